Source: an optimization exercise on an open RTL-to-GDS flow (aim: small area). Production flows keep margins and buffers that such runs may drop.
RTL that was checked went through simulation tests only; none was proved equivalent to the original.
The runs stand in the order in which they began. Some may have run side by side, so a run need not build on the results above it, and the first need not be the original design.
The series may have gaps, and a smaller design here may also do less where the tests do not look.
For runs 10 and 11, only the layout was checked, not whether the RTL still works.
No activity file was given, so power comes from the tool's default toggle rates.

**flow/design.v**
```verilog
module fxp_mul (
    input  wire [31:0] acc,
    input  wire [31:0] m,
    input  wire [1:0]  d,
    input  wire [1:0]  inj,
    output wire [33:0] s
);
    wire pp0_0;
    wire pp0_1;
    wire pp0_2;
    wire pp0_3;
    wire pp0_4;
    wire pp0_5;
    wire pp0_6;
    wire pp0_7;
    wire pp0_8;
    wire pp0_9;
    wire pp0_10;
    wire pp0_11;
    wire pp0_12;
    wire pp0_13;
    wire pp0_14;
    wire pp0_15;
    wire pp0_16;
    wire pp0_17;
    wire pp0_18;
    wire pp0_19;
    wire pp0_20;
    wire pp0_21;
    wire pp0_22;
    wire pp0_23;
    wire pp0_24;
    wire pp0_25;
    wire pp0_26;
    wire pp0_27;
    wire pp0_28;
    wire pp0_29;
    wire pp0_30;
    wire pp0_31;
    wire pp1_0;
    wire pp1_1;
    wire pp1_2;
    wire pp1_3;
    wire pp1_4;
    wire pp1_5;
    wire pp1_6;
    wire pp1_7;
    wire pp1_8;
    wire pp1_9;
    wire pp1_10;
    wire pp1_11;
    wire pp1_12;
    wire pp1_13;
    wire pp1_14;
    wire pp1_15;
    wire pp1_16;
    wire pp1_17;
    wire pp1_18;
    wire pp1_19;
    wire pp1_20;
    wire pp1_21;
    wire pp1_22;
    wire pp1_23;
    wire pp1_24;
    wire pp1_25;
    wire pp1_26;
    wire pp1_27;
    wire pp1_28;
    wire pp1_29;
    wire pp1_30;
    wire pp1_31;
    wire s1;
    wire c2;
    wire s3;
    wire c4;
    wire s5;
    wire c6;
    wire s7;
    wire c8;
    wire s9;
    wire c10;
    wire s11;
    wire c12;
    wire s13;
    wire c14;
    wire s15;
    wire c16;
    wire s17;
    wire c18;
    wire s19;
    wire c20;
    wire s21;
    wire c22;
    wire s23;
    wire c24;
    wire s25;
    wire c26;
    wire s27;
    wire c28;
    wire s29;
    wire c30;
    wire s31;
    wire c32;
    wire s33;
    wire c34;
    wire s35;
    wire c36;
    wire s37;
    wire c38;
    wire s39;
    wire c40;
    wire s41;
    wire c42;
    wire s43;
    wire c44;
    wire s45;
    wire c46;
    wire s47;
    wire c48;
    wire s49;
    wire c50;
    wire s51;
    wire c52;
    wire s53;
    wire c54;
    wire s55;
    wire c56;
    wire s57;
    wire c58;
    wire s59;
    wire c60;
    wire s61;
    wire c62;
    wire s63;
    wire c64;
    wire s65;
    wire c66;
    wire s67;
    wire c68;
    wire s69;
    wire c70;
    wire s71;
    wire c72;
    wire s73;
    wire c74;
    wire s75;
    wire c76;
    wire s77;
    wire c78;
    wire s79;
    wire c80;
    wire s81;
    wire c82;
    wire s83;
    wire c84;
    wire s85;
    wire c86;
    wire s87;
    wire c88;
    wire s89;
    wire c90;
    wire s91;
    wire c92;
    wire s93;
    wire c94;
    wire s95;
    wire c96;
    wire s97;
    wire c98;
    wire s99;
    wire c100;
    wire s101;
    wire c102;
    wire s103;
    wire c104;
    wire s105;
    wire c106;
    wire s107;
    wire c108;
    wire s109;
    wire c110;
    wire s111;
    wire c112;
    wire s113;
    wire c114;
    wire s115;
    wire c116;
    wire s117;
    wire c118;
    wire s119;
    wire c120;
    wire s121;
    wire c122;
    wire s123;
    wire c124;
    wire s125;
    wire c126;
    wire s127;
    wire c128;
    assign pp0_0 = m[0] & d[0];
    assign pp0_1 = m[1] & d[0];
    assign pp0_2 = m[2] & d[0];
    assign pp0_3 = m[3] & d[0];
    assign pp0_4 = m[4] & d[0];
    assign pp0_5 = m[5] & d[0];
    assign pp0_6 = m[6] & d[0];
    assign pp0_7 = m[7] & d[0];
    assign pp0_8 = m[8] & d[0];
    assign pp0_9 = m[9] & d[0];
    assign pp0_10 = m[10] & d[0];
    assign pp0_11 = m[11] & d[0];
    assign pp0_12 = m[12] & d[0];
    assign pp0_13 = m[13] & d[0];
    assign pp0_14 = m[14] & d[0];
    assign pp0_15 = m[15] & d[0];
    assign pp0_16 = m[16] & d[0];
    assign pp0_17 = m[17] & d[0];
    assign pp0_18 = m[18] & d[0];
    assign pp0_19 = m[19] & d[0];
    assign pp0_20 = m[20] & d[0];
    assign pp0_21 = m[21] & d[0];
    assign pp0_22 = m[22] & d[0];
    assign pp0_23 = m[23] & d[0];
    assign pp0_24 = m[24] & d[0];
    assign pp0_25 = m[25] & d[0];
    assign pp0_26 = m[26] & d[0];
    assign pp0_27 = m[27] & d[0];
    assign pp0_28 = m[28] & d[0];
    assign pp0_29 = m[29] & d[0];
    assign pp0_30 = m[30] & d[0];
    assign pp0_31 = m[31] & d[0];
    assign pp1_0 = m[0] & d[1];
    assign pp1_1 = m[1] & d[1];
    assign pp1_2 = m[2] & d[1];
    assign pp1_3 = m[3] & d[1];
    assign pp1_4 = m[4] & d[1];
    assign pp1_5 = m[5] & d[1];
    assign pp1_6 = m[6] & d[1];
    assign pp1_7 = m[7] & d[1];
    assign pp1_8 = m[8] & d[1];
    assign pp1_9 = m[9] & d[1];
    assign pp1_10 = m[10] & d[1];
    assign pp1_11 = m[11] & d[1];
    assign pp1_12 = m[12] & d[1];
    assign pp1_13 = m[13] & d[1];
    assign pp1_14 = m[14] & d[1];
    assign pp1_15 = m[15] & d[1];
    assign pp1_16 = m[16] & d[1];
    assign pp1_17 = m[17] & d[1];
    assign pp1_18 = m[18] & d[1];
    assign pp1_19 = m[19] & d[1];
    assign pp1_20 = m[20] & d[1];
    assign pp1_21 = m[21] & d[1];
    assign pp1_22 = m[22] & d[1];
    assign pp1_23 = m[23] & d[1];
    assign pp1_24 = m[24] & d[1];
    assign pp1_25 = m[25] & d[1];
    assign pp1_26 = m[26] & d[1];
    assign pp1_27 = m[27] & d[1];
    assign pp1_28 = m[28] & d[1];
    assign pp1_29 = m[29] & d[1];
    assign pp1_30 = m[30] & d[1];
    assign pp1_31 = m[31] & d[1];
    assign s1 = acc[0] ^ pp0_0 ^ inj[0];
    assign c2 = (acc[0] & pp0_0) | (inj[0] & (acc[0] ^ pp0_0));
    assign s3 = acc[1] ^ pp0_1 ^ pp1_0;
    assign c4 = (acc[1] & pp0_1) | (pp1_0 & (acc[1] ^ pp0_1));
    assign s5 = acc[2] ^ pp0_2 ^ pp1_1;
    assign c6 = (acc[2] & pp0_2) | (pp1_1 & (acc[2] ^ pp0_2));
    assign s7 = acc[3] ^ pp0_3 ^ pp1_2;
    assign c8 = (acc[3] & pp0_3) | (pp1_2 & (acc[3] ^ pp0_3));
    assign s9 = acc[4] ^ pp0_4 ^ pp1_3;
    assign c10 = (acc[4] & pp0_4) | (pp1_3 & (acc[4] ^ pp0_4));
    assign s11 = acc[5] ^ pp0_5 ^ pp1_4;
    assign c12 = (acc[5] & pp0_5) | (pp1_4 & (acc[5] ^ pp0_5));
    assign s13 = acc[6] ^ pp0_6 ^ pp1_5;
    assign c14 = (acc[6] & pp0_6) | (pp1_5 & (acc[6] ^ pp0_6));
    assign s15 = acc[7] ^ pp0_7 ^ pp1_6;
    assign c16 = (acc[7] & pp0_7) | (pp1_6 & (acc[7] ^ pp0_7));
    assign s17 = acc[8] ^ pp0_8 ^ pp1_7;
    assign c18 = (acc[8] & pp0_8) | (pp1_7 & (acc[8] ^ pp0_8));
    assign s19 = acc[9] ^ pp0_9 ^ pp1_8;
    assign c20 = (acc[9] & pp0_9) | (pp1_8 & (acc[9] ^ pp0_9));
    assign s21 = acc[10] ^ pp0_10 ^ pp1_9;
    assign c22 = (acc[10] & pp0_10) | (pp1_9 & (acc[10] ^ pp0_10));
    assign s23 = acc[11] ^ pp0_11 ^ pp1_10;
    assign c24 = (acc[11] & pp0_11) | (pp1_10 & (acc[11] ^ pp0_11));
    assign s25 = acc[12] ^ pp0_12 ^ pp1_11;
    assign c26 = (acc[12] & pp0_12) | (pp1_11 & (acc[12] ^ pp0_12));
    assign s27 = acc[13] ^ pp0_13 ^ pp1_12;
    assign c28 = (acc[13] & pp0_13) | (pp1_12 & (acc[13] ^ pp0_13));
    assign s29 = acc[14] ^ pp0_14 ^ pp1_13;
    assign c30 = (acc[14] & pp0_14) | (pp1_13 & (acc[14] ^ pp0_14));
    assign s31 = acc[15] ^ pp0_15 ^ pp1_14;
    assign c32 = (acc[15] & pp0_15) | (pp1_14 & (acc[15] ^ pp0_15));
    assign s33 = acc[16] ^ pp0_16 ^ pp1_15;
    assign c34 = (acc[16] & pp0_16) | (pp1_15 & (acc[16] ^ pp0_16));
    assign s35 = acc[17] ^ pp0_17 ^ pp1_16;
    assign c36 = (acc[17] & pp0_17) | (pp1_16 & (acc[17] ^ pp0_17));
    assign s37 = acc[18] ^ pp0_18 ^ pp1_17;
    assign c38 = (acc[18] & pp0_18) | (pp1_17 & (acc[18] ^ pp0_18));
    assign s39 = acc[19] ^ pp0_19 ^ pp1_18;
    assign c40 = (acc[19] & pp0_19) | (pp1_18 & (acc[19] ^ pp0_19));
    assign s41 = acc[20] ^ pp0_20 ^ pp1_19;
    assign c42 = (acc[20] & pp0_20) | (pp1_19 & (acc[20] ^ pp0_20));
    assign s43 = acc[21] ^ pp0_21 ^ pp1_20;
    assign c44 = (acc[21] & pp0_21) | (pp1_20 & (acc[21] ^ pp0_21));
    assign s45 = acc[22] ^ pp0_22 ^ pp1_21;
    assign c46 = (acc[22] & pp0_22) | (pp1_21 & (acc[22] ^ pp0_22));
    assign s47 = acc[23] ^ pp0_23 ^ pp1_22;
    assign c48 = (acc[23] & pp0_23) | (pp1_22 & (acc[23] ^ pp0_23));
    assign s49 = acc[24] ^ pp0_24 ^ pp1_23;
    assign c50 = (acc[24] & pp0_24) | (pp1_23 & (acc[24] ^ pp0_24));
    assign s51 = acc[25] ^ pp0_25 ^ pp1_24;
    assign c52 = (acc[25] & pp0_25) | (pp1_24 & (acc[25] ^ pp0_25));
    assign s53 = acc[26] ^ pp0_26 ^ pp1_25;
    assign c54 = (acc[26] & pp0_26) | (pp1_25 & (acc[26] ^ pp0_26));
    assign s55 = acc[27] ^ pp0_27 ^ pp1_26;
    assign c56 = (acc[27] & pp0_27) | (pp1_26 & (acc[27] ^ pp0_27));
    assign s57 = acc[28] ^ pp0_28 ^ pp1_27;
    assign c58 = (acc[28] & pp0_28) | (pp1_27 & (acc[28] ^ pp0_28));
    assign s59 = acc[29] ^ pp0_29 ^ pp1_28;
    assign c60 = (acc[29] & pp0_29) | (pp1_28 & (acc[29] ^ pp0_29));
    assign s61 = acc[30] ^ pp0_30 ^ pp1_29;
    assign c62 = (acc[30] & pp0_30) | (pp1_29 & (acc[30] ^ pp0_30));
    assign s63 = acc[31] ^ pp0_31 ^ pp1_30;
    assign c64 = (acc[31] & pp0_31) | (pp1_30 & (acc[31] ^ pp0_31));
    assign s65 = inj[1] ^ c2 ^ s3;
    assign c66 = (inj[1] & c2) | (s3 & (inj[1] ^ c2));
    assign s67 = c4 ^ s5 ^ c66;
    assign c68 = (c4 & s5) | (c66 & (c4 ^ s5));
    assign s69 = c6 ^ s7 ^ c68;
    assign c70 = (c6 & s7) | (c68 & (c6 ^ s7));
    assign s71 = c8 ^ s9 ^ c70;
    assign c72 = (c8 & s9) | (c70 & (c8 ^ s9));
    assign s73 = c10 ^ s11 ^ c72;
    assign c74 = (c10 & s11) | (c72 & (c10 ^ s11));
    assign s75 = c12 ^ s13 ^ c74;
    assign c76 = (c12 & s13) | (c74 & (c12 ^ s13));
    assign s77 = c14 ^ s15 ^ c76;
    assign c78 = (c14 & s15) | (c76 & (c14 ^ s15));
    assign s79 = c16 ^ s17 ^ c78;
    assign c80 = (c16 & s17) | (c78 & (c16 ^ s17));
    assign s81 = c18 ^ s19 ^ c80;
    assign c82 = (c18 & s19) | (c80 & (c18 ^ s19));
    assign s83 = c20 ^ s21 ^ c82;
    assign c84 = (c20 & s21) | (c82 & (c20 ^ s21));
    assign s85 = c22 ^ s23 ^ c84;
    assign c86 = (c22 & s23) | (c84 & (c22 ^ s23));
    assign s87 = c24 ^ s25 ^ c86;
    assign c88 = (c24 & s25) | (c86 & (c24 ^ s25));
    assign s89 = c26 ^ s27 ^ c88;
    assign c90 = (c26 & s27) | (c88 & (c26 ^ s27));
    assign s91 = c28 ^ s29 ^ c90;
    assign c92 = (c28 & s29) | (c90 & (c28 ^ s29));
    assign s93 = c30 ^ s31 ^ c92;
    assign c94 = (c30 & s31) | (c92 & (c30 ^ s31));
    assign s95 = c32 ^ s33 ^ c94;
    assign c96 = (c32 & s33) | (c94 & (c32 ^ s33));
    assign s97 = c34 ^ s35 ^ c96;
    assign c98 = (c34 & s35) | (c96 & (c34 ^ s35));
    assign s99 = c36 ^ s37 ^ c98;
    assign c100 = (c36 & s37) | (c98 & (c36 ^ s37));
    assign s101 = c38 ^ s39 ^ c100;
    assign c102 = (c38 & s39) | (c100 & (c38 ^ s39));
    assign s103 = c40 ^ s41 ^ c102;
    assign c104 = (c40 & s41) | (c102 & (c40 ^ s41));
    assign s105 = c42 ^ s43 ^ c104;
    assign c106 = (c42 & s43) | (c104 & (c42 ^ s43));
    assign s107 = c44 ^ s45 ^ c106;
    assign c108 = (c44 & s45) | (c106 & (c44 ^ s45));
    assign s109 = c46 ^ s47 ^ c108;
    assign c110 = (c46 & s47) | (c108 & (c46 ^ s47));
    assign s111 = c48 ^ s49 ^ c110;
    assign c112 = (c48 & s49) | (c110 & (c48 ^ s49));
    assign s113 = c50 ^ s51 ^ c112;
    assign c114 = (c50 & s51) | (c112 & (c50 ^ s51));
    assign s115 = c52 ^ s53 ^ c114;
    assign c116 = (c52 & s53) | (c114 & (c52 ^ s53));
    assign s117 = c54 ^ s55 ^ c116;
    assign c118 = (c54 & s55) | (c116 & (c54 ^ s55));
    assign s119 = c56 ^ s57 ^ c118;
    assign c120 = (c56 & s57) | (c118 & (c56 ^ s57));
    assign s121 = c58 ^ s59 ^ c120;
    assign c122 = (c58 & s59) | (c120 & (c58 ^ s59));
    assign s123 = c60 ^ s61 ^ c122;
    assign c124 = (c60 & s61) | (c122 & (c60 ^ s61));
    assign s125 = c62 ^ s63 ^ c124;
    assign c126 = (c62 & s63) | (c124 & (c62 ^ s63));
    assign s127 = pp1_31 ^ c64 ^ c126;
    assign c128 = (pp1_31 & c64) | (c126 & (pp1_31 ^ c64));
    assign s[0] = s1;
    assign s[1] = s65;
    assign s[2] = s67;
    assign s[3] = s69;
    assign s[4] = s71;
    assign s[5] = s73;
    assign s[6] = s75;
    assign s[7] = s77;
    assign s[8] = s79;
    assign s[9] = s81;
    assign s[10] = s83;
    assign s[11] = s85;
    assign s[12] = s87;
    assign s[13] = s89;
    assign s[14] = s91;
    assign s[15] = s93;
    assign s[16] = s95;
    assign s[17] = s97;
    assign s[18] = s99;
    assign s[19] = s101;
    assign s[20] = s103;
    assign s[21] = s105;
    assign s[22] = s107;
    assign s[23] = s109;
    assign s[24] = s111;
    assign s[25] = s113;
    assign s[26] = s115;
    assign s[27] = s117;
    assign s[28] = s119;
    assign s[29] = s121;
    assign s[30] = s123;
    assign s[31] = s125;
    assign s[32] = s127;
    assign s[33] = c128;
endmodule
module fxp_arith32 (
    input  wire        clk,
    input  wire        rst,
    input  wire        in_valid,
    output wire        in_ready,
    input  wire [1:0]  op,
    input  wire [31:0] a,
    input  wire [31:0] b,
    output reg         out_valid,
    output wire [62:0] result,
    output reg         ovf,
    output wire        trunc,
    output wire [1:0]  div_state,
    output wire [2:0]  div_iter,
    output reg  [10:0] cost
);
    localparam [6:0] T_ACCEPT = 7'd57;
    reg        busy;
    reg        pre;        
    reg [6:0]  t;
    reg [1:0]  opr;
    reg        conv;
    reg        nc;
    reg [31:0] ar, br, acc;
    wire t_acc = (t == T_ACCEPT);
    assign in_ready = busy ? (pre & t_acc) : ~(in_valid & op[1] & op[0]);
    wire is_div = opr[1] & opr[0];
    wire is_mul = opr[1] & ~opr[0];
    wire addsub = ~opr[1];
    wire t_fin    = t[6] & t[5];               
    wire div_norm = is_div & ~t_fin;
    wire mul_pre  = is_mul & (t[4:3] == 2'd0);
    wire step15   = (t[3:0] == 4'd15);
    wire t_is103 = (t == 7'd103);
    wire t_is119 = (t == 7'd119);
    wire mul_t7  = (t[4:0] == 5'd7);
    wire done    = is_div ? t_is119 : (is_mul ? (t[4:0] == 5'd23) : step15);
    wire pend    = is_div ? ((~t_fin & step15) | t_is103 | t_is119)
                          : (is_mul ? mul_t7 : step15);
    wire pre_end = (is_mul & mul_t7) | (is_div & t_is103);
    wire       shift = addsub | (is_mul & ~mul_pre);
    wire [3:0] didx  = shift ? 4'd0 : {t[3] ^ (mul_pre | t_fin), t[2:0]};
    reg  [1:0] raw;
    always @(*) begin
        case (didx)
            4'd0:  raw = br[1:0];
            4'd1:  raw = br[3:2];
            4'd2:  raw = br[5:4];
            4'd3:  raw = br[7:6];
            4'd4:  raw = br[9:8];
            4'd5:  raw = br[11:10];
            4'd6:  raw = br[13:12];
            4'd7:  raw = br[15:14];
            4'd8:  raw = br[17:16];
            4'd9:  raw = br[19:18];
            4'd10: raw = br[21:20];
            4'd11: raw = br[23:22];
            4'd12: raw = br[25:24];
            4'd13: raw = br[27:26];
            4'd14: raw = br[29:28];
            default: raw = br[31:30];
        endcase
    end
    wire       inv = opr[0];                  
    wire       c0  = (is_div & (t == 7'd96)) ? ~|br[15:0] : nc;
    wire [1:0] rv  = raw ^ {2{inv}};
    wire [2:0] xc  = {1'b0, rv} + {2'd0, c0};
    wire [1:0] x   = xc[1:0];
    wire [1:0]  d   = addsub ? {1'b0, t == 7'd0} : x;
    wire [1:0]  inj = addsub ? x : 2'd0;
    wire        selB = div_norm & t[4];
    wire [31:0] m   = selB ? br : ar;
    wire [33:0] s;
    fxp_mul u_step (.acc(acc), .m(m), .d(d), .inj(inj), .s(s));
    wire        ld_ai = div_norm & ~t[4] & step15;
    wire        ld_bi = (div_norm & t[4] & step15) | (is_div & t_is119);
    always @(posedge clk) begin
        if (rst) begin
            busy      <= 1'b0;
            pre       <= 1'b0;
            out_valid <= 1'b0;
        end else begin
            out_valid <= busy & done;
            if (!busy) begin
                busy <= in_valid;
                pre  <= in_valid & op[1] & op[0];
            end else if (pre) begin
                if (!in_valid) begin
                    busy <= 1'b0;
                    pre  <= 1'b0;
                end else if (t_acc)
                    pre  <= 1'b0;
            end else if (done)
                busy <= 1'b0;
        end
    end
    always @(posedge clk) begin
        t <= busy ? t + 7'd1 : 7'd0;
        if (!busy) begin
            opr  <= op;
            conv <= (b == 32'h8000_0000);
            nc   <= op[0];
            ar   <= a;
            br   <= b;
            acc  <= 32'd0;
        end else begin
            nc  <= (is_div & pend) ? 1'b1 : xc[2];
            acc <= pend ? 32'd0 : s[33:2];    
            if (ld_ai)
                ar <= s[32:1];
            if (ld_bi)
                br <= s[32:1];
            else if (shift)
                br <= {s[1:0], br[31:2]};
            if (pre_end)
                ovf <= s[33];
            else if (done)
                ovf <= addsub ? s[2] : (s[33] & ~ovf);
        end
    end
    assign result    = {acc[30:0], br};
    assign trunc     = is_div;
    assign div_state = {is_div, is_div & ~conv};
    assign div_iter  = {is_div & ~conv, 1'b0, is_div};
    always @(*) begin
        case (opr)
            2'd0:    cost = 11'd128;
            2'd1:    cost = 11'd160;
            2'd2:    cost = 11'd273;
            default: cost = conv ? 11'd273 : 11'd1525;
        endcase
    end
endmodule
```
**flow/run.sh**
```bash
#!/bin/bash
# synth_recipe.tcl (not shown) runs the flow's synth.tcl, then flattens the netlist and writes it again
# the make line also repeats each setting of config.mk as NAME=value (left out here)
make -C /OpenROAD-flow-scripts/flow DESIGN_CONFIG=/design/flow/config.mk WORK_HOME=/design/flow/orfs CLKGATE_MAP_FILE= SYNTH_SCRIPT=/design/flow/synth_recipe.tcl finish
```
**flow/config.mk**
```make
export PLATFORM = sky130hd
export DESIGN_NAME = fxp_arith32
export DESIGN_NICKNAME = fxp_arith32
export VERILOG_FILES = /design/flow/design.v
export SDC_FILE = /design/flow/constraint.sdc
export NUM_CORES = 4
export LEC_CHECK = 0
export ABC_AREA = 1
export CAP_MARGIN = 20
export CORE_MARGIN = 2
export CORE_UTILIZATION = 40
export PLACE_DENSITY = 0.6
export SLEW_MARGIN = 20
```
**flow/constraint.sdc**
```tcl
create_clock -name core_clock -period 15.0 [get_ports {clk}]
set_input_delay 3.0000 -clock core_clock [delete_from_list [all_inputs] [get_ports {clk}]]
set_output_delay 3.0000 -clock core_clock [all_outputs]
set_load 0.01 [all_outputs]
```
==> summary.txt, run 1 <==
met1 GRT Util 32.08%; Core Area 0.01871 mm^2; Syn Area/Cell 8.268 um^2; min-delay worst type reg2reg; clk latency of the worst-skew pair 360 ps; Yosys cell types 37; drc violations 0; Root Buffer clkbuf_16; crit path max fanout 6; Layout area overhead 30.27%; clock buffer depth 2; worst-case clock skew 10.75 ps; total number of vias 6612; status finished clean; largest net degree at the start of global routing 76; fin crit share 97.23%; WP data arrival 14670 ps; Worst path most repeated cell fa_2; busiest layer in global routing met2; EDFF count, synth 68; met3 track demand over resource 4.441%; Leakage 0.004007 uW; total grt overflow 0; CTS buffer count 9; Crit-path slowest cell fa_1; vias in the first global route 6677; placed insts 1301; worst rel slew slack 40.62%; Rows 50; Max VDD drop 64.71 uV; Worst Tran Pin Value 890.7 ps; Worst setup EP type flop; YS warnings 1; TritonCTS Sinks 111; setup_tns 0 ps; share of synthesized registers carrying an async set or reset 0%; Main synth FF type edfxtp_1; share of layout cells above drive strength 1 15.27%; fin crit period 14580 ps; hpwl dp 16760 um; worst slack at placement -464.3 ps; Initial Util 40.84%; Max Cap Viol 0; Routed WL 22080 um; Pre-Repair DR Iteration Count 5; Die Ht 142.2 um; crit path kind reg2reg; routed vias/inst 5.005; GPL Wtd Cong 0.9244; met2 Usage GRT 36.84%; WL per Instance 16.71 um; Die Wd 142.2 um; Cell Area, Synth 0.007640 mm^2; startpoint types flop; CTS H-tree lvls 3; setup ws final 415.2 ps; power per cell area 129.5 mW/mm^2; I/O pins 152; Yosys reg bits 111; Iter 0 DRT Violations 452; RSZ-0062 raised after global routing no; PortBufs 147; Mapped Cells 924; Finished Layout Cells 1321; Final Hold Violating Endpoints 0; CP Data Required Time 15090 ps; first-pass GRT wire length 35700 um; TritonCTS clock tree done; initial antenna violation count 0; # diodes 0; Die ar. 0.02022 mm^2; crit-path max cell delay 500 ps; Reg clk slew, reported paths 70 ps; Final Max Tran Viols 0; register area share after synthesis 38.00%; final setup fails 0; GRT Util Overall 22.94%; Nets 1220; Peak Freq 68.56 MHz; Final ANT Viol Nets 0; Fin Hold WS 524.1 ps
worst max-delay path, delay by kind of cell (launching register included):
family | cells | cell delay (ps)
fa+ha+maj | 34 | 11960
buf+inv | 4 | 250
flops | 1 | 430
simple gates | 16 | 1320
compound gates | 3 | 350
per-layer routing:
metal / part of all wire, % / vias to the layer above
met3: 7.0 / 20
met1: 46 / 3107
met5: 0 / -
met4: 1.2 / 0
li1: - / 3256
met2: 46 / 229
placed cells by master, fill, tap and decap left out, types with 6 or more instances in the layout:
cell / synthesis / routed
inv_1: 76 / 74
nand3_1: 32 / 27
o21ai_0: 50 / 49
edfxtp_1: 68 / 68
clkdlybuf4s50_1: 0 / 147
nor4_1: 12 / 12
fa_1: 64 / 32
inv_2: 5 / 6
fa_2: 0 / 32
nand2_2: 6 / 8
dfxtp_1: 43 / 42
buf_4: 46 / 78
nand4_1: 15 / 15
nand2_1: 287 / 284
nor2_1: 84 / 79
a21oi_1: 37 / 37
o21ai_1: 30 / 29
clkbuf_16: 0 / 9
where the power goes:
part	switching (uW)	leakage, uW	total (uW)	internal (uW)
sequential	44.6	0.00106	447	403
combinational	320	0.00281	612	292
clock	112	0.000134	229	118
state kept, by name, indices dropped and copies added, names as in the netlist:
signal,cells
conv,1
br,32
pre,1
out_valid,1
ovf,1
opr,2
ar,32
t,7
busy,1
acc,32
nc,1
cell type report:
| class | instances | area, um^2 |
|---|---|---|
| fillers | 1741 | 8753 |
| multi-input cells | 651 | 4096 |
| well taps | 234 | 292.8 |
| clock inverters | 3 | 18.77 |
| clock buffers | 13 | 250.2 |
| inverters | 82 | 310.3 |
| repair buffers | 227 | 2079 |
| flip-flops and latches | 111 | 2904 |
stage by stage:
step / util (%) / total power [uW] / cell area (um^2)
global placement: 51.06 / 1050 / 9552
floorplan: - / 833.9 / 7724
detailed placement: 51.10 / 1051 / 9559
global route: 53.20 / 1383 / 9952
finish: 53.20 / 1289 / 9952
CTS: 53.00 / 1294 / 9913
cell usage after synthesis, drive strengths merged, types with 2 or more instances:
library cell  instances  share of area, %
o21ai                81               5.4
nand3                33               2.2
clkbuf               24               1.2
fa                   64                17
mux2i                 3              0.39
a211oi                2              0.20
nor3                  3              0.20
a21oi                37               2.4
ha                    5              0.82
or2                   2              0.16
dfxtp                43                11
buf                  59               5.8
edfxtp               68                27
nand2               295                15
inv                  81               4.0
nor2                 89               4.7
nand4                15               1.2
nor4                 12              0.98
final timing paths:
check | startpoint | end | slack, ps | cells past startpoint
setup / recovery | opr[0] | br[31] | 420 | 57
hold / removal | pre | pre | 520 | 2
setup reg to reg | opr[0] | br[31] | 420 | 57
hold reg to reg | pre | pre | 520 | 2
cell families after synthesis:
family | count (synthesis) | synth area share, %
muxes | 3 | 0.3931
and+or+nand+nor | 449 | 24.35
buffers and inverters | 165 | 10.97
other | 1 | 0.04908
AOI/OAI and AO/OA | 126 | 8.647
adders and majority gates | 69 | 17.59
DFF | 111 | 38.00
repair_timing:
action                                 in CTS  in global routing
setup endpoints to repair                   7                  5
hold buffers                                0                  0
resized for setup                          17                  8
cloned                                      0                  0
setup buffers                               3                  1
endpoints found under the hold margin       0                  0
pin swaps                                  38                 27
==> run 2: changes to the inputs <==
--- a/flow/design.v
+++ b/flow/design.v
@@ -197,6 +197,46 @@
     wire c126;
     wire s127;
     wire c128;
+    wire r129;
+    wire p130;
+    wire r131;
+    wire q132;
+    wire p133;
+    wire r134;
+    wire q135;
+    wire p136;
+    wire r137;
+    wire q138;
+    wire p139;
+    wire r140;
+    wire q141;
+    wire p142;
+    wire r143;
+    wire q144;
+    wire p145;
+    wire r146;
+    wire q147;
+    wire p148;
+    wire r149;
+    wire q150;
+    wire p151;
+    wire r152;
+    wire q153;
+    wire p154;
+    wire r155;
+    wire q156;
+    wire p157;
+    wire r158;
+    wire q159;
+    wire p160;
+    wire r161;
+    wire q162;
+    wire p163;
+    wire r164;
+    wire q165;
+    wire p166;
+    wire r167;
+    wire q168;
     assign pp0_0 = m[0] & d[0];
     assign pp0_1 = m[1] & d[0];
     assign pp0_2 = m[2] & d[0];
@@ -363,8 +403,8 @@
     assign c100 = (c36 & s37) | (c98 & (c36 ^ s37));
     assign s101 = c38 ^ s39 ^ c100;
     assign c102 = (c38 & s39) | (c100 & (c38 ^ s39));
-    assign s103 = c40 ^ s41 ^ c102;
-    assign c104 = (c40 & s41) | (c102 & (c40 ^ s41));
+    assign s103 = c40 ^ s41;
+    assign c104 = c40 & s41;
     assign s105 = c42 ^ s43 ^ c104;
     assign c106 = (c42 & s43) | (c104 & (c42 ^ s43));
     assign s107 = c44 ^ s45 ^ c106;
@@ -389,6 +429,46 @@
     assign c126 = (c62 & s63) | (c124 & (c62 ^ s63));
     assign s127 = pp1_31 ^ c64 ^ c126;
     assign c128 = (pp1_31 & c64) | (c126 & (pp1_31 ^ c64));
+    assign r129 = s103 ^ c102;
+    assign p130 = c102 & s103;
+    assign r131 = s105 ^ p130;
+    assign q132 = s103 & s105;
+    assign p133 = c102 & q132;
+    assign r134 = s107 ^ p133;
+    assign q135 = q132 & s107;
+    assign p136 = c102 & q135;
+    assign r137 = s109 ^ p136;
+    assign q138 = q135 & s109;
+    assign p139 = c102 & q138;
+    assign r140 = s111 ^ p139;
+    assign q141 = q138 & s111;
+    assign p142 = c102 & q141;
+    assign r143 = s113 ^ p142;
+    assign q144 = q141 & s113;
+    assign p145 = c102 & q144;
+    assign r146 = s115 ^ p145;
+    assign q147 = q144 & s115;
+    assign p148 = c102 & q147;
+    assign r149 = s117 ^ p148;
+    assign q150 = q147 & s117;
+    assign p151 = c102 & q150;
+    assign r152 = s119 ^ p151;
+    assign q153 = q150 & s119;
+    assign p154 = c102 & q153;
+    assign r155 = s121 ^ p154;
+    assign q156 = q153 & s121;
+    assign p157 = c102 & q156;
+    assign r158 = s123 ^ p157;
+    assign q159 = q156 & s123;
+    assign p160 = c102 & q159;
+    assign r161 = s125 ^ p160;
+    assign q162 = q159 & s125;
+    assign p163 = c102 & q162;
+    assign r164 = s127 ^ p163;
+    assign q165 = q162 & s127;
+    assign p166 = c102 & q165;
+    assign r167 = c128 ^ p166;
+    assign q168 = q165 & c128;
     assign s[0] = s1;
     assign s[1] = s65;
     assign s[2] = s67;
@@ -409,20 +489,20 @@
     assign s[17] = s97;
     assign s[18] = s99;
     assign s[19] = s101;
-    assign s[20] = s103;
-    assign s[21] = s105;
-    assign s[22] = s107;
-    assign s[23] = s109;
-    assign s[24] = s111;
-    assign s[25] = s113;
-    assign s[26] = s115;
-    assign s[27] = s117;
-    assign s[28] = s119;
-    assign s[29] = s121;
-    assign s[30] = s123;
-    assign s[31] = s125;
-    assign s[32] = s127;
-    assign s[33] = c128;
+    assign s[20] = r129;
+    assign s[21] = r131;
+    assign s[22] = r134;
+    assign s[23] = r137;
+    assign s[24] = r140;
+    assign s[25] = r143;
+    assign s[26] = r146;
+    assign s[27] = r149;
+    assign s[28] = r152;
+    assign s[29] = r155;
+    assign s[30] = r158;
+    assign s[31] = r161;
+    assign s[32] = r164;
+    assign s[33] = r167;
 endmodule
 module fxp_arith32 (
     input  wire        clk,
==> flow/flow/run.sh (new file) <==
#!/bin/bash
# Layout flow: the standard layout (standard.sh) with one change: the
# buffer that global placement puts on every input and output port is the
# smallest buffer cell, sky130_fd_sc_hd__buf_1, instead of the cell
# buffer_ports picks by default. Every port still gets its own buffer; the
# synthesis, floorplan, power grid, tap cells, clock tree and routing are
# the standard ones. make's output goes to layout.log, each step's to
# orfs/logs/.
set -euo pipefail
bash standard.sh 'BUFFER_PORTS_ARGS=-buffer_cell sky130_fd_sc_hd__buf_1' finish > layout.log 2>&1
test -f out/final.def
==> flow/standard.sh (new file) <==
#!/bin/bash
# synth_recipe.tcl (not shown) runs the flow's synth.tcl, then flattens the netlist and writes it again
# the make line also repeats each setting of config.mk as NAME=value (left out here)
make -C /OpenROAD-flow-scripts/flow DESIGN_CONFIG=/design/flow/config.mk WORK_HOME=/design/flow/orfs CLKGATE_MAP_FILE= SYNTH_SCRIPT=/design/flow/synth_recipe.tcl "${@:-finish}"
--- a/flow/config.mk
+++ b/flow/config.mk
@@ -9,5 +9,8 @@
 export CAP_MARGIN = 20
 export CORE_MARGIN = 2
 export CORE_UTILIZATION = 40
+export CTS_BUF_LIST = sky130_fd_sc_hd__clkbuf_8
+export CTS_CLUSTER_DIAMETER = 100
+export CTS_CLUSTER_SIZE = 40
 export PLACE_DENSITY = 0.6
 export SLEW_MARGIN = 20
removed: flow/run.sh
==> run 2 against run 1 <==
Critical path type unchanged. Clock skew grew 4.7 ps. Largest power group unchanged. Non-clock buffer count shrank 74. Final cell count shrank 3.9%. Critical path depth shrank 13. Synthesized cell count shrank 1.7%. Clock power shrank 19%. Wire length grew 4.1%. Total power shrank 15%. Die area grew 2.4%. Register-to-register slack gained 1800 ps. Critical endpoint unchanged.
==> summary.txt, run 2 <==
most common cell in the netlist nand2_1; hpwl dp 17310 um; Initial Util 40.50%; Leakage 0.003403 uW; first-pass GRT wire length 35010 um; Hold EP pre; share of the synthesized area in the top cell type 26.07%; Die Ht 143.9 um; RSZ-0062 raised after global routing no; fin crit period 12820 ps; GPL Wtd Cong 0.9058; Worst path most repeated cell fa_1; clk latency of the worst-skew pair 400 ps; crit path kind reg2reg; YS warnings 1; startpoint types flop; commonest cells after routing, fill and taps aside nand2_1 (201), buf_1 (147), inv_1 (117); instance count on the critical path 44; Post-CTS Setup Bufs 0; clock power share 17.0%; combinational power share 43.9%; Final Hold Violating Endpoints 0; post-cts resize count 0; Routed WL 22980 um; setup_tns 0 ps; # diodes 0; largest registers acc (32), ar (32), br (32); EDFF count, synth 68; Layout area overhead 8.468%; Mapped Cells 908; share of layout cells above drive strength 1 6.673%; Yosys top cell by area edfxtp_1; total grt overflow 0; crit-path max cell delay 810 ps; Yosys reg bits 111; switch share 41.92%; worst reg-to-reg setup slack 2180 ps; Peak Freq 77.97 MHz; most common cell after layout, fill and taps aside nand2_1; hold_buf cts 0; register area share after synthesis 37.07%; I/O pins 152; Hold Crit Depth 2; Root Buffer clkbuf_8; largest net degree at the start of global routing 77; Max VDD drop 45.63 uV; vias in the first global route 6220; worst r2r path cells 44; CP bufs+invs 3; Rows 51; Die Wd 143.9 um; reg2reg end br[31]; total number of vias 6545; Final ANT Viol Nets 0; Worst Tran Pin Value 885.4 ps; Core Area 0.01933 mm^2; main area contributors after synthesis edfxtp_1 (26%), fa_1 (16%), dfxtp_1 (11%), nand2_1 (9.7%), inv_1 (5.6%); Finished Layout Cells 1269; Crit-path slowest cell edfxtp_1; Max Cap Viol 0; CTS H-tree lvls 3; CTS buffer count 9; final setup fails 0; WL per Instance 18.11 um; initial antenna violation count 0; routed vias/inst 5.158; crit path max fanout 28; Post-synth top cells nand2_1 (202), inv_1 (117), nor2_1 (101); share of synthesized registers carrying an async set or reset 0%; Syn Area/Cell 8.625 um^2; CP Data Required Time 15130 ps; worst rel slew slack 40.61%; Iter 0 DRT Violations 566; critical path's top delay family adder cells; Critical path origin opr[1]; reg-to-reg startpoint opr[1]; drc violations 0; Yosys cell types 43; worst-case clock skew 15.45 ps; clock buffer depth 2; Main synth FF type edfxtp_1; WP data arrival 12960 ps; Cell Area, Synth 0.007831 mm^2; PortBufs 147; Worst setup EP type flop; TritonCTS Sinks 111; status finished clean; worst hold start pre; Pre-Repair DR Iteration Count 5; Final Max Tran Viols 0; fin crit share 85.50%; placed insts 1253; Nets 1138; Reg clk slew, reported paths 110 ps; min-delay worst type reg2reg; Int Pwr 636.2 uW; Psw 459.2 uW; Die ar. 0.02071 mm^2; power per cell area 129.0 mW/mm^2; register share of total power 39.1%; TritonCTS clock tree done; GRT Util Overall 22.56%
==> run 2: cell count changes in the layout (fill, tap and decap cells not counted), sizes merged, moves of 23 or more <==
cell           delta
buf              +73
clkdlybuf4s50   -147
nand2            -89
inv              +46
a21oi            -28
nor2             +23
==> run 2: layer usage <==
layer,routed length (um),track usage [%],up-vias
li1,-,-,3094
met1,9941,30.82,3128
met2,10740,36.04,281
met3,1541,3.499,42
met4,757,8.978,0
met5,0,0,-
==> run 2: cells by family (layout without fill, tap and decap cells) <==
group / count (synthesis) / in the layout / share of synthesized area [%]
buf+inv: 202 / 295 / 12.14
fa+ha+maj: 70 / 70 / 17.22
compound gates: 128 / 128 / 11.12
xor+xnor: 10 / 10 / 1.118
simple gates: 386 / 386 / 21.28
other cells: 1 / 4 / 0.04789
flops: 111 / 111 / 37.07
==> run 2: final cells by class <==
| type | count | area [um^2] |
|---|---|---|
| flip-flops and latches | 111 | 2903 |
| clock buffers | 9 | 123.9 |
| repair buffers | 153 | 596.8 |
| well taps | 265 | 331.6 |
| multi-input cells | 598 | 4003 |
| inverters | 126 | 473.0 |
| fillers | 2025 | 10840 |
| clock inverters | 7 | 63.81 |
==> run 2: power by group through the flow <==
| stage | combinational (uW) | sequential [uW] | clock, uW |
|---|---|---|---|
| after CTS | 485 | 428 | 188 |
| after detailed placement | 481 | 435 | 0 |
| final | 481 | 428 | 186 |
| after floorplan | 367 | 423 | 0 |
| after global routing | 542 | 434 | 197 |
| after global placement | 473 | 435 | 0 |
==> run 2: worst max path at each step <==
stage,to,slack [ps]
CTS,br[31],2310
floorplan,br[31],3720
global placement,br[31],2620
detailed placement,br[31],2370
global route,br[31],1560
finish,br[31],2180
==> run 2: worst min-delay path, cell delays in order, from the launching register on <==
cell,delay [ps]
dfxtp_1,320
nand3_1,70
a21oi_1,50
==> run 2: per-stage QoR <==
step | utilization (%) | power [uW] | cell area, um^2 | hold slack (ps) | setup slack [ps]
floorplan | - | 789.7 | 7843 | 453.0 | 3720
global placement | 42.92 | 907.5 | 8299 | 470.1 | 2616
detailed placement | 42.96 | 915.8 | 8307 | 476.8 | 2375
CTS | 43.93 | 1101 | 8494 | 492.4 | 2310
global route | 43.93 | 1173 | 8494 | 530.4 | 1561
finish | 43.93 | 1095 | 8494 | 485.5 | 2175
==> run 3: changes to the inputs <==
==> flow/design.v (replaced) <==
module fxp_mul (
    input  wire [31:0] acc,
    input  wire [31:0] m,
    input  wire [3:0]  d,
    input  wire [3:0]  inj,
    output wire [35:0] s
);
    wire pp0_0;
    wire pp0_1;
    wire pp0_2;
    wire pp0_3;
    wire pp0_4;
    wire pp0_5;
    wire pp0_6;
    wire pp0_7;
    wire pp0_8;
    wire pp0_9;
    wire pp0_10;
    wire pp0_11;
    wire pp0_12;
    wire pp0_13;
    wire pp0_14;
    wire pp0_15;
    wire pp0_16;
    wire pp0_17;
    wire pp0_18;
    wire pp0_19;
    wire pp0_20;
    wire pp0_21;
    wire pp0_22;
    wire pp0_23;
    wire pp0_24;
    wire pp0_25;
    wire pp0_26;
    wire pp0_27;
    wire pp0_28;
    wire pp0_29;
    wire pp0_30;
    wire pp0_31;
    wire pp1_0;
    wire pp1_1;
    wire pp1_2;
    wire pp1_3;
    wire pp1_4;
    wire pp1_5;
    wire pp1_6;
    wire pp1_7;
    wire pp1_8;
    wire pp1_9;
    wire pp1_10;
    wire pp1_11;
    wire pp1_12;
    wire pp1_13;
    wire pp1_14;
    wire pp1_15;
    wire pp1_16;
    wire pp1_17;
    wire pp1_18;
    wire pp1_19;
    wire pp1_20;
    wire pp1_21;
    wire pp1_22;
    wire pp1_23;
    wire pp1_24;
    wire pp1_25;
    wire pp1_26;
    wire pp1_27;
    wire pp1_28;
    wire pp1_29;
    wire pp1_30;
    wire pp1_31;
    wire pp2_0;
    wire pp2_1;
    wire pp2_2;
    wire pp2_3;
    wire pp2_4;
    wire pp2_5;
    wire pp2_6;
    wire pp2_7;
    wire pp2_8;
    wire pp2_9;
    wire pp2_10;
    wire pp2_11;
    wire pp2_12;
    wire pp2_13;
    wire pp2_14;
    wire pp2_15;
    wire pp2_16;
    wire pp2_17;
    wire pp2_18;
    wire pp2_19;
    wire pp2_20;
    wire pp2_21;
    wire pp2_22;
    wire pp2_23;
    wire pp2_24;
    wire pp2_25;
    wire pp2_26;
    wire pp2_27;
    wire pp2_28;
    wire pp2_29;
    wire pp2_30;
    wire pp2_31;
    wire pp3_0;
    wire pp3_1;
    wire pp3_2;
    wire pp3_3;
    wire pp3_4;
    wire pp3_5;
    wire pp3_6;
    wire pp3_7;
    wire pp3_8;
    wire pp3_9;
    wire pp3_10;
    wire pp3_11;
    wire pp3_12;
    wire pp3_13;
    wire pp3_14;
    wire pp3_15;
    wire pp3_16;
    wire pp3_17;
    wire pp3_18;
    wire pp3_19;
    wire pp3_20;
    wire pp3_21;
    wire pp3_22;
    wire pp3_23;
    wire pp3_24;
    wire pp3_25;
    wire pp3_26;
    wire pp3_27;
    wire pp3_28;
    wire pp3_29;
    wire pp3_30;
    wire pp3_31;
    wire s1;
    wire c2;
    wire s3;
    wire c4;
    wire s5;
    wire c6;
    wire s7;
    wire c8;
    wire s9;
    wire c10;
    wire s11;
    wire c12;
    wire s13;
    wire c14;
    wire s15;
    wire c16;
    wire s17;
    wire c18;
    wire s19;
    wire c20;
    wire s21;
    wire c22;
    wire s23;
    wire c24;
    wire s25;
    wire c26;
    wire s27;
    wire c28;
    wire s29;
    wire c30;
    wire s31;
    wire c32;
    wire s33;
    wire c34;
    wire s35;
    wire c36;
    wire s37;
    wire c38;
    wire s39;
    wire c40;
    wire s41;
    wire c42;
    wire s43;
    wire c44;
    wire s45;
    wire c46;
    wire s47;
    wire c48;
    wire s49;
    wire c50;
    wire s51;
    wire c52;
    wire s53;
    wire c54;
    wire s55;
    wire c56;
    wire s57;
    wire c58;
    wire s59;
    wire c60;
    wire s61;
    wire c62;
    wire s63;
    wire c64;
    wire s65;
    wire c66;
    wire s67;
    wire c68;
    wire s69;
    wire c70;
    wire s71;
    wire c72;
    wire s73;
    wire c74;
    wire s75;
    wire c76;
    wire s77;
    wire c78;
    wire s79;
    wire c80;
    wire s81;
    wire c82;
    wire s83;
    wire c84;
    wire s85;
    wire c86;
    wire s87;
    wire c88;
    wire s89;
    wire c90;
    wire s91;
    wire c92;
    wire s93;
    wire c94;
    wire s95;
    wire c96;
    wire s97;
    wire c98;
    wire s99;
    wire c100;
    wire s101;
    wire c102;
    wire s103;
    wire c104;
    wire s105;
    wire c106;
    wire s107;
    wire c108;
    wire s109;
    wire c110;
    wire s111;
    wire c112;
    wire s113;
    wire c114;
    wire s115;
    wire c116;
    wire s117;
    wire c118;
    wire s119;
    wire c120;
    wire s121;
    wire c122;
    wire s123;
    wire c124;
    wire s125;
    wire c126;
    wire s127;
    wire c128;
    wire s129;
    wire c130;
    wire s131;
    wire c132;
    wire s133;
    wire c134;
    wire s135;
    wire c136;
    wire s137;
    wire c138;
    wire s139;
    wire c140;
    wire s141;
    wire c142;
    wire s143;
    wire c144;
    wire s145;
    wire c146;
    wire s147;
    wire c148;
    wire s149;
    wire c150;
    wire s151;
    wire c152;
    wire s153;
    wire c154;
    wire s155;
    wire c156;
    wire s157;
    wire c158;
    wire s159;
    wire c160;
    wire s161;
    wire c162;
    wire s163;
    wire c164;
    wire s165;
    wire c166;
    wire s167;
    wire c168;
    wire s169;
    wire c170;
    wire s171;
    wire c172;
    wire s173;
    wire c174;
    wire s175;
    wire c176;
    wire s177;
    wire c178;
    wire s179;
    wire c180;
    wire s181;
    wire c182;
    wire s183;
    wire c184;
    wire s185;
    wire c186;
    wire s187;
    wire c188;
    wire s189;
    wire c190;
    wire s191;
    wire c192;
    wire s193;
    wire c194;
    wire s195;
    wire c196;
    wire s197;
    wire c198;
    wire s199;
    wire c200;
    wire s201;
    wire c202;
    wire s203;
    wire c204;
    wire s205;
    wire c206;
    wire s207;
    wire c208;
    wire s209;
    wire c210;
    wire s211;
    wire c212;
    wire s213;
    wire c214;
    wire s215;
    wire c216;
    wire s217;
    wire c218;
    wire s219;
    wire c220;
    wire s221;
    wire c222;
    wire s223;
    wire c224;
    wire s225;
    wire c226;
    wire s227;
    wire c228;
    wire s229;
    wire c230;
    wire s231;
    wire c232;
    wire s233;
    wire c234;
    wire s235;
    wire c236;
    wire s237;
    wire c238;
    wire s239;
    wire c240;
    wire s241;
    wire c242;
    wire s243;
    wire c244;
    wire s245;
    wire c246;
    wire s247;
    wire c248;
    wire s249;
    wire c250;
    wire s251;
    wire c252;
    wire s253;
    wire c254;
    wire s255;
    wire c256;
    wire r257;
    wire p258;
    wire r259;
    wire q260;
    wire p261;
    wire r262;
    wire q263;
    wire p264;
    wire r265;
    wire q266;
    wire p267;
    wire r268;
    wire q269;
    wire p270;
    wire r271;
    wire q272;
    wire p273;
    wire r274;
    wire q275;
    wire p276;
    wire r277;
    wire q278;
    wire p279;
    wire r280;
    wire q281;
    wire p282;
    wire r283;
    wire q284;
    wire p285;
    wire r286;
    wire q287;
    wire p288;
    wire r289;
    wire q290;
    wire p291;
    wire r292;
    wire q293;
    wire p294;
    wire r295;
    wire q296;
    assign pp0_0 = m[0] & d[0];
    assign pp0_1 = m[1] & d[0];
    assign pp0_2 = m[2] & d[0];
    assign pp0_3 = m[3] & d[0];
    assign pp0_4 = m[4] & d[0];
    assign pp0_5 = m[5] & d[0];
    assign pp0_6 = m[6] & d[0];
    assign pp0_7 = m[7] & d[0];
    assign pp0_8 = m[8] & d[0];
    assign pp0_9 = m[9] & d[0];
    assign pp0_10 = m[10] & d[0];
    assign pp0_11 = m[11] & d[0];
    assign pp0_12 = m[12] & d[0];
    assign pp0_13 = m[13] & d[0];
    assign pp0_14 = m[14] & d[0];
    assign pp0_15 = m[15] & d[0];
    assign pp0_16 = m[16] & d[0];
    assign pp0_17 = m[17] & d[0];
    assign pp0_18 = m[18] & d[0];
    assign pp0_19 = m[19] & d[0];
    assign pp0_20 = m[20] & d[0];
    assign pp0_21 = m[21] & d[0];
    assign pp0_22 = m[22] & d[0];
    assign pp0_23 = m[23] & d[0];
    assign pp0_24 = m[24] & d[0];
    assign pp0_25 = m[25] & d[0];
    assign pp0_26 = m[26] & d[0];
    assign pp0_27 = m[27] & d[0];
    assign pp0_28 = m[28] & d[0];
    assign pp0_29 = m[29] & d[0];
    assign pp0_30 = m[30] & d[0];
    assign pp0_31 = m[31] & d[0];
    assign pp1_0 = m[0] & d[1];
    assign pp1_1 = m[1] & d[1];
    assign pp1_2 = m[2] & d[1];
    assign pp1_3 = m[3] & d[1];
    assign pp1_4 = m[4] & d[1];
    assign pp1_5 = m[5] & d[1];
    assign pp1_6 = m[6] & d[1];
    assign pp1_7 = m[7] & d[1];
    assign pp1_8 = m[8] & d[1];
    assign pp1_9 = m[9] & d[1];
    assign pp1_10 = m[10] & d[1];
    assign pp1_11 = m[11] & d[1];
    assign pp1_12 = m[12] & d[1];
    assign pp1_13 = m[13] & d[1];
    assign pp1_14 = m[14] & d[1];
    assign pp1_15 = m[15] & d[1];
    assign pp1_16 = m[16] & d[1];
    assign pp1_17 = m[17] & d[1];
    assign pp1_18 = m[18] & d[1];
    assign pp1_19 = m[19] & d[1];
    assign pp1_20 = m[20] & d[1];
    assign pp1_21 = m[21] & d[1];
    assign pp1_22 = m[22] & d[1];
    assign pp1_23 = m[23] & d[1];
    assign pp1_24 = m[24] & d[1];
    assign pp1_25 = m[25] & d[1];
    assign pp1_26 = m[26] & d[1];
    assign pp1_27 = m[27] & d[1];
    assign pp1_28 = m[28] & d[1];
    assign pp1_29 = m[29] & d[1];
    assign pp1_30 = m[30] & d[1];
    assign pp1_31 = m[31] & d[1];
    assign pp2_0 = m[0] & d[2];
    assign pp2_1 = m[1] & d[2];
    assign pp2_2 = m[2] & d[2];
    assign pp2_3 = m[3] & d[2];
    assign pp2_4 = m[4] & d[2];
    assign pp2_5 = m[5] & d[2];
    assign pp2_6 = m[6] & d[2];
    assign pp2_7 = m[7] & d[2];
    assign pp2_8 = m[8] & d[2];
    assign pp2_9 = m[9] & d[2];
    assign pp2_10 = m[10] & d[2];
    assign pp2_11 = m[11] & d[2];
    assign pp2_12 = m[12] & d[2];
    assign pp2_13 = m[13] & d[2];
    assign pp2_14 = m[14] & d[2];
    assign pp2_15 = m[15] & d[2];
    assign pp2_16 = m[16] & d[2];
    assign pp2_17 = m[17] & d[2];
    assign pp2_18 = m[18] & d[2];
    assign pp2_19 = m[19] & d[2];
    assign pp2_20 = m[20] & d[2];
    assign pp2_21 = m[21] & d[2];
    assign pp2_22 = m[22] & d[2];
    assign pp2_23 = m[23] & d[2];
    assign pp2_24 = m[24] & d[2];
    assign pp2_25 = m[25] & d[2];
    assign pp2_26 = m[26] & d[2];
    assign pp2_27 = m[27] & d[2];
    assign pp2_28 = m[28] & d[2];
    assign pp2_29 = m[29] & d[2];
    assign pp2_30 = m[30] & d[2];
    assign pp2_31 = m[31] & d[2];
    assign pp3_0 = m[0] & d[3];
    assign pp3_1 = m[1] & d[3];
    assign pp3_2 = m[2] & d[3];
    assign pp3_3 = m[3] & d[3];
    assign pp3_4 = m[4] & d[3];
    assign pp3_5 = m[5] & d[3];
    assign pp3_6 = m[6] & d[3];
    assign pp3_7 = m[7] & d[3];
    assign pp3_8 = m[8] & d[3];
    assign pp3_9 = m[9] & d[3];
    assign pp3_10 = m[10] & d[3];
    assign pp3_11 = m[11] & d[3];
    assign pp3_12 = m[12] & d[3];
    assign pp3_13 = m[13] & d[3];
    assign pp3_14 = m[14] & d[3];
    assign pp3_15 = m[15] & d[3];
    assign pp3_16 = m[16] & d[3];
    assign pp3_17 = m[17] & d[3];
    assign pp3_18 = m[18] & d[3];
    assign pp3_19 = m[19] & d[3];
    assign pp3_20 = m[20] & d[3];
    assign pp3_21 = m[21] & d[3];
    assign pp3_22 = m[22] & d[3];
    assign pp3_23 = m[23] & d[3];
    assign pp3_24 = m[24] & d[3];
    assign pp3_25 = m[25] & d[3];
    assign pp3_26 = m[26] & d[3];
    assign pp3_27 = m[27] & d[3];
    assign pp3_28 = m[28] & d[3];
    assign pp3_29 = m[29] & d[3];
    assign pp3_30 = m[30] & d[3];
    assign pp3_31 = m[31] & d[3];
    assign s1 = acc[0] ^ pp0_0 ^ inj[0];
    assign c2 = (acc[0] & pp0_0) | (inj[0] & (acc[0] ^ pp0_0));
    assign s3 = acc[1] ^ pp0_1 ^ pp1_0;
    assign c4 = (acc[1] & pp0_1) | (pp1_0 & (acc[1] ^ pp0_1));
    assign s5 = acc[2] ^ pp0_2 ^ pp1_1;
    assign c6 = (acc[2] & pp0_2) | (pp1_1 & (acc[2] ^ pp0_2));
    assign s7 = acc[3] ^ pp0_3 ^ pp1_2;
    assign c8 = (acc[3] & pp0_3) | (pp1_2 & (acc[3] ^ pp0_3));
    assign s9 = pp2_1 ^ pp3_0 ^ inj[3];
    assign c10 = (pp2_1 & pp3_0) | (inj[3] & (pp2_1 ^ pp3_0));
    assign s11 = acc[4] ^ pp0_4 ^ pp1_3;
    assign c12 = (acc[4] & pp0_4) | (pp1_3 & (acc[4] ^ pp0_4));
    assign s13 = acc[5] ^ pp0_5 ^ pp1_4;
    assign c14 = (acc[5] & pp0_5) | (pp1_4 & (acc[5] ^ pp0_5));
    assign s15 = acc[6] ^ pp0_6 ^ pp1_5;
    assign c16 = (acc[6] & pp0_6) | (pp1_5 & (acc[6] ^ pp0_6));
    assign s17 = acc[7] ^ pp0_7 ^ pp1_6;
    assign c18 = (acc[7] & pp0_7) | (pp1_6 & (acc[7] ^ pp0_7));
    assign s19 = acc[8] ^ pp0_8 ^ pp1_7;
    assign c20 = (acc[8] & pp0_8) | (pp1_7 & (acc[8] ^ pp0_8));
    assign s21 = acc[9] ^ pp0_9 ^ pp1_8;
    assign c22 = (acc[9] & pp0_9) | (pp1_8 & (acc[9] ^ pp0_9));
    assign s23 = acc[10] ^ pp0_10 ^ pp1_9;
    assign c24 = (acc[10] & pp0_10) | (pp1_9 & (acc[10] ^ pp0_10));
    assign s25 = acc[11] ^ pp0_11 ^ pp1_10;
    assign c26 = (acc[11] & pp0_11) | (pp1_10 & (acc[11] ^ pp0_11));
    assign s27 = acc[12] ^ pp0_12 ^ pp1_11;
    assign c28 = (acc[12] & pp0_12) | (pp1_11 & (acc[12] ^ pp0_12));
    assign s29 = acc[13] ^ pp0_13 ^ pp1_12;
    assign c30 = (acc[13] & pp0_13) | (pp1_12 & (acc[13] ^ pp0_13));
    assign s31 = acc[14] ^ pp0_14 ^ pp1_13;
    assign c32 = (acc[14] & pp0_14) | (pp1_13 & (acc[14] ^ pp0_14));
    assign s33 = acc[15] ^ pp0_15 ^ pp1_14;
    assign c34 = (acc[15] & pp0_15) | (pp1_14 & (acc[15] ^ pp0_15));
    assign s35 = acc[16] ^ pp0_16 ^ pp1_15;
    assign c36 = (acc[16] & pp0_16) | (pp1_15 & (acc[16] ^ pp0_16));
    assign s37 = acc[17] ^ pp0_17 ^ pp1_16;
    assign c38 = (acc[17] & pp0_17) | (pp1_16 & (acc[17] ^ pp0_17));
    assign s39 = acc[18] ^ pp0_18 ^ pp1_17;
    assign c40 = (acc[18] & pp0_18) | (pp1_17 & (acc[18] ^ pp0_18));
    assign s41 = acc[19] ^ pp0_19 ^ pp1_18;
    assign c42 = (acc[19] & pp0_19) | (pp1_18 & (acc[19] ^ pp0_19));
    assign s43 = acc[20] ^ pp0_20 ^ pp1_19;
    assign c44 = (acc[20] & pp0_20) | (pp1_19 & (acc[20] ^ pp0_20));
    assign s45 = acc[21] ^ pp0_21 ^ pp1_20;
    assign c46 = (acc[21] & pp0_21) | (pp1_20 & (acc[21] ^ pp0_21));
    assign s47 = acc[22] ^ pp0_22 ^ pp1_21;
    assign c48 = (acc[22] & pp0_22) | (pp1_21 & (acc[22] ^ pp0_22));
    assign s49 = acc[23] ^ pp0_23 ^ pp1_22;
    assign c50 = (acc[23] & pp0_23) | (pp1_22 & (acc[23] ^ pp0_23));
    assign s51 = acc[24] ^ pp0_24 ^ pp1_23;
    assign c52 = (acc[24] & pp0_24) | (pp1_23 & (acc[24] ^ pp0_24));
    assign s53 = acc[25] ^ pp0_25 ^ pp1_24;
    assign c54 = (acc[25] & pp0_25) | (pp1_24 & (acc[25] ^ pp0_25));
    assign s55 = acc[26] ^ pp0_26 ^ pp1_25;
    assign c56 = (acc[26] & pp0_26) | (pp1_25 & (acc[26] ^ pp0_26));
    assign s57 = acc[27] ^ pp0_27 ^ pp1_26;
    assign c58 = (acc[27] & pp0_27) | (pp1_26 & (acc[27] ^ pp0_27));
    assign s59 = acc[28] ^ pp0_28 ^ pp1_27;
    assign c60 = (acc[28] & pp0_28) | (pp1_27 & (acc[28] ^ pp0_28));
    assign s61 = acc[29] ^ pp0_29 ^ pp1_28;
    assign c62 = (acc[29] & pp0_29) | (pp1_28 & (acc[29] ^ pp0_29));
    assign s63 = acc[30] ^ pp0_30 ^ pp1_29;
    assign c64 = (acc[30] & pp0_30) | (pp1_29 & (acc[30] ^ pp0_30));
    assign s65 = acc[31] ^ pp0_31 ^ pp1_30;
    assign c66 = (acc[31] & pp0_31) | (pp1_30 & (acc[31] ^ pp0_31));
    assign s67 = pp1_31 ^ pp2_30 ^ pp3_29;
    assign c68 = (pp1_31 & pp2_30) | (pp3_29 & (pp1_31 ^ pp2_30));
    assign s69 = inj[1] ^ c2 ^ s3;
    assign c70 = (inj[1] & c2) | (s3 & (inj[1] ^ c2));
    assign s71 = pp2_0 ^ inj[2] ^ c4;
    assign c72 = (pp2_0 & inj[2]) | (c4 & (pp2_0 ^ inj[2]));
    assign s73 = c6 ^ s7 ^ s9;
    assign c74 = (c6 & s7) | (s9 & (c6 ^ s7));
    assign s75 = pp2_2 ^ pp3_1 ^ c8;
    assign c76 = (pp2_2 & pp3_1) | (c8 & (pp2_2 ^ pp3_1));
    assign s77 = pp2_3 ^ pp3_2 ^ c12;
    assign c78 = (pp2_3 & pp3_2) | (c12 & (pp2_3 ^ pp3_2));
    assign s79 = pp2_4 ^ pp3_3 ^ c14;
    assign c80 = (pp2_4 & pp3_3) | (c14 & (pp2_4 ^ pp3_3));
    assign s81 = pp2_5 ^ pp3_4 ^ c16;
    assign c82 = (pp2_5 & pp3_4) | (c16 & (pp2_5 ^ pp3_4));
    assign s83 = pp2_6 ^ pp3_5 ^ c18;
    assign c84 = (pp2_6 & pp3_5) | (c18 & (pp2_6 ^ pp3_5));
    assign s85 = pp2_7 ^ pp3_6 ^ c20;
    assign c86 = (pp2_7 & pp3_6) | (c20 & (pp2_7 ^ pp3_6));
    assign s87 = pp2_8 ^ pp3_7 ^ c22;
    assign c88 = (pp2_8 & pp3_7) | (c22 & (pp2_8 ^ pp3_7));
    assign s89 = pp2_9 ^ pp3_8 ^ c24;
    assign c90 = (pp2_9 & pp3_8) | (c24 & (pp2_9 ^ pp3_8));
    assign s91 = pp2_10 ^ pp3_9 ^ c26;
    assign c92 = (pp2_10 & pp3_9) | (c26 & (pp2_10 ^ pp3_9));
    assign s93 = pp2_11 ^ pp3_10 ^ c28;
    assign c94 = (pp2_11 & pp3_10) | (c28 & (pp2_11 ^ pp3_10));
    assign s95 = pp2_12 ^ pp3_11 ^ c30;
    assign c96 = (pp2_12 & pp3_11) | (c30 & (pp2_12 ^ pp3_11));
    assign s97 = pp2_13 ^ pp3_12 ^ c32;
    assign c98 = (pp2_13 & pp3_12) | (c32 & (pp2_13 ^ pp3_12));
    assign s99 = pp2_14 ^ pp3_13 ^ c34;
    assign c100 = (pp2_14 & pp3_13) | (c34 & (pp2_14 ^ pp3_13));
    assign s101 = pp2_15 ^ pp3_14 ^ c36;
    assign c102 = (pp2_15 & pp3_14) | (c36 & (pp2_15 ^ pp3_14));
    assign s103 = pp2_16 ^ pp3_15 ^ c38;
    assign c104 = (pp2_16 & pp3_15) | (c38 & (pp2_16 ^ pp3_15));
    assign s105 = pp2_17 ^ pp3_16 ^ c40;
    assign c106 = (pp2_17 & pp3_16) | (c40 & (pp2_17 ^ pp3_16));
    assign s107 = pp2_18 ^ pp3_17 ^ c42;
    assign c108 = (pp2_18 & pp3_17) | (c42 & (pp2_18 ^ pp3_17));
    assign s109 = pp2_19 ^ pp3_18 ^ c44;
    assign c110 = (pp2_19 & pp3_18) | (c44 & (pp2_19 ^ pp3_18));
    assign s111 = pp2_20 ^ pp3_19 ^ c46;
    assign c112 = (pp2_20 & pp3_19) | (c46 & (pp2_20 ^ pp3_19));
    assign s113 = pp2_21 ^ pp3_20 ^ c48;
    assign c114 = (pp2_21 & pp3_20) | (c48 & (pp2_21 ^ pp3_20));
    assign s115 = pp2_22 ^ pp3_21 ^ c50;
    assign c116 = (pp2_22 & pp3_21) | (c50 & (pp2_22 ^ pp3_21));
    assign s117 = pp2_23 ^ pp3_22 ^ c52;
    assign c118 = (pp2_23 & pp3_22) | (c52 & (pp2_23 ^ pp3_22));
    assign s119 = pp2_24 ^ pp3_23 ^ c54;
    assign c120 = (pp2_24 & pp3_23) | (c54 & (pp2_24 ^ pp3_23));
    assign s121 = pp2_25 ^ pp3_24 ^ c56;
    assign c122 = (pp2_25 & pp3_24) | (c56 & (pp2_25 ^ pp3_24));
    assign s123 = pp2_26 ^ pp3_25 ^ c58;
    assign c124 = (pp2_26 & pp3_25) | (c58 & (pp2_26 ^ pp3_25));
    assign s125 = pp2_27 ^ pp3_26 ^ c60;
    assign c126 = (pp2_27 & pp3_26) | (c60 & (pp2_27 ^ pp3_26));
    assign s127 = pp2_28 ^ pp3_27 ^ c62;
    assign c128 = (pp2_28 & pp3_27) | (c62 & (pp2_28 ^ pp3_27));
    assign s129 = pp2_29 ^ pp3_28 ^ c64;
    assign c130 = (pp2_29 & pp3_28) | (c64 & (pp2_29 ^ pp3_28));
    assign s131 = pp2_31 ^ pp3_30 ^ c68;
    assign c132 = (pp2_31 & pp3_30) | (c68 & (pp2_31 ^ pp3_30));
    assign s133 = s5 ^ c70 ^ s71;
    assign c134 = (s5 & c70) | (s71 & (s5 ^ c70));
    assign s135 = c10 ^ s11 ^ c74;
    assign c136 = (c10 & s11) | (c74 & (c10 ^ s11));
    assign s137 = s13 ^ c76 ^ s77;
    assign c138 = (s13 & c76) | (s77 & (s13 ^ c76));
    assign s139 = s15 ^ c78 ^ s79;
    assign c140 = (s15 & c78) | (s79 & (s15 ^ c78));
    assign s141 = s17 ^ c80 ^ s81;
    assign c142 = (s17 & c80) | (s81 & (s17 ^ c80));
    assign s143 = s19 ^ c82 ^ s83;
    assign c144 = (s19 & c82) | (s83 & (s19 ^ c82));
    assign s145 = s21 ^ c84 ^ s85;
    assign c146 = (s21 & c84) | (s85 & (s21 ^ c84));
    assign s147 = s23 ^ c86 ^ s87;
    assign c148 = (s23 & c86) | (s87 & (s23 ^ c86));
    assign s149 = s25 ^ c88 ^ s89;
    assign c150 = (s25 & c88) | (s89 & (s25 ^ c88));
    assign s151 = s27 ^ c90 ^ s91;
    assign c152 = (s27 & c90) | (s91 & (s27 ^ c90));
    assign s153 = s29 ^ c92 ^ s93;
    assign c154 = (s29 & c92) | (s93 & (s29 ^ c92));
    assign s155 = s31 ^ c94 ^ s95;
    assign c156 = (s31 & c94) | (s95 & (s31 ^ c94));
    assign s157 = s33 ^ c96 ^ s97;
    assign c158 = (s33 & c96) | (s97 & (s33 ^ c96));
    assign s159 = s35 ^ c98 ^ s99;
    assign c160 = (s35 & c98) | (s99 & (s35 ^ c98));
    assign s161 = s37 ^ c100 ^ s101;
    assign c162 = (s37 & c100) | (s101 & (s37 ^ c100));
    assign s163 = s39 ^ c102 ^ s103;
    assign c164 = (s39 & c102) | (s103 & (s39 ^ c102));
    assign s165 = s41 ^ c104 ^ s105;
    assign c166 = (s41 & c104) | (s105 & (s41 ^ c104));
    assign s167 = s43 ^ c106 ^ s107;
    assign c168 = (s43 & c106) | (s107 & (s43 ^ c106));
    assign s169 = s45 ^ c108 ^ s109;
    assign c170 = (s45 & c108) | (s109 & (s45 ^ c108));
    assign s171 = s47 ^ c110 ^ s111;
    assign c172 = (s47 & c110) | (s111 & (s47 ^ c110));
    assign s173 = s49 ^ c112 ^ s113;
    assign c174 = (s49 & c112) | (s113 & (s49 ^ c112));
    assign s175 = s51 ^ c114 ^ s115;
    assign c176 = (s51 & c114) | (s115 & (s51 ^ c114));
    assign s177 = s53 ^ c116 ^ s117;
    assign c178 = (s53 & c116) | (s117 & (s53 ^ c116));
    assign s179 = s55 ^ c118 ^ s119;
    assign c180 = (s55 & c118) | (s119 & (s55 ^ c118));
    assign s181 = s57 ^ c120 ^ s121;
    assign c182 = (s57 & c120) | (s121 & (s57 ^ c120));
    assign s183 = s59 ^ c122 ^ s123;
    assign c184 = (s59 & c122) | (s123 & (s59 ^ c122));
    assign s185 = s61 ^ c124 ^ s125;
    assign c186 = (s61 & c124) | (s125 & (s61 ^ c124));
    assign s187 = s63 ^ c126 ^ s127;
    assign c188 = (s63 & c126) | (s127 & (s63 ^ c126));
    assign s189 = s65 ^ c128 ^ s129;
    assign c190 = (s65 & c128) | (s129 & (s65 ^ c128));
    assign s191 = c66 ^ s67 ^ c130;
    assign c192 = (c66 & s67) | (c130 & (c66 ^ s67));
    assign s193 = c72 ^ s73 ^ c134;
    assign c194 = (c72 & s73) | (c134 & (c72 ^ s73));
    assign s195 = s75 ^ s135 ^ c194;
    assign c196 = (s75 & s135) | (c194 & (s75 ^ s135));
    assign s197 = c136 ^ s137 ^ c196;
    assign c198 = (c136 & s137) | (c196 & (c136 ^ s137));
    assign s199 = c138 ^ s139 ^ c198;
    assign c200 = (c138 & s139) | (c198 & (c138 ^ s139));
    assign s201 = c140 ^ s141 ^ c200;
    assign c202 = (c140 & s141) | (c200 & (c140 ^ s141));
    assign s203 = c142 ^ s143 ^ c202;
    assign c204 = (c142 & s143) | (c202 & (c142 ^ s143));
    assign s205 = c144 ^ s145 ^ c204;
    assign c206 = (c144 & s145) | (c204 & (c144 ^ s145));
    assign s207 = c146 ^ s147 ^ c206;
    assign c208 = (c146 & s147) | (c206 & (c146 ^ s147));
    assign s209 = c148 ^ s149 ^ c208;
    assign c210 = (c148 & s149) | (c208 & (c148 ^ s149));
    assign s211 = c150 ^ s151 ^ c210;
    assign c212 = (c150 & s151) | (c210 & (c150 ^ s151));
    assign s213 = c152 ^ s153 ^ c212;
    assign c214 = (c152 & s153) | (c212 & (c152 ^ s153));
    assign s215 = c154 ^ s155 ^ c214;
    assign c216 = (c154 & s155) | (c214 & (c154 ^ s155));
    assign s217 = c156 ^ s157 ^ c216;
    assign c218 = (c156 & s157) | (c216 & (c156 ^ s157));
    assign s219 = c158 ^ s159 ^ c218;
    assign c220 = (c158 & s159) | (c218 & (c158 ^ s159));
    assign s221 = c160 ^ s161 ^ c220;
    assign c222 = (c160 & s161) | (c220 & (c160 ^ s161));
    assign s223 = c162 ^ s163 ^ c222;
    assign c224 = (c162 & s163) | (c222 & (c162 ^ s163));
    assign s225 = c164 ^ s165 ^ c224;
    assign c226 = (c164 & s165) | (c224 & (c164 ^ s165));
    assign s227 = c166 ^ s167 ^ c226;
    assign c228 = (c166 & s167) | (c226 & (c166 ^ s167));
    assign s229 = c168 ^ s169 ^ c228;
    assign c230 = (c168 & s169) | (c228 & (c168 ^ s169));
    assign s231 = c170 ^ s171;
    assign c232 = c170 & s171;
    assign s233 = c172 ^ s173 ^ c232;
    assign c234 = (c172 & s173) | (c232 & (c172 ^ s173));
    assign s235 = c174 ^ s175 ^ c234;
    assign c236 = (c174 & s175) | (c234 & (c174 ^ s175));
    assign s237 = c176 ^ s177 ^ c236;
    assign c238 = (c176 & s177) | (c236 & (c176 ^ s177));
    assign s239 = c178 ^ s179 ^ c238;
    assign c240 = (c178 & s179) | (c238 & (c178 ^ s179));
    assign s241 = c180 ^ s181 ^ c240;
    assign c242 = (c180 & s181) | (c240 & (c180 ^ s181));
    assign s243 = c182 ^ s183 ^ c242;
    assign c244 = (c182 & s183) | (c242 & (c182 ^ s183));
    assign s245 = c184 ^ s185 ^ c244;
    assign c246 = (c184 & s185) | (c244 & (c184 ^ s185));
    assign s247 = c186 ^ s187 ^ c246;
    assign c248 = (c186 & s187) | (c246 & (c186 ^ s187));
    assign s249 = c188 ^ s189 ^ c248;
    assign c250 = (c188 & s189) | (c248 & (c188 ^ s189));
    assign s251 = c190 ^ s191 ^ c250;
    assign c252 = (c190 & s191) | (c250 & (c190 ^ s191));
    assign s253 = s131 ^ c192 ^ c252;
    assign c254 = (s131 & c192) | (c252 & (s131 ^ c192));
    assign s255 = pp3_31 ^ c132 ^ c254;
    assign c256 = (pp3_31 & c132) | (c254 & (pp3_31 ^ c132));
    assign r257 = s231 ^ c230;
    assign p258 = c230 & s231;
    assign r259 = s233 ^ p258;
    assign q260 = s231 & s233;
    assign p261 = c230 & q260;
    assign r262 = s235 ^ p261;
    assign q263 = q260 & s235;
    assign p264 = c230 & q263;
    assign r265 = s237 ^ p264;
    assign q266 = q263 & s237;
    assign p267 = c230 & q266;
    assign r268 = s239 ^ p267;
    assign q269 = q266 & s239;
    assign p270 = c230 & q269;
    assign r271 = s241 ^ p270;
    assign q272 = q269 & s241;
    assign p273 = c230 & q272;
    assign r274 = s243 ^ p273;
    assign q275 = q272 & s243;
    assign p276 = c230 & q275;
    assign r277 = s245 ^ p276;
    assign q278 = q275 & s245;
    assign p279 = c230 & q278;
    assign r280 = s247 ^ p279;
    assign q281 = q278 & s247;
    assign p282 = c230 & q281;
    assign r283 = s249 ^ p282;
    assign q284 = q281 & s249;
    assign p285 = c230 & q284;
    assign r286 = s251 ^ p285;
    assign q287 = q284 & s251;
    assign p288 = c230 & q287;
    assign r289 = s253 ^ p288;
    assign q290 = q287 & s253;
    assign p291 = c230 & q290;
    assign r292 = s255 ^ p291;
    assign q293 = q290 & s255;
    assign p294 = c230 & q293;
    assign r295 = c256 ^ p294;
    assign q296 = q293 & c256;
    assign s[0] = s1;
    assign s[1] = s69;
    assign s[2] = s133;
    assign s[3] = s193;
    assign s[4] = s195;
    assign s[5] = s197;
    assign s[6] = s199;
    assign s[7] = s201;
    assign s[8] = s203;
    assign s[9] = s205;
    assign s[10] = s207;
    assign s[11] = s209;
    assign s[12] = s211;
    assign s[13] = s213;
    assign s[14] = s215;
    assign s[15] = s217;
    assign s[16] = s219;
    assign s[17] = s221;
    assign s[18] = s223;
    assign s[19] = s225;
    assign s[20] = s227;
    assign s[21] = s229;
    assign s[22] = r257;
    assign s[23] = r259;
    assign s[24] = r262;
    assign s[25] = r265;
    assign s[26] = r268;
    assign s[27] = r271;
    assign s[28] = r274;
    assign s[29] = r277;
    assign s[30] = r280;
    assign s[31] = r283;
    assign s[32] = r286;
    assign s[33] = r289;
    assign s[34] = r292;
    assign s[35] = r295;
endmodule
module fxp_arith32 (
    input  wire        clk,
    input  wire        rst,
    input  wire        in_valid,
    output wire        in_ready,
    input  wire [1:0]  op,
    input  wire [31:0] a,
    input  wire [31:0] b,
    output reg         out_valid,
    output wire [62:0] result,
    output reg         ovf,
    output wire        trunc,
    output wire [1:0]  div_state,
    output wire [2:0]  div_iter,
    output reg  [10:0] cost
);
    reg        busy;
    reg [5:0]  t;
    reg [1:0]  opr;
    reg        conv;
    reg        nc;
    reg [31:0] ar, br, acc;
    assign in_ready = !busy;
    wire is_div = opr[1] & opr[0];
    wire is_mul = opr[1] & ~opr[0];
    wire addsub = ~opr[1];
    wire t_ge48   = t[5] & t[4];
    wire div_norm = is_div & ~t_ge48;
    wire mul_pre  = is_mul & (t[3:2] == 2'd0);
    wire step7    = (t[2:0] == 3'd7);
    wire t_is51  = (t == 6'd51);
    wire t_is59  = (t == 6'd59);
    wire mul_t3  = (t[3:0] == 4'd3);
    wire done    = is_div ? t_is59 : (is_mul ? (t[3:0] == 4'd11) : step7);
    wire pend    = is_div ? ((~t_ge48 & step7) | t_is51 | t_is59)
                          : (is_mul ? mul_t3 : step7);
    wire pre_end = (is_mul & mul_t3) | (is_div & t_is51);
    wire       shift = addsub | (is_mul & ~mul_pre);
    wire [2:0] didx  = shift ? 3'd0 : {t[2] ^ (mul_pre | t_ge48), t[1:0]};
    reg  [3:0] raw;
    always @(*) begin
        case (didx)
            3'd0: raw = br[3:0];
            3'd1: raw = br[7:4];
            3'd2: raw = br[11:8];
            3'd3: raw = br[15:12];
            3'd4: raw = br[19:16];
            3'd5: raw = br[23:20];
            3'd6: raw = br[27:24];
            default: raw = br[31:28];
        endcase
    end
    wire       inv = opr[0];                  
    wire       c0  = (is_div & (t == 6'd48)) ? ~|br[15:0] : nc;
    wire [3:0] rv  = raw ^ {4{inv}};
    wire [4:0] xc  = {1'b0, rv} + {4'd0, c0};
    wire [3:0] x   = xc[3:0];
    wire [3:0]  d   = addsub ? {3'b000, t == 6'd0} : x;
    wire [3:0]  inj = addsub ? x : 4'd0;
    wire        selB = div_norm & t[3];
    wire [31:0] m   = selB ? br : ar;
    wire [35:0] s;
    fxp_mul u_step (.acc(acc), .m(m), .d(d), .inj(inj), .s(s));
    wire        ld_ai = div_norm & ~t[3] & step7;
    wire        ld_bi = (div_norm & t[3] & step7) | (is_div & t_is59);
    always @(posedge clk) begin
        if (rst) begin
            busy      <= 1'b0;
            out_valid <= 1'b0;
        end else begin
            out_valid <= busy & done;
            if (!busy)
                busy <= in_valid;
            else if (done)
                busy <= 1'b0;
        end
    end
    always @(posedge clk) begin
        t <= busy ? t + 6'd1 : 6'd0;
        if (!busy) begin
            opr  <= op;
            conv <= (b == 32'h8000_0000);
            nc   <= op[0];
            ar   <= a;
            br   <= b;
            acc  <= 32'd0;
        end else begin
            nc  <= (is_div & pend) ? 1'b1 : xc[4];
            acc <= pend ? 32'd0 : s[35:4];    
            if (ld_ai)
                ar <= s[34:3];
            if (ld_bi)
                br <= s[34:3];
            else if (shift)
                br <= {s[3:0], br[31:4]};
            if (pre_end)
                ovf <= s[35];
            else if (done)
                ovf <= addsub ? s[4] : (s[35] & ~ovf);
        end
    end
    assign result    = {acc[30:0], br};
    assign trunc     = is_div;
    assign div_state = {is_div, is_div & ~conv};
    assign div_iter  = {is_div & ~conv, 1'b0, is_div};
    always @(*) begin
        case (opr)
            2'd0:    cost = 11'd128;
            2'd1:    cost = 11'd160;
            2'd2:    cost = 11'd273;
            default: cost = conv ? 11'd273 : 11'd1525;
        endcase
    end
endmodule
==> flow/flow/run.sh (replaced) <==
#!/bin/bash
# Layout flow: the standard layout (standard.sh) with two changes.
# 1. Synthesis runs Yosys's synth with -noabc, which skips the generic
#    "abc -fast" pass that precedes full-adder extraction, so the adder
#    equations of rtl/fxp_mul.v map to full-adder cells without inverters
#    between them. The rest of the synthesis script is the standard flow's unchanged
#    (-nofsm -noshare, the same registers, flattening, renaming and the
#    final technology mapping).
# 2. The buffer that global placement puts on every input and output port
#    is the smallest buffer cell, sky130_fd_sc_hd__buf_1, instead of the
#    cell buffer_ports picks by default. Every port still gets its own
#    buffer.
# Floorplan, power grid, tap cells, clock tree and routing are standard.
# Each make run's output goes to its own log here, each step's to orfs/logs/.
set -euo pipefail
sed -e '1s/yosys synth -nofsm -noshare /yosys synth -nofsm -noshare -noabc /' \
    synth_recipe.tcl > synth_noabc.tcl
grep -q -- '-noabc' synth_noabc.tcl
sed -e 's#synth_recipe\.tcl#synth_noabc.tcl#g' standard.sh > synth_noabc.sh
grep -q 'synth_noabc\.tcl' synth_noabc.sh
bash synth_noabc.sh synth > synth.log 2>&1
bash standard.sh 'BUFFER_PORTS_ARGS=-buffer_cell sky130_fd_sc_hd__buf_1' finish > layout.log 2>&1
test -f out/final.def
==> run 3 against run 2 <==
Still clean. Clock power about the same. Utilization up 0.30 points. Via count up 14%. Hold slack better by 89 ps. Non-clock buffer count up 11. Critical path type unchanged.
==> summary.txt, run 3 <==
worst slack at placement 511.4 ps; EDFF count, synth 68; setup_tns 0 ps; Rows 55; Worst path most repeated cell fa_1; GPL Wtd Cong 0.8692; Iter 0 DRT Violations 579; Crit-path slowest cell fa_1; YS warnings 1; Mapped Cells 1015; Die Ht 156.6 um; storage element area 0.002864 mm^2; dpl cell area 0.009846 mm^2; register area share after synthesis 30.72%; Root Buffer clkbuf_8; Peak Freq 70.37 MHz; Routed WL 27600 um; clock buffer depth 2; min-delay worst type reg2reg; status finished clean; initial antenna violation count 0; total number of vias 7438; fin crit period 14210 ps; Post-synth top cells nor2_1 (195), nand2_1 (145), fa_1 (127); Reg clk slew, reported paths 120 ps; Final Max Tran Viols 0; power per cell area 239.6 mW/mm^2; share of synthesized registers carrying an async set or reset 0%; Nets 1317; Worst Tran Pin Value 1047 ps; routed vias/inst 5.216; main area contributors after synthesis fa_1 (27%), edfxtp_1 (22%), dfxtp_1 (8.8%), nor2_1 (7.9%), nand2_1 (5.8%); commonest cells after routing, fill and taps aside nor2_1 (195), buf_1 (147), nand2_1 (145); share of layout cells above drive strength 1 7.907%; critical path's top delay family adder cells; PortBufs 147; first-pass GRT wire length 42860 um; Final Hold Violating Endpoints 0; GRT Util Overall 23.42%; worst-case clock skew 20.62 ps; startpoint types flop; final setup fails 0; Leakage 0.004335 uW; Fin Hold WS 574.8 ps; Syn Area/Cell 9.181 um^2; most common cell after layout, fill and taps aside nor2_1; Max VDD drop 119.9 uV; hpwl dp 21540 um; setup ws final 788.9 ps; total grt overflow 0; vias in the first global route 7551; largest registers acc (32), ar (32), br (32); crit path max fanout 12; hold_buf cts 0; Pre-Repair DR Iteration Count 5; Final ANT Viol Nets 0; Layout area overhead 8.110%; TritonCTS Sinks 109; CTS H-tree lvls 3; RSZ-0062 raised after global routing no; Yosys reg bits 109; fin crit share 94.74%; WP data arrival 14380 ps; Die Wd 156.6 um; drc violations 0; multi-input logic area 0.005634 mm^2; Die ar. 0.02453 mm^2; # diodes 0; clk latency of the worst-skew pair 400 ps; crit path kind reg2reg; CP Data Required Time 15170 ps; Yosys cell types 44; share of the synthesized area in the top cell type 27.28%; Yosys top cell by area fa_1; CP bufs+invs 2; Max Cap Viol 0; most common cell in the netlist nor2_1; finished layout cell area 0.01007 mm^2; I/O pins 152; Fill cells 2289; largest net degree at the start of global routing 56; Worst setup EP type flop; worst rel slew slack 29.43%; crit-path max cell delay 470 ps; TritonCTS clock tree done; Core Area 0.02278 mm^2; Main synth FF type edfxtp_1; Util after Layout 44.23%; WL per Instance 19.36 um; CTS buffer count 9; Initial Util 40.91%; Cell Area, Synth 0.009319 mm^2
[run 3: cell families after synthesis]
logic type,Yosys count,synth area share (%)
AO/OA/AOI/OAI,127,7.492
buffers and inverters,167,9.304
XOR/XNOR,8,0.7519
multiplexers,15,1.611
other,1,0.04024
adder cells (fa/ha/maj),140,29.03
flip-flops,109,30.72
AND/OR/NAND/NOR,448,21.05
[run 3: layer usage]
metal  share of wire, %  vias to the layer above  global-route usage (%)
li1                   -                     3398                       -
met1                 43                     3664                   32.86
met2                 47                      340                   37.57
met3                7.4                       36                   3.739
met4                2.1                        0                   6.990
met5                  0                        -                       0
[run 3: path summary, 6_finish.rpt]
kind / start / end / slack [ps] / cells after the start
worst max-delay path: opr[0] / br[30] / 790 / 47
worst min-delay path: t[5] / t[5] / 570 / 2
worst max register to register: opr[0] / br[30] / 790 / 47
worst min register to register: t[5] / t[5] / 570 / 2
[run 3: through the flow]
step                power, uW  instances
global route             2680       1426
detailed placement       2228       1408
floorplan                1751       1018
CTS                      2424       1424
finish                   2414       1426
global placement         2218       1408
[run 3: final cells by class]
| class | count | area share, % |
|---|---|---|
| Inverter | 82 | 3.068 |
| Sequential cell | 109 | 28.43 |
| Timing Repair Buffer | 164 | 6.868 |
| Clock buffer | 9 | 1.230 |
| Tap cell | 313 | 3.887 |
| Multi-Input combinational cell | 742 | 55.92 |
| Clock inverter | 7 | 0.5961 |
[run 3: what timing repair did]
action                                  4_1_cts  5_1_grt
endpoints found under the setup margin        0        7
gates resized for setup                       0        4
setup buffers                                 0        2
[run 3: where the power goes]
group,leakage [uW],internal [uW],switching [uW]
registers,0.00103,457,83.1
clock network,0.000103,75.9,109
logic,0.00320,646,1040
total,0.00433,1180,1230
[run 3: worst register-to-register path: cells and delay by family (launching register included)]
| family | cells | cell delay, ps |
|---|---|---|
| buffers and inverters | 2 | 320 |
| AO/OA/AOI/OAI | 4 | 460 |
| AND/OR/NAND/NOR | 14 | 1520 |
| flip-flops | 1 | 370 |
| XOR/XNOR | 2 | 400 |
| adder cells (fa/ha/maj) | 25 | 10930 |
==> run 4: changes to the inputs <==
--- a/flow/design.v
+++ b/flow/design.v
@@ -916,45 +916,46 @@
     wire is_div = opr[1] & opr[0];
     wire is_mul = opr[1] & ~opr[0];
     wire addsub = ~opr[1];
-    wire t_ge48   = t[5] & t[4];
-    wire div_norm = is_div & ~t_ge48;
+    wire t_fin    = t[5] & t[4];               
+    wire div_norm = is_div & ~t_fin;
+    wire div_bi   = div_norm & t[3];           
     wire mul_pre  = is_mul & (t[3:2] == 2'd0);
+    wire mul_idle = is_mul & (t[3:2] == 2'd1);
     wire step7    = (t[2:0] == 3'd7);
-    wire t_is51  = (t == 6'd51);
-    wire t_is59  = (t == 6'd59);
-    wire mul_t3  = (t[3:0] == 4'd3);
-    wire done    = is_div ? t_is59 : (is_mul ? (t[3:0] == 4'd11) : step7);
-    wire pend    = is_div ? ((~t_ge48 & step7) | t_is51 | t_is59)
-                          : (is_mul ? mul_t3 : step7);
+    wire t_is51 = (t == 6'd51);
+    wire t_is59 = (t == 6'd59);
+    wire mul_t3 = (t[3:0] == 4'd3);
+    wire done   = is_div ? t_is59 : (is_mul ? (t[3:0] == 4'd15) : step7);
+    wire pend   = is_div ? ((~t_fin & step7) | t_is51 | t_is59)
+                         : (is_mul ? mul_t3 : step7);
     wire pre_end = (is_mul & mul_t3) | (is_div & t_is51);
-    wire       shift = addsub | (is_mul & ~mul_pre);
-    wire [2:0] didx  = shift ? 3'd0 : {t[2] ^ (mul_pre | t_ge48), t[1:0]};
-    reg  [3:0] raw;
+    wire       tap16 = mul_pre | (is_div & t_fin);
+    reg  [3:0] araw;
     always @(*) begin
-        case (didx)
-            3'd0: raw = br[3:0];
-            3'd1: raw = br[7:4];
-            3'd2: raw = br[11:8];
-            3'd3: raw = br[15:12];
-            3'd4: raw = br[19:16];
-            3'd5: raw = br[23:20];
-            3'd6: raw = br[27:24];
-            default: raw = br[31:28];
+        case (t[2:0])
+            3'd0:  araw = ar[3:0];
+            3'd1:  araw = ar[7:4];
+            3'd2:  araw = ar[11:8];
+            3'd3:  araw = ar[15:12];
+            3'd4:  araw = ar[19:16];
+            3'd5:  araw = ar[23:20];
+            3'd6:  araw = ar[27:24];
+            default: araw = ar[31:28];
         endcase
     end
+    wire [3:0] raw = div_bi ? araw : (tap16 ? br[19:16] : br[3:0]);
     wire       inv = opr[0];                  
     wire       c0  = (is_div & (t == 6'd48)) ? ~|br[15:0] : nc;
     wire [3:0] rv  = raw ^ {4{inv}};
     wire [4:0] xc  = {1'b0, rv} + {4'd0, c0};
     wire [3:0] x   = xc[3:0];
-    wire [3:0]  d   = addsub ? {3'b000, t == 6'd0} : x;
+    wire [3:0]  d   = addsub ? {3'b000, t == 6'd0} : (mul_idle ? 4'd0 : x);
     wire [3:0]  inj = addsub ? x : 4'd0;
-    wire        selB = div_norm & t[3];
-    wire [31:0] m   = selB ? br : ar;
     wire [35:0] s;
-    fxp_mul u_step (.acc(acc), .m(m), .d(d), .inj(inj), .s(s));
-    wire        ld_ai = div_norm & ~t[3] & step7;
-    wire        ld_bi = (div_norm & t[3] & step7) | (is_div & t_is59);
+    fxp_mul u_step (.acc(acc), .m(ar), .d(d), .inj(inj), .s(s));
+    wire        ld_a = div_norm & step7;
+    wire        ld_b = ld_a | (is_div & t_is59);
+    wire        shin = addsub | (is_mul & t[3]);
     always @(posedge clk) begin
         if (rst) begin
             busy      <= 1'b0;
@@ -971,20 +972,21 @@
         t <= busy ? t + 6'd1 : 6'd0;
         if (!busy) begin
             opr  <= op;
-            conv <= (b == 32'h8000_0000);
             nc   <= op[0];
             ar   <= a;
             br   <= b;
             acc  <= 32'd0;
         end else begin
             nc  <= (is_div & pend) ? 1'b1 : xc[4];
+            if (t[5:3] == 3'd0)
+                conv <= ((t[2:0] == 3'd0) | conv) & (x == {step7, 3'b000});
             acc <= pend ? 32'd0 : s[35:4];    
-            if (ld_ai)
-                ar <= s[34:3];
-            if (ld_bi)
+            if (ld_a)
+                ar <= {br[3:0], br[31:4]};    
+            if (ld_b)
                 br <= s[34:3];
-            else if (shift)
-                br <= {s[3:0], br[31:4]};
+            else
+                br <= {shin ? s[3:0] : br[3:0], br[31:4]};
             if (pre_end)
                 ovf <= s[35];
             else if (done)
--- a/flow/config.mk
+++ b/flow/config.mk
@@ -9,8 +9,5 @@
 export CAP_MARGIN = 20
 export CORE_MARGIN = 2
 export CORE_UTILIZATION = 40
-export CTS_BUF_LIST = sky130_fd_sc_hd__clkbuf_8
-export CTS_CLUSTER_DIAMETER = 100
-export CTS_CLUSTER_SIZE = 40
 export PLACE_DENSITY = 0.6
 export SLEW_MARGIN = 20
==> run 4 against run 3 <==
First-iteration DRC count down 38%. Worst setup slack better by 130 ps. Count of clock-buffer cells in the layout up 1. Utilization up 0.24 points. Critical endpoint is now ovf.
==> summary.txt, run 4 <==
RSZ-0062 raised after global routing no; largest net degree at the start of global routing 64; initial antenna violation count 1; Die ar. 0.02283 mm^2; first-pass GRT wire length 37900 um; CTS buffer count 9; Util after Layout 44.47%; Syn Area/Cell 8.976 um^2; share of synthesized registers carrying an async set or reset 0%; # diodes 0; post-cts resize count 0; share of layout cells above drive strength 1 4.421%; Final Hold Violating Endpoints 0; placed insts 1322; routed vias/inst 4.988; PortBufs 147; Final ANT Viol Nets 0; main area contributors after synthesis fa_1 (29%), dfxtp_1 (17%), edfxtp_1 (12%), nor2_1 (11%), nand2_1 (4.2%); TritonCTS clock tree done; Rows 53; Worst Tran Pin Value 713.2 ps; Mapped Cells 964; clk latency of the worst-skew pair 360 ps; Yosys top cell by area fa_1; I/O pins 152; final setup fails 0; Max VDD drop 68.71 uV; CTS H-tree lvls 3; Finished Layout Cells 1338; YS warnings 1; Hold Crit Depth 1; CP Data Required Time 15110 ps; Root Buffer clkbuf_16; fin crit share 93.86%; Die Ht 151.1 um; largest registers acc (32), ar (32), br (32); Pre-Repair DR Iteration Count 5; crit path max fanout 19; worst rel slew slack 52.34%; Initial Util 40.91%; Cell Area, Synth 0.008653 mm^2; EDFF count, synth 36; Yosys reg bits 109; status finished clean; Worst setup EP type flop; most common cell after layout, fill and taps aside nor2_1; Worst path most repeated cell fa_1; dpl cell area 0.009117 mm^2; Final Max Tran Viols 0; Iter 0 DRT Violations 357; GPL Wtd Cong 0.8903; commonest cells after routing, fill and taps aside nor2_1 (258), buf_1 (147), fa_1 (127); Crit-path slowest cell fa_1; worst r2r path cells 45; hpwl dp 18580 um; crit-path max cell delay 560 ps; min-delay worst type reg2reg; vias in the first global route 6854; Reg clk slew, reported paths 80 ps; total grt overflow 0; startpoint types flop; share of the synthesized area in the top cell type 29.38%; total number of vias 6674; Core Area 0.02115 mm^2; TritonCTS Sinks 109; clock buffer depth 2; Yosys cell types 42; Nets 1269; WP data arrival 14190 ps; Die Wd 151.1 um; most common cell in the netlist nor2_1; Peak Freq 71.02 MHz; Post-CTS Setup Bufs 0; finished layout cell area 0.009408 mm^2; Main synth FF type dfxtp_1; Layout area overhead 8.719%; WL per Instance 17.89 um; Max Cap Viol 0; register area share after synthesis 29.38%; GRT Util Overall 21.99%; setup_tns 0 ps; Routed WL 23930 um; power per cell area 156.6 mW/mm^2; worst-case clock skew 7.549 ps; Leakage 0.004293 uW; Fin Hold WS 499.8 ps; crit path kind reg2reg; fin crit period 14080 ps; Post-synth top cells nor2_1 (258), fa_1 (127), nand2_1 (96); hold_buf cts 0; drc violations 0
==> run 4: cell count changes after synthesis, sizes merged, moves of 14 or more <==
cell / before / now
dfxtp: 41 / 73
edfxtp: 68 / 36
inv: 81 / 98
mux2i: 15 / 1
nor2: 232 / 267
o21ai: 83 / 32
nand2: 148 / 102
==> run 4: worst paths after layout <==
kind	from	endpoint	slack (ps)
worst max-delay path	opr[0]	ovf	920
worst min-delay path	t[0]	t[0]	500
worst max register to register	opr[0]	ovf	920
worst min register to register	t[0]	t[0]	500
==> run 4: logic make-up (layout without fill, tap and decap cells) <==
family / count (synthesis) / count (layout) / share of synthesized area (%)
compound gates: 99 / 99 / 7.229
simple gates: 425 / 425 / 20.24
mux: 1 / 1 / 0.1157
fa+ha+maj: 142 / 142 / 31.55
buf+inv: 174 / 270 / 10.12
flops: 109 / 109 / 29.38
other cells: 1 / 4 / 0.04334
xor+xnor: 13 / 13 / 1.316
==> run 4: final cells by class <==
class	instances	area, um^2
Clock buffer	10	229.0
Clock inverter	6	61.31
Fill cell	2146	11750
Inverter	99	371.6
Multi-Input combinational cell	684	5246
Sequential cell	109	2544
Tap cell	275	344.1
Timing Repair Buffer	155	611.8
==> run 4: metrics by stage <==
step                      total power (uW)  setup WS (ps)
after floorplan                       1030           1785
after global placement                1223           1150
after detailed placement              1232          938.7
after CTS                             1491          882.4
after global routing                  1622          109.5
final                                 1473          920.4
==> run 4: power breakdown <==
| group | switching, uW | leakage [uW] | total [uW] | internal [uW] |
|---|---|---|---|---|
| sequential | 45.5 | 0.000967 | 403 | 357 |
| clock | 116 | 0.000145 | 246 | 130 |
| combinational | 502 | 0.00318 | 825 | 322 |
| total | 664 | 0.00429 | 1470 | 810 |
==> run 4: worst max-delay path: cells and delay by family, from the launching register on <==
kind                       cells  cell delay (ps)
adders and majority gates     24            10600
and+or+nand+nor               12             1340
buffers and inverters          4              580
DFF                            1              520
xor gates and xnor gates       2              380
muxes                          1              200
AOI/OAI and AO/OA              2              180
==> run 4: routing by layer <==
layer | up-vias | part of all wire [%] | track usage (%)
li1 | 3168 | - | -
met1 | 3276 | 44 | 29.80
met2 | 201 | 48 | 35.27
met3 | 29 | 6.0 | 5.211
met4 | 0 | 2.1 | 6.495
met5 | - | 0 | 0
==> run 5: changes to the inputs <==
==> flow/design.v (replaced) <==
module fxp_mul (
    input  wire [31:0] acc,
    input  wire [31:0] m,
    input  wire [1:0]  d,
    input  wire [1:0]  inj,
    output wire [33:0] s
);
    wire pp0_0;
    wire pp0_1;
    wire pp0_2;
    wire pp0_3;
    wire pp0_4;
    wire pp0_5;
    wire pp0_6;
    wire pp0_7;
    wire pp0_8;
    wire pp0_9;
    wire pp0_10;
    wire pp0_11;
    wire pp0_12;
    wire pp0_13;
    wire pp0_14;
    wire pp0_15;
    wire pp0_16;
    wire pp0_17;
    wire pp0_18;
    wire pp0_19;
    wire pp0_20;
    wire pp0_21;
    wire pp0_22;
    wire pp0_23;
    wire pp0_24;
    wire pp0_25;
    wire pp0_26;
    wire pp0_27;
    wire pp0_28;
    wire pp0_29;
    wire pp0_30;
    wire pp0_31;
    wire pp1_0;
    wire pp1_1;
    wire pp1_2;
    wire pp1_3;
    wire pp1_4;
    wire pp1_5;
    wire pp1_6;
    wire pp1_7;
    wire pp1_8;
    wire pp1_9;
    wire pp1_10;
    wire pp1_11;
    wire pp1_12;
    wire pp1_13;
    wire pp1_14;
    wire pp1_15;
    wire pp1_16;
    wire pp1_17;
    wire pp1_18;
    wire pp1_19;
    wire pp1_20;
    wire pp1_21;
    wire pp1_22;
    wire pp1_23;
    wire pp1_24;
    wire pp1_25;
    wire pp1_26;
    wire pp1_27;
    wire pp1_28;
    wire pp1_29;
    wire pp1_30;
    wire pp1_31;
    wire s1;
    wire c2;
    wire s3;
    wire c4;
    wire s5;
    wire c6;
    wire s7;
    wire c8;
    wire s9;
    wire c10;
    wire s11;
    wire c12;
    wire s13;
    wire c14;
    wire s15;
    wire c16;
    wire s17;
    wire c18;
    wire s19;
    wire c20;
    wire s21;
    wire c22;
    wire s23;
    wire c24;
    wire s25;
    wire c26;
    wire s27;
    wire c28;
    wire s29;
    wire c30;
    wire s31;
    wire c32;
    wire s33;
    wire c34;
    wire s35;
    wire c36;
    wire s37;
    wire c38;
    wire s39;
    wire c40;
    wire s41;
    wire c42;
    wire s43;
    wire c44;
    wire s45;
    wire c46;
    wire s47;
    wire c48;
    wire s49;
    wire c50;
    wire s51;
    wire c52;
    wire s53;
    wire c54;
    wire s55;
    wire c56;
    wire s57;
    wire c58;
    wire s59;
    wire c60;
    wire s61;
    wire c62;
    wire s63;
    wire c64;
    wire s65;
    wire c66;
    wire s67;
    wire c68;
    wire s69;
    wire c70;
    wire s71;
    wire c72;
    wire s73;
    wire c74;
    wire s75;
    wire c76;
    wire s77;
    wire c78;
    wire s79;
    wire c80;
    wire s81;
    wire c82;
    wire s83;
    wire c84;
    wire s85;
    wire c86;
    wire s87;
    wire c88;
    wire s89;
    wire c90;
    wire s91;
    wire c92;
    wire s93;
    wire c94;
    wire s95;
    wire c96;
    wire s97;
    wire c98;
    wire s99;
    wire c100;
    wire s101;
    wire c102;
    wire s103;
    wire c104;
    wire s105;
    wire c106;
    wire s107;
    wire c108;
    wire s109;
    wire c110;
    wire s111;
    wire c112;
    wire s113;
    wire c114;
    wire s115;
    wire c116;
    wire s117;
    wire c118;
    wire s119;
    wire c120;
    wire s121;
    wire c122;
    wire s123;
    wire c124;
    wire s125;
    wire c126;
    wire s127;
    wire c128;
    wire r129;
    wire p130;
    wire r131;
    wire q132;
    wire p133;
    wire r134;
    wire q135;
    wire p136;
    wire r137;
    wire q138;
    wire p139;
    wire r140;
    wire q141;
    wire p142;
    wire r143;
    wire q144;
    wire p145;
    wire r146;
    wire q147;
    wire p148;
    wire r149;
    wire q150;
    assign pp0_0 = m[0] & d[0];
    assign pp0_1 = m[1] & d[0];
    assign pp0_2 = m[2] & d[0];
    assign pp0_3 = m[3] & d[0];
    assign pp0_4 = m[4] & d[0];
    assign pp0_5 = m[5] & d[0];
    assign pp0_6 = m[6] & d[0];
    assign pp0_7 = m[7] & d[0];
    assign pp0_8 = m[8] & d[0];
    assign pp0_9 = m[9] & d[0];
    assign pp0_10 = m[10] & d[0];
    assign pp0_11 = m[11] & d[0];
    assign pp0_12 = m[12] & d[0];
    assign pp0_13 = m[13] & d[0];
    assign pp0_14 = m[14] & d[0];
    assign pp0_15 = m[15] & d[0];
    assign pp0_16 = m[16] & d[0];
    assign pp0_17 = m[17] & d[0];
    assign pp0_18 = m[18] & d[0];
    assign pp0_19 = m[19] & d[0];
    assign pp0_20 = m[20] & d[0];
    assign pp0_21 = m[21] & d[0];
    assign pp0_22 = m[22] & d[0];
    assign pp0_23 = m[23] & d[0];
    assign pp0_24 = m[24] & d[0];
    assign pp0_25 = m[25] & d[0];
    assign pp0_26 = m[26] & d[0];
    assign pp0_27 = m[27] & d[0];
    assign pp0_28 = m[28] & d[0];
    assign pp0_29 = m[29] & d[0];
    assign pp0_30 = m[30] & d[0];
    assign pp0_31 = m[31] & d[0];
    assign pp1_0 = m[0] & d[1];
    assign pp1_1 = m[1] & d[1];
    assign pp1_2 = m[2] & d[1];
    assign pp1_3 = m[3] & d[1];
    assign pp1_4 = m[4] & d[1];
    assign pp1_5 = m[5] & d[1];
    assign pp1_6 = m[6] & d[1];
    assign pp1_7 = m[7] & d[1];
    assign pp1_8 = m[8] & d[1];
    assign pp1_9 = m[9] & d[1];
    assign pp1_10 = m[10] & d[1];
    assign pp1_11 = m[11] & d[1];
    assign pp1_12 = m[12] & d[1];
    assign pp1_13 = m[13] & d[1];
    assign pp1_14 = m[14] & d[1];
    assign pp1_15 = m[15] & d[1];
    assign pp1_16 = m[16] & d[1];
    assign pp1_17 = m[17] & d[1];
    assign pp1_18 = m[18] & d[1];
    assign pp1_19 = m[19] & d[1];
    assign pp1_20 = m[20] & d[1];
    assign pp1_21 = m[21] & d[1];
    assign pp1_22 = m[22] & d[1];
    assign pp1_23 = m[23] & d[1];
    assign pp1_24 = m[24] & d[1];
    assign pp1_25 = m[25] & d[1];
    assign pp1_26 = m[26] & d[1];
    assign pp1_27 = m[27] & d[1];
    assign pp1_28 = m[28] & d[1];
    assign pp1_29 = m[29] & d[1];
    assign pp1_30 = m[30] & d[1];
    assign pp1_31 = m[31] & d[1];
    assign s1 = acc[0] ^ pp0_0 ^ inj[0];
    assign c2 = (acc[0] & pp0_0) | (inj[0] & (acc[0] ^ pp0_0));
    assign s3 = acc[1] ^ pp0_1 ^ pp1_0;
    assign c4 = (acc[1] & pp0_1) | (pp1_0 & (acc[1] ^ pp0_1));
    assign s5 = acc[2] ^ pp0_2 ^ pp1_1;
    assign c6 = (acc[2] & pp0_2) | (pp1_1 & (acc[2] ^ pp0_2));
    assign s7 = acc[3] ^ pp0_3 ^ pp1_2;
    assign c8 = (acc[3] & pp0_3) | (pp1_2 & (acc[3] ^ pp0_3));
    assign s9 = acc[4] ^ pp0_4 ^ pp1_3;
    assign c10 = (acc[4] & pp0_4) | (pp1_3 & (acc[4] ^ pp0_4));
    assign s11 = acc[5] ^ pp0_5 ^ pp1_4;
    assign c12 = (acc[5] & pp0_5) | (pp1_4 & (acc[5] ^ pp0_5));
    assign s13 = acc[6] ^ pp0_6 ^ pp1_5;
    assign c14 = (acc[6] & pp0_6) | (pp1_5 & (acc[6] ^ pp0_6));
    assign s15 = acc[7] ^ pp0_7 ^ pp1_6;
    assign c16 = (acc[7] & pp0_7) | (pp1_6 & (acc[7] ^ pp0_7));
    assign s17 = acc[8] ^ pp0_8 ^ pp1_7;
    assign c18 = (acc[8] & pp0_8) | (pp1_7 & (acc[8] ^ pp0_8));
    assign s19 = acc[9] ^ pp0_9 ^ pp1_8;
    assign c20 = (acc[9] & pp0_9) | (pp1_8 & (acc[9] ^ pp0_9));
    assign s21 = acc[10] ^ pp0_10 ^ pp1_9;
    assign c22 = (acc[10] & pp0_10) | (pp1_9 & (acc[10] ^ pp0_10));
    assign s23 = acc[11] ^ pp0_11 ^ pp1_10;
    assign c24 = (acc[11] & pp0_11) | (pp1_10 & (acc[11] ^ pp0_11));
    assign s25 = acc[12] ^ pp0_12 ^ pp1_11;
    assign c26 = (acc[12] & pp0_12) | (pp1_11 & (acc[12] ^ pp0_12));
    assign s27 = acc[13] ^ pp0_13 ^ pp1_12;
    assign c28 = (acc[13] & pp0_13) | (pp1_12 & (acc[13] ^ pp0_13));
    assign s29 = acc[14] ^ pp0_14 ^ pp1_13;
    assign c30 = (acc[14] & pp0_14) | (pp1_13 & (acc[14] ^ pp0_14));
    assign s31 = acc[15] ^ pp0_15 ^ pp1_14;
    assign c32 = (acc[15] & pp0_15) | (pp1_14 & (acc[15] ^ pp0_15));
    assign s33 = acc[16] ^ pp0_16 ^ pp1_15;
    assign c34 = (acc[16] & pp0_16) | (pp1_15 & (acc[16] ^ pp0_16));
    assign s35 = acc[17] ^ pp0_17 ^ pp1_16;
    assign c36 = (acc[17] & pp0_17) | (pp1_16 & (acc[17] ^ pp0_17));
    assign s37 = acc[18] ^ pp0_18 ^ pp1_17;
    assign c38 = (acc[18] & pp0_18) | (pp1_17 & (acc[18] ^ pp0_18));
    assign s39 = acc[19] ^ pp0_19 ^ pp1_18;
    assign c40 = (acc[19] & pp0_19) | (pp1_18 & (acc[19] ^ pp0_19));
    assign s41 = acc[20] ^ pp0_20 ^ pp1_19;
    assign c42 = (acc[20] & pp0_20) | (pp1_19 & (acc[20] ^ pp0_20));
    assign s43 = acc[21] ^ pp0_21 ^ pp1_20;
    assign c44 = (acc[21] & pp0_21) | (pp1_20 & (acc[21] ^ pp0_21));
    assign s45 = acc[22] ^ pp0_22 ^ pp1_21;
    assign c46 = (acc[22] & pp0_22) | (pp1_21 & (acc[22] ^ pp0_22));
    assign s47 = acc[23] ^ pp0_23 ^ pp1_22;
    assign c48 = (acc[23] & pp0_23) | (pp1_22 & (acc[23] ^ pp0_23));
    assign s49 = acc[24] ^ pp0_24 ^ pp1_23;
    assign c50 = (acc[24] & pp0_24) | (pp1_23 & (acc[24] ^ pp0_24));
    assign s51 = acc[25] ^ pp0_25 ^ pp1_24;
    assign c52 = (acc[25] & pp0_25) | (pp1_24 & (acc[25] ^ pp0_25));
    assign s53 = acc[26] ^ pp0_26 ^ pp1_25;
    assign c54 = (acc[26] & pp0_26) | (pp1_25 & (acc[26] ^ pp0_26));
    assign s55 = acc[27] ^ pp0_27 ^ pp1_26;
    assign c56 = (acc[27] & pp0_27) | (pp1_26 & (acc[27] ^ pp0_27));
    assign s57 = acc[28] ^ pp0_28 ^ pp1_27;
    assign c58 = (acc[28] & pp0_28) | (pp1_27 & (acc[28] ^ pp0_28));
    assign s59 = acc[29] ^ pp0_29 ^ pp1_28;
    assign c60 = (acc[29] & pp0_29) | (pp1_28 & (acc[29] ^ pp0_29));
    assign s61 = acc[30] ^ pp0_30 ^ pp1_29;
    assign c62 = (acc[30] & pp0_30) | (pp1_29 & (acc[30] ^ pp0_30));
    assign s63 = acc[31] ^ pp0_31 ^ pp1_30;
    assign c64 = (acc[31] & pp0_31) | (pp1_30 & (acc[31] ^ pp0_31));
    assign s65 = inj[1] ^ c2 ^ s3;
    assign c66 = (inj[1] & c2) | (s3 & (inj[1] ^ c2));
    assign s67 = c4 ^ s5 ^ c66;
    assign c68 = (c4 & s5) | (c66 & (c4 ^ s5));
    assign s69 = c6 ^ s7 ^ c68;
    assign c70 = (c6 & s7) | (c68 & (c6 ^ s7));
    assign s71 = c8 ^ s9 ^ c70;
    assign c72 = (c8 & s9) | (c70 & (c8 ^ s9));
    assign s73 = c10 ^ s11 ^ c72;
    assign c74 = (c10 & s11) | (c72 & (c10 ^ s11));
    assign s75 = c12 ^ s13 ^ c74;
    assign c76 = (c12 & s13) | (c74 & (c12 ^ s13));
    assign s77 = c14 ^ s15 ^ c76;
    assign c78 = (c14 & s15) | (c76 & (c14 ^ s15));
    assign s79 = c16 ^ s17 ^ c78;
    assign c80 = (c16 & s17) | (c78 & (c16 ^ s17));
    assign s81 = c18 ^ s19 ^ c80;
    assign c82 = (c18 & s19) | (c80 & (c18 ^ s19));
    assign s83 = c20 ^ s21 ^ c82;
    assign c84 = (c20 & s21) | (c82 & (c20 ^ s21));
    assign s85 = c22 ^ s23 ^ c84;
    assign c86 = (c22 & s23) | (c84 & (c22 ^ s23));
    assign s87 = c24 ^ s25 ^ c86;
    assign c88 = (c24 & s25) | (c86 & (c24 ^ s25));
    assign s89 = c26 ^ s27 ^ c88;
    assign c90 = (c26 & s27) | (c88 & (c26 ^ s27));
    assign s91 = c28 ^ s29 ^ c90;
    assign c92 = (c28 & s29) | (c90 & (c28 ^ s29));
    assign s93 = c30 ^ s31 ^ c92;
    assign c94 = (c30 & s31) | (c92 & (c30 ^ s31));
    assign s95 = c32 ^ s33 ^ c94;
    assign c96 = (c32 & s33) | (c94 & (c32 ^ s33));
    assign s97 = c34 ^ s35 ^ c96;
    assign c98 = (c34 & s35) | (c96 & (c34 ^ s35));
    assign s99 = c36 ^ s37 ^ c98;
    assign c100 = (c36 & s37) | (c98 & (c36 ^ s37));
    assign s101 = c38 ^ s39 ^ c100;
    assign c102 = (c38 & s39) | (c100 & (c38 ^ s39));
    assign s103 = c40 ^ s41 ^ c102;
    assign c104 = (c40 & s41) | (c102 & (c40 ^ s41));
    assign s105 = c42 ^ s43 ^ c104;
    assign c106 = (c42 & s43) | (c104 & (c42 ^ s43));
    assign s107 = c44 ^ s45 ^ c106;
    assign c108 = (c44 & s45) | (c106 & (c44 ^ s45));
    assign s109 = c46 ^ s47 ^ c108;
    assign c110 = (c46 & s47) | (c108 & (c46 ^ s47));
    assign s111 = c48 ^ s49 ^ c110;
    assign c112 = (c48 & s49) | (c110 & (c48 ^ s49));
    assign s113 = c50 ^ s51 ^ c112;
    assign c114 = (c50 & s51) | (c112 & (c50 ^ s51));
    assign s115 = c52 ^ s53;
    assign c116 = c52 & s53;
    assign s117 = c54 ^ s55 ^ c116;
    assign c118 = (c54 & s55) | (c116 & (c54 ^ s55));
    assign s119 = c56 ^ s57 ^ c118;
    assign c120 = (c56 & s57) | (c118 & (c56 ^ s57));
    assign s121 = c58 ^ s59 ^ c120;
    assign c122 = (c58 & s59) | (c120 & (c58 ^ s59));
    assign s123 = c60 ^ s61 ^ c122;
    assign c124 = (c60 & s61) | (c122 & (c60 ^ s61));
    assign s125 = c62 ^ s63 ^ c124;
    assign c126 = (c62 & s63) | (c124 & (c62 ^ s63));
    assign s127 = pp1_31 ^ c64 ^ c126;
    assign c128 = (pp1_31 & c64) | (c126 & (pp1_31 ^ c64));
    assign r129 = s115 ^ c114;
    assign p130 = c114 & s115;
    assign r131 = s117 ^ p130;
    assign q132 = s115 & s117;
    assign p133 = c114 & q132;
    assign r134 = s119 ^ p133;
    assign q135 = q132 & s119;
    assign p136 = c114 & q135;
    assign r137 = s121 ^ p136;
    assign q138 = q135 & s121;
    assign p139 = c114 & q138;
    assign r140 = s123 ^ p139;
    assign q141 = q138 & s123;
    assign p142 = c114 & q141;
    assign r143 = s125 ^ p142;
    assign q144 = q141 & s125;
    assign p145 = c114 & q144;
    assign r146 = s127 ^ p145;
    assign q147 = q144 & s127;
    assign p148 = c114 & q147;
    assign r149 = c128 ^ p148;
    assign q150 = q147 & c128;
    assign s[0] = s1;
    assign s[1] = s65;
    assign s[2] = s67;
    assign s[3] = s69;
    assign s[4] = s71;
    assign s[5] = s73;
    assign s[6] = s75;
    assign s[7] = s77;
    assign s[8] = s79;
    assign s[9] = s81;
    assign s[10] = s83;
    assign s[11] = s85;
    assign s[12] = s87;
    assign s[13] = s89;
    assign s[14] = s91;
    assign s[15] = s93;
    assign s[16] = s95;
    assign s[17] = s97;
    assign s[18] = s99;
    assign s[19] = s101;
    assign s[20] = s103;
    assign s[21] = s105;
    assign s[22] = s107;
    assign s[23] = s109;
    assign s[24] = s111;
    assign s[25] = s113;
    assign s[26] = r129;
    assign s[27] = r131;
    assign s[28] = r134;
    assign s[29] = r137;
    assign s[30] = r140;
    assign s[31] = r143;
    assign s[32] = r146;
    assign s[33] = r149;
endmodule
module fxp_arith32 (
    input  wire        clk,
    input  wire        rst,
    input  wire        in_valid,
    output wire        in_ready,
    input  wire [1:0]  op,
    input  wire [31:0] a,
    input  wire [31:0] b,
    output reg         out_valid,
    output wire [62:0] result,
    output reg         ovf,
    output wire        trunc,
    output wire [1:0]  div_state,
    output wire [2:0]  div_iter,
    output reg  [10:0] cost
);
    localparam [6:0] T_ACCEPT = 7'd57;
    reg        busy;
    reg        pre;        
    reg [6:0]  t;
    reg [1:0]  opr;
    reg        conv;
    reg        nc;
    reg [31:0] ar, br, acc;
    wire t_acc = (t == T_ACCEPT);
    assign in_ready = busy ? (pre & t_acc) : ~(in_valid & op[1] & op[0]);
    wire is_div = opr[1] & opr[0];
    wire is_mul = opr[1] & ~opr[0];
    wire addsub = ~opr[1];
    wire t_fin    = t[6] & t[5];               
    wire div_norm = is_div & ~t_fin;
    wire div_bi   = div_norm & t[4];           
    wire mul_pre  = is_mul & (t[4:3] == 2'd0);
    wire mul_idle = is_mul & (t[4:3] == 2'd1);
    wire step15   = (t[3:0] == 4'd15);
    wire t_is103 = (t == 7'd103);
    wire t_is119 = (t == 7'd119);
    wire mul_t7  = (t[4:0] == 5'd7);
    wire done    = is_div ? t_is119 : (is_mul ? (t[4:0] == 5'd31) : step15);
    wire pend    = is_div ? ((~t_fin & step15) | t_is103 | t_is119)
                          : (is_mul ? mul_t7 : step15);
    wire pre_end = (is_mul & mul_t7) | (is_div & t_is103);
    wire       tap16 = mul_pre | (is_div & t_fin);
    reg  [1:0] araw;
    always @(*) begin
        case (t[3:0])
            4'd0:  araw = ar[1:0];
            4'd1:  araw = ar[3:2];
            4'd2:  araw = ar[5:4];
            4'd3:  araw = ar[7:6];
            4'd4:  araw = ar[9:8];
            4'd5:  araw = ar[11:10];
            4'd6:  araw = ar[13:12];
            4'd7:  araw = ar[15:14];
            4'd8:  araw = ar[17:16];
            4'd9:  araw = ar[19:18];
            4'd10: araw = ar[21:20];
            4'd11: araw = ar[23:22];
            4'd12: araw = ar[25:24];
            4'd13: araw = ar[27:26];
            4'd14: araw = ar[29:28];
            default: araw = ar[31:30];
        endcase
    end
    wire [1:0] raw = div_bi ? araw : (tap16 ? br[17:16] : br[1:0]);
    wire       inv = opr[0];                  
    wire       c0  = (is_div & (t == 7'd96)) ? ~|br[15:0] : nc;
    wire [1:0] rv  = raw ^ {2{inv}};
    wire [2:0] xc  = {1'b0, rv} + {2'd0, c0};
    wire [1:0] x   = xc[1:0];
    wire [1:0]  d   = addsub ? {1'b0, t == 7'd0} : (mul_idle ? 2'd0 : x);
    wire [1:0]  inj = addsub ? x : 2'd0;
    wire [33:0] s;
    fxp_mul u_step (.acc(acc), .m(ar), .d(d), .inj(inj), .s(s));
    wire        ld_a = div_norm & step15;
    wire        ld_b = ld_a | (is_div & t_is119);
    wire        shin = addsub | (is_mul & t[4]);
    always @(posedge clk) begin
        if (rst) begin
            busy      <= 1'b0;
            pre       <= 1'b0;
            out_valid <= 1'b0;
        end else begin
            out_valid <= busy & done;
            if (!busy) begin
                busy <= in_valid;
                pre  <= in_valid & op[1] & op[0];
            end else if (pre) begin
                if (!in_valid) begin
                    busy <= 1'b0;
                    pre  <= 1'b0;
                end else if (t_acc)
                    pre  <= 1'b0;
            end else if (done)
                busy <= 1'b0;
        end
    end
    always @(posedge clk) begin
        t <= busy ? t + 7'd1 : 7'd0;
        if (!busy) begin
            opr  <= op;
            nc   <= op[0];
            ar   <= a;
            br   <= b;
            acc  <= 32'd0;
        end else begin
            nc  <= (is_div & pend) ? 1'b1 : xc[2];
            if (t[6:4] == 3'd0)
                conv <= ((t[3:0] == 4'd0) | conv) & (x == {step15, 1'b0});
            acc <= pend ? 32'd0 : s[33:2];    
            if (ld_a)
                ar <= {br[1:0], br[31:2]};    
            if (ld_b)
                br <= s[32:1];
            else
                br <= {shin ? s[1:0] : br[1:0], br[31:2]};
            if (pre_end)
                ovf <= s[33];
            else if (done)
                ovf <= addsub ? s[2] : (s[33] & ~ovf);
        end
    end
    assign result    = {acc[30:0], br};
    assign trunc     = is_div;
    assign div_state = {is_div, is_div & ~conv};
    assign div_iter  = {is_div & ~conv, 1'b0, is_div};
    always @(*) begin
        case (opr)
            2'd0:    cost = 11'd128;
            2'd1:    cost = 11'd160;
            2'd2:    cost = 11'd273;
            default: cost = conv ? 11'd273 : 11'd1525;
        endcase
    end
endmodule
==> flow/flow/run.sh (replaced) <==
#!/bin/bash
# Layout flow: the standard layout (standard.sh) with one change: the
# buffer that global placement puts on every input and output port is the
# smallest buffer cell, sky130_fd_sc_hd__buf_1, instead of the cell
# buffer_ports picks by default. Every port still gets its own buffer; the
# synthesis, floorplan, power grid, tap cells, clock tree and routing are
# the standard ones. make's output goes to layout.log, each step's to
# orfs/logs/.
set -euo pipefail
bash standard.sh 'BUFFER_PORTS_ARGS=-buffer_cell sky130_fd_sc_hd__buf_1' finish > layout.log 2>&1
test -f out/final.def
--- a/flow/config.mk
+++ b/flow/config.mk
@@ -9,5 +9,8 @@
 export CAP_MARGIN = 20
 export CORE_MARGIN = 2
 export CORE_UTILIZATION = 40
+export CTS_BUF_LIST = sky130_fd_sc_hd__clkbuf_8
+export CTS_CLUSTER_DIAMETER = 100
+export CTS_CLUSTER_SIZE = 40
 export PLACE_DENSITY = 0.6
 export SLEW_MARGIN = 20
==> run 5 against run 4 <==
Still clean on timing, DRC and antenna. Wire length decreased by 29%. Via count decreased by 17%. Hold slack got worse by 26 ps. First-iteration DRC count decreased by 36%. Non-clock buffer count decreased by 4. Die area decreased by 16%. Critical path type unchanged.
==> summary.txt, run 5 <==
fin crit share 92.91%; Peak Freq 71.76 MHz; share of layout cells above drive strength 1 7.862%; crit-path max cell delay 810 ps; WP data arrival 14060 ps; vias in the first global route 5503; status finished clean; initial antenna violation count 0; final setup fails 0; Nets 1090; hpwl dp 12780 um; Reg clk slew, reported paths 110 ps; Critical path origin t[3]; # diodes 0; drc violations 0; Root Buffer clkbuf_8; Initial Util 40.59%; startpoint types flop; Fill cells 1879; RSZ-0062 raised after global routing no; total grt overflow 0; GRT Util Overall 18.47%; Syn Area/Cell 8.400 um^2; fin crit period 13940 ps; Final Hold Violating Endpoints 0; main area contributors after synthesis dfxtp_1 (21%), fa_1 (17%), edfxtp_1 (15%), nand2_1 (14%), buf_4 (4.9%); PortBufs 147; I/O pins 152; setup_tns 0 ps; commonest cells after routing, fill and taps aside nand2_1 (268), buf_1 (147), inv_1 (76); power per cell area 112.4 mW/mm^2; critical path's top delay family adder cells; Mapped Cells 865; Post-CTS Setup Bufs 0; Die Ht 138.8 um; Worst setup EP type flop; Worst path most repeated cell fa_1; share of synthesized registers carrying an async set or reset 0%; Layout area overhead 6.871%; Die Wd 138.8 um; crit path kind reg2reg; Final Max Tran Viols 0; Routed WL 17100 um; worst slack at placement 1085 ps; Iter 0 DRT Violations 228; Rows 49; most common cell in the netlist nand2_1; CTS H-tree lvls 3; CP bufs+invs 3; Die ar. 0.01926 mm^2; Main synth FF type dfxtp_1; Yosys reg bits 111; worst rel slew slack 37.16%; clk latency of the worst-skew pair 400 ps; Post-synth top cells nand2_1 (268), dfxtp_1 (75), inv_1 (74); reg-to-reg startpoint t[3]; YS warnings 1; Core Area 0.01790 mm^2; Pre-Repair DR Iteration Count 5; post-cts resize count 0; largest net degree at the start of global routing 57; reg2reg end ovf; largest registers acc (32), ar (32), br (32); instance count on the critical path 46; register area share after synthesis 35.54%; clock buffer depth 2; GPL Wtd Cong 0.8614; WL per Instance 14.45 um; min-delay worst type reg2reg; Fin Hold WS 473.6 ps; TritonCTS clock tree done; crit path max fanout 27; CTS buffer count 9; Leakage 0.003225 uW; setup ws final 1064 ps; hold_buf cts 0; routed vias/inst 4.700; worst reg-to-reg setup slack 1060 ps; TritonCTS Sinks 111; worst-case clock skew 17.87 ps; EDFF count, synth 36; most common cell after layout, fill and taps aside nand2_1; first-pass GRT wire length 28390 um; Setup crit end ovf; share of the synthesized area in the top cell type 20.66%; total number of vias 5560; worst r2r path cells 46; Max VDD drop 59.67 uV; Yosys cell types 43; Worst Tran Pin Value 941.2 ps; Final ANT Viol Nets 0; Max Cap Viol 0; Crit-path slowest cell dfxtp_1; CP Data Required Time 15120 ps; Yosys top cell by area dfxtp_1; Cell Area, Synth 0.007266 mm^2
[run 5: kinds of logic after synthesis]
kind of cell,after synthesis,share of synthesized area [%]
adders and majority gates,72,18.91
xor gates and xnor gates,6,0.7234
buffers and inverters,166,12.33
DFF,111,35.54
other,1,0.05161
and+or+nand+nor,422,25.43
AOI/OAI and AO/OA,87,7.009
[run 5: per-stage QoR]
stage / instances / power (uW) / utilization (%) / cell area [um^2]
floorplan: 868 / 633.3 / - / 7277
global placement: 1167 / 698.4 / 42.32 / 7576
detailed placement: 1167 / 699.5 / 42.32 / 7576
CTS: 1183 / 887.0 / 43.37 / 7765
global route: 1183 / 944.1 / 43.37 / 7765
finish: 1183 / 872.5 / 43.37 / 7765
[run 5: worst register-to-register path: cells and delay by family (launching register included)]
kind / cells / cell delay [ps]
compound gates: 3 / 550
xor+xnor: 1 / 170
fa+ha+maj: 27 / 9980
buf+inv: 3 / 760
flops: 1 / 810
simple gates: 12 / 1410
[run 5: cell type report]
type / instances / area (um^2) / area share, %
clock buffer: 9 / 123.9 / 1.595
sequential: 111 / 2584 / 33.27
inverter: 85 / 325.3 / 4.189
timing repair buffer: 151 / 581.8 / 7.493
clock inverter: 7 / 65.06 / 0.8379
tap: 229 / 286.5 / 3.690
multi-input combinational: 591 / 3799 / 48.92
[run 5: worst min-delay path by stage]
stage | slack, ps | from | cells past startpoint | endpoint
global placement | 450 | t[0] | 1 | t[0]
detailed placement | 460 | t[0] | 1 | t[0]
global route | 490 | pre | 2 | pre
CTS | 480 | pre | 2 | pre
floorplan | 430 | t[0] | 1 | t[0]
finish | 470 | pre | 2 | pre
[run 5: where the power goes]
part / switching, uW / internal [uW] / total [uW] / leakage (uW)
logic: 189 / 116 / 304 / 0.00213
registers: 32.7 / 352 / 384 / 0.000989
clock network: 107 / 76.6 / 184 / 0.000106
[run 5: layer usage]
metal  vias to the layer above  part of all wire, %  track usage (%)
met1                      2540                   48            25.69
met3                        24                  5.6            3.557
met4                         0                  1.9            6.592
met2                       153                   45            28.93
li1                       2843                    -                -
met5                         -                    0                0
==> run 6: changes to the inputs <==
--- a/flow/design.v
+++ b/flow/design.v
@@ -219,6 +219,18 @@
     wire p148;
     wire r149;
     wire q150;
+    wire p151;
+    wire r152;
+    wire q153;
+    wire p154;
+    wire r155;
+    wire q156;
+    wire p157;
+    wire r158;
+    wire q159;
+    wire p160;
+    wire r161;
+    wire q162;
     assign pp0_0 = m[0] & d[0];
     assign pp0_1 = m[1] & d[0];
     assign pp0_2 = m[2] & d[0];
@@ -389,16 +401,16 @@
     assign c104 = (c40 & s41) | (c102 & (c40 ^ s41));
     assign s105 = c42 ^ s43 ^ c104;
     assign c106 = (c42 & s43) | (c104 & (c42 ^ s43));
-    assign s107 = c44 ^ s45 ^ c106;
-    assign c108 = (c44 & s45) | (c106 & (c44 ^ s45));
+    assign s107 = c44 ^ s45;
+    assign c108 = c44 & s45;
     assign s109 = c46 ^ s47 ^ c108;
     assign c110 = (c46 & s47) | (c108 & (c46 ^ s47));
     assign s111 = c48 ^ s49 ^ c110;
     assign c112 = (c48 & s49) | (c110 & (c48 ^ s49));
     assign s113 = c50 ^ s51 ^ c112;
     assign c114 = (c50 & s51) | (c112 & (c50 ^ s51));
-    assign s115 = c52 ^ s53;
-    assign c116 = c52 & s53;
+    assign s115 = c52 ^ s53 ^ c114;
+    assign c116 = (c52 & s53) | (c114 & (c52 ^ s53));
     assign s117 = c54 ^ s55 ^ c116;
     assign c118 = (c54 & s55) | (c116 & (c54 ^ s55));
     assign s119 = c56 ^ s57 ^ c118;
@@ -411,28 +423,40 @@
     assign c126 = (c62 & s63) | (c124 & (c62 ^ s63));
     assign s127 = pp1_31 ^ c64 ^ c126;
     assign c128 = (pp1_31 & c64) | (c126 & (pp1_31 ^ c64));
-    assign r129 = s115 ^ c114;
-    assign p130 = c114 & s115;
-    assign r131 = s117 ^ p130;
-    assign q132 = s115 & s117;
-    assign p133 = c114 & q132;
-    assign r134 = s119 ^ p133;
-    assign q135 = q132 & s119;
-    assign p136 = c114 & q135;
-    assign r137 = s121 ^ p136;
-    assign q138 = q135 & s121;
-    assign p139 = c114 & q138;
-    assign r140 = s123 ^ p139;
-    assign q141 = q138 & s123;
-    assign p142 = c114 & q141;
-    assign r143 = s125 ^ p142;
-    assign q144 = q141 & s125;
-    assign p145 = c114 & q144;
-    assign r146 = s127 ^ p145;
-    assign q147 = q144 & s127;
-    assign p148 = c114 & q147;
-    assign r149 = c128 ^ p148;
-    assign q150 = q147 & c128;
+    assign r129 = s107 ^ c106;
+    assign p130 = c106 & s107;
+    assign r131 = s109 ^ p130;
+    assign q132 = s107 & s109;
+    assign p133 = c106 & q132;
+    assign r134 = s111 ^ p133;
+    assign q135 = q132 & s111;
+    assign p136 = c106 & q135;
+    assign r137 = s113 ^ p136;
+    assign q138 = q135 & s113;
+    assign p139 = c106 & q138;
+    assign r140 = s115 ^ p139;
+    assign q141 = q138 & s115;
+    assign p142 = c106 & q141;
+    assign r143 = s117 ^ p142;
+    assign q144 = q141 & s117;
+    assign p145 = c106 & q144;
+    assign r146 = s119 ^ p145;
+    assign q147 = q144 & s119;
+    assign p148 = c106 & q147;
+    assign r149 = s121 ^ p148;
+    assign q150 = q147 & s121;
+    assign p151 = c106 & q150;
+    assign r152 = s123 ^ p151;
+    assign q153 = q150 & s123;
+    assign p154 = c106 & q153;
+    assign r155 = s125 ^ p154;
+    assign q156 = q153 & s125;
+    assign p157 = c106 & q156;
+    assign r158 = s127 ^ p157;
+    assign q159 = q156 & s127;
+    assign p160 = c106 & q159;
+    assign r161 = c128 ^ p160;
+    assign q162 = q159 & c128;
     assign s[0] = s1;
     assign s[1] = s65;
     assign s[2] = s67;
@@ -455,18 +479,18 @@
     assign s[19] = s101;
     assign s[20] = s103;
     assign s[21] = s105;
-    assign s[22] = s107;
-    assign s[23] = s109;
-    assign s[24] = s111;
-    assign s[25] = s113;
-    assign s[26] = r129;
-    assign s[27] = r131;
-    assign s[28] = r134;
-    assign s[29] = r137;
-    assign s[30] = r140;
-    assign s[31] = r143;
-    assign s[32] = r146;
-    assign s[33] = r149;
+    assign s[22] = r129;
+    assign s[23] = r131;
+    assign s[24] = r134;
+    assign s[25] = r137;
+    assign s[26] = r140;
+    assign s[27] = r143;
+    assign s[28] = r146;
+    assign s[29] = r149;
+    assign s[30] = r152;
+    assign s[31] = r155;
+    assign s[32] = r158;
+    assign s[33] = r161;
 endmodule
 module fxp_arith32 (
     input  wire        clk,
@@ -503,6 +527,7 @@
     wire mul_pre  = is_mul & (t[4:3] == 2'd0);
     wire mul_idle = is_mul & (t[4:3] == 2'd1);
     wire step15   = (t[3:0] == 4'd15);
+    wire t_is95  = (t == 7'd95);
     wire t_is103 = (t == 7'd103);
     wire t_is119 = (t == 7'd119);
     wire mul_t7  = (t[4:0] == 5'd7);
@@ -534,7 +559,7 @@
     end
     wire [1:0] raw = div_bi ? araw : (tap16 ? br[17:16] : br[1:0]);
     wire       inv = opr[0];                  
-    wire       c0  = (is_div & (t == 7'd96)) ? ~|br[15:0] : nc;
+    wire       c0  = nc;
     wire [1:0] rv  = raw ^ {2{inv}};
     wire [2:0] xc  = {1'b0, rv} + {2'd0, c0};
     wire [1:0] x   = xc[1:0];
@@ -574,7 +599,7 @@
             br   <= b;
             acc  <= 32'd0;
         end else begin
-            nc  <= (is_div & pend) ? 1'b1 : xc[2];
+            nc  <= (is_div & pend) ? (t_is95 ? ~|s[16:1] : 1'b1) : xc[2];
             if (t[6:4] == 3'd0)
                 conv <= ((t[3:0] == 4'd0) | conv) & (x == {step15, 1'b0});
             acc <= pend ? 32'd0 : s[33:2];    
==> flow/flow/run.sh (replaced) <==
#!/bin/bash
# Layout flow: the standard layout (standard.sh) with two changes.
# 1. Synthesis is the standard flow's script (synth_recipe.tcl) unchanged, except that
#    its final technology mapping runs ABC with flow/abc_area_only.script
#    (strash; dch; map -a; topo), an area-only mapping, instead of ORFS's
#    abc_area.script, which also buffers and upsizes for delay. A variable
#    trace swaps the script name when ORFS's synthesis preamble sets it;
#    the registers, -nofsm -noshare, flattening and renaming are as in the
#    standard synthesis.
# 2. The buffer that global placement puts on every input and output port
#    is the smallest buffer cell, sky130_fd_sc_hd__buf_1, instead of the
#    cell buffer_ports picks by default. Every port still gets its own
#    buffer.
# Floorplan, power grid, tap cells, clock tree and routing are standard.
# Each make run's output goes to its own log here, each step's to orfs/logs/.
set -euo pipefail
script="$PWD/flow/abc_area_only.script"
test -f "$script"
{
  echo "proc fxp_abc_script {args} { set ::abc_script {$script} }"
  echo "trace add variable ::abc_script write fxp_abc_script"
  cat synth_recipe.tcl
} > synth_abc.tcl
sed -e 's#synth_recipe\.tcl#synth_abc.tcl#g' standard.sh > synth_abc.sh
grep -q 'synth_abc\.tcl' synth_abc.sh
bash synth_abc.sh synth > synth.log 2>&1
grep -q "abc_area_only.script" orfs/logs/*/fxp_arith32/base/1_2_yosys.log
bash standard.sh 'BUFFER_PORTS_ARGS=-buffer_cell sky130_fd_sc_hd__buf_1' finish > layout.log 2>&1
test -f out/final.def
==> flow/flow/abc_area_only.script (new file) <==
strash
dch
map -a
topo
==> run 6 against run 5 <==
Still clean on timing, DRC and antenna. Sequential share of layout area up 1.1 points. Worst setup slack better by 250 ps. Clock power down 3%. First-iteration DRC count up 45%. Maximum frequency up 1.9%. Total power up 17%. Critical path depth up 1. Critical path type unchanged. Largest cell class unchanged. Largest power group is now combinational logic.
==> summary.txt, run 6 <==
CTS H-tree lvls 3; GPL Wtd Cong 0.8710; share of the synthesized area in the top cell type 22.12%; reg-to-reg startpoint opr[1]; main combinational cell family by area after synthesis simple AND/OR/NAND/NOR gates; Layout area overhead 10.88%; total number of vias 5596; hpwl dp 13590 um; Crit-path slowest cell edfxtp_1; Syn Area/Cell 8.401 um^2; clk latency of the worst-skew pair 400 ps; min-delay worst type reg2reg; Fin Hold WS 480.5 ps; setup ws final 1317 ps; GRT Util Overall 20.65%; Iter 0 DRT Violations 331; EDFF count, synth 36; CP bufs+invs 7; WP data arrival 13950 ps; worst hold start t[0]; share of synthesized registers carrying an async set or reset 0%; most common cell in the netlist nand2_1; largest net degree at the start of global routing 80; clock buffer depth 2; Pre-Repair DR Iteration Count 5; Initial Util 40.93%; startpoint types flop; worst rel slew slack 37.60%; setup_tns 0 ps; drc violations 0; overall power 1021 uW; Final Hold Violating Endpoints 0; critical path's top delay family adder cells; Rows 47; worst slack at placement 1002 ps; Yosys reg bits 111; status finished clean; vias in the first global route 5550; simple-gate portion of the synthesized area 20.98%; Yosys top cell by area dfxtp_1; Peak Freq 73.09 MHz; YS warnings 1; PortBufs 147; Die ar. 0.01803 mm^2; final setup fails 0; Final ANT Viol Nets 0; adder-cell share of the synthesized area 20.24%; Nets 1071; fin crit period 13680 ps; initial antenna violation count 0; CTS buffer count 9; power per cell area 135.7 mW/mm^2; Worst Tran Pin Value 932.6 ps; finished layout cell area 0.007526 mm^2; main area contributors after synthesis dfxtp_1 (22%), fa_1 (19%), edfxtp_1 (16%), nand2_1 (11%), nor2_1 (6.9%); largest registers acc (32), ar (32), br (32); Fill cells 1721; dpl cell area 0.007341 mm^2; # diodes 0; routed vias/inst 4.845; Root Buffer clkbuf_8; Reg clk slew, reported paths 110 ps; total grt overflow 0; crit path kind reg2reg; WL per Instance 15.37 um; Cell Area, Synth 0.006788 mm^2; Critical path origin opr[1]; Worst setup EP type flop; most common cell after layout, fill and taps aside nand2_1; post-synthesis mux area share 0.1659%; worst reg-to-reg setup slack 1320 ps; TritonCTS clock tree done; share of layout cells above drive strength 1 2.567%; RSZ-0062 raised after global routing no; Die Wd 134.3 um; CP Data Required Time 15270 ps; Max VDD drop 50.43 uV; fin crit share 91.22%; TritonCTS Sinks 111; xor/xnor share of the synthesized area 0.9032%; Leakage 0.002769 uW; register area share after synthesis 38.05%; Mapped Cells 808; crit-path max cell delay 530 ps; Post-CTS Setup Bufs 0; worst-case clock skew 11.64 ps; commonest cells after routing, fill and taps aside nand2_1 (190), buf_1 (147), nor2_1 (124); Die Ht 134.3 um; Main synth FF type dfxtp_1; Worst path most repeated cell fa_1; first-pass GRT wire length 29060 um; crit path max fanout 29; Post-synth top cells nand2_1 (192), nor2_1 (124), clkinv_1 (102); Core Area 0.01658 mm^2; Yosys cell types 32; I/O pins 152; Routed WL 17750 um; Final Max Tran Viols 0; Max Cap Viol 0; post-synthesis compound-gate area fraction 9.161%
-- run 6: cell count changes after synthesis, moves of 13 or more --
cell,previous run,this run
nor2_1,59,124
o21ai_0,16,45
nand2_1,268,192
inv_1,74,0
nor3_1,5,20
clkbuf_1,13,0
nor2_2,30,0
clkinv_1,1,102
o21ai_1,23,0
-- run 6: per-stage QoR --
| step | instances | utilization (%) |
|---|---|---|
| 3_5_place_dp | 1139 | 44.27 |
| 4_1_cts | 1155 | 45.37 |
| 5_1_grt | 1155 | 45.38 |
| 3_3_place_gp | 1139 | 44.27 |
| 6_report | 1155 | 45.38 |
| 2_1_floorplan | 811 | - |
-- run 6: layout make-up --
class / count / area, um^2 / share of cell area (%)
Clock buffer: 9 / 123.9 / 1.646
Clock inverter: 7 / 58.81 / 0.7814
Inverter: 102 / 382.9 / 5.087
Multi-Input combinational cell: 554 / 3512 / 46.67
Sequential cell: 111 / 2584 / 34.33
Tap cell: 220 / 275.3 / 3.658
Timing Repair Buffer: 152 / 589.3 / 7.830
-- run 6: routing by layer --
layer	vias up	track usage, %	share of wire [%]
met2	148	31.80	45
met5	-	0	0
met1	2636	29.83	48
met3	18	4.119	5.6
li1	2794	-	-
met4	0	5.380	1.4
-- run 6: report_power, final --
part	switching, uW	total [uW]	internal [uW]
clock	103	178	75.1
combinational	274	439	165
sequential	40.6	404	363
total	418	1020	603
-- run 6: cell families (layout without fill, tap and decap cells) --
group / Yosys count / count (layout)
compound gates: 110 / 110
xor+xnor: 7 / 7
fa+ha+maj: 72 / 72
buf+inv: 146 / 270
flops: 111 / 111
mux: 1 / 1
other cells: 1 / 4
simple gates: 360 / 360
-- run 6: final timing paths --
kind | endpoint | cells after the start
worst max-delay path | br[28] | 47
worst min-delay path | t[0] | 1
worst max register to register | br[28] | 47
worst min register to register | t[0] | 1
-- run 6: what timing repair did --
item | CTS | global route
endpoints found under the setup margin | 0 | 2
resized for setup | 0 | 1
hold buffers | 0 | 0
==> run 7: changes to the inputs <==
==> flow/design.v (replaced) <==
module fxp_mul (
    input  wire [31:0] acc,
    input  wire [31:0] m,
    input  wire [3:0]  d,
    input  wire [3:0]  inj,
    output wire [35:0] s
);
    wire pp0_0;
    wire pp0_1;
    wire pp0_2;
    wire pp0_3;
    wire pp0_4;
    wire pp0_5;
    wire pp0_6;
    wire pp0_7;
    wire pp0_8;
    wire pp0_9;
    wire pp0_10;
    wire pp0_11;
    wire pp0_12;
    wire pp0_13;
    wire pp0_14;
    wire pp0_15;
    wire pp0_16;
    wire pp0_17;
    wire pp0_18;
    wire pp0_19;
    wire pp0_20;
    wire pp0_21;
    wire pp0_22;
    wire pp0_23;
    wire pp0_24;
    wire pp0_25;
    wire pp0_26;
    wire pp0_27;
    wire pp0_28;
    wire pp0_29;
    wire pp0_30;
    wire pp0_31;
    wire pp1_0;
    wire pp1_1;
    wire pp1_2;
    wire pp1_3;
    wire pp1_4;
    wire pp1_5;
    wire pp1_6;
    wire pp1_7;
    wire pp1_8;
    wire pp1_9;
    wire pp1_10;
    wire pp1_11;
    wire pp1_12;
    wire pp1_13;
    wire pp1_14;
    wire pp1_15;
    wire pp1_16;
    wire pp1_17;
    wire pp1_18;
    wire pp1_19;
    wire pp1_20;
    wire pp1_21;
    wire pp1_22;
    wire pp1_23;
    wire pp1_24;
    wire pp1_25;
    wire pp1_26;
    wire pp1_27;
    wire pp1_28;
    wire pp1_29;
    wire pp1_30;
    wire pp1_31;
    wire pp2_0;
    wire pp2_1;
    wire pp2_2;
    wire pp2_3;
    wire pp2_4;
    wire pp2_5;
    wire pp2_6;
    wire pp2_7;
    wire pp2_8;
    wire pp2_9;
    wire pp2_10;
    wire pp2_11;
    wire pp2_12;
    wire pp2_13;
    wire pp2_14;
    wire pp2_15;
    wire pp2_16;
    wire pp2_17;
    wire pp2_18;
    wire pp2_19;
    wire pp2_20;
    wire pp2_21;
    wire pp2_22;
    wire pp2_23;
    wire pp2_24;
    wire pp2_25;
    wire pp2_26;
    wire pp2_27;
    wire pp2_28;
    wire pp2_29;
    wire pp2_30;
    wire pp2_31;
    wire pp3_0;
    wire pp3_1;
    wire pp3_2;
    wire pp3_3;
    wire pp3_4;
    wire pp3_5;
    wire pp3_6;
    wire pp3_7;
    wire pp3_8;
    wire pp3_9;
    wire pp3_10;
    wire pp3_11;
    wire pp3_12;
    wire pp3_13;
    wire pp3_14;
    wire pp3_15;
    wire pp3_16;
    wire pp3_17;
    wire pp3_18;
    wire pp3_19;
    wire pp3_20;
    wire pp3_21;
    wire pp3_22;
    wire pp3_23;
    wire pp3_24;
    wire pp3_25;
    wire pp3_26;
    wire pp3_27;
    wire pp3_28;
    wire pp3_29;
    wire pp3_30;
    wire pp3_31;
    wire s1;
    wire c2;
    wire s3;
    wire c4;
    wire s5;
    wire c6;
    wire s7;
    wire c8;
    wire s9;
    wire c10;
    wire s11;
    wire c12;
    wire s13;
    wire c14;
    wire s15;
    wire c16;
    wire s17;
    wire c18;
    wire s19;
    wire c20;
    wire s21;
    wire c22;
    wire s23;
    wire c24;
    wire s25;
    wire c26;
    wire s27;
    wire c28;
    wire s29;
    wire c30;
    wire s31;
    wire c32;
    wire s33;
    wire c34;
    wire s35;
    wire c36;
    wire s37;
    wire c38;
    wire s39;
    wire c40;
    wire s41;
    wire c42;
    wire s43;
    wire c44;
    wire s45;
    wire c46;
    wire s47;
    wire c48;
    wire s49;
    wire c50;
    wire s51;
    wire c52;
    wire s53;
    wire c54;
    wire s55;
    wire c56;
    wire s57;
    wire c58;
    wire s59;
    wire c60;
    wire s61;
    wire c62;
    wire s63;
    wire c64;
    wire s65;
    wire c66;
    wire s67;
    wire c68;
    wire s69;
    wire c70;
    wire s71;
    wire c72;
    wire s73;
    wire c74;
    wire s75;
    wire c76;
    wire s77;
    wire c78;
    wire s79;
    wire c80;
    wire s81;
    wire c82;
    wire s83;
    wire c84;
    wire s85;
    wire c86;
    wire s87;
    wire c88;
    wire s89;
    wire c90;
    wire s91;
    wire c92;
    wire s93;
    wire c94;
    wire s95;
    wire c96;
    wire s97;
    wire c98;
    wire s99;
    wire c100;
    wire s101;
    wire c102;
    wire s103;
    wire c104;
    wire s105;
    wire c106;
    wire s107;
    wire c108;
    wire s109;
    wire c110;
    wire s111;
    wire c112;
    wire s113;
    wire c114;
    wire s115;
    wire c116;
    wire s117;
    wire c118;
    wire s119;
    wire c120;
    wire s121;
    wire c122;
    wire s123;
    wire c124;
    wire s125;
    wire c126;
    wire s127;
    wire c128;
    wire s129;
    wire c130;
    wire s131;
    wire c132;
    wire s133;
    wire c134;
    wire s135;
    wire c136;
    wire s137;
    wire c138;
    wire s139;
    wire c140;
    wire s141;
    wire c142;
    wire s143;
    wire c144;
    wire s145;
    wire c146;
    wire s147;
    wire c148;
    wire s149;
    wire c150;
    wire s151;
    wire c152;
    wire s153;
    wire c154;
    wire s155;
    wire c156;
    wire s157;
    wire c158;
    wire s159;
    wire c160;
    wire s161;
    wire c162;
    wire s163;
    wire c164;
    wire s165;
    wire c166;
    wire s167;
    wire c168;
    wire s169;
    wire c170;
    wire s171;
    wire c172;
    wire s173;
    wire c174;
    wire s175;
    wire c176;
    wire s177;
    wire c178;
    wire s179;
    wire c180;
    wire s181;
    wire c182;
    wire s183;
    wire c184;
    wire s185;
    wire c186;
    wire s187;
    wire c188;
    wire s189;
    wire c190;
    wire s191;
    wire c192;
    wire s193;
    wire c194;
    wire s195;
    wire c196;
    wire s197;
    wire c198;
    wire s199;
    wire c200;
    wire s201;
    wire c202;
    wire s203;
    wire c204;
    wire s205;
    wire c206;
    wire s207;
    wire c208;
    wire s209;
    wire c210;
    wire s211;
    wire c212;
    wire s213;
    wire c214;
    wire s215;
    wire c216;
    wire s217;
    wire c218;
    wire s219;
    wire c220;
    wire s221;
    wire c222;
    wire s223;
    wire c224;
    wire s225;
    wire c226;
    wire s227;
    wire c228;
    wire s229;
    wire c230;
    wire s231;
    wire c232;
    wire s233;
    wire c234;
    wire s235;
    wire c236;
    wire s237;
    wire c238;
    wire s239;
    wire c240;
    wire s241;
    wire c242;
    wire s243;
    wire c244;
    wire s245;
    wire c246;
    wire s247;
    wire c248;
    wire s249;
    wire c250;
    wire s251;
    wire c252;
    wire s253;
    wire c254;
    wire s255;
    wire c256;
    wire r257;
    wire p258;
    wire r259;
    wire q260;
    wire p261;
    wire r262;
    wire q263;
    wire p264;
    wire r265;
    wire q266;
    wire p267;
    wire r268;
    wire q269;
    wire p270;
    wire r271;
    wire q272;
    wire p273;
    wire r274;
    wire q275;
    wire p276;
    wire r277;
    wire q278;
    wire p279;
    wire r280;
    wire q281;
    wire p282;
    wire r283;
    wire q284;
    wire p285;
    wire r286;
    wire q287;
    wire p288;
    wire r289;
    wire q290;
    wire p291;
    wire r292;
    wire q293;
    wire p294;
    wire r295;
    wire q296;
    assign pp0_0 = m[0] & d[0];
    assign pp0_1 = m[1] & d[0];
    assign pp0_2 = m[2] & d[0];
    assign pp0_3 = m[3] & d[0];
    assign pp0_4 = m[4] & d[0];
    assign pp0_5 = m[5] & d[0];
    assign pp0_6 = m[6] & d[0];
    assign pp0_7 = m[7] & d[0];
    assign pp0_8 = m[8] & d[0];
    assign pp0_9 = m[9] & d[0];
    assign pp0_10 = m[10] & d[0];
    assign pp0_11 = m[11] & d[0];
    assign pp0_12 = m[12] & d[0];
    assign pp0_13 = m[13] & d[0];
    assign pp0_14 = m[14] & d[0];
    assign pp0_15 = m[15] & d[0];
    assign pp0_16 = m[16] & d[0];
    assign pp0_17 = m[17] & d[0];
    assign pp0_18 = m[18] & d[0];
    assign pp0_19 = m[19] & d[0];
    assign pp0_20 = m[20] & d[0];
    assign pp0_21 = m[21] & d[0];
    assign pp0_22 = m[22] & d[0];
    assign pp0_23 = m[23] & d[0];
    assign pp0_24 = m[24] & d[0];
    assign pp0_25 = m[25] & d[0];
    assign pp0_26 = m[26] & d[0];
    assign pp0_27 = m[27] & d[0];
    assign pp0_28 = m[28] & d[0];
    assign pp0_29 = m[29] & d[0];
    assign pp0_30 = m[30] & d[0];
    assign pp0_31 = m[31] & d[0];
    assign pp1_0 = m[0] & d[1];
    assign pp1_1 = m[1] & d[1];
    assign pp1_2 = m[2] & d[1];
    assign pp1_3 = m[3] & d[1];
    assign pp1_4 = m[4] & d[1];
    assign pp1_5 = m[5] & d[1];
    assign pp1_6 = m[6] & d[1];
    assign pp1_7 = m[7] & d[1];
    assign pp1_8 = m[8] & d[1];
    assign pp1_9 = m[9] & d[1];
    assign pp1_10 = m[10] & d[1];
    assign pp1_11 = m[11] & d[1];
    assign pp1_12 = m[12] & d[1];
    assign pp1_13 = m[13] & d[1];
    assign pp1_14 = m[14] & d[1];
    assign pp1_15 = m[15] & d[1];
    assign pp1_16 = m[16] & d[1];
    assign pp1_17 = m[17] & d[1];
    assign pp1_18 = m[18] & d[1];
    assign pp1_19 = m[19] & d[1];
    assign pp1_20 = m[20] & d[1];
    assign pp1_21 = m[21] & d[1];
    assign pp1_22 = m[22] & d[1];
    assign pp1_23 = m[23] & d[1];
    assign pp1_24 = m[24] & d[1];
    assign pp1_25 = m[25] & d[1];
    assign pp1_26 = m[26] & d[1];
    assign pp1_27 = m[27] & d[1];
    assign pp1_28 = m[28] & d[1];
    assign pp1_29 = m[29] & d[1];
    assign pp1_30 = m[30] & d[1];
    assign pp1_31 = m[31] & d[1];
    assign pp2_0 = m[0] & d[2];
    assign pp2_1 = m[1] & d[2];
    assign pp2_2 = m[2] & d[2];
    assign pp2_3 = m[3] & d[2];
    assign pp2_4 = m[4] & d[2];
    assign pp2_5 = m[5] & d[2];
    assign pp2_6 = m[6] & d[2];
    assign pp2_7 = m[7] & d[2];
    assign pp2_8 = m[8] & d[2];
    assign pp2_9 = m[9] & d[2];
    assign pp2_10 = m[10] & d[2];
    assign pp2_11 = m[11] & d[2];
    assign pp2_12 = m[12] & d[2];
    assign pp2_13 = m[13] & d[2];
    assign pp2_14 = m[14] & d[2];
    assign pp2_15 = m[15] & d[2];
    assign pp2_16 = m[16] & d[2];
    assign pp2_17 = m[17] & d[2];
    assign pp2_18 = m[18] & d[2];
    assign pp2_19 = m[19] & d[2];
    assign pp2_20 = m[20] & d[2];
    assign pp2_21 = m[21] & d[2];
    assign pp2_22 = m[22] & d[2];
    assign pp2_23 = m[23] & d[2];
    assign pp2_24 = m[24] & d[2];
    assign pp2_25 = m[25] & d[2];
    assign pp2_26 = m[26] & d[2];
    assign pp2_27 = m[27] & d[2];
    assign pp2_28 = m[28] & d[2];
    assign pp2_29 = m[29] & d[2];
    assign pp2_30 = m[30] & d[2];
    assign pp2_31 = m[31] & d[2];
    assign pp3_0 = m[0] & d[3];
    assign pp3_1 = m[1] & d[3];
    assign pp3_2 = m[2] & d[3];
    assign pp3_3 = m[3] & d[3];
    assign pp3_4 = m[4] & d[3];
    assign pp3_5 = m[5] & d[3];
    assign pp3_6 = m[6] & d[3];
    assign pp3_7 = m[7] & d[3];
    assign pp3_8 = m[8] & d[3];
    assign pp3_9 = m[9] & d[3];
    assign pp3_10 = m[10] & d[3];
    assign pp3_11 = m[11] & d[3];
    assign pp3_12 = m[12] & d[3];
    assign pp3_13 = m[13] & d[3];
    assign pp3_14 = m[14] & d[3];
    assign pp3_15 = m[15] & d[3];
    assign pp3_16 = m[16] & d[3];
    assign pp3_17 = m[17] & d[3];
    assign pp3_18 = m[18] & d[3];
    assign pp3_19 = m[19] & d[3];
    assign pp3_20 = m[20] & d[3];
    assign pp3_21 = m[21] & d[3];
    assign pp3_22 = m[22] & d[3];
    assign pp3_23 = m[23] & d[3];
    assign pp3_24 = m[24] & d[3];
    assign pp3_25 = m[25] & d[3];
    assign pp3_26 = m[26] & d[3];
    assign pp3_27 = m[27] & d[3];
    assign pp3_28 = m[28] & d[3];
    assign pp3_29 = m[29] & d[3];
    assign pp3_30 = m[30] & d[3];
    assign pp3_31 = m[31] & d[3];
    assign s1 = acc[0] ^ pp0_0 ^ inj[0];
    assign c2 = (acc[0] & pp0_0) | (inj[0] & (acc[0] ^ pp0_0));
    assign s3 = acc[1] ^ pp0_1 ^ pp1_0;
    assign c4 = (acc[1] & pp0_1) | (pp1_0 & (acc[1] ^ pp0_1));
    assign s5 = acc[2] ^ pp0_2 ^ pp1_1;
    assign c6 = (acc[2] & pp0_2) | (pp1_1 & (acc[2] ^ pp0_2));
    assign s7 = acc[3] ^ pp0_3 ^ pp1_2;
    assign c8 = (acc[3] & pp0_3) | (pp1_2 & (acc[3] ^ pp0_3));
    assign s9 = pp2_1 ^ pp3_0 ^ inj[3];
    assign c10 = (pp2_1 & pp3_0) | (inj[3] & (pp2_1 ^ pp3_0));
    assign s11 = acc[4] ^ pp0_4 ^ pp1_3;
    assign c12 = (acc[4] & pp0_4) | (pp1_3 & (acc[4] ^ pp0_4));
    assign s13 = acc[5] ^ pp0_5 ^ pp1_4;
    assign c14 = (acc[5] & pp0_5) | (pp1_4 & (acc[5] ^ pp0_5));
    assign s15 = acc[6] ^ pp0_6 ^ pp1_5;
    assign c16 = (acc[6] & pp0_6) | (pp1_5 & (acc[6] ^ pp0_6));
    assign s17 = acc[7] ^ pp0_7 ^ pp1_6;
    assign c18 = (acc[7] & pp0_7) | (pp1_6 & (acc[7] ^ pp0_7));
    assign s19 = acc[8] ^ pp0_8 ^ pp1_7;
    assign c20 = (acc[8] & pp0_8) | (pp1_7 & (acc[8] ^ pp0_8));
    assign s21 = acc[9] ^ pp0_9 ^ pp1_8;
    assign c22 = (acc[9] & pp0_9) | (pp1_8 & (acc[9] ^ pp0_9));
    assign s23 = acc[10] ^ pp0_10 ^ pp1_9;
    assign c24 = (acc[10] & pp0_10) | (pp1_9 & (acc[10] ^ pp0_10));
    assign s25 = acc[11] ^ pp0_11 ^ pp1_10;
    assign c26 = (acc[11] & pp0_11) | (pp1_10 & (acc[11] ^ pp0_11));
    assign s27 = acc[12] ^ pp0_12 ^ pp1_11;
    assign c28 = (acc[12] & pp0_12) | (pp1_11 & (acc[12] ^ pp0_12));
    assign s29 = acc[13] ^ pp0_13 ^ pp1_12;
    assign c30 = (acc[13] & pp0_13) | (pp1_12 & (acc[13] ^ pp0_13));
    assign s31 = acc[14] ^ pp0_14 ^ pp1_13;
    assign c32 = (acc[14] & pp0_14) | (pp1_13 & (acc[14] ^ pp0_14));
    assign s33 = acc[15] ^ pp0_15 ^ pp1_14;
    assign c34 = (acc[15] & pp0_15) | (pp1_14 & (acc[15] ^ pp0_15));
    assign s35 = acc[16] ^ pp0_16 ^ pp1_15;
    assign c36 = (acc[16] & pp0_16) | (pp1_15 & (acc[16] ^ pp0_16));
    assign s37 = acc[17] ^ pp0_17 ^ pp1_16;
    assign c38 = (acc[17] & pp0_17) | (pp1_16 & (acc[17] ^ pp0_17));
    assign s39 = acc[18] ^ pp0_18 ^ pp1_17;
    assign c40 = (acc[18] & pp0_18) | (pp1_17 & (acc[18] ^ pp0_18));
    assign s41 = acc[19] ^ pp0_19 ^ pp1_18;
    assign c42 = (acc[19] & pp0_19) | (pp1_18 & (acc[19] ^ pp0_19));
    assign s43 = acc[20] ^ pp0_20 ^ pp1_19;
    assign c44 = (acc[20] & pp0_20) | (pp1_19 & (acc[20] ^ pp0_20));
    assign s45 = acc[21] ^ pp0_21 ^ pp1_20;
    assign c46 = (acc[21] & pp0_21) | (pp1_20 & (acc[21] ^ pp0_21));
    assign s47 = acc[22] ^ pp0_22 ^ pp1_21;
    assign c48 = (acc[22] & pp0_22) | (pp1_21 & (acc[22] ^ pp0_22));
    assign s49 = acc[23] ^ pp0_23 ^ pp1_22;
    assign c50 = (acc[23] & pp0_23) | (pp1_22 & (acc[23] ^ pp0_23));
    assign s51 = acc[24] ^ pp0_24 ^ pp1_23;
    assign c52 = (acc[24] & pp0_24) | (pp1_23 & (acc[24] ^ pp0_24));
    assign s53 = acc[25] ^ pp0_25 ^ pp1_24;
    assign c54 = (acc[25] & pp0_25) | (pp1_24 & (acc[25] ^ pp0_25));
    assign s55 = acc[26] ^ pp0_26 ^ pp1_25;
    assign c56 = (acc[26] & pp0_26) | (pp1_25 & (acc[26] ^ pp0_26));
    assign s57 = acc[27] ^ pp0_27 ^ pp1_26;
    assign c58 = (acc[27] & pp0_27) | (pp1_26 & (acc[27] ^ pp0_27));
    assign s59 = acc[28] ^ pp0_28 ^ pp1_27;
    assign c60 = (acc[28] & pp0_28) | (pp1_27 & (acc[28] ^ pp0_28));
    assign s61 = acc[29] ^ pp0_29 ^ pp1_28;
    assign c62 = (acc[29] & pp0_29) | (pp1_28 & (acc[29] ^ pp0_29));
    assign s63 = acc[30] ^ pp0_30 ^ pp1_29;
    assign c64 = (acc[30] & pp0_30) | (pp1_29 & (acc[30] ^ pp0_30));
    assign s65 = acc[31] ^ pp0_31 ^ pp1_30;
    assign c66 = (acc[31] & pp0_31) | (pp1_30 & (acc[31] ^ pp0_31));
    assign s67 = pp1_31 ^ pp2_30 ^ pp3_29;
    assign c68 = (pp1_31 & pp2_30) | (pp3_29 & (pp1_31 ^ pp2_30));
    assign s69 = inj[1] ^ c2 ^ s3;
    assign c70 = (inj[1] & c2) | (s3 & (inj[1] ^ c2));
    assign s71 = pp2_0 ^ inj[2] ^ c4;
    assign c72 = (pp2_0 & inj[2]) | (c4 & (pp2_0 ^ inj[2]));
    assign s73 = c6 ^ s7 ^ s9;
    assign c74 = (c6 & s7) | (s9 & (c6 ^ s7));
    assign s75 = pp2_2 ^ pp3_1 ^ c8;
    assign c76 = (pp2_2 & pp3_1) | (c8 & (pp2_2 ^ pp3_1));
    assign s77 = pp2_3 ^ pp3_2 ^ c12;
    assign c78 = (pp2_3 & pp3_2) | (c12 & (pp2_3 ^ pp3_2));
    assign s79 = pp2_4 ^ pp3_3 ^ c14;
    assign c80 = (pp2_4 & pp3_3) | (c14 & (pp2_4 ^ pp3_3));
    assign s81 = pp2_5 ^ pp3_4 ^ c16;
    assign c82 = (pp2_5 & pp3_4) | (c16 & (pp2_5 ^ pp3_4));
    assign s83 = pp2_6 ^ pp3_5 ^ c18;
    assign c84 = (pp2_6 & pp3_5) | (c18 & (pp2_6 ^ pp3_5));
    assign s85 = pp2_7 ^ pp3_6 ^ c20;
    assign c86 = (pp2_7 & pp3_6) | (c20 & (pp2_7 ^ pp3_6));
    assign s87 = pp2_8 ^ pp3_7 ^ c22;
    assign c88 = (pp2_8 & pp3_7) | (c22 & (pp2_8 ^ pp3_7));
    assign s89 = pp2_9 ^ pp3_8 ^ c24;
    assign c90 = (pp2_9 & pp3_8) | (c24 & (pp2_9 ^ pp3_8));
    assign s91 = pp2_10 ^ pp3_9 ^ c26;
    assign c92 = (pp2_10 & pp3_9) | (c26 & (pp2_10 ^ pp3_9));
    assign s93 = pp2_11 ^ pp3_10 ^ c28;
    assign c94 = (pp2_11 & pp3_10) | (c28 & (pp2_11 ^ pp3_10));
    assign s95 = pp2_12 ^ pp3_11 ^ c30;
    assign c96 = (pp2_12 & pp3_11) | (c30 & (pp2_12 ^ pp3_11));
    assign s97 = pp2_13 ^ pp3_12 ^ c32;
    assign c98 = (pp2_13 & pp3_12) | (c32 & (pp2_13 ^ pp3_12));
    assign s99 = pp2_14 ^ pp3_13 ^ c34;
    assign c100 = (pp2_14 & pp3_13) | (c34 & (pp2_14 ^ pp3_13));
    assign s101 = pp2_15 ^ pp3_14 ^ c36;
    assign c102 = (pp2_15 & pp3_14) | (c36 & (pp2_15 ^ pp3_14));
    assign s103 = pp2_16 ^ pp3_15 ^ c38;
    assign c104 = (pp2_16 & pp3_15) | (c38 & (pp2_16 ^ pp3_15));
    assign s105 = pp2_17 ^ pp3_16 ^ c40;
    assign c106 = (pp2_17 & pp3_16) | (c40 & (pp2_17 ^ pp3_16));
    assign s107 = pp2_18 ^ pp3_17 ^ c42;
    assign c108 = (pp2_18 & pp3_17) | (c42 & (pp2_18 ^ pp3_17));
    assign s109 = pp2_19 ^ pp3_18 ^ c44;
    assign c110 = (pp2_19 & pp3_18) | (c44 & (pp2_19 ^ pp3_18));
    assign s111 = pp2_20 ^ pp3_19 ^ c46;
    assign c112 = (pp2_20 & pp3_19) | (c46 & (pp2_20 ^ pp3_19));
    assign s113 = pp2_21 ^ pp3_20 ^ c48;
    assign c114 = (pp2_21 & pp3_20) | (c48 & (pp2_21 ^ pp3_20));
    assign s115 = pp2_22 ^ pp3_21 ^ c50;
    assign c116 = (pp2_22 & pp3_21) | (c50 & (pp2_22 ^ pp3_21));
    assign s117 = pp2_23 ^ pp3_22 ^ c52;
    assign c118 = (pp2_23 & pp3_22) | (c52 & (pp2_23 ^ pp3_22));
    assign s119 = pp2_24 ^ pp3_23 ^ c54;
    assign c120 = (pp2_24 & pp3_23) | (c54 & (pp2_24 ^ pp3_23));
    assign s121 = pp2_25 ^ pp3_24 ^ c56;
    assign c122 = (pp2_25 & pp3_24) | (c56 & (pp2_25 ^ pp3_24));
    assign s123 = pp2_26 ^ pp3_25 ^ c58;
    assign c124 = (pp2_26 & pp3_25) | (c58 & (pp2_26 ^ pp3_25));
    assign s125 = pp2_27 ^ pp3_26 ^ c60;
    assign c126 = (pp2_27 & pp3_26) | (c60 & (pp2_27 ^ pp3_26));
    assign s127 = pp2_28 ^ pp3_27 ^ c62;
    assign c128 = (pp2_28 & pp3_27) | (c62 & (pp2_28 ^ pp3_27));
    assign s129 = pp2_29 ^ pp3_28 ^ c64;
    assign c130 = (pp2_29 & pp3_28) | (c64 & (pp2_29 ^ pp3_28));
    assign s131 = pp2_31 ^ pp3_30 ^ c68;
    assign c132 = (pp2_31 & pp3_30) | (c68 & (pp2_31 ^ pp3_30));
    assign s133 = s5 ^ c70 ^ s71;
    assign c134 = (s5 & c70) | (s71 & (s5 ^ c70));
    assign s135 = c10 ^ s11 ^ c74;
    assign c136 = (c10 & s11) | (c74 & (c10 ^ s11));
    assign s137 = s13 ^ c76 ^ s77;
    assign c138 = (s13 & c76) | (s77 & (s13 ^ c76));
    assign s139 = s15 ^ c78 ^ s79;
    assign c140 = (s15 & c78) | (s79 & (s15 ^ c78));
    assign s141 = s17 ^ c80 ^ s81;
    assign c142 = (s17 & c80) | (s81 & (s17 ^ c80));
    assign s143 = s19 ^ c82 ^ s83;
    assign c144 = (s19 & c82) | (s83 & (s19 ^ c82));
    assign s145 = s21 ^ c84 ^ s85;
    assign c146 = (s21 & c84) | (s85 & (s21 ^ c84));
    assign s147 = s23 ^ c86 ^ s87;
    assign c148 = (s23 & c86) | (s87 & (s23 ^ c86));
    assign s149 = s25 ^ c88 ^ s89;
    assign c150 = (s25 & c88) | (s89 & (s25 ^ c88));
    assign s151 = s27 ^ c90 ^ s91;
    assign c152 = (s27 & c90) | (s91 & (s27 ^ c90));
    assign s153 = s29 ^ c92 ^ s93;
    assign c154 = (s29 & c92) | (s93 & (s29 ^ c92));
    assign s155 = s31 ^ c94 ^ s95;
    assign c156 = (s31 & c94) | (s95 & (s31 ^ c94));
    assign s157 = s33 ^ c96 ^ s97;
    assign c158 = (s33 & c96) | (s97 & (s33 ^ c96));
    assign s159 = s35 ^ c98 ^ s99;
    assign c160 = (s35 & c98) | (s99 & (s35 ^ c98));
    assign s161 = s37 ^ c100 ^ s101;
    assign c162 = (s37 & c100) | (s101 & (s37 ^ c100));
    assign s163 = s39 ^ c102 ^ s103;
    assign c164 = (s39 & c102) | (s103 & (s39 ^ c102));
    assign s165 = s41 ^ c104 ^ s105;
    assign c166 = (s41 & c104) | (s105 & (s41 ^ c104));
    assign s167 = s43 ^ c106 ^ s107;
    assign c168 = (s43 & c106) | (s107 & (s43 ^ c106));
    assign s169 = s45 ^ c108 ^ s109;
    assign c170 = (s45 & c108) | (s109 & (s45 ^ c108));
    assign s171 = s47 ^ c110 ^ s111;
    assign c172 = (s47 & c110) | (s111 & (s47 ^ c110));
    assign s173 = s49 ^ c112 ^ s113;
    assign c174 = (s49 & c112) | (s113 & (s49 ^ c112));
    assign s175 = s51 ^ c114 ^ s115;
    assign c176 = (s51 & c114) | (s115 & (s51 ^ c114));
    assign s177 = s53 ^ c116 ^ s117;
    assign c178 = (s53 & c116) | (s117 & (s53 ^ c116));
    assign s179 = s55 ^ c118 ^ s119;
    assign c180 = (s55 & c118) | (s119 & (s55 ^ c118));
    assign s181 = s57 ^ c120 ^ s121;
    assign c182 = (s57 & c120) | (s121 & (s57 ^ c120));
    assign s183 = s59 ^ c122 ^ s123;
    assign c184 = (s59 & c122) | (s123 & (s59 ^ c122));
    assign s185 = s61 ^ c124 ^ s125;
    assign c186 = (s61 & c124) | (s125 & (s61 ^ c124));
    assign s187 = s63 ^ c126 ^ s127;
    assign c188 = (s63 & c126) | (s127 & (s63 ^ c126));
    assign s189 = s65 ^ c128 ^ s129;
    assign c190 = (s65 & c128) | (s129 & (s65 ^ c128));
    assign s191 = c66 ^ s67 ^ c130;
    assign c192 = (c66 & s67) | (c130 & (c66 ^ s67));
    assign s193 = c72 ^ s73 ^ c134;
    assign c194 = (c72 & s73) | (c134 & (c72 ^ s73));
    assign s195 = s75 ^ s135 ^ c194;
    assign c196 = (s75 & s135) | (c194 & (s75 ^ s135));
    assign s197 = c136 ^ s137 ^ c196;
    assign c198 = (c136 & s137) | (c196 & (c136 ^ s137));
    assign s199 = c138 ^ s139 ^ c198;
    assign c200 = (c138 & s139) | (c198 & (c138 ^ s139));
    assign s201 = c140 ^ s141 ^ c200;
    assign c202 = (c140 & s141) | (c200 & (c140 ^ s141));
    assign s203 = c142 ^ s143 ^ c202;
    assign c204 = (c142 & s143) | (c202 & (c142 ^ s143));
    assign s205 = c144 ^ s145 ^ c204;
    assign c206 = (c144 & s145) | (c204 & (c144 ^ s145));
    assign s207 = c146 ^ s147 ^ c206;
    assign c208 = (c146 & s147) | (c206 & (c146 ^ s147));
    assign s209 = c148 ^ s149 ^ c208;
    assign c210 = (c148 & s149) | (c208 & (c148 ^ s149));
    assign s211 = c150 ^ s151 ^ c210;
    assign c212 = (c150 & s151) | (c210 & (c150 ^ s151));
    assign s213 = c152 ^ s153 ^ c212;
    assign c214 = (c152 & s153) | (c212 & (c152 ^ s153));
    assign s215 = c154 ^ s155 ^ c214;
    assign c216 = (c154 & s155) | (c214 & (c154 ^ s155));
    assign s217 = c156 ^ s157 ^ c216;
    assign c218 = (c156 & s157) | (c216 & (c156 ^ s157));
    assign s219 = c158 ^ s159 ^ c218;
    assign c220 = (c158 & s159) | (c218 & (c158 ^ s159));
    assign s221 = c160 ^ s161 ^ c220;
    assign c222 = (c160 & s161) | (c220 & (c160 ^ s161));
    assign s223 = c162 ^ s163 ^ c222;
    assign c224 = (c162 & s163) | (c222 & (c162 ^ s163));
    assign s225 = c164 ^ s165 ^ c224;
    assign c226 = (c164 & s165) | (c224 & (c164 ^ s165));
    assign s227 = c166 ^ s167 ^ c226;
    assign c228 = (c166 & s167) | (c226 & (c166 ^ s167));
    assign s229 = c168 ^ s169 ^ c228;
    assign c230 = (c168 & s169) | (c228 & (c168 ^ s169));
    assign s231 = c170 ^ s171;
    assign c232 = c170 & s171;
    assign s233 = c172 ^ s173 ^ c232;
    assign c234 = (c172 & s173) | (c232 & (c172 ^ s173));
    assign s235 = c174 ^ s175 ^ c234;
    assign c236 = (c174 & s175) | (c234 & (c174 ^ s175));
    assign s237 = c176 ^ s177 ^ c236;
    assign c238 = (c176 & s177) | (c236 & (c176 ^ s177));
    assign s239 = c178 ^ s179 ^ c238;
    assign c240 = (c178 & s179) | (c238 & (c178 ^ s179));
    assign s241 = c180 ^ s181 ^ c240;
    assign c242 = (c180 & s181) | (c240 & (c180 ^ s181));
    assign s243 = c182 ^ s183 ^ c242;
    assign c244 = (c182 & s183) | (c242 & (c182 ^ s183));
    assign s245 = c184 ^ s185 ^ c244;
    assign c246 = (c184 & s185) | (c244 & (c184 ^ s185));
    assign s247 = c186 ^ s187 ^ c246;
    assign c248 = (c186 & s187) | (c246 & (c186 ^ s187));
    assign s249 = c188 ^ s189 ^ c248;
    assign c250 = (c188 & s189) | (c248 & (c188 ^ s189));
    assign s251 = c190 ^ s191 ^ c250;
    assign c252 = (c190 & s191) | (c250 & (c190 ^ s191));
    assign s253 = s131 ^ c192 ^ c252;
    assign c254 = (s131 & c192) | (c252 & (s131 ^ c192));
    assign s255 = pp3_31 ^ c132 ^ c254;
    assign c256 = (pp3_31 & c132) | (c254 & (pp3_31 ^ c132));
    assign r257 = s231 ^ c230;
    assign p258 = c230 & s231;
    assign r259 = s233 ^ p258;
    assign q260 = s231 & s233;
    assign p261 = c230 & q260;
    assign r262 = s235 ^ p261;
    assign q263 = q260 & s235;
    assign p264 = c230 & q263;
    assign r265 = s237 ^ p264;
    assign q266 = q263 & s237;
    assign p267 = c230 & q266;
    assign r268 = s239 ^ p267;
    assign q269 = q266 & s239;
    assign p270 = c230 & q269;
    assign r271 = s241 ^ p270;
    assign q272 = q269 & s241;
    assign p273 = c230 & q272;
    assign r274 = s243 ^ p273;
    assign q275 = q272 & s243;
    assign p276 = c230 & q275;
    assign r277 = s245 ^ p276;
    assign q278 = q275 & s245;
    assign p279 = c230 & q278;
    assign r280 = s247 ^ p279;
    assign q281 = q278 & s247;
    assign p282 = c230 & q281;
    assign r283 = s249 ^ p282;
    assign q284 = q281 & s249;
    assign p285 = c230 & q284;
    assign r286 = s251 ^ p285;
    assign q287 = q284 & s251;
    assign p288 = c230 & q287;
    assign r289 = s253 ^ p288;
    assign q290 = q287 & s253;
    assign p291 = c230 & q290;
    assign r292 = s255 ^ p291;
    assign q293 = q290 & s255;
    assign p294 = c230 & q293;
    assign r295 = c256 ^ p294;
    assign q296 = q293 & c256;
    assign s[0] = s1;
    assign s[1] = s69;
    assign s[2] = s133;
    assign s[3] = s193;
    assign s[4] = s195;
    assign s[5] = s197;
    assign s[6] = s199;
    assign s[7] = s201;
    assign s[8] = s203;
    assign s[9] = s205;
    assign s[10] = s207;
    assign s[11] = s209;
    assign s[12] = s211;
    assign s[13] = s213;
    assign s[14] = s215;
    assign s[15] = s217;
    assign s[16] = s219;
    assign s[17] = s221;
    assign s[18] = s223;
    assign s[19] = s225;
    assign s[20] = s227;
    assign s[21] = s229;
    assign s[22] = r257;
    assign s[23] = r259;
    assign s[24] = r262;
    assign s[25] = r265;
    assign s[26] = r268;
    assign s[27] = r271;
    assign s[28] = r274;
    assign s[29] = r277;
    assign s[30] = r280;
    assign s[31] = r283;
    assign s[32] = r286;
    assign s[33] = r289;
    assign s[34] = r292;
    assign s[35] = r295;
endmodule
module fxp_arith32 (
    input  wire        clk,
    input  wire        rst,
    input  wire        in_valid,
    output wire        in_ready,
    input  wire [1:0]  op,
    input  wire [31:0] a,
    input  wire [31:0] b,
    output reg         out_valid,
    output wire [62:0] result,
    output reg         ovf,
    output wire        trunc,
    output wire [1:0]  div_state,
    output wire [2:0]  div_iter,
    output reg  [10:0] cost
);
    reg        busy;
    reg [5:0]  t;
    reg [1:0]  opr;
    reg        conv;
    reg        nc;
    reg [31:0] ar, br, acc;
    assign in_ready = !busy;
    wire is_div = opr[1] & opr[0];
    wire is_mul = opr[1] & ~opr[0];
    wire addsub = ~opr[1];
    wire t_fin    = t[5] & t[4];               
    wire div_norm = is_div & ~t_fin;
    wire div_bi   = div_norm & t[3];           
    wire mul_pre  = is_mul & (t[3:2] == 2'd0);
    wire mul_idle = is_mul & (t[3:2] == 2'd1);
    wire step7    = (t[2:0] == 3'd7);
    wire t_is47 = (t == 6'd47);
    wire t_is51 = (t == 6'd51);
    wire t_is59 = (t == 6'd59);
    wire mul_t3 = (t[3:0] == 4'd3);
    wire done   = is_div ? t_is59 : (is_mul ? (t[3:0] == 4'd15) : step7);
    wire pend   = is_div ? ((~t_fin & step7) | t_is51 | t_is59)
                         : (is_mul ? mul_t3 : step7);
    wire pre_end = (is_mul & mul_t3) | (is_div & t_is51);
    wire       tap16 = mul_pre | (is_div & t_fin);
    reg  [3:0] araw;
    always @(*) begin
        case (t[2:0])
            3'd0:  araw = ar[3:0];
            3'd1:  araw = ar[7:4];
            3'd2:  araw = ar[11:8];
            3'd3:  araw = ar[15:12];
            3'd4:  araw = ar[19:16];
            3'd5:  araw = ar[23:20];
            3'd6:  araw = ar[27:24];
            default: araw = ar[31:28];
        endcase
    end
    wire [3:0] raw = div_bi ? araw : (tap16 ? br[19:16] : br[3:0]);
    wire       inv = opr[0];                  
    wire       c0  = nc;
    wire [3:0] rv  = raw ^ {4{inv}};
    wire [4:0] xc  = {1'b0, rv} + {4'd0, c0};
    wire [3:0] x   = xc[3:0];
    wire [3:0]  d   = addsub ? {3'b000, t == 6'd0} : (mul_idle ? 4'd0 : x);
    wire [3:0]  inj = addsub ? x : 4'd0;
    wire [35:0] s;
    fxp_mul u_step (.acc(acc), .m(ar), .d(d), .inj(inj), .s(s));
    wire        ld_a = div_norm & step7;
    wire        ld_b = ld_a | (is_div & t_is59);
    wire        shin = addsub | (is_mul & t[3]);
    always @(posedge clk) begin
        if (rst) begin
            busy      <= 1'b0;
            out_valid <= 1'b0;
        end else begin
            out_valid <= busy & done;
            if (!busy)
                busy <= in_valid;
            else if (done)
                busy <= 1'b0;
        end
    end
    always @(posedge clk) begin
        t <= busy ? t + 6'd1 : 6'd0;
        if (!busy) begin
            opr  <= op;
            nc   <= op[0];
            ar   <= a;
            br   <= b;
            acc  <= 32'd0;
        end else begin
            nc  <= (is_div & pend) ? (t_is47 ? ~|s[18:3] : 1'b1) : xc[4];
            if (t[5:3] == 3'd0)
                conv <= ((t[2:0] == 3'd0) | conv) & (x == {step7, 3'b000});
            acc <= pend ? 32'd0 : s[35:4];    
            if (ld_a)
                ar <= {br[3:0], br[31:4]};    
            if (ld_b)
                br <= s[34:3];
            else
                br <= {shin ? s[3:0] : br[3:0], br[31:4]};
            if (pre_end)
                ovf <= s[35];
            else if (done)
                ovf <= addsub ? s[4] : (s[35] & ~ovf);
        end
    end
    assign result    = {acc[30:0], br};
    assign trunc     = is_div;
    assign div_state = {is_div, is_div & ~conv};
    assign div_iter  = {is_div & ~conv, 1'b0, is_div};
    always @(*) begin
        case (opr)
            2'd0:    cost = 11'd128;
            2'd1:    cost = 11'd160;
            2'd2:    cost = 11'd273;
            default: cost = conv ? 11'd273 : 11'd1525;
        endcase
    end
endmodule
==> flow/flow/run.sh (replaced) <==
#!/bin/bash
# Layout flow: the standard layout (standard.sh) with three changes.
# 1. Synthesis runs Yosys's synth with -noabc, which skips the generic
#    "abc -fast" pass that precedes full-adder extraction, so the adder
#    equations of rtl/fxp_mul.v map to full-adder cells without inverters
#    between them.
# 2. Its final technology mapping runs ABC with flow/abc_area_only.script
#    (strash; dch; map -a; topo), an area-only mapping, instead of ORFS's
#    abc_area.script, which also buffers and upsizes for delay. A variable
#    trace swaps the script name when ORFS's synthesis preamble sets it.
#    Otherwise the synthesis is the standard flow's script (synth_recipe.tcl): the same
#    registers, -nofsm -noshare, flattening and renaming.
# 3. The buffer that global placement puts on every input and output port
#    is the smallest buffer cell, sky130_fd_sc_hd__buf_1, instead of the
#    cell buffer_ports picks by default. Every port still gets its own
#    buffer.
# Floorplan, power grid, tap cells, clock tree and routing are standard.
# Each make run's output goes to its own log here, each step's to orfs/logs/.
set -euo pipefail
script="$PWD/flow/abc_area_only.script"
test -f "$script"
{
  echo "proc fxp_abc_script {args} { set ::abc_script {$script} }"
  echo "trace add variable ::abc_script write fxp_abc_script"
  sed -e '1s/yosys synth -nofsm -noshare /yosys synth -nofsm -noshare -noabc /' synth_recipe.tcl
} > synth_own.tcl
grep -q -- '-noabc' synth_own.tcl
sed -e 's#synth_recipe\.tcl#synth_own.tcl#g' standard.sh > synth_own.sh
grep -q 'synth_own\.tcl' synth_own.sh
bash synth_own.sh synth > synth.log 2>&1
grep -q "abc_area_only.script" orfs/logs/*/fxp_arith32/base/1_2_yosys.log
bash standard.sh 'BUFFER_PORTS_ARGS=-buffer_cell sky130_fd_sc_hd__buf_1' finish > layout.log 2>&1
test -f out/final.def
--- a/flow/config.mk
+++ b/flow/config.mk
@@ -9,8 +9,5 @@
 export CAP_MARGIN = 20
 export CORE_MARGIN = 2
 export CORE_UTILIZATION = 40
-export CTS_BUF_LIST = sky130_fd_sc_hd__clkbuf_8
-export CTS_CLUSTER_DIAMETER = 100
-export CTS_CLUSTER_SIZE = 40
 export PLACE_DENSITY = 0.6
 export SLEW_MARGIN = 20
==> run 7 against run 6 <==
Still clean on timing, DRC and antenna. Worst setup slack got worse by 480 ps. Design area rose by 26%. Wire length rose by 31%. Total power rose by 53%. Flip-flop and latch count fell by 2. Largest cell class unchanged. Combinational power rose by 110%.
==> summary.txt, run 7 <==
multi-input logic area 0.005177 mm^2; drc violations 0; Nets 1290; Iter 0 DRT Violations 405; PortBufs 147; post-synthesis compound-gate area fraction 8.313%; Yosys reg bits 109; total grt overflow 0; crit path max fanout 8; Root Buffer clkbuf_16; min-delay worst type reg2reg; adder-cell share of the synthesized area 32.74%; reg-to-reg startpoint opr[1]; fin crit period 14160 ps; worst r2r path cells 56; Routed WL 23260 um; Die Ht 148.4 um; CTS H-tree lvls 3; GRT Util Overall 21.86%; startpoint types flop; Mapped Cells 940; Core Area 0.02036 mm^2; share of layout cells above drive strength 1 5.443%; CTS buffer count 9; Cell Area, Synth 0.008338 mm^2; reg2reg end ovf; Worst path most repeated cell fa_1; main combinational cell family by area after synthesis adder cells; Initial Util 40.94%; Main synth FF type dfxtp_1; Yosys cell types 28; xor/xnor share of the synthesized area 1.155%; Finished Layout Cells 1354; main area contributors after synthesis fa_1 (30%), dfxtp_1 (18%), edfxtp_1 (13%), nor2_1 (10%), nand2_1 (6.6%); Fin Hold WS 455.7 ps; power per cell area 165.5 mW/mm^2; Final Max Tran Viols 0; largest registers acc (32), ar (32), br (32); total number of vias 6689; GPL Wtd Cong 0.9094; fin crit share 94.43%; # diodes 0; I/O pins 152; TritonCTS clock tree done; clk latency of the worst-skew pair 360 ps; Setup crit end ovf; register area share after synthesis 30.49%; Leakage 0.004100 uW; dpl cell area 0.009037 mm^2; share of synthesized registers carrying an async set or reset 0%; clock buffer depth 2; post-synthesis mux area share 0%; Critical path origin opr[1]; status finished clean; Yosys top cell by area fa_1; initial antenna violation count 0; simple-gate portion of the synthesized area 18.74%; Final ANT Viol Nets 0; largest net degree at the start of global routing 81; Worst Tran Pin Value 860.8 ps; routed vias/inst 4.940; hold_buf cts 0; storage element area 0.002545 mm^2; TritonCTS Sinks 109; Syn Area/Cell 8.870 um^2; WP data arrival 14260 ps; first-pass GRT wire length 36570 um; Crit-path slowest cell fa_1; crit-path max cell delay 510 ps; Fill cells 2043; crit path kind reg2reg; worst-case clock skew 9.226 ps; final setup fails 0; Peak Freq 70.60 MHz; CP Data Required Time 15100 ps; Die ar. 0.02202 mm^2; WL per Instance 17.18 um; Pre-Repair DR Iteration Count 5; Max Cap Viol 0; most common cell in the netlist nor2_1; commonest cells after routing, fill and taps aside nor2_1 (224), nand2_1 (147), buf_1 (147); Rows 52; worst reg-to-reg setup slack 840 ps; placed insts 1332; Layout area overhead 13.46%; EDFF count, synth 36; most common cell after layout, fill and taps aside nor2_1; Post-synth top cells nor2_1 (228), nand2_1 (147), fa_1 (127); finished layout cell area 0.009460 mm^2; hpwl dp 18060 um; Worst setup EP type flop; Final Hold Violating Endpoints 0; Die Wd 148.4 um; Reg clk slew, reported paths 70 ps; YS warnings 1; worst rel slew slack 42.61%; Max VDD drop 67.28 uV; share of the synthesized area in the top cell type 30.49%; vias in the first global route 6627
-- run 7: cell count changes in the layout (fill, tap and decap cells not counted), sizes merged, moves of 7 or more --
cell   previous run  this run
nor2            124       228
fa               63       127
nand2           192       147
a21oi            40        68
o21ai            45        29
buf             152       166
o22ai             1        12
nand4            10         1
a22oi             9         2
-- run 7: timing repair --
action                     4_1_cts  5_1_grt
gates resized for setup          0       24
setup endpoints to repair        0       12
setup buffers                    0        5
-- run 7: cell families (layout without fill, tap and decap cells) --
family | Yosys count | count (layout)
XOR/XNOR | 11 | 11
AO/OA/AOI/OAI | 126 | 126
buffers and inverters | 147 | 288
other | 1 | 4
AND/OR/NAND/NOR | 404 | 404
adder cells (fa/ha/maj) | 142 | 142
flip-flops | 109 | 109
-- run 7: per-stage QoR --
step	util, %	total power [uW]	setup TNS [ps]	setup WS (ps)
floorplan	-	1071	0	314.0
global placement	44.38	1300	0	463.9
detailed placement	44.38	1308	0	203.2
CTS	45.85	1560	0	166.6
global route	46.45	1713	-2.863	-2.863
finish	46.45	1566	0	835.8
-- run 7: worst max-delay path: cells and delay by family, from the launching register on --
kind            cells  cell delay, ps
simple gates       17            1420
fa+ha+maj          25           10510
buf+inv             8             560
xor+xnor            2             360
compound gates      4             520
flops               1             500
-- run 7: layout make-up --
class	instances	area share [%]
Timing Repair Buffer	167	7.459
Sequential cell	109	26.90
Tap cell	270	3.571
Multi-Input combinational cell	687	54.73
Inverter	105	4.166
Clock inverter	6	0.6481
Clock buffer	10	2.526
-- run 7: worst min path at each step --
stage	startpoint	endpoint	slack, ps	cells after the start
floorplan	t[0]	t[0]	450	1
global placement	br[20]	br[16]	470	2
detailed placement	br[20]	br[16]	470	2
CTS	br[20]	br[16]	480	2
global route	t[0]	t[0]	490	1
finish	t[0]	t[0]	460	1
-- run 7: power breakdown --
group          internal [uW]  switching, uW
Combinational            371            553
Clock                    134            110
Sequential               356           42.1
Total                    861            705
-- run 7: per-layer routing --
| metal | share of wire (%) | GRT usage [%] |
|---|---|---|
| met5 | 0 | 0 |
| met4 | 2.2 | 6.381 |
| met3 | 5.4 | 3.742 |
| met2 | 46 | 34.35 |
| met1 | 46 | 31.28 |
==> run 8: changes to the inputs <==
==> flow/design.v: back to that of run 6 <==
==> flow/flow/run.sh (replaced) <==
#!/bin/bash
# Layout flow: the standard layout (standard.sh) with two changes.
# 1. Synthesis is the standard flow's script (synth_recipe.tcl) unchanged, except that
#    its final technology mapping runs ABC with flow/abc_area_only.script
#    (strash; dch; map -a; topo), an area-only mapping, instead of ORFS's
#    abc_area.script, which also buffers and upsizes for delay. A variable
#    trace swaps the script name when ORFS's synthesis preamble sets it;
#    the registers, -nofsm -noshare, flattening and renaming are as in the
#    standard synthesis.
# 2. The buffer that global placement puts on every input and output port
#    is the smallest buffer cell, sky130_fd_sc_hd__buf_1, instead of the
#    cell buffer_ports picks by default. Every port still gets its own
#    buffer.
# Floorplan, power grid, tap cells, clock tree and routing are standard.
# Each make run's output goes to its own log here, each step's to orfs/logs/.
set -euo pipefail
script="$PWD/flow/abc_area_only.script"
test -f "$script"
{
  echo "proc fxp_abc_script {args} { set ::abc_script {$script} }"
  echo "trace add variable ::abc_script write fxp_abc_script"
  cat synth_recipe.tcl
} > synth_abc.tcl
sed -e 's#synth_recipe\.tcl#synth_abc.tcl#g' standard.sh > synth_abc.sh
grep -q 'synth_abc\.tcl' synth_abc.sh
bash synth_abc.sh synth > synth.log 2>&1
grep -q "abc_area_only.script" orfs/logs/*/fxp_arith32/base/1_2_yosys.log
bash standard.sh 'BUFFER_PORTS_ARGS=-buffer_cell sky130_fd_sc_hd__buf_1' finish > layout.log 2>&1
test -f out/final.def
--- a/flow/config.mk
+++ b/flow/config.mk
@@ -8,6 +8,9 @@
 export ABC_AREA = 1
 export CAP_MARGIN = 20
 export CORE_MARGIN = 2
-export CORE_UTILIZATION = 40
-export PLACE_DENSITY = 0.6
+export CORE_UTILIZATION = 60
+export CTS_BUF_LIST = sky130_fd_sc_hd__clkbuf_4 sky130_fd_sc_hd__clkbuf_8
+export CTS_CLUSTER_DIAMETER = 60
+export CTS_CLUSTER_SIZE = 30
+export PLACE_DENSITY = 0.75
 export SLEW_MARGIN = 20
==> run 8 against run 7 <==
Utilization is 22 points higher. Combinational power down 52%. Wire length fell by 24%. Final cell count down 21%. Non-clock buffer count decreased by 14.
==> summary.txt, run 8 <==
status finished clean; initial antenna violation count 0; Mapped Cells 808; TritonCTS clock tree done; clock buffer depth 2; commonest cells after routing, fill and taps aside nand2_1 (191), buf_1 (147), nor2_1 (124); first-pass GRT wire length 27950 um; drc violations 0; Leakage 0.002762 uW; Post-synth top cells nand2_1 (192), nor2_1 (124), clkinv_1 (102); crit path max fanout 29; hold_buf cts 0; vias in the first global route 5603; WP data arrival 14180 ps; Cell Area, Synth 0.006788 mm^2; share of layout cells above drive strength 1 2.991%; Pre-Repair DR Iteration Count 5; min-delay worst type reg2reg; GPL Wtd Cong 0.8697; Post-CTS Setup Bufs 0; Root Buffer clkbuf_8; worst-case clock skew 16.63 ps; Syn Area/Cell 8.401 um^2; Iter 0 DRT Violations 563; Yosys top cell by area dfxtp_1; Max Cap Viol 0; Worst path most repeated cell fa_1; Rows 38; Max VDD drop 110.9 uV; Worst setup EP type flop; clk latency of the worst-skew pair 400 ps; largest registers acc (32), ar (32), br (32); Nets 1072; setup_tns 0 ps; Layout area overhead 9.585%; CTS H-tree lvls 3; Die ar. 0.01218 mm^2; PortBufs 147; Final Hold Violating Endpoints 0; total number of vias 5827; most common cell after layout, fill and taps aside nand2_1; Die Ht 110.4 um; Yosys reg bits 111; fin crit share 92.86%; CP Data Required Time 15260 ps; Die Wd 110.4 um; fin crit period 13930 ps; Yosys cell types 32; hpwl dp 13280 um; register area share after synthesis 38.05%; YS warnings 1; CTS buffer count 9; Final Max Tran Viols 0; main area contributors after synthesis dfxtp_1 (22%), fa_1 (19%), edfxtp_1 (16%), nand2_1 (11%), nor2_1 (6.9%); routed vias/inst 5.415; WL per Instance 16.49 um; share of the synthesized area in the top cell type 22.12%; crit-path max cell delay 530 ps; startpoint types flop; Fill cells 942; most common cell in the netlist nand2_1; # diodes 0; Routed WL 17740 um; Peak Freq 71.80 MHz; Reg clk slew, reported paths 110 ps; I/O pins 152; Crit-path slowest cell edfxtp_1; Initial Util 62.07%; Core Area 0.01094 mm^2; EDFF count, synth 36; crit path kind reg2reg; TritonCTS Sinks 111; total grt overflow 0; Worst Tran Pin Value 788.9 ps; final setup fails 0; Fin Hold WS 498.3 ps; Final ANT Viol Nets 0; largest net degree at the start of global routing 80; power per cell area 138.3 mW/mm^2; RSZ-0062 raised after global routing no; GRT Util Overall 30.74%; Main synth FF type dfxtp_1; worst rel slew slack 47.41%; share of synthesized registers carrying an async set or reset 0%
-- run 8: cell count changes after synthesis, sizes merged, moves of 6 or more --
cell	delta
a21oi	-28
a22oi	+7
fa	-64
ha	-6
nand2	+45
nand3	+6
nand4	+9
nor2	-104
o21ai	+16
o22ai	-11
-- run 8: repair_timing --
action,in CTS,in global routing
setup endpoints to repair,0,3
endpoints found under the hold margin,0,0
resized for setup,0,1
-- run 8: path summary, 6_finish.rpt --
path,from,to,slack [ps],depth (start not counted)
worst max-delay path,opr[1],br[28],1070,47
worst max register to register,opr[1],br[28],1070,47
worst min-delay path,br[24],br[22],500,2
worst min register to register,br[24],br[22],500,2
-- run 8: per-stage QoR --
stage	power (uW)	setup WS, ps	utilization [%]	area (um^2)	instances
final	1029	1072	68.02	7438	1076
after global routing	1104	129.7	68.02	7438	1076
after CTS	1031	810.5	68.00	7436	1076
after detailed placement	846.9	881.6	66.26	7246	1060
after global placement	834.0	1372	66.26	7246	1060
after floorplan	735.7	2206	-	6799	811
-- run 8: critical path: cells and delay by family, from the launching register on --
kind                     cells  cell delay, ps
AO/OA/AOI/OAI                4             760
XOR/XNOR                     2             390
adder cells (fa/ha/maj)     23            8700
buffers and inverters        7            1110
flip-flops                   1             530
AND/OR/NAND/NOR             11            2310
-- run 8: power by group --
group,leakage [uW],switching [uW],internal [uW],total (uW)
Combinational,0.00168,279,166,445
Clock,0.0000967,115,67.2,182
Sequential,0.000988,39.2,363,402
-- run 8: area by class of cell --
type,instances,area [um^2],share of cell area [%]
clock buffers,10,131.4,1.766
clock inverters,6,58.81,0.7906
inverters,102,382.9,5.147
multi-input cells,554,3510,47.18
flip-flops and latches,111,2584,34.74
well taps,140,175.2,2.355
repair buffers,153,596.8,8.024
-- run 8: logic make-up after synthesis --
kind of cell / count (synthesis) / synth area share [%]
compound gates: 110 / 9.161
flops: 111 / 38.05
mux: 1 / 0.1659
other cells: 1 / 0.05525
buf+inv: 146 / 10.45
simple gates: 360 / 20.98
xor+xnor: 7 / 0.9032
fa+ha+maj: 72 / 20.24
-- run 8: layer usage --
| layer | wire, um | track usage (%) | part of all wire, % |
|---|---|---|---|
| met1 | 7943 | 42.96 | 45 |
| met2 | 8409 | 49.34 | 47 |
| met3 | 1169 | 6.702 | 6.6 |
| met4 | 214 | 7.321 | 1.2 |
| met5 | 0 | 0 | 0 |
==> run 9: changes to the inputs <==
==> flow/design.v: back to that of run 4 <==
==> flow/flow/run.sh (replaced) <==
#!/bin/bash
# Layout flow: the standard layout (standard.sh) with two changes.
# 1. Synthesis runs Yosys's synth with -noabc, which skips the generic
#    "abc -fast" pass that precedes full-adder extraction, so the adder
#    equations of rtl/fxp_mul.v map to full-adder cells without inverters
#    between them. The rest of the synthesis script is the standard flow's unchanged
#    (-nofsm -noshare, the same registers, flattening, renaming and the
#    final technology mapping).
# 2. The buffer that global placement puts on every input and output port
#    is the smallest buffer cell, sky130_fd_sc_hd__buf_1, instead of the
#    cell buffer_ports picks by default. Every port still gets its own
#    buffer.
# Floorplan, power grid, tap cells, clock tree and routing are standard.
# Each make run's output goes to its own log here, each step's to orfs/logs/.
set -euo pipefail
sed -e '1s/yosys synth -nofsm -noshare /yosys synth -nofsm -noshare -noabc /' \
    synth_recipe.tcl > synth_noabc.tcl
grep -q -- '-noabc' synth_noabc.tcl
sed -e 's#synth_recipe\.tcl#synth_noabc.tcl#g' standard.sh > synth_noabc.sh
grep -q 'synth_noabc\.tcl' synth_noabc.sh
bash synth_noabc.sh synth > synth.log 2>&1
bash standard.sh 'BUFFER_PORTS_ARGS=-buffer_cell sky130_fd_sc_hd__buf_1' finish > layout.log 2>&1
test -f out/final.def
--- a/flow/config.mk
+++ b/flow/config.mk
@@ -8,9 +8,9 @@
 export ABC_AREA = 1
 export CAP_MARGIN = 20
 export CORE_MARGIN = 2
-export CORE_UTILIZATION = 60
-export CTS_BUF_LIST = sky130_fd_sc_hd__clkbuf_4 sky130_fd_sc_hd__clkbuf_8
+export CORE_UTILIZATION = 40
+export CTS_BUF_LIST = sky130_fd_sc_hd__clkbuf_8
 export CTS_CLUSTER_DIAMETER = 60
 export CTS_CLUSTER_SIZE = 30
-export PLACE_DENSITY = 0.75
+export PLACE_DENSITY = 0.6
 export SLEW_MARGIN = 20
removed: flow/flow/abc_area_only.script
==> run 9 against run 8 <==
Sequential power hardly changed. Largest power group unchanged. Flip-flop and latch count down 2. Hold slack better by 9.6 ps. Synthesized area increased by 27%. Critical path type unchanged. First-iteration DRC count fell by 37%. Global-route usage shrank 8.9 points. Worst setup slack got worse by 130 ps.
==> summary.txt, run 9 <==
Syn Area/Cell 8.976 um^2; crit-path max cell delay 560 ps; Rows 53; switch share 46.39%; # diodes 0; Mapped Cells 964; drc violations 0; Cell Area, Synth 0.008653 mm^2; GRT Util Overall 21.86%; status finished clean; worst rel slew slack 53.13%; power per cell area 151.4 mW/mm^2; Final Max Tran Viols 0; most common cell after layout, fill and taps aside nor2_1; Max VDD drop 68.21 uV; CTS buffer count 9; WP data arrival 14220 ps; worst-case clock skew 15.18 ps; share of layout cells above drive strength 1 4.421%; Initial Util 40.91%; Core Area 0.02115 mm^2; Worst path most repeated cell fa_1; routed vias/inst 4.988; total number of vias 6674; CP bufs+invs 4; most common cell in the netlist nor2_1; commonest cells after routing, fill and taps aside nor2_1 (258), buf_1 (147), fa_1 (127); Hold Crit Depth 1; Critical path origin opr[0]; Fill cells 2150; Root Buffer clkbuf_8; final setup fails 0; Peak Freq 71.12 MHz; Max Cap Viol 0; Crit-path slowest cell fa_1; clock power share 13.2%; vias in the first global route 6838; first-pass GRT wire length 37720 um; Int Pwr 755.3 uW; Final ANT Viol Nets 0; combinational power share 58.2%; Post-synth top cells nor2_1 (258), fa_1 (127), nand2_1 (96); worst slack at placement 938.7 ps; reg-to-reg startpoint opr[0]; crit path max fanout 19; PortBufs 147; EDFF count, synth 36; largest net degree at the start of global routing 64; post-cts resize count 0; Yosys top cell by area fa_1; WL per Instance 17.78 um; clock buffer depth 2; TritonCTS Sinks 109; CTS H-tree lvls 3; fin crit period 14060 ps; Final Hold Violating Endpoints 0; Psw 653.5 uW; largest registers acc (32), ar (32), br (32); clk latency of the worst-skew pair 400 ps; fin crit share 93.74%; main area contributors after synthesis fa_1 (29%), dfxtp_1 (17%), edfxtp_1 (12%), nor2_1 (11%), nand2_1 (4.2%); total grt overflow 0; hpwl dp 18580 um; Leakage 0.004251 uW; Die ar. 0.02283 mm^2; GPL Wtd Cong 0.8903; CP Data Required Time 15160 ps; Main synth FF type dfxtp_1; register area share after synthesis 29.38%; register share of total power 28.6%; hold_buf cts 0; Die Ht 151.1 um; reg2reg end ovf; Setup crit end ovf; I/O pins 152; Yosys reg bits 109; Post-CTS Setup Bufs 0; instance count on the critical path 45; critical path's top delay family adder cells; startpoint types flop; Reg clk slew, reported paths 110 ps; worst reg-to-reg setup slack 940 ps; Nets 1269; worst r2r path cells 45; YS warnings 1; setup_tns 0 ps; Iter 0 DRT Violations 352; crit path kind reg2reg; RSZ-0062 raised after global routing no; share of the synthesized area in the top cell type 29.38%; Worst setup EP type flop; share of synthesized registers carrying an async set or reset 0%; initial antenna violation count 1; Pre-Repair DR Iteration Count 5; TritonCTS clock tree done; Routed WL 23780 um; Die Wd 151.1 um; min-delay worst type reg2reg; Worst Tran Pin Value 703.0 ps; Layout area overhead 7.548%; Yosys cell types 42; setup ws final 939.6 ps
-- run 9: changes by cell type after synthesis, moves of 15 or more --
cell | before | now
nor2_1 | 124 | 258
clkbuf_1 | 0 | 15
inv_1 | 0 | 92
fa_1 | 63 | 127
nand2_1 | 192 | 96
o22ai_1 | 1 | 23
clkinv_1 | 102 | 1
a21oi_1 | 40 | 8
o21a_1 | 0 | 20
nand3_1 | 11 | 38
-- run 9: power groups by stage --
stage / combinational (uW) / clock, uW / sequential [uW]
final: 821 / 186 / 403
after CTS: 829 / 193 / 404
after floorplan: 635 / 0 / 395
after global placement: 811 / 0 / 411
after global routing: 948 / 202 / 409
after detailed placement: 821 / 0 / 410
-- run 9: worst register-to-register path: cells and delay by family, from the launching register on --
| kind | cells | cell delay (ps) |
|---|---|---|
| multiplexers | 1 | 200 |
| AND/OR/NAND/NOR | 12 | 1350 |
| buffers and inverters | 4 | 590 |
| XOR/XNOR | 2 | 380 |
| adder cells (fa/ha/maj) | 24 | 10590 |
| flip-flops | 1 | 540 |
| AO/OA/AOI/OAI | 2 | 180 |
-- run 9: stage by stage --
stage / hold WS, ps / area (um^2) / total power [uW] / util, % / instances
2_1_floorplan: 448.1 / 8665 / 1030 / - / 967
3_3_place_gp: 468.6 / 9117 / 1223 / 43.10 / 1322
3_5_place_dp: 484.4 / 9117 / 1232 / 43.10 / 1322
4_1_cts: 511.4 / 9306 / 1425 / 43.99 / 1338
5_1_grt: 542.0 / 9306 / 1559 / 43.99 / 1338
6_report: 507.9 / 9306 / 1409 / 43.99 / 1338
-- run 9: cell type report --
class / instances / area, um^2 / share of cell area [%]
Clock inverter: 7 / 65.06 / 0.6991
Clock buffer: 9 / 123.9 / 1.331
Timing Repair Buffer: 155 / 611.8 / 6.574
Multi-Input combinational cell: 684 / 5246 / 56.37
Sequential cell: 109 / 2544 / 27.33
Tap cell: 275 / 344.1 / 3.697
Inverter: 99 / 371.6 / 3.993
-- run 9: how the worst min path moves through the flow --
stage                end  from  slack, ps
global placement    t[0]  t[0]        470
floorplan           t[0]  t[0]        450
CTS                 t[0]  t[0]        510
global route        t[0]  t[0]        540
finish              t[0]  t[0]        510
detailed placement  t[0]  t[0]        480
-- run 9: cells by family after synthesis --
logic type,Yosys count,synth area share (%)
xor+xnor,13,1.316
simple gates,425,20.24
compound gates,99,7.229
mux,1,0.1157
fa+ha+maj,142,31.55
buf+inv,174,10.12
flops,109,29.38
other cells,1,0.04334
-- run 9: per-layer routing --
| metal | global-route usage [%] | vias up | wire [um] | share of wire, % |
|---|---|---|---|---|
| met3 | 5.120 | 32 | 1501 | 6.3 |
| met5 | 0 | - | 0 | 0 |
| met1 | 29.61 | 3257 | 10530 | 44 |
| met4 | 6.776 | 0 | 500 | 2.1 |
| li1 | - | 3171 | - | - |
| met2 | 34.95 | 214 | 11250 | 47 |
==> run 10: changes to the inputs <==
==> flow/design.v (replaced) <==
module fxp_mul (
    input  wire [31:0] acc,
    input  wire [31:0] m,
    input  wire [1:0]  d,
    input  wire [1:0]  inj,
    output wire [33:0] s
);
    wire pp0_0;
    wire pp0_1;
    wire pp0_2;
    wire pp0_3;
    wire pp0_4;
    wire pp0_5;
    wire pp0_6;
    wire pp0_7;
    wire pp0_8;
    wire pp0_9;
    wire pp0_10;
    wire pp0_11;
    wire pp0_12;
    wire pp0_13;
    wire pp0_14;
    wire pp0_15;
    wire pp0_16;
    wire pp0_17;
    wire pp0_18;
    wire pp0_19;
    wire pp0_20;
    wire pp0_21;
    wire pp0_22;
    wire pp0_23;
    wire pp0_24;
    wire pp0_25;
    wire pp0_26;
    wire pp0_27;
    wire pp0_28;
    wire pp0_29;
    wire pp0_30;
    wire pp0_31;
    wire pp1_0;
    wire pp1_1;
    wire pp1_2;
    wire pp1_3;
    wire pp1_4;
    wire pp1_5;
    wire pp1_6;
    wire pp1_7;
    wire pp1_8;
    wire pp1_9;
    wire pp1_10;
    wire pp1_11;
    wire pp1_12;
    wire pp1_13;
    wire pp1_14;
    wire pp1_15;
    wire pp1_16;
    wire pp1_17;
    wire pp1_18;
    wire pp1_19;
    wire pp1_20;
    wire pp1_21;
    wire pp1_22;
    wire pp1_23;
    wire pp1_24;
    wire pp1_25;
    wire pp1_26;
    wire pp1_27;
    wire pp1_28;
    wire pp1_29;
    wire pp1_30;
    wire pp1_31;
    wire s1;
    wire c2;
    wire s3;
    wire c4;
    wire s5;
    wire c6;
    wire s7;
    wire c8;
    wire s9;
    wire c10;
    wire s11;
    wire c12;
    wire s13;
    wire c14;
    wire s15;
    wire c16;
    wire s17;
    wire c18;
    wire s19;
    wire c20;
    wire s21;
    wire c22;
    wire s23;
    wire c24;
    wire s25;
    wire c26;
    wire s27;
    wire c28;
    wire s29;
    wire c30;
    wire s31;
    wire c32;
    wire s33;
    wire c34;
    wire s35;
    wire c36;
    wire s37;
    wire c38;
    wire s39;
    wire c40;
    wire s41;
    wire c42;
    wire s43;
    wire c44;
    wire s45;
    wire c46;
    wire s47;
    wire c48;
    wire s49;
    wire c50;
    wire s51;
    wire c52;
    wire s53;
    wire c54;
    wire s55;
    wire c56;
    wire s57;
    wire c58;
    wire s59;
    wire c60;
    wire s61;
    wire c62;
    wire s63;
    wire c64;
    wire s65;
    wire c66;
    wire s67;
    wire c68;
    wire s69;
    wire c70;
    wire s71;
    wire c72;
    wire s73;
    wire c74;
    wire s75;
    wire c76;
    wire s77;
    wire c78;
    wire s79;
    wire c80;
    wire s81;
    wire c82;
    wire s83;
    wire c84;
    wire s85;
    wire c86;
    wire s87;
    wire c88;
    wire s89;
    wire c90;
    wire s91;
    wire c92;
    wire s93;
    wire c94;
    wire s95;
    wire c96;
    wire s97;
    wire c98;
    wire s99;
    wire c100;
    wire s101;
    wire c102;
    wire s103;
    wire c104;
    wire s105;
    wire c106;
    wire s107;
    wire c108;
    wire s109;
    wire c110;
    wire s111;
    wire c112;
    wire s113;
    wire c114;
    wire s115;
    wire c116;
    wire s117;
    wire c118;
    wire s119;
    wire c120;
    wire s121;
    wire c122;
    wire s123;
    wire c124;
    wire s125;
    wire c126;
    wire s127;
    wire c128;
    assign pp0_0 = m[0] & d[0];
    assign pp0_1 = m[1] & d[0];
    assign pp0_2 = m[2] & d[0];
    assign pp0_3 = m[3] & d[0];
    assign pp0_4 = m[4] & d[0];
    assign pp0_5 = m[5] & d[0];
    assign pp0_6 = m[6] & d[0];
    assign pp0_7 = m[7] & d[0];
    assign pp0_8 = m[8] & d[0];
    assign pp0_9 = m[9] & d[0];
    assign pp0_10 = m[10] & d[0];
    assign pp0_11 = m[11] & d[0];
    assign pp0_12 = m[12] & d[0];
    assign pp0_13 = m[13] & d[0];
    assign pp0_14 = m[14] & d[0];
    assign pp0_15 = m[15] & d[0];
    assign pp0_16 = m[16] & d[0];
    assign pp0_17 = m[17] & d[0];
    assign pp0_18 = m[18] & d[0];
    assign pp0_19 = m[19] & d[0];
    assign pp0_20 = m[20] & d[0];
    assign pp0_21 = m[21] & d[0];
    assign pp0_22 = m[22] & d[0];
    assign pp0_23 = m[23] & d[0];
    assign pp0_24 = m[24] & d[0];
    assign pp0_25 = m[25] & d[0];
    assign pp0_26 = m[26] & d[0];
    assign pp0_27 = m[27] & d[0];
    assign pp0_28 = m[28] & d[0];
    assign pp0_29 = m[29] & d[0];
    assign pp0_30 = m[30] & d[0];
    assign pp0_31 = m[31] & d[0];
    assign pp1_0 = m[0] & d[1];
    assign pp1_1 = m[1] & d[1];
    assign pp1_2 = m[2] & d[1];
    assign pp1_3 = m[3] & d[1];
    assign pp1_4 = m[4] & d[1];
    assign pp1_5 = m[5] & d[1];
    assign pp1_6 = m[6] & d[1];
    assign pp1_7 = m[7] & d[1];
    assign pp1_8 = m[8] & d[1];
    assign pp1_9 = m[9] & d[1];
    assign pp1_10 = m[10] & d[1];
    assign pp1_11 = m[11] & d[1];
    assign pp1_12 = m[12] & d[1];
    assign pp1_13 = m[13] & d[1];
    assign pp1_14 = m[14] & d[1];
    assign pp1_15 = m[15] & d[1];
    assign pp1_16 = m[16] & d[1];
    assign pp1_17 = m[17] & d[1];
    assign pp1_18 = m[18] & d[1];
    assign pp1_19 = m[19] & d[1];
    assign pp1_20 = m[20] & d[1];
    assign pp1_21 = m[21] & d[1];
    assign pp1_22 = m[22] & d[1];
    assign pp1_23 = m[23] & d[1];
    assign pp1_24 = m[24] & d[1];
    assign pp1_25 = m[25] & d[1];
    assign pp1_26 = m[26] & d[1];
    assign pp1_27 = m[27] & d[1];
    assign pp1_28 = m[28] & d[1];
    assign pp1_29 = m[29] & d[1];
    assign pp1_30 = m[30] & d[1];
    assign pp1_31 = m[31] & d[1];
    assign s1 = acc[0] ^ pp0_0 ^ inj[0];
    assign c2 = (acc[0] & pp0_0) | (inj[0] & (acc[0] ^ pp0_0));
    assign s3 = acc[1] ^ pp0_1 ^ pp1_0;
    assign c4 = (acc[1] & pp0_1) | (pp1_0 & (acc[1] ^ pp0_1));
    assign s5 = acc[2] ^ pp0_2 ^ pp1_1;
    assign c6 = (acc[2] & pp0_2) | (pp1_1 & (acc[2] ^ pp0_2));
    assign s7 = acc[3] ^ pp0_3 ^ pp1_2;
    assign c8 = (acc[3] & pp0_3) | (pp1_2 & (acc[3] ^ pp0_3));
    assign s9 = acc[4] ^ pp0_4 ^ pp1_3;
    assign c10 = (acc[4] & pp0_4) | (pp1_3 & (acc[4] ^ pp0_4));
    assign s11 = acc[5] ^ pp0_5 ^ pp1_4;
    assign c12 = (acc[5] & pp0_5) | (pp1_4 & (acc[5] ^ pp0_5));
    assign s13 = acc[6] ^ pp0_6 ^ pp1_5;
    assign c14 = (acc[6] & pp0_6) | (pp1_5 & (acc[6] ^ pp0_6));
    assign s15 = acc[7] ^ pp0_7 ^ pp1_6;
    assign c16 = (acc[7] & pp0_7) | (pp1_6 & (acc[7] ^ pp0_7));
    assign s17 = acc[8] ^ pp0_8 ^ pp1_7;
    assign c18 = (acc[8] & pp0_8) | (pp1_7 & (acc[8] ^ pp0_8));
    assign s19 = acc[9] ^ pp0_9 ^ pp1_8;
    assign c20 = (acc[9] & pp0_9) | (pp1_8 & (acc[9] ^ pp0_9));
    assign s21 = acc[10] ^ pp0_10 ^ pp1_9;
    assign c22 = (acc[10] & pp0_10) | (pp1_9 & (acc[10] ^ pp0_10));
    assign s23 = acc[11] ^ pp0_11 ^ pp1_10;
    assign c24 = (acc[11] & pp0_11) | (pp1_10 & (acc[11] ^ pp0_11));
    assign s25 = acc[12] ^ pp0_12 ^ pp1_11;
    assign c26 = (acc[12] & pp0_12) | (pp1_11 & (acc[12] ^ pp0_12));
    assign s27 = acc[13] ^ pp0_13 ^ pp1_12;
    assign c28 = (acc[13] & pp0_13) | (pp1_12 & (acc[13] ^ pp0_13));
    assign s29 = acc[14] ^ pp0_14 ^ pp1_13;
    assign c30 = (acc[14] & pp0_14) | (pp1_13 & (acc[14] ^ pp0_14));
    assign s31 = acc[15] ^ pp0_15 ^ pp1_14;
    assign c32 = (acc[15] & pp0_15) | (pp1_14 & (acc[15] ^ pp0_15));
    assign s33 = acc[16] ^ pp0_16 ^ pp1_15;
    assign c34 = (acc[16] & pp0_16) | (pp1_15 & (acc[16] ^ pp0_16));
    assign s35 = acc[17] ^ pp0_17 ^ pp1_16;
    assign c36 = (acc[17] & pp0_17) | (pp1_16 & (acc[17] ^ pp0_17));
    assign s37 = acc[18] ^ pp0_18 ^ pp1_17;
    assign c38 = (acc[18] & pp0_18) | (pp1_17 & (acc[18] ^ pp0_18));
    assign s39 = acc[19] ^ pp0_19 ^ pp1_18;
    assign c40 = (acc[19] & pp0_19) | (pp1_18 & (acc[19] ^ pp0_19));
    assign s41 = acc[20] ^ pp0_20 ^ pp1_19;
    assign c42 = (acc[20] & pp0_20) | (pp1_19 & (acc[20] ^ pp0_20));
    assign s43 = acc[21] ^ pp0_21 ^ pp1_20;
    assign c44 = (acc[21] & pp0_21) | (pp1_20 & (acc[21] ^ pp0_21));
    assign s45 = acc[22] ^ pp0_22 ^ pp1_21;
    assign c46 = (acc[22] & pp0_22) | (pp1_21 & (acc[22] ^ pp0_22));
    assign s47 = acc[23] ^ pp0_23 ^ pp1_22;
    assign c48 = (acc[23] & pp0_23) | (pp1_22 & (acc[23] ^ pp0_23));
    assign s49 = acc[24] ^ pp0_24 ^ pp1_23;
    assign c50 = (acc[24] & pp0_24) | (pp1_23 & (acc[24] ^ pp0_24));
    assign s51 = acc[25] ^ pp0_25 ^ pp1_24;
    assign c52 = (acc[25] & pp0_25) | (pp1_24 & (acc[25] ^ pp0_25));
    assign s53 = acc[26] ^ pp0_26 ^ pp1_25;
    assign c54 = (acc[26] & pp0_26) | (pp1_25 & (acc[26] ^ pp0_26));
    assign s55 = acc[27] ^ pp0_27 ^ pp1_26;
    assign c56 = (acc[27] & pp0_27) | (pp1_26 & (acc[27] ^ pp0_27));
    assign s57 = acc[28] ^ pp0_28 ^ pp1_27;
    assign c58 = (acc[28] & pp0_28) | (pp1_27 & (acc[28] ^ pp0_28));
    assign s59 = acc[29] ^ pp0_29 ^ pp1_28;
    assign c60 = (acc[29] & pp0_29) | (pp1_28 & (acc[29] ^ pp0_29));
    assign s61 = acc[30] ^ pp0_30 ^ pp1_29;
    assign c62 = (acc[30] & pp0_30) | (pp1_29 & (acc[30] ^ pp0_30));
    assign s63 = acc[31] ^ pp0_31 ^ pp1_30;
    assign c64 = (acc[31] & pp0_31) | (pp1_30 & (acc[31] ^ pp0_31));
    assign s65 = inj[1] ^ c2 ^ s3;
    assign c66 = (inj[1] & c2) | (s3 & (inj[1] ^ c2));
    assign s67 = c4 ^ s5 ^ c66;
    assign c68 = (c4 & s5) | (c66 & (c4 ^ s5));
    assign s69 = c6 ^ s7 ^ c68;
    assign c70 = (c6 & s7) | (c68 & (c6 ^ s7));
    assign s71 = c8 ^ s9 ^ c70;
    assign c72 = (c8 & s9) | (c70 & (c8 ^ s9));
    assign s73 = c10 ^ s11 ^ c72;
    assign c74 = (c10 & s11) | (c72 & (c10 ^ s11));
    assign s75 = c12 ^ s13 ^ c74;
    assign c76 = (c12 & s13) | (c74 & (c12 ^ s13));
    assign s77 = c14 ^ s15 ^ c76;
    assign c78 = (c14 & s15) | (c76 & (c14 ^ s15));
    assign s79 = c16 ^ s17 ^ c78;
    assign c80 = (c16 & s17) | (c78 & (c16 ^ s17));
    assign s81 = c18 ^ s19 ^ c80;
    assign c82 = (c18 & s19) | (c80 & (c18 ^ s19));
    assign s83 = c20 ^ s21 ^ c82;
    assign c84 = (c20 & s21) | (c82 & (c20 ^ s21));
    assign s85 = c22 ^ s23 ^ c84;
    assign c86 = (c22 & s23) | (c84 & (c22 ^ s23));
    assign s87 = c24 ^ s25 ^ c86;
    assign c88 = (c24 & s25) | (c86 & (c24 ^ s25));
    assign s89 = c26 ^ s27 ^ c88;
    assign c90 = (c26 & s27) | (c88 & (c26 ^ s27));
    assign s91 = c28 ^ s29 ^ c90;
    assign c92 = (c28 & s29) | (c90 & (c28 ^ s29));
    assign s93 = c30 ^ s31 ^ c92;
    assign c94 = (c30 & s31) | (c92 & (c30 ^ s31));
    assign s95 = c32 ^ s33 ^ c94;
    assign c96 = (c32 & s33) | (c94 & (c32 ^ s33));
    assign s97 = c34 ^ s35 ^ c96;
    assign c98 = (c34 & s35) | (c96 & (c34 ^ s35));
    assign s99 = c36 ^ s37 ^ c98;
    assign c100 = (c36 & s37) | (c98 & (c36 ^ s37));
    assign s101 = c38 ^ s39 ^ c100;
    assign c102 = (c38 & s39) | (c100 & (c38 ^ s39));
    assign s103 = c40 ^ s41 ^ c102;
    assign c104 = (c40 & s41) | (c102 & (c40 ^ s41));
    assign s105 = c42 ^ s43 ^ c104;
    assign c106 = (c42 & s43) | (c104 & (c42 ^ s43));
    assign s107 = c44 ^ s45 ^ c106;
    assign c108 = (c44 & s45) | (c106 & (c44 ^ s45));
    assign s109 = c46 ^ s47 ^ c108;
    assign c110 = (c46 & s47) | (c108 & (c46 ^ s47));
    assign s111 = c48 ^ s49 ^ c110;
    assign c112 = (c48 & s49) | (c110 & (c48 ^ s49));
    assign s113 = c50 ^ s51 ^ c112;
    assign c114 = (c50 & s51) | (c112 & (c50 ^ s51));
    assign s115 = c52 ^ s53 ^ c114;
    assign c116 = (c52 & s53) | (c114 & (c52 ^ s53));
    assign s117 = c54 ^ s55 ^ c116;
    assign c118 = (c54 & s55) | (c116 & (c54 ^ s55));
    assign s119 = c56 ^ s57 ^ c118;
    assign c120 = (c56 & s57) | (c118 & (c56 ^ s57));
    assign s121 = c58 ^ s59 ^ c120;
    assign c122 = (c58 & s59) | (c120 & (c58 ^ s59));
    assign s123 = c60 ^ s61 ^ c122;
    assign c124 = (c60 & s61) | (c122 & (c60 ^ s61));
    assign s125 = c62 ^ s63 ^ c124;
    assign c126 = (c62 & s63) | (c124 & (c62 ^ s63));
    assign s127 = pp1_31 ^ c64 ^ c126;
    assign c128 = (pp1_31 & c64) | (c126 & (pp1_31 ^ c64));
    assign s[0] = s1;
    assign s[1] = s65;
    assign s[2] = s67;
    assign s[3] = s69;
    assign s[4] = s71;
    assign s[5] = s73;
    assign s[6] = s75;
    assign s[7] = s77;
    assign s[8] = s79;
    assign s[9] = s81;
    assign s[10] = s83;
    assign s[11] = s85;
    assign s[12] = s87;
    assign s[13] = s89;
    assign s[14] = s91;
    assign s[15] = s93;
    assign s[16] = s95;
    assign s[17] = s97;
    assign s[18] = s99;
    assign s[19] = s101;
    assign s[20] = s103;
    assign s[21] = s105;
    assign s[22] = s107;
    assign s[23] = s109;
    assign s[24] = s111;
    assign s[25] = s113;
    assign s[26] = s115;
    assign s[27] = s117;
    assign s[28] = s119;
    assign s[29] = s121;
    assign s[30] = s123;
    assign s[31] = s125;
    assign s[32] = s127;
    assign s[33] = c128;
endmodule
module fxp_arith32 (
    input  wire        clk,
    input  wire        rst,
    input  wire        in_valid,
    output wire        in_ready,
    input  wire [1:0]  op,
    input  wire [31:0] a,
    input  wire [31:0] b,
    output reg         out_valid,
    output wire [62:0] result,
    output reg         ovf,
    output wire        trunc,
    output wire [1:0]  div_state,
    output wire [2:0]  div_iter,
    output reg  [10:0] cost
);
    localparam [6:0] T_ACCEPT = 7'd57;
    reg        busy;
    reg        pre;        
    reg [6:0]  t;
    reg [1:0]  opr;
    reg        conv;
    reg        nc;
    reg [31:0] ar, br, acc;
    wire t_acc = (t == T_ACCEPT);
    assign in_ready = busy ? (pre & t_acc) : ~(in_valid & op[1] & op[0]);
    wire is_div = opr[1] & opr[0];
    wire is_mul = opr[1] & ~opr[0];
    wire addsub = ~opr[1];
    wire t_fin    = t[6] & t[5];               
    wire div_norm = is_div & ~t_fin;
    wire div_bi   = div_norm & t[4];           
    wire mul_pre  = is_mul & (t[4:3] == 2'd0);
    wire mul_idle = is_mul & (t[4:3] == 2'd1);
    wire step15   = (t[3:0] == 4'd15);
    wire t_is95  = (t == 7'd95);
    wire t_is103 = (t == 7'd103);
    wire t_is119 = (t == 7'd119);
    wire mul_t7  = (t[4:0] == 5'd7);
    wire done    = is_div ? t_is119 : (is_mul ? (t[4:0] == 5'd31) : step15);
    wire pend    = is_div ? ((~t_fin & step15) | t_is103 | t_is119)
                          : (is_mul ? mul_t7 : step15);
    wire pre_end = (is_mul & mul_t7) | (is_div & t_is103);
    wire [6:0] tn      = t + 7'd1;
    wire       u_fin   = tn[6] & tn[5];
    wire       u_div_bi = is_div & ~u_fin & tn[4];
    wire       u_tap16 = (is_mul & (tn[4:3] == 2'd0)) | (is_div & u_fin);
    wire       end_ai  = div_norm & step15 & ~t[4];    
    wire       end_bi  = div_norm & step15 & t[4];     
    reg  [1:0] araw;
    always @(*) begin
        case (tn[3:0])
            4'd0:  araw = ar[1:0];
            4'd1:  araw = ar[3:2];
            4'd2:  araw = ar[5:4];
            4'd3:  araw = ar[7:6];
            4'd4:  araw = ar[9:8];
            4'd5:  araw = ar[11:10];
            4'd6:  araw = ar[13:12];
            4'd7:  araw = ar[15:14];
            4'd8:  araw = ar[17:16];
            4'd9:  araw = ar[19:18];
            4'd10: araw = ar[21:20];
            4'd11: araw = ar[23:22];
            4'd12: araw = ar[25:24];
            4'd13: araw = ar[27:26];
            4'd14: araw = ar[29:28];
            default: araw = ar[31:30];
        endcase
    end
    reg [1:0] raw;
    always @(*) begin
        if (!busy)
            raw = (op == 2'd2) ? b[17:16] : b[1:0];
        else if (end_ai)
            raw = br[3:2];                      
        else if (end_bi)
            raw = t_is95 ? s[18:17] : s[2:1];   
        else if (u_div_bi)
            raw = araw;
        else if (u_tap16)
            raw = br[19:18];
        else
            raw = br[3:2];
    end
    wire       inv = busy ? opr[0] : op[0];    
    wire       cin = !busy ? op[0]
                   : ((is_div & pend) ? (t_is95 ? ~|s[16:1] : 1'b1) : nc);
    wire [1:0] rv  = raw ^ {2{inv}};
    wire [2:0] xc  = {1'b0, rv} + {2'd0, cin};
    reg  [1:0] xr;                              
    wire [1:0] x   = xr;
    wire [1:0]  d   = addsub ? {1'b0, t == 7'd0} : (mul_idle ? 2'd0 : x);
    wire [1:0]  inj = addsub ? x : 2'd0;
    wire [33:0] s;
    fxp_mul u_step (.acc(acc), .m(ar), .d(d), .inj(inj), .s(s));
    wire        ld_a = div_norm & step15;
    wire        ld_b = ld_a | (is_div & t_is119);
    wire        shin = addsub | (is_mul & t[4]);
    always @(posedge clk) begin
        if (rst) begin
            busy      <= 1'b0;
            pre       <= 1'b0;
            out_valid <= 1'b0;
        end else begin
            out_valid <= busy & done;
            if (!busy) begin
                busy <= in_valid;
                pre  <= in_valid & op[1] & op[0];
            end else if (pre) begin
                if (!in_valid) begin
                    busy <= 1'b0;
                    pre  <= 1'b0;
                end else if (t_acc)
                    pre  <= 1'b0;
            end else if (done)
                busy <= 1'b0;
        end
    end
    always @(posedge clk) begin
        t  <= busy ? tn : 7'd0;
        xr <= xc[1:0];
        nc <= xc[2];
        if (!busy) begin
            opr  <= op;
            ar   <= a;
            br   <= b;
            acc  <= 32'd0;
        end else begin
            if (t[6:4] == 3'd0)
                conv <= ((t[3:0] == 4'd0) | conv) & (x == {step15, 1'b0});
            acc <= pend ? 32'd0 : s[33:2];    
            if (ld_a)
                ar <= {br[1:0], br[31:2]};    
            if (ld_b)
                br <= s[32:1];
            else
                br <= {shin ? s[1:0] : br[1:0], br[31:2]};
            if (pre_end)
                ovf <= s[33];
            else if (done)
                ovf <= addsub ? s[2] : (s[33] & ~ovf);
        end
    end
    assign result    = {acc[30:0], br};
    assign trunc     = is_div;
    assign div_state = {is_div, is_div & ~conv};
    assign div_iter  = {is_div & ~conv, 1'b0, is_div};
    always @(*) begin
        case (opr)
            2'd0:    cost = 11'd128;
            2'd1:    cost = 11'd160;
            2'd2:    cost = 11'd273;
            default: cost = conv ? 11'd273 : 11'd1525;
        endcase
    end
endmodule
==> flow/flow/run.sh (replaced) <==
#!/bin/bash
# Layout flow: the standard layout (standard.sh) with two changes.
# 1. Synthesis is the standard flow's script (synth_recipe.tcl) unchanged, except that
#    its final technology mapping runs ABC with flow/abc_area_only.script
#    (strash; dch; map -a; topo), an area-only mapping, instead of ORFS's
#    abc_area.script, which also buffers and upsizes for delay. A variable
#    trace swaps the script name when ORFS's synthesis preamble sets it;
#    the registers, -nofsm -noshare, flattening and renaming are as in the
#    standard synthesis.
# 2. The buffer that global placement puts on every input and output port
#    is the smallest buffer cell, sky130_fd_sc_hd__buf_1, instead of the
#    cell buffer_ports picks by default. Every port still gets its own
#    buffer.
# Floorplan, power grid, tap cells, clock tree and routing are standard.
# Each make run's output goes to its own log here, each step's to orfs/logs/.
set -euo pipefail
script="$PWD/flow/abc_area_only.script"
test -f "$script"
{
  echo "proc fxp_abc_script {args} { set ::abc_script {$script} }"
  echo "trace add variable ::abc_script write fxp_abc_script"
  cat synth_recipe.tcl
} > synth_abc.tcl
sed -e 's#synth_recipe\.tcl#synth_abc.tcl#g' standard.sh > synth_abc.sh
grep -q 'synth_abc\.tcl' synth_abc.sh
bash synth_abc.sh synth > synth.log 2>&1
grep -q "abc_area_only.script" orfs/logs/*/fxp_arith32/base/1_2_yosys.log
bash standard.sh 'BUFFER_PORTS_ARGS=-buffer_cell sky130_fd_sc_hd__buf_1' finish > layout.log 2>&1
test -f out/final.def
==> flow/flow/abc_area_only.script (new file) <==
strash
dch
map -a
topo
--- a/flow/config.mk
+++ b/flow/config.mk
@@ -10,7 +10,7 @@
 export CORE_MARGIN = 2
 export CORE_UTILIZATION = 40
 export CTS_BUF_LIST = sky130_fd_sc_hd__clkbuf_8
-export CTS_CLUSTER_DIAMETER = 60
-export CTS_CLUSTER_SIZE = 30
+export CTS_CLUSTER_DIAMETER = 100
+export CTS_CLUSTER_SIZE = 40
 export PLACE_DENSITY = 0.6
 export SLEW_MARGIN = 20
==> run 10 against run 9 <==
Still clean on timing, DRC and antenna. Synthesized cell count down 16%. Global-route usage up 0.11 points. Total power down 15%. Critical path depth up 1. Critical path type unchanged.
==> summary.txt, run 10 <==
Root Buffer clkbuf_8; WL per Instance 15.94 um; main area contributors after synthesis dfxtp_1 (23%), fa_1 (19%), edfxtp_1 (16%), nand2_1 (10%), nor2_1 (8.1%); CTS H-tree lvls 4; hold_buf cts 0; Rows 47; worst rel slew slack 31.06%; clk latency of the worst-skew pair 460 ps; Layout area overhead 16.09%; fin crit period 14310 ps; Fill cells 1717; Main synth FF type dfxtp_1; simple-gate portion of the synthesized area 20.36%; TritonCTS Sinks 113; startpoint types flop; adder-cell share of the synthesized area 20.41%; EDFF count, synth 36; crit path max fanout 7; final setup fails 0; wire length on met1 8629 um; Iter 0 DRT Violations 388; YS warnings 1; DR top layer met4; power per cell area 151.3 mW/mm^2; share of the synthesized area in the top cell type 22.57%; Nets 1090; post-synthesis compound-gate area fraction 10.22%; Die ar. 0.01813 mm^2; Die Wd 134.7 um; worst slack at placement 36.26 ps; Peak Freq 69.90 MHz; Crit-path slowest cell fa_1; largest net degree at the start of global routing 70; fin crit share 95.38%; Reg clk slew, reported paths 70 ps; Final Hold Violating Endpoints 0; most common cell in the netlist nand2_1; worst-case clock skew 15.75 ps; share of synthesized registers carrying an async set or reset 0%; commonest cells after routing, fill and taps aside nand2_1 (185), nor2_1 (148), buf_1 (147); I/O pins 152; xor/xnor share of the synthesized area 0.3848%; total number of vias 5741; Yosys cell types 28; crit-path max cell delay 480 ps; Syn Area/Cell 8.431 um^2; main combinational cell family by area after synthesis adder cells; Int Pwr 729.0 uW; Worst setup EP type flop; Yosys reg bits 113; Cell Area, Synth 0.006829 mm^2; Mapped Cells 810; Final ANT Viol Nets 0; TritonCTS clock tree done; Initial Util 41.03%; RSZ-0062 raised after global routing no; Worst Tran Pin Value 1025 ps; Max Cap Viol 0; clock power share 26.1%; clock buffer depth 2; Worst path most repeated cell fa_1; first-pass GRT wire length 30110 um; setup_tns 0 ps; Core Area 0.01664 mm^2; switch share 39.23%; WP data arrival 14610 ps; vias in the first global route 5726; GRT Util Overall 21.96%; Post-synth top cells nand2_1 (185), nor2_1 (148), clkinv_1 (98); largest registers acc (32), ar (32), br (32); drc violations 0; share of layout cells above drive strength 1 6.348%; post-synthesis mux area share 0%; CP Data Required Time 15300 ps; Leakage 0.002916 uW; Final Max Tran Viols 0; Met3 Wirelength 1180 um; multi-input logic area 0.003573 mm^2; most common cell after layout, fill and taps aside nand2_1; PortBufs 147; CTS buffer count 17; # diodes 0; register share of total power 34.7%; Pre-Repair DR Iteration Count 5; routed vias/inst 4.861; combinational power share 39.2%; Die Ht 134.7 um; Psw 470.7 uW; setup ws final 693.1 ps; routed wl met2 8650 um; status finished clean; total grt overflow 0; initial antenna violation count 0; crit path kind reg2reg; hpwl dp 14290 um; register area share after synthesis 38.40%; min-delay worst type reg2reg; Routed WL 18820 um; Yosys top cell by area dfxtp_1; storage element area 0.002626 mm^2; GPL Wtd Cong 0.9155; Max VDD drop 96.62 uV
==> run 10: cell count changes after synthesis, sizes merged, moves of 38 or more <==
cell and delta:
a21oi +38, clkinv +97, fa -63, inv -98, nand2 +83, nor2 -119
==> run 10: area by class of cell <==
class / count / share of cell area, %
inverters: 98 / 4.640
multi-input cells: 558 / 45.08
clock buffers: 20 / 3.472
well taps: 220 / 3.472
repair buffers: 160 / 8.239
clock inverters: 12 / 1.973
flip-flops and latches: 113 / 33.13
==> run 10: critical path, delay by kind of cell, from the launching register on <==
family / cells / cell delay (ps)
flip-flops: 1 / 360
buffers and inverters: 7 / 560
adder cells (fa/ha/maj): 33 / 12500
AO/OA/AOI/OAI: 2 / 290
AND/OR/NAND/NOR: 4 / 430
==> run 10: what timing repair did <==
| item | 4_1_cts | 5_1_grt |
|---|---|---|
| setup buffers | 0 | 1 |
| setup endpoints to repair | 0 | 7 |
| resized for setup | 0 | 12 |
==> run 10: power by group through the flow <==
stage / Sequential (uW) / Combinational, uW / Clock (uW)
floorplan: 415 / 342 / 0
global placement: 424 / 469 / 0
global route: 423 / 537 / 331
finish: 417 / 470 / 313
CTS: 417 / 473 / 318
detailed placement: 423 / 465 / 0
==> run 10: worst paths after layout <==
path | depth (start not counted) | slack [ps] | to | from
worst min-delay path | 2 | 480 | pre | pre
worst max-delay path | 46 | 690 | br[31] | t[0]
worst min register to register | 2 | 480 | pre | pre
worst max register to register | 46 | 690 | br[31] | t[0]
==> run 10: metrics by stage <==
step | cells | hold WS, ps | util, % | total power [uW] | instance area (um^2)
finish | 1181 | 479.0 | 47.64 | 1200 | 7928
global placement | 1148 | 464.8 | 44.76 | 892.9 | 7448
floorplan | 813 | 440.6 | - | 756.9 | 6845
global route | 1181 | 504.8 | 47.64 | 1291 | 7928
detailed placement | 1148 | 468.9 | 44.76 | 888.0 | 7448
CTS | 1180 | 479.6 | 47.35 | 1208 | 7880
==> run 10: logic make-up after synthesis <==
| family | after synthesis |
|---|---|
| and+or+nand+nor | 358 |
| buffers and inverters | 142 |
| AOI/OAI and AO/OA | 120 |
| DFF | 113 |
| adders and majority gates | 73 |
| xor gates and xnor gates | 3 |
| other | 1 |
==> run 10: per-layer routing <==
metal,vias to the layer above,global-route usage [%]
met1,2670,29.87
met3,26,4.955
li1,2845,-
met4,0,7.719
met2,200,34.66
met5,-,0
==> run 11: changes to the inputs <==
--- a/flow/design.v
+++ b/flow/design.v
@@ -197,6 +197,28 @@
     wire c126;
     wire s127;
     wire c128;
+    wire r129;
+    wire p130;
+    wire r131;
+    wire q132;
+    wire p133;
+    wire r134;
+    wire q135;
+    wire p136;
+    wire r137;
+    wire q138;
+    wire p139;
+    wire r140;
+    wire q141;
+    wire p142;
+    wire r143;
+    wire q144;
+    wire p145;
+    wire r146;
+    wire q147;
+    wire p148;
+    wire r149;
+    wire q150;
     assign pp0_0 = m[0] & d[0];
     assign pp0_1 = m[1] & d[0];
     assign pp0_2 = m[2] & d[0];
@@ -375,8 +397,8 @@
     assign c112 = (c48 & s49) | (c110 & (c48 ^ s49));
     assign s113 = c50 ^ s51 ^ c112;
     assign c114 = (c50 & s51) | (c112 & (c50 ^ s51));
-    assign s115 = c52 ^ s53 ^ c114;
-    assign c116 = (c52 & s53) | (c114 & (c52 ^ s53));
+    assign s115 = c52 ^ s53;
+    assign c116 = c52 & s53;
     assign s117 = c54 ^ s55 ^ c116;
     assign c118 = (c54 & s55) | (c116 & (c54 ^ s55));
     assign s119 = c56 ^ s57 ^ c118;
@@ -389,6 +411,28 @@
     assign c126 = (c62 & s63) | (c124 & (c62 ^ s63));
     assign s127 = pp1_31 ^ c64 ^ c126;
     assign c128 = (pp1_31 & c64) | (c126 & (pp1_31 ^ c64));
+    assign r129 = s115 ^ c114;
+    assign p130 = c114 & s115;
+    assign r131 = s117 ^ p130;
+    assign q132 = s115 & s117;
+    assign p133 = c114 & q132;
+    assign r134 = s119 ^ p133;
+    assign q135 = q132 & s119;
+    assign p136 = c114 & q135;
+    assign r137 = s121 ^ p136;
+    assign q138 = q135 & s121;
+    assign p139 = c114 & q138;
+    assign r140 = s123 ^ p139;
+    assign q141 = q138 & s123;
+    assign p142 = c114 & q141;
+    assign r143 = s125 ^ p142;
+    assign q144 = q141 & s125;
+    assign p145 = c114 & q144;
+    assign r146 = s127 ^ p145;
+    assign q147 = q144 & s127;
+    assign p148 = c114 & q147;
+    assign r149 = c128 ^ p148;
+    assign q150 = q147 & c128;
     assign s[0] = s1;
     assign s[1] = s65;
     assign s[2] = s67;
@@ -415,14 +459,14 @@
     assign s[23] = s109;
     assign s[24] = s111;
     assign s[25] = s113;
-    assign s[26] = s115;
-    assign s[27] = s117;
-    assign s[28] = s119;
-    assign s[29] = s121;
-    assign s[30] = s123;
-    assign s[31] = s125;
-    assign s[32] = s127;
-    assign s[33] = c128;
+    assign s[26] = r129;
+    assign s[27] = r131;
+    assign s[28] = r134;
+    assign s[29] = r137;
+    assign s[30] = r140;
+    assign s[31] = r143;
+    assign s[32] = r146;
+    assign s[33] = r149;
 endmodule
 module fxp_arith32 (
     input  wire        clk,
@@ -467,15 +511,10 @@
     wire pend    = is_div ? ((~t_fin & step15) | t_is103 | t_is119)
                           : (is_mul ? mul_t7 : step15);
     wire pre_end = (is_mul & mul_t7) | (is_div & t_is103);
-    wire [6:0] tn      = t + 7'd1;
-    wire       u_fin   = tn[6] & tn[5];
-    wire       u_div_bi = is_div & ~u_fin & tn[4];
-    wire       u_tap16 = (is_mul & (tn[4:3] == 2'd0)) | (is_div & u_fin);
-    wire       end_ai  = div_norm & step15 & ~t[4];    
-    wire       end_bi  = div_norm & step15 & t[4];     
+    wire       tap16 = mul_pre | (is_div & t_fin);
     reg  [1:0] araw;
     always @(*) begin
-        case (tn[3:0])
+        case (t[3:0])
             4'd0:  araw = ar[1:0];
             4'd1:  araw = ar[3:2];
             4'd2:  araw = ar[5:4];
@@ -494,28 +533,12 @@
             default: araw = ar[31:30];
         endcase
     end
-    reg [1:0] raw;
-    always @(*) begin
-        if (!busy)
-            raw = (op == 2'd2) ? b[17:16] : b[1:0];
-        else if (end_ai)
-            raw = br[3:2];                      
-        else if (end_bi)
-            raw = t_is95 ? s[18:17] : s[2:1];   
-        else if (u_div_bi)
-            raw = araw;
-        else if (u_tap16)
-            raw = br[19:18];
-        else
-            raw = br[3:2];
-    end
-    wire       inv = busy ? opr[0] : op[0];    
-    wire       cin = !busy ? op[0]
-                   : ((is_div & pend) ? (t_is95 ? ~|s[16:1] : 1'b1) : nc);
+    wire [1:0] raw = div_bi ? araw : (tap16 ? br[17:16] : br[1:0]);
+    wire       inv = opr[0];                  
+    wire       c0  = nc;
     wire [1:0] rv  = raw ^ {2{inv}};
-    wire [2:0] xc  = {1'b0, rv} + {2'd0, cin};
-    reg  [1:0] xr;                              
-    wire [1:0] x   = xr;
+    wire [2:0] xc  = {1'b0, rv} + {2'd0, c0};
+    wire [1:0] x   = xc[1:0];
     wire [1:0]  d   = addsub ? {1'b0, t == 7'd0} : (mul_idle ? 2'd0 : x);
     wire [1:0]  inj = addsub ? x : 2'd0;
     wire [33:0] s;
@@ -544,15 +567,15 @@
         end
     end
     always @(posedge clk) begin
-        t  <= busy ? tn : 7'd0;
-        xr <= xc[1:0];
-        nc <= xc[2];
+        t <= busy ? t + 7'd1 : 7'd0;
         if (!busy) begin
             opr  <= op;
+            nc   <= op[0];
             ar   <= a;
             br   <= b;
             acc  <= 32'd0;
         end else begin
+            nc  <= (is_div & pend) ? (t_is95 ? ~|s[16:1] : 1'b1) : xc[2];
             if (t[6:4] == 3'd0)
                 conv <= ((t[3:0] == 4'd0) | conv) & (x == {step15, 1'b0});
             acc <= pend ? 32'd0 : s[33:2];    
==> run 11 against run 10 <==
Still clean. Critical path depth is 5 higher. Sequential power is 6.5% lower. Count of clock-buffer cells in the layout is 10 lower. Utilization is 1.8 points lower. Register-to-register slack better by 210 ps. Global-route usage is 0.80 points lower. Synthesized area is 2.1% lower. Flip-flop and latch count is 2 lower. Maximum frequency is 1.5% higher. Combinational power is 23% lower. Final cell count is 3.3% lower. Total power is 20% lower. Largest cell class unchanged. Largest power group is now registers.
==> summary.txt, run 11 <==
simple-gate portion of the synthesized area 20.71%; commonest cells after routing, fill and taps aside nand2_1 (182), buf_1 (147), nor2_1 (125); Iter 0 DRT Violations 303; final setup fails 0; WP data arrival 14250 ps; Leakage 0.002729 uW; setup ws final 898.9 ps; RSZ-0062 raised after global routing no; CP Data Required Time 15150 ps; wire length on met1 8281 um; Finished Layout Cells 1142; worst rel slew slack 42.53%; Worst path most repeated cell fa_1; Met3 Wirelength 947 um; clock buffer depth 2; storage element area 0.002584 mm^2; Crit-path slowest cell fa_1; TritonCTS clock tree done; Final Hold Violating Endpoints 0; Pre-Repair DR Iteration Count 5; GPL Wtd Cong 0.9339; most common cell in the netlist nand2_1; Main synth FF type dfxtp_1; Mapped Cells 789; Yosys cell types 30; Die Wd 133.3 um; Fin Hold WS 473.7 ps; Final Max Tran Viols 0; Initial Util 40.62%; routed vias/inst 4.842; I/O pins 152; Max VDD drop 69.20 uV; Yosys reg bits 111; Root Buffer clkbuf_8; Core Area 0.01647 mm^2; TritonCTS Sinks 111; min-delay worst type reg2reg; fin crit period 14100 ps; Yosys top cell by area dfxtp_1; post-synthesis compound-gate area fraction 9.203%; register area share after synthesis 38.61%; Die ar. 0.01777 mm^2; Layout area overhead 12.79%; setup_tns 0 ps; YS warnings 1; main area contributors after synthesis dfxtp_1 (22%), fa_1 (19%), edfxtp_1 (16%), nand2_1 (10%), nor2_1 (7.3%); share of the synthesized area in the top cell type 22.45%; share of synthesized registers carrying an async set or reset 0%; adder-cell share of the synthesized area 20.54%; status finished clean; largest net degree at the start of global routing 90; Final ANT Viol Nets 0; Worst setup EP type flop; post-synthesis mux area share 0%; EDFF count, synth 36; Die Ht 133.3 um; routed wl met2 8058 um; clk latency of the worst-skew pair 400 ps; total number of vias 5529; largest registers acc (32), ar (32), br (32); CTS H-tree lvls 3; worst-case clock skew 13.44 ps; Nets 1058; Worst Tran Pin Value 862.1 ps; hpwl dp 13270 um; main combinational cell family by area after synthesis simple AND/OR/NAND/NOR gates; crit-path max cell delay 480 ps; # diodes 0; Util after Layout 45.82%; Reg clk slew, reported paths 100 ps; initial antenna violation count 0; hold_buf cts 0; drc violations 0; Fill cells 1737; xor/xnor share of the synthesized area 0.7856%; Routed WL 17650 um; Max Cap Viol 0; placed insts 1124; Cell Area, Synth 0.006689 mm^2; crit path max fanout 5; fin crit share 94.01%; power per cell area 126.8 mW/mm^2; crit path kind reg2reg; most common cell after layout, fill and taps aside nand2_1; share of layout cells above drive strength 1 4.013%; WL per Instance 15.45 um; Post-synth top cells nand2_1 (182), nor2_1 (130), clkinv_1 (93); startpoint types flop; GRT Util Overall 21.16%; CTS buffer count 9; DR top layer met4; first-pass GRT wire length 29460 um; worst slack at placement 145.0 ps; vias in the first global route 5704; Syn Area/Cell 8.478 um^2; Rows 47; Peak Freq 70.92 MHz; multi-input logic area 0.003481 mm^2; PortBufs 147; total grt overflow 0
==> run 11: kinds of logic (layout without fill, tap and decap cells) <==
kind of cell | Yosys count | after routing
simple gates | 351 | 351
flops | 111 | 111
other cells | 1 | 4
buf+inv | 137 | 267
compound gates | 111 | 111
fa+ha+maj | 72 | 72
xor+xnor | 6 | 6
==> run 11: power by group <==
| part | total [uW] | internal, uW | switching [uW] |
|---|---|---|---|
| combinational | 364 | 137 | 226 |
| clock | 203 | 97.8 | 105 |
| sequential | 390 | 355 | 35.7 |
| total | 957 | 590 | 367 |
==> run 11: routing by layer <==
metal / global-route usage, % / up-vias
met5: 0 / -
met4: 6.974 / 0
met3: 4.224 / 21
met2: 32.85 / 172
met1: 29.85 / 2599
li1: - / 2737
==> run 11: final cells by class <==
type / instances / share of cell area, %
multi-input cells: 544 / 46.14
repair buffers: 158 / 8.408
clock buffers: 10 / 1.824
well taps: 220 / 3.648
inverters: 93 / 4.627
flip-flops and latches: 111 / 34.25
clock inverters: 6 / 1.111
==> run 11: worst max-delay path, delay by kind of cell (launching register included) <==
kind / cells / cell delay [ps]
AO/OA/AOI/OAI: 3 / 720
XOR/XNOR: 2 / 390
adder cells (fa/ha/maj): 29 / 10480
buffers and inverters: 7 / 680
flip-flops: 1 / 390
AND/OR/NAND/NOR: 10 / 1130
==> run 11: metrics by stage <==
stage / area (um^2) / power (uW)
2_1_floorplan: 6700 / 654.4
3_3_place_gp: 7276 / 759.5
3_5_place_dp: 7276 / 756.1
4_1_cts: 7497 / 966.3
5_1_grt: 7545 / 1035
6_report: 7545 / 956.7
==> run 11: path summary, 6_finish.rpt <==
check / start / to / slack [ps] / depth (start not counted)
min: t[0] / t[0] / 470 / 1
max: t[0] / ovf / 900 / 51
min reg2reg: t[0] / t[0] / 470 / 1
max reg2reg: t[0] / ovf / 900 / 51
==> run 11: repair_timing <==
action / 4_1_cts / 5_1_grt
setup buffers: 0 / 2
resized for setup: 0 / 9
endpoints found under the setup margin: 0 / 10

[what the ideal ports hide]
No port has a modelled driver above. Below, the same layouts with a new extraction and two added sets of constraints.
Step 1: set_driving_cell puts a clkbuf_16 on clk and a buf_2 on each other input, an assumption about the parent block.
Step 2, shift: input delay + t, output delay - t, t = (earliest + latest rising clock arrival at the registers) / 2. This alone moves slack from input paths to output paths.
Three values: no drivers, after step 1, after step 2; two values: the first two.
run	shift t [ns]	slack for setup (ns)	worst slew at a driven data input, ns
run 1	0.399	0.415 / 0.415 / 0.415	0.04
run 2	0.427	2.175 / 2.175 / 2.175	0.04
run 3	0.434	0.789 / 0.789 / 0.789	0.04
run 4	0.404	0.920 / 0.920 / 0.920	0.04
run 5	0.426	1.064 / 1.064 / 1.064	0.04
run 6	0.429	1.317 / 1.317 / 1.317	0.04
run 7	0.406	0.836 / 0.836 / 0.836	0.04
run 8	0.426	1.072 / 1.072 / 1.072	0.04
run 9	0.431	0.940 / 0.940 / 0.940	0.04
run 10	0.489	0.693 / 0.693 / 0.693	0.04
run 11	0.429	0.899 / 0.899 / 0.899	0.04
After both steps setup and hold are still met in every run listed.
